From an optimization exercise on the open Yosys and OpenROAD flow, aimed at small area and few clock cycles; shortcuts taken in it are not production practice. Where RTL was checked, it was by simulation tests only, not by an equivalence proof against the original. The runs stand in the order in which they began. Some may have run side by side, so a run need not build on the results above it, and the first need not be the original design. Some runs may be left out. An edit can pass the tests and still lose a function that they never use. Only the layout flow was run in runs 2 to 7; the RTL was not checked for function there. Power figures rest on the tool's default switching activity, not on a simulated workload.

--- flow/config.mk ---
export PLATFORM = sky130hd
export DESIGN_NAME = ftb_recv
export DESIGN_NICKNAME = ftb_recv
export VERILOG_FILES = /design/flow/design.v
export SDC_FILE = /design/flow/constraint.sdc
export NUM_CORES = 4
export LEC_CHECK = 0
export CAP_MARGIN = 20
export CORE_MARGIN = 2
export CORE_UTILIZATION = 40
export SLEW_MARGIN = 20
--- flow/constraint.sdc ---
create_clock -name core_clock -period 10.0 [get_ports {clk}]
set_input_delay 2.0000 -clock core_clock [delete_from_list [all_inputs] [get_ports {clk}]]
set_output_delay 2.0000 -clock core_clock [all_outputs]
set_load 0.01 [all_outputs]
--- flow/design.v ---
module ftb_recv (
    input  wire       clk,
    input  wire       rst,
    input  wire       start,
    output wire       ready,
    input  wire       rx_valid,
    input  wire [7:0] rx_data,
    output wire       rx_take,
    output wire       done,
    output reg  [2:0] status,
    output reg  [7:0] plen,
    output wire       pl_valid,
    output wire [7:0] pl_data,
    input  wire       pl_ready
);
    localparam [1:0] S_IDLE   = 2'd0,
                     S_POLL   = 2'd1,
                     S_RESULT = 2'd2,
                     S_STREAM = 2'd3;
    localparam [2:0] ST_OK           = 3'd0,
                     ST_TIMED_OUT    = 3'd1,
                     ST_OVERFLOWED   = 3'd2,
                     ST_CRC_MISMATCH = 3'd3;
    reg [1:0]  state;
    reg [7:0]  rb [0:255];    
    reg [8:0]  cnt;           
    reg        exp_set;       
    reg [8:0]  exp_len;       
    reg [3:0]  round;         
    reg [15:0] crc;           
    reg [7:0]  prev1, prev2;  
    reg [7:0]  rd_ptr;        
    wire [8:0] cnt_next = cnt + 9'd1;
    wire       take     = (state == S_POLL) && rx_valid;
    wire       in_pay   = exp_set && (cnt >= 9'd2) && (cnt < {1'b0, plen} + 9'd2);
    reg [15:0] crc_upd;
    integer i;
    always @* begin
        crc_upd = crc ^ {rx_data, 8'h00};
        for (i = 0; i < 8; i = i + 1)
            crc_upd = crc_upd[15] ? ((crc_upd << 1) ^ 16'h1021) : (crc_upd << 1);
    end
    assign ready    = (state == S_IDLE);
    assign rx_take  = (state == S_POLL);
    assign done     = (state == S_RESULT);
    assign pl_valid = (state == S_STREAM);
    assign pl_data  = rb[rd_ptr + 8'd2];
    always @(posedge clk) begin
        if (take)
            rb[cnt[7:0]] <= rx_data;
    end
    always @(posedge clk) begin
        if (rst) begin
            state <= S_IDLE;
        end else begin
            case (state)
            S_IDLE: begin
                if (start) begin
                    state   <= S_POLL;
                    cnt     <= 9'd0;
                    exp_set <= 1'b0;
                    round   <= 4'd0;
                    crc     <= 16'h0000;
                end
            end
            S_POLL: begin
                if (rx_valid) begin
                    cnt   <= cnt_next;
                    prev1 <= rx_data;
                    prev2 <= prev1;
                    if (in_pay)
                        crc <= crc_upd;
                    if (cnt == 9'd1 && rb[0] == 8'h02) begin
                        exp_set <= 1'b1;
                        exp_len <= {1'b0, rx_data} + 9'd5;
                        plen    <= rx_data;
                    end
                    if (cnt_next == 9'd256) begin
                        status <= ST_OVERFLOWED;
                        state  <= S_RESULT;
                    end else if (exp_set && cnt_next == exp_len && rx_data == 8'h03) begin
                        status <= (crc == {prev2, prev1}) ? ST_OK : ST_CRC_MISMATCH;
                        state  <= S_RESULT;
                    end
                end else begin
                    round <= round + 4'd1;
                    if (round == 4'd9) begin
                        status <= ST_TIMED_OUT;
                        state  <= S_RESULT;
                    end
                end
            end
            S_RESULT: begin
                rd_ptr <= 8'd0;
                if (status == ST_OK && plen != 8'd0)
                    state <= S_STREAM;
                else
                    state <= S_IDLE;
            end
            S_STREAM: begin
                if (pl_ready) begin
                    rd_ptr <= rd_ptr + 8'd1;
                    if (rd_ptr == plen - 8'd1)
                        state <= S_IDLE;
                end
            end
            endcase
        end
    end
endmodule
--- flow/run.sh ---
#!/bin/bash
# synth_recipe.tcl (not shown) runs the flow's synth.tcl, then flattens the netlist and writes it again
# the make line also repeats each setting of config.mk as NAME=value (left out here)
make -C /OpenROAD-flow-scripts/flow DESIGN_CONFIG=/design/flow/config.mk WORK_HOME=/design/flow/orfs CLKGATE_MAP_FILE= SYNTH_SCRIPT=/design/flow/synth_recipe.tcl finish
==> results of run 1 <==
logic make-up after synthesis:
group,share of synthesized area [%]
fa+ha+maj,0.297
mux,15.5
xor+xnor,1.01
buf+inv,1.87
compound gates,0.908
other cells,0.00446
flops,75.7
simple gates,4.69
path summary, 6_finish.rpt:
kind                              endpoint  slack (ns)  cells past startpoint
worst max-delay path            pl_data[5]        1.84                      9
worst min-delay path              prev2[3]        0.47                      0
worst max register to register  rb[105][5]        5.59                      6
worst min register to register    prev2[3]        0.47                      0
sequential cells by signal (all words and copies together), names as in the netlist:
register  count
cnt           9
plen          8
crc          16
exp_set       1
exp_len       9
round         4
rd_ptr        8
prev1         8
prev2         8
rb         2048
state         2
status        2
worst register-to-register path, stage by stage (launching register included):
cell and delay, ns:
dfxtp_1 0.59, nand2b_1 0.13, inv_1 0.34, nand2_1 0.34
nor3b_1 0.68, nand2_2 0.84, nor2_1 1.14
power breakdown:
part | total [mW] | switching, mW | internal, mW
logic | 1.11 | 0.711 | 0.395
registers | 9.87 | 0.0379 | 9.83
clock network | 7.43 | 3.31 | 4.11
total | 18.4 | 4.06 | 14.3
cell usage after synthesis (20+ instances only):
cell / number / area, um^2
edfxtp_1: 2121 / 63700
mux4_2: 538 / 12100
nand2_1: 326 / 1220
nor2_1: 307 / 1150
nand3_1: 143 / 716
buf_2: 69 / 345
clkbuf_1: 65 / 244
xnor2_1: 59 / 517
nand4_1: 37 / 231
mux2i_1: 35 / 350
buf_4: 34 / 255
buf_6: 34 / 383
xor2_1: 28 / 245
mux4_1: 22 / 578
ha_1: 20 / 250
inv_1: 20 / 75.1
routing by layer:
layer	vias up	routed length, um	global-route usage [%]
met1	21977	88300	27.5
met5	-	27	0
met3	287	14800	3.60
met2	1521	97400	29.4
met4	4	4480	4.80
li1	16873	-	-
cell type report:
cell class / count / area [um^2] / share of cell area, %
diodes: 2 / 5.00 / 0.00534
clock buffers: 259 / 5470 / 5.83
clock inverters: 103 / 886 / 0.945
inverters: 20 / 75.1 / 0.0801
multi-input cells: 1708 / 19000 / 20.2
flip-flops and latches: 2123 / 63700 / 68.0
well taps: 2805 / 3510 / 3.74
repair buffers: 113 / 1090 / 1.16
==> run summary, run 1 <==
- Post-Synthesis Cell Area: approximately 84000 um^2
- Vias/cell: about 5.7
- Register area share after synthesis: 75.7%
- Core ar.: between 200000 and 250000 um^2
- Syn nets: just over 4000
- Area delta synth->final: 11.4%
- Data required time of the critical path: around 8 ns
- Power Density: around 200 nW/um^2
- Tcrit/Tclk final: about 82%
- Fill cells: 17765
- Synthesized flop and latch total: roughly 2100
- Area after DPL: about 87000 um^2
- RSZ-0062 raised after global routing: no
- Reg-to-Reg Start: state[0]
- Peak VDD IR: 0.000178 V
- Slew margin rel.: between 20% and 30%
- Static leakage: 28.6 nW
- Worst setup path category: reg -> out
- Starting Density: 40.2%
- Prevailing post-synth register cell: edfxtp_1
- Crit path launch type: flop
- Max Freq: between 100 and 150 MHz
- Fin nets: between 4000 and 5000
- Max-slew violation count: 0
- Routed vias: between 40000 and 50000
- 1st-iter DRT viols: between 5000 and 6000
- Final Skew: 0.0670 ns
- Hold Crit Class: reg -> reg
- Row Count: about 170
- Max-cap violation count: 0
- Critical Path AT: a little over 6 ns
- CTS clk-pin slew, worst paths: around 0.07 ns
- Die Wd: approximately 460 um
- Routed WL: 205000 um
- Hold Vio Cnt, Final: 0
- Pin count of the biggest net entering global routing: ~150
- Post-CTS Setup Bufs: 0
- Placed cell count: 6768
- Num CTS Buffers: ~210
- Async SR Flop Fraction: 0%
- Final setup fails: 0
- CP max stage cell: edfxtp_1
- CTS max path bufs: 3
- Worst setup EP type: output pin
- Syn avg cell area: about 21 um^2
- Cells after Synth: slightly above 4000
- Layout cell share with drive strength beyond 1: a little over a fifth
- Dpl hpwl: between 100000 and 150000 um
- Commonest non-fill, non-tap cell in the layout: edfxtp_1
- Library cells used by synthesis: 71
- Synth Warn #: 1
- Post-layout min period: between 8 and 9 ns
- Setup_tns: 0 ns
- Initial antenna violation count: 10
- Core Util, Final: ~45%
- Post-route cell area: around 94000 um^2
- Routed wire per std cell: roughly 29 um
- CTS sink cnt: about 2100
- Delay-heaviest family, CP: simple AND/OR/NAND/NOR gates
- Total track usage: roughly a fifth
- I/O Buffers: 34
- DRC viols: 0
- Worst hold margin: ~0.47 ns
- Hold_sp: prev1[3]
- Grt ovf: 0
- TritonCTS clock tree: done
- DR pass1 iterations: 6
- Crit path buf inv count: 2
- Crit path cell chain: nand3_4, xor2_4, buf_4, nand2_1, nand3_1, nand4_1, or4_1, nor4_2, clkdlybuf4s50_1
- Most frequent cells in the layout: edfxtp_1 (2121), mux4_2 (538), nand2_1 (319), nor2_1 (306), clkbuf_16 (210)
- CP max stage delay: slightly below 0.9 ns
- Post-cts sizing count: 0
- Crit path max fanout: 64
- CTS Hold Bufs: 0
- Total Power: ~18 mW
- Slew @ Worst Pin: around 1.1 ns
- Clk root buf: clkbuf_16
- H-Tree Depth: 4
- Status: no timing/DRC/antenna violations
- Worst-Skew Late Latency: 0.86 ns
- GPL Wtd Cong: ~0.8
- Post-synth EDFFs: about 2100
- Die area: approximately 210000 um^2
- Ports: 36
- Pre-CTS WS: ~2.6 ns
- Crit path from: rd_ptr[3]
- Vias in the first global route: just over 40000
- Die Ht: 463 um
- First-pass GRT wire length: approximately 300000 um
- Setup ws final: 1.84 ns
- Layout Cells excl Fill: 7133
- Post-route antenna net violation count: 0
Testbench counts, summed over its fixed seeds: cycles 77,100.
==> run 2: changes to the inputs <==
==> flow/design.v (replaced) <==
module ftb_recv (
    input  wire       clk,
    input  wire       rst,
    input  wire       start,
    output wire       ready,
    input  wire       rx_valid,
    input  wire [7:0] rx_data,
    output wire       rx_take,
    output wire       done,
    output reg  [2:0] status,
    output reg  [7:0] plen,
    output wire       pl_valid,
    output wire [7:0] pl_data,
    input  wire       pl_ready
);
    localparam integer N   = 252;           
    localparam [7:0]   NM1 = N - 1;
    localparam [3:0]   TAP = 4'd11;
    localparam [2:0] ST_OK           = 3'd0,
                     ST_TIMED_OUT    = 3'd1,
                     ST_OVERFLOWED   = 3'd2,
                     ST_CRC_MISMATCH = 3'd3;
    reg [7:0]  ring [0:N-1];
    reg        busy;          
    reg [7:0]  cnt;           
    reg        exp_set;       
    reg [7:0]  len;           
    reg [15:0] crc;           
    reg [7:0]  rem;           
    reg [7:0]  tap;           
    reg [7:0]  fpos;          
    reg [7:0]  skid;          
    reg        sk_v;
    reg [15:0] crc_upd;
    integer i;
    always @* begin
        crc_upd = crc ^ {rx_data, 8'h00};
        for (i = 0; i < 8; i = i + 1)
            crc_upd = crc_upd[15] ? ((crc_upd << 1) ^ 16'h1021) : (crc_upd << 1);
    end
    wire [8:0] cnt9    = {1'b0, cnt};
    wire       rem_nz  = |rem;
    wire       owed    = rem_nz || sk_v;      
    wire       ge2     = |cnt[7:1];
    wire       in_pay  = exp_set && ge2 && (cnt9 < {1'b0, len} + 9'd2);
    wire       in_crc  = exp_set && ge2 && (cnt9 < {1'b0, len} + 9'd4);
    wire       at_end  = exp_set && (cnt9 == {1'b0, len} + 9'd4);
    wire       at_last = &cnt;
    wire       wr_pay  = in_pay && (len <= 8'd250);
    wire       first   = (cnt == 8'd2);
    wire       contig  = first || ({1'b0, fpos} + 9'd3 == cnt9);
    wire [7:0] cur;
    wire       pull;
    wire       blk     = rem_nz && ((tap == NM1 && !pull) ||
                                    ({1'b0, tap} + 9'd1 < {1'b0, rem}));
    wire       allow   = (at_last || at_end) ? !owed :
                         wr_pay ? (contig && !blk) : 1'b1;
    assign rx_take = busy && allow;
    wire   take     = rx_take && rx_valid;
    wire   wr       = take && wr_pay;
    wire   fin_take = take && (at_last || (at_end && rx_data == 8'h03));
    wire   fin_to   = busy && !rx_valid && !owed;
    wire   crc_ok   = (crc == 16'h0000);
    wire   new_pay  = fin_take && !at_last && crc_ok && (len != 8'd0);
    assign done     = fin_take || fin_to;
    assign ready    = !busy || done;
    assign cur      = rem_nz ? tap : fpos;
    wire   ring_due = rem_nz || new_pay;
    wire   at_tap   = (cur[3:0] == TAP);
    assign pull     = ring_due && at_tap && (!sk_v || pl_ready);
    reg [7:0] tapv [0:15];
    integer j;
    always @*
        for (j = 0; j < 16; j = j + 1)
            tapv[j] = ring[16*j + TAP];
    wire [7:0] tap_data = tapv[cur[7:4]];
    assign pl_valid = sk_v || (ring_due && at_tap);
    assign pl_data  = sk_v ? skid : tap_data;
    always @* begin
        plen = len;
        if (!rx_valid)      status = ST_TIMED_OUT;
        else if (at_last)   status = ST_OVERFLOWED;
        else if (crc_ok)    status = ST_OK;
        else                status = ST_CRC_MISMATCH;
    end
    integer k;
    always @(posedge clk) begin
        ring[0] <= wr ? rx_data : ring[N-1];
        for (k = 1; k < N; k = k + 1)
            ring[k] <= ring[k-1];
    end
    always @(posedge clk) begin
        fpos <= (wr && first) ? 8'd0 : (fpos == NM1) ? 8'd0 : fpos + 8'd1;
        tap  <= pull ? cur : (cur == NM1) ? 8'd0 : cur + 8'd1;
        if (pull && (sk_v || !pl_ready))
            skid <= tap_data;
        if (take) begin
            cnt <= cnt + 8'd1;
            if (cnt == 8'd0) exp_set <= (rx_data == 8'h02);
            if (cnt == 8'd1) len <= rx_data;
            if (in_crc) crc <= crc_upd;
        end
        if (rst) begin
            busy <= 1'b0;
            rem  <= 8'd0;
            sk_v <= 1'b0;
        end else begin
            if (start && ready) begin
                busy <= 1'b1;
                cnt  <= 8'd0;
                crc  <= 16'h0000;
            end else if (done) begin
                busy <= 1'b0;
            end
            rem  <= rem_nz ? rem - {7'd0, pull} : new_pay ? len - {7'd0, pull} : 8'd0;
            sk_v <= pull ? (sk_v || !pl_ready) : (sk_v && !pl_ready);
        end
    end
endmodule
==> run summary, run 2 <==
- Reg-to-Reg Start: len[3]
- DRC viols: 0 (unchanged)
- Routed wire per std cell: 14.7 um (-49%)
- Hold Vio Cnt, Final: 0 (unchanged)
- Logic pwr share: 3.7% (-2.3 points)
- Worst setup path category: reg -> out
- R2R setup slack: 4.53 ns (-1.06 ns)
- Slew margin rel.: 22.3% (-1.9 points)
- Pin count of the biggest net entering global routing: 38 (-74%)
- Die Ht: 344 um (-26%)
- Fin nets: 3067 (-27%)
- Clk root buf: clkbuf_16
- Switching pwr: 3.35 mW (-18%)
- Worst setup EP type: output pin
- Critical Path AT: 5.67 ns (-0.49 ns)
- Crit path from: len[3]
- CP max stage delay: 0.64 ns (-0.23 ns)
- Post-route cell area: 54900 um^2 (-41%)
- Clock power frac: 43.4% (+3.0 points)
- Max-cap violation count: 0 (unchanged)
- CP max stage cell: edfxtp_1
- Synth Warn #: 5 (+4)
- Post-Synthesis Cell Area: 46400 um^2 (-45%)
- Largest cells by area after synthesis: dfxtp_1 (89%), o21ai_0 (1.5%), edfxtp_1 (1.1%)
- Hold_sp: ring[250][2]
- I/O Buffers: 34 (unchanged)
- Total Power: 16.1 mW (-13%)
- TritonCTS clock tree: done
- Vias/cell: 4.14 (-27%)
- Slew @ Worst Pin: 1.16 ns (+0.0236 ns)
- Syn nets: 2864 (-30%)
- Pre-CTS WS: 2.36 ns (-0.188 ns)
- CTS Hold Bufs: 0 (unchanged)
- Async SR Flop Fraction: 0% (unchanged)
- Area leader, netlist: dfxtp_1
- Count leader, synth: dfxtp_1
- Syn avg cell area: 16.5 um^2 (-20%)
- Routed WL: 68700 um (-67%)
- Die Wd: 344 um (-26%)
- RSZ-0062 raised after global routing: no
- 1st-iter DRT viols: 1242 (-76%)
- Most frequent cells in the layout: dfxtp_1 (2066), clkbuf_16 (183), o21ai_0 (135), nor2_1 (69), nand2_1 (58)
- Layout Cells excl Fill: 4674 (-34%)
- Area delta synth->final: 18.4%
- H-Tree Depth: 4 (unchanged)
- Grt ovf: 0 (unchanged)
- Row Count: 124 (-26%)
- Fill cells: 9541 (-46%)
- Commonest non-fill, non-tap cell in the layout: dfxtp_1
- Vias in the first global route: 18953 (-53%)
- GPL Wtd Cong: 0.813 (-1.1%)
- Internal: 12.7 mW (-11%)
- Synthesized flop and latch total: 2083 (-1.9%)
- Routed vias: 19367 (-52%)
- Prevailing post-synth register cell: dfxtp_1
- CTS sink cnt: 2083 (-1.9%)
- Total track usage: 11.8% (-7.1 points)
- Die area: 119000 um^2 (-45%)
- Initial antenna violation count: 8 (-2)
- Dpl hpwl: 43400 um (-64%)
- CTS clk-pin slew, worst paths: 0.06 ns (about the same)
- First-pass GRT wire length: 107000 um (-64%)
- Crit path launch type: flop
- Tcrit/Tclk final: 76.7% (-4.9 points)
- Starting Density: 40.4% (+0.24 points)
- FF-to-FF path depth: 21 (+15)
- Crit path cell chain: ha_1, and3_1, xnor2_1, ha_1, nand4_1, a211oi_1, a21o_1, mux2_2, o22ai_2, and2_1, inv_1, a41oi_1, nand3_1, o21ai_0, nand2_1, nand2_1, clkdlybuf4s50_1
- Reg-to-Reg End: rem[6]
- Ports: 36 (unchanged)
- Core ar.: 115000 um^2 (-45%)
- Max-slew violation count: 0 (unchanged)
- Static leakage: 21.6 nW (-24%)
- Synth top area share: 89.2% (+14 points)
- Data required time of the critical path: 8.00 ns (about the same)
- Final setup fails: 0 (unchanged)
- CTS max path bufs: 3 (unchanged)
- Num CTS Buffers: 179 (-14%)
- Max reg flops: 2016 (-1.6%)
- Post-CTS Setup Bufs: 0 (unchanged)
- Post-route antenna net violation count: 0 (unchanged)
- Layout cell share with drive strength beyond 1: 10.7% (-11 points)
- Post-synth EDFFs: 17 (-99%)
- Area after DPL: 48700 um^2 (-44%)
- Post-layout min period: 7.67 ns (-0.494 ns)
- Reg power frac: 52.9% (-0.7 points)
- CP endpoint: pl_valid
- DR pass1 iterations: 5 (-1)
- Peak VDD IR: 0.000205 V (+16%)
- Worst-Skew Late Latency: 0.75 ns (-0.11 ns)
- Library cells used by synthesis: 67 (-5.6%)
- Final Skew: 0.0401 ns (-0.0269 ns)
- Post-cts sizing count: 0 (unchanged)
- Crit path depth: 17 (+8)
- Sw frac: 20.9% (-1.2 points)
- Register area share after synthesis: 90.3% (+15 points)
- Cells after Synth: 2813 (-31%)
- Placed cell count: 4347 (-36%)
- Most frequent cells after synthesis: dfxtp_1 (2066), o21ai_0 (135), nor2_1 (69)
- Status: no timing/DRC/antenna violations
- Crit path buf inv count: 2 (unchanged)
- Setup_tns: 0 ns (unchanged)
- Hold Crit Class: reg -> reg
- Max Freq: 130 MHz (+6.4%)
- Power Density: 293 nW/um^2 (+49%)
- Setup ws final: 2.33 ns (+0.494 ns)
- Crit path max fanout: 12 (-81%)
- Delay-heaviest family, CP: compound AO/OA/AOI/OAI gates
-- run 2: cell types whose count changed after synthesis, sizes merged, moves of 17 or more --
cell / delta
nand2: -268
nor3: +41
ha: +18
clkbuf: -38
mux4: -560
nand3: -124
mux2i: -28
a21oi: +23
buf: -152
dfxtp: +2064
nor2: -238
a31oi: -17
edfxtp: -2104
o21ai: +119
-- run 2: stage by stage --
stage | hold slack, ns | utilization, %
after CTS | 0.288 | 47.8
after detailed placement | 0.312 | 42.4
after global routing | 0.291 | 47.8
final | 0.287 | 47.9
after global placement | 0.309 | 42.4
after floorplan | 0.310 | -
-- run 2: how the worst min path moves through the flow --
stage                         to  slack (ns)  depth (start not counted)
finish              ring[251][2]        0.29                          0
global route        ring[246][4]        0.29                          0
CTS                  ring[52][3]        0.29                          0
detailed placement  ring[216][0]        0.31                          0
global placement    ring[191][1]        0.31                          0
floorplan           ring[100][0]        0.31                          0
-- run 2: worst register-to-register path, stage by stage (launching register included) --
cell      delay (ns)
edfxtp_1        0.64
ha_1            0.41
and3_1          0.24
xnor2_1         0.07
ha_1            0.31
nand4_1         0.10
a211oi_1        0.30
a21o_1          0.22
mux2_2          0.35
o22ai_2         0.18
and2_1          0.45
inv_1           0.09
a41oi_1         0.32
nand2_1         0.19
a21o_1          0.36
nor2_1          0.13
ha_1            0.16
nand2_1         0.09
or4_1           0.42
nor3_1          0.15
a21oi_1         0.06
a21oi_1         0.11
-- run 2: area by class of cell --
type                            count  area, um^2  area share (%)
Clock buffer                      259        5170            9.43
Multi-Input combinational cell    667        4280            7.80
Tap cell                         1512        1890            3.45
Sequential cell                  2083       41900            76.3
Timing Repair Buffer               60         536           0.976
Inverter                           25        93.8           0.171
Clock inverter                     64        1020            1.85
Antenna cell                        4        10.0          0.0182
-- run 2: layer usage --
metal	track usage, %	share of wire, %
met1	16.6	51
met2	16.9	41
met3	3.04	4.6
met4	5.72	3.7
met5	0	0
-- run 2: power groups by stage --
stage | logic (mW) | registers, mW | clock network, mW
finish | 0.591 | 8.49 | 6.97
global route | 0.650 | 8.50 | 7.51
CTS | 0.592 | 8.49 | 7.16
detailed placement | 0.586 | 8.68 | 0
global placement | 0.584 | 8.67 | 0
floorplan | 0.399 | 8.61 | 0
-- run 2: kinds of logic after synthesis --
family          after synthesis  synth area share [%]
buf+inv                      63                 0.559
flops                      2083                  90.3
compound gates              226                  2.84
mux                          19                 0.443
fa+ha+maj                    39                  1.05
simple gates                310                  3.43
other cells                   1               0.00809
xor+xnor                     72                  1.36
==> run 3: changes to the inputs <==
--- a/flow/config.mk
+++ b/flow/config.mk
@@ -8,4 +8,6 @@
 export CAP_MARGIN = 20
 export CORE_MARGIN = 2
 export CORE_UTILIZATION = 40
+export CTS_BUF_LIST = sky130_fd_sc_hd__clkbuf_4
+export CTS_CLUSTER_SIZE = 20
 export SLEW_MARGIN = 20
==> run summary, run 3 <==
- Starting Density: 40.4% (unchanged)
- Register area share after synthesis: 90.3% (unchanged)
- Slew @ Worst Pin: 1.16 ns (+0.00935 ns)
- Fin nets: 3350 (+9.2%)
- Most frequent cells in the layout: dfxtp_1 (2066), clkbuf_4 (711), o21ai_0 (135), nor2_1 (69), clkinv_1 (68)
- Count leader, synth: dfxtp_1
- Sequential cell area: 41900 um^2 (unchanged)
- Initial antenna violation count: 8 (unchanged)
- DR pass1 iterations: 6 (+1)
- TritonCTS clock tree: done
- Data required time of the critical path: 8.00 ns (about the same)
- Final Skew: 0.118 ns (+0.0781 ns)
- FF-to-FF path depth: 21 (unchanged)
- RSZ-0062 raised after global routing: no
- Area occupied by multi-input gates: 4280 um^2 (unchanged)
- Placed cell count: 4347 (unchanged)
- CTS Hold Bufs: 0 (unchanged)
- CTS max path bufs: 4 (+1)
- Post-CTS Setup Bufs: 0 (unchanged)
- Total track usage: 12.1% (+0.25 points)
- Post-Synthesis Cell Area: 46400 um^2 (unchanged)
- Static leakage: 22.1 nW (+2.4%)
- Hold-critical path endpoint: ring[63][7]
- First-pass GRT wire length: 110000 um (+2.7%)
- Critical Path AT: 6.07 ns (+0.40 ns)
- Dpl hpwl: 43400 um (unchanged)
- 1st-iter DRT viols: 1056 (-15%)
- Synth top area share: 89.2% (unchanged)
- Tcrit/Tclk final: 80.7% (+4.0 points)
- Area delta synth->final: 17.8%
- Area leader, netlist: dfxtp_1
- Slew margin rel.: 21.7% (-0.63 points)
- CTS clk-pin slew, worst paths: 0.07 ns (about the same)
- Delay-heaviest family, CP: compound AO/OA/AOI/OAI gates
- Post-cts sizing count: 0 (unchanged)
- GPL Wtd Cong: 0.813 (unchanged)
- DRC viols: 0 (unchanged)
- Die Wd: 344 um (unchanged)
- Hold Crit Class: reg -> reg
- R2R setup slack: 4.53 ns (about the same)
- Post-synth EDFFs: 17 (unchanged)
- Max Freq: 124 MHz (-5.0%)
- Peak VDD IR: 0.000165 V (-20%)
- Max-slew violation count: 0 (unchanged)
- Routed WL: 69600 um (+1.3%)
- Die Ht: 344 um (unchanged)
- Reg-to-Reg End: rem[6]
- Vias in the first global route: 21302 (+12%)
- Vias/cell: 4.07 (-1.7%)
- Crit path buf inv count: 2 (unchanged)
- Synth Warn #: 5 (unchanged)
- Crit path cell chain: nor4_2, nand2_1, o21ai_0, ha_1, o21ai_0, a21oi_1, nor3_1, a2111o_1, o22ai_2, and2_1, inv_1, a41oi_1, nand3_1, o21ai_0, nand2_1, nand2_1, clkdlybuf4s50_1
- Worst setup path category: reg -> out
- Hold_sp: ring[62][7]
- Worst hold margin: 0.218 ns (-0.0693 ns)
- Post-route antenna net violation count: 0 (unchanged)
- Synthesized flop and latch total: 2083 (unchanged)
- Layout Cells excl Fill: 5157 (+10%)
- Ports: 36 (unchanged)
- Max reg flops: 2016 (unchanged)
- Row Count: 124 (unchanged)
- CP max stage delay: 0.55 ns (-0.09 ns)
- I/O Buffers: 34 (unchanged)
- Crit path launch type: flop
- Post-layout min period: 8.07 ns (+0.404 ns)
- Async SR Flop Fraction: 0% (unchanged)
- Power Density: 281 nW/um^2 (-4.1%)
- Fill cells: 9821 (+2.9%)
- Setup_tns: 0 ns (unchanged)
- Pin count of the biggest net entering global routing: 38 (unchanged)
- Largest cells by area after synthesis: dfxtp_1 (89%), o21ai_0 (1.5%), edfxtp_1 (1.1%)
- Syn nets: 2864 (unchanged)
- Core ar.: 115000 um^2 (unchanged)
- Worst setup EP type: output pin
- Cells after Synth: 2813 (unchanged)
- Status: no timing/DRC/antenna violations
- Max-cap violation count: 0 (unchanged)
- Layout cell share with drive strength beyond 1: 21.8% (+11 points)
- H-Tree Depth: 5 (+1)
- Routed vias: 21005 (+8.5%)
- Final setup fails: 0 (unchanged)
- Routed wire per std cell: 13.5 um (-8.2%)
- Crit path max fanout: 12 (unchanged)
- Reg-to-Reg Start: rem[0]
- Num CTS Buffers: 462 (+160%)
- Library cells used by synthesis: 67 (unchanged)
- Hold Crit Depth: 0 (unchanged)
- Die area: 119000 um^2 (unchanged)
- Most frequent cells after synthesis: dfxtp_1 (2066), o21ai_0 (135), nor2_1 (69)
- Worst-Skew Late Latency: 1.17 ns (+0.42 ns)
- Grt ovf: 0 (unchanged)
- CTS sink cnt: 2083 (unchanged)
- Commonest non-fill, non-tap cell in the layout: dfxtp_1
- CP max stage cell: nor4_2
- Prevailing post-synth register cell: dfxtp_1
- Hold Vio Cnt, Final: 0 (unchanged)
- Clk root buf: clkbuf_4
- Syn avg cell area: 16.5 um^2 (unchanged)
-- run 3: cell count changes in the layout (fill, tap and decap cells not counted), sizes merged --
| cell | change |
|---|---|
| inv | -6 |
| bufinv | -10 |
| diode | +4 |
| clkbuf | +452 |
| clkinvlp | -1 |
| clkinv | +44 |
-- run 3: worst max-delay path by stage --
stage | from | end | depth (start not counted)
after detailed placement | pl_ready | pl_valid | 14
after global routing | rem[0] | pl_valid | 17
after CTS | rem[0] | pl_valid | 17
final | rem[0] | pl_valid | 17
after floorplan | pl_ready | pl_valid | 12
after global placement | rx_data[5] | pl_valid | 9
-- run 3: layout make-up --
type                            instances  share of cell area [%]
Antenna cell                            8                  0.0367
Clock inverter                         91                    1.06
Tap cell                             1512                    3.46
Inverter                               25                   0.172
Multi-Input combinational cell        667                    7.83
Sequential cell                      2083                    76.7
Clock buffer                          711                    9.77
Timing Repair Buffer                   60                   0.981
-- run 3: metrics by stage --
step	setup slack, ns	instance area, um^2	utilization [%]	power [mW]
6_report	1.93	54600	47.6	15.3
5_1_grt	1.22	54600	47.6	16.1
4_1_cts	1.77	54600	47.6	15.6
3_5_place_dp	2.36	48700	42.4	9.26
3_3_place_gp	2.46	48600	42.4	9.26
2_1_floorplan	4.09	46400	-	9.00
-- run 3: logic make-up (layout without fill, tap and decap cells) --
group	Yosys count	in the layout	share of synthesized area (%)
other cells	1	9	0.00809
flops	2083	2083	90.3
mux	19	19	0.443
xor+xnor	72	72	1.36
simple gates	310	310	3.43
compound gates	226	226	2.84
buf+inv	63	887	0.559
fa+ha+maj	39	39	1.05
-- run 3: layer usage --
layer  share of wire (%)  wire length [um]  global-route usage [%]
met1                  50             34600                    16.0
met2                  42             29000                    16.9
met3                 5.3              3700                    4.46
met4                 3.2              2250                    6.88
met5               0.014                10                       0
-- run 3: where the power goes --
| group | switching [mW] | total [mW] | internal, mW |
|---|---|---|---|
| sequential | 0.102 | 8.49 | 8.39 |
| combinational | 0.349 | 0.589 | 0.239 |
| clock | 2.85 | 6.25 | 3.40 |
==> run 4: changes to the inputs <==
--- a/flow/config.mk
+++ b/flow/config.mk
@@ -8,6 +8,6 @@
 export CAP_MARGIN = 20
 export CORE_MARGIN = 2
 export CORE_UTILIZATION = 40
-export CTS_BUF_LIST = sky130_fd_sc_hd__clkbuf_4
-export CTS_CLUSTER_SIZE = 20
+export CTS_BUF_LIST = sky130_fd_sc_hd__clkbuf_8
+export CTS_CLUSTER_SIZE = 30
 export SLEW_MARGIN = 20
==> run summary, run 4 <==
- Max-cap violation count: 0 (unchanged)
- TritonCTS clock tree: done
- Hold Crit Depth: 0 (unchanged)
- CTS sink cnt: 2083 (unchanged)
- Final Skew: 0.0647 ns (-0.0535 ns)
- Routed vias: 19957 (-5.0%)
- Die Ht: 344 um (unchanged)
- Reg-to-Reg Start: len[3]
- Most frequent cells after synthesis: dfxtp_1 (2066), o21ai_0 (135), nor2_1 (69)
- Area after DPL: 48700 um^2 (unchanged)
- R2R setup slack: 4.54 ns (about the same)
- Clk root buf: clkbuf_8
- Max Freq: 128 MHz (+3.6%)
- Fill cells: 9604 (-2.2%)
- Vias in the first global route: 19955 (-6.3%)
- Initial antenna violation count: 6 (-2)
- Dpl hpwl: 43400 um (unchanged)
- Post-synth EDFFs: 17 (unchanged)
- GPL Wtd Cong: 0.813 (unchanged)
- Starting Density: 40.4% (unchanged)
- DRC viols: 0 (unchanged)
- Largest cells by area after synthesis: dfxtp_1 (89%), o21ai_0 (1.5%), edfxtp_1 (1.1%)
- Post-layout min period: 7.79 ns (-0.280 ns)
- DR pass1 iterations: 5 (-1)
- First-pass GRT wire length: 108000 um (-1.5%)
- Syn avg cell area: 16.5 um^2 (unchanged)
- Hold Vio Cnt, Final: 0 (unchanged)
- Peak VDD IR: 0.000169 V (+2.4%)
- Grt ovf: 0 (unchanged)
- Worst hold margin: 0.268 ns (+0.0506 ns)
- Layout cell share with drive strength beyond 1: 15.0% (-6.9 points)
- Vias/cell: 4.09 (+0.34%)
- Logic pwr share: 3.8% (about the same)
- Die Wd: 344 um (unchanged)
- Setup_tns: 0 ns (unchanged)
- Die area: 119000 um^2 (unchanged)
- 1st-iter DRT viols: 1106 (+4.7%)
- Tcrit/Tclk final: 77.9% (-2.8 points)
- Worst setup EP type: output pin
- Hold_sp: ring[109][7]
- Fin nets: 3199 (-4.5%)
- FF-to-FF path depth: 21 (unchanged)
- Slew @ Worst Pin: 1.11 ns (-0.0554 ns)
- Sw frac: 21.3% (-0.26 points)
- Area occupied by multi-input gates: 4280 um^2 (unchanged)
- Status: no timing/DRC/antenna violations
- Slew margin rel.: 25.4% (+3.7 points)
- Ports: 36 (unchanged)
- Reg power frac: 53.9% (-1.5 points)
- CTS Hold Bufs: 0 (unchanged)
- Reg-to-Reg End: rem[6]
- CTS max path bufs: 4 (unchanged)
- Clock power frac: 42.4% (+1.6 points)
- Post-Synthesis Cell Area: 46400 um^2 (unchanged)
- Async SR Flop Fraction: 0% (unchanged)
- Worst setup path category: reg -> out
- Post-cts sizing count: 0 (unchanged)
- H-Tree Depth: 5 (unchanged)
- Commonest non-fill, non-tap cell in the layout: dfxtp_1
- Hold-critical path endpoint: ring[110][7]
- Final setup fails: 0 (unchanged)
- Register area share after synthesis: 90.3% (unchanged)
- Pin count of the biggest net entering global routing: 38 (unchanged)
- I/O Buffers: 34 (unchanged)
- CTS clk-pin slew, worst paths: 0.07 ns (about the same)
- Worst-Skew Late Latency: 0.92 ns (-0.25 ns)
- Area delta synth->final: 18.5%
- Library cells used by synthesis: 67 (unchanged)
- Internal: 12.4 mW (+3.2%)
- Crit path launch type: flop
- Static leakage: 22.2 nW (+0.11%)
- Routed WL: 69300 um (-0.38%)
- Synthesized flop and latch total: 2083 (unchanged)
- Most frequent cells in the layout: dfxtp_1 (2066), clkbuf_8 (382), o21ai_0 (135), inv_1 (109), nor2_1 (69)
- Area leader, netlist: dfxtp_1
- Count leader, synth: dfxtp_1
- Post-route cell area: 55000 um^2 (+0.65%)
- Max-slew violation count: 0 (unchanged)
- Synth top area share: 89.2% (unchanged)
- Synth Warn #: 5 (unchanged)
- Max reg flops: 2016 (unchanged)
- Switching pwr: 3.35 mW (+1.7%)
- Row Count: 124 (unchanged)
- Crit path max fanout: 12 (unchanged)
- Post-CTS Setup Bufs: 0 (unchanged)
- Sequential cell area: 41900 um^2 (unchanged)
- Cells after Synth: 2813 (unchanged)
- Prevailing post-synth register cell: dfxtp_1
- Routed wire per std cell: 14.2 um (+5.2%)
- Num CTS Buffers: 311 (-33%)
- Data required time of the critical path: 8.00 ns (about the same)
- Hold Crit Class: reg -> reg
- Critical Path AT: 5.79 ns (-0.28 ns)
- Total track usage: 11.9% (-0.12 points)
- Syn nets: 2864 (unchanged)
- Core ar.: 115000 um^2 (unchanged)
- Post-route antenna net violation count: 0 (unchanged)
- RSZ-0062 raised after global routing: no
- Power Density: 287 nW/um^2 (+2.2%)
run 4: changes by cell type in the layout (fill, tap and decap cells not counted), moves of 2 or more:
cell | before | now
bufinv_16 | 7 | 13
clkbuf_4 | 711 | 0
clkbuf_8 | 0 | 382
clkinv_1 | 68 | 2
clkinv_2 | 6 | 32
clkinvlp_4 | 4 | 7
inv_1 | 25 | 109
inv_6 | 3 | 5
run 4: power groups by stage:
| stage | combinational [mW] | sequential (mW) | clock, mW |
|---|---|---|---|
| after floorplan | 0.399 | 8.61 | 0 |
| after global placement | 0.584 | 8.67 | 0 |
| after detailed placement | 0.586 | 8.68 | 0 |
| after CTS | 0.592 | 8.49 | 6.91 |
| after global routing | 0.649 | 8.50 | 7.30 |
| final | 0.592 | 8.49 | 6.68 |
run 4: layout make-up:
cell class / count / area share (%)
antenna: 7 / 0.0319
clock buffer: 382 / 9.57
clock inverter: 147 / 1.85
inverter: 25 / 0.171
multi-input combinational: 667 / 7.78
sequential: 2083 / 76.2
tap: 1512 / 3.44
timing repair buffer: 60 / 0.974
run 4: worst max-delay path by stage:
stage               startpoint       end  slack, ns  depth (start not counted)
floorplan             pl_ready  pl_valid       4.09                         12
global placement    rx_data[5]  pl_valid       2.46                          9
detailed placement    pl_ready  pl_valid       2.36                         14
CTS                     len[3]  pl_valid       2.07                         17
global route            rem[1]  pl_valid       1.57                         17
finish                  len[3]  pl_valid       2.21                         17
run 4: per-stage QoR:
stage / instances / power (mW) / worst slack [ns] / utilization [%]
final: 4883 / 15.8 / 2.21 / 47.9
after global routing: 4879 / 16.4 / 1.57 / 47.9
after CTS: 4876 / 16.0 / 2.07 / 47.9
after detailed placement: 4347 / 9.26 / 2.36 / 42.4
after global placement: 4346 / 9.26 / 2.46 / 42.4
after floorplan: 2813 / 9.00 / 4.09 / -
run 4: cell families after synthesis:
kind of cell / after synthesis / share of synthesized area, %
flip-flops: 2083 / 90.3
multiplexers: 19 / 0.443
adder cells (fa/ha/maj): 39 / 1.05
AO/OA/AOI/OAI: 226 / 2.84
buffers and inverters: 63 / 0.559
XOR/XNOR: 72 / 1.36
AND/OR/NAND/NOR: 310 / 3.43
other: 1 / 0.00809
run 4: per-layer routing:
metal  vias up  GRT usage (%)  share of wire, %
li1       9928              -                 -
met4         2           6.87               3.7
met2       456           16.6                41
met1      9407           16.5                51
met3       164           3.54               4.9
met5         -              0             0.017
run 4: worst max-delay path, stage by stage (launching register included):
cell,delay [ns]
edfxtp_1,0.64
ha_1,0.41
and3_1,0.24
xnor2_1,0.07
ha_1,0.31
nand4_1,0.10
a211oi_1,0.30
a21o_1,0.22
mux2_2,0.35
o22ai_2,0.18
and2_1,0.45
inv_1,0.08
a41oi_1,0.32
nand3_1,0.27
o21ai_0,0.24
nand2_1,0.08
nand2_1,0.09
clkdlybuf4s50_1,0.54
==> run 5: changes to the inputs <==
--- a/flow/config.mk
+++ b/flow/config.mk
@@ -7,7 +7,5 @@
 export LEC_CHECK = 0
 export CAP_MARGIN = 20
 export CORE_MARGIN = 2
-export CORE_UTILIZATION = 40
-export CTS_BUF_LIST = sky130_fd_sc_hd__clkbuf_8
-export CTS_CLUSTER_SIZE = 30
+export CORE_UTILIZATION = 70
 export SLEW_MARGIN = 20
==> run summary, run 5 <==
- Status: no timing/DRC/antenna violations
- Routed WL: 118000 um (+70%)
- Ports: 36 (unchanged)
- Commonest non-fill, non-tap cell in the layout: dfxtp_1
- Library cells used by synthesis: 67 (unchanged)
- Pin count of the biggest net entering global routing: 40 (+5.3%)
- Fin nets: 3051 (-4.6%)
- CTS max path bufs: 3 (-1)
- Max-slew violation count: 0 (unchanged)
- Most frequent cells after synthesis: dfxtp_1 (2066), o21ai_0 (135), nor2_1 (69)
- Num CTS Buffers: 171 (-45%)
- Post-Synthesis Cell Area: 46400 um^2 (unchanged)
- Tcrit/Tclk final: 82.9% (+4.9 points)
- Critical Path AT: 6.29 ns (+0.50 ns)
- Post-layout min period: 8.29 ns (+0.495 ns)
- Worst-Skew Late Latency: 0.79 ns (-0.13 ns)
- Slew margin rel.: 3.56% (-22 points)
- H-Tree Depth: 4 (-1)
- CTS Hold Bufs: 0 (unchanged)
- Slew @ Worst Pin: 1.43 ns (+0.324 ns)
- Vias/cell: 5.56 (+36%)
- First-pass GRT wire length: 159000 um (+47%)
- Routed wire per std cell: 29.4 um (+110%)
- Dpl hpwl: 49200 um (+14%)
- Post-route antenna net violation count: 0 (unchanged)
- CTS sink cnt: 2083 (unchanged)
- Crit path max fanout: 39 (+27)
- Area after DPL: 47800 um^2 (-1.7%)
- Register area share after synthesis: 90.3% (unchanged)
- Core ar.: 65600 um^2 (-43%)
- Syn avg cell area: 16.5 um^2 (unchanged)
- Max Freq: 121 MHz (-6.0%)
- Total track usage: 32.8% (+21 points)
- Post-synth EDFFs: 17 (unchanged)
- Grt ovf: 0 (unchanged)
- Setup_tns: 0 ns (unchanged)
- Final setup fails: 0 (unchanged)
- Async SR Flop Fraction: 0% (unchanged)
- Post-CTS Setup Bufs: 0 (unchanged)
- Vias in the first global route: 23965 (+20%)
- Hold Crit Class: reg -> reg
- Routed vias: 22368 (+12%)
- Worst setup path category: reg -> out
- Data required time of the critical path: 8.00 ns (about the same)
- Reg-to-Reg Start: rem[0]
- Cells after Synth: 2813 (unchanged)
- Hold Vio Cnt, Final: 0 (unchanged)
- Initial antenna violation count: 22 (+16)
- Clk root buf: clkbuf_16
- Post-route cell area: 53800 um^2 (-2.0%)
- Static leakage: 21.5 nW (-3.0%)
- Synth Warn #: 5 (unchanged)
- Synthesized flop and latch total: 2083 (unchanged)
- GPL Wtd Cong: 0.867 (+6.7%)
- Layout cell share with drive strength beyond 1: 10.7% (-4.2 points)
- Hold_sp: ring[108][1]
- RSZ-0062 raised after global routing: no
- Post-cts sizing count: 0 (unchanged)
- Die Ht: 261 um (-24%)
- Crit path from: rem[0]
- DR pass1 iterations: 8 (+3)
- Final Skew: 0.0545 ns (-0.0103 ns)
- Syn nets: 2864 (unchanged)
- TritonCTS clock tree: done
- Die area: 68300 um^2 (-42%)
- DRC viols: 0 (unchanged)
- Area delta synth->final: 16.1%
- Count leader, synth: dfxtp_1
- Max-cap violation count: 0 (unchanged)
- Prevailing post-synth register cell: dfxtp_1
- Peak VDD IR: 0.000265 V (+56%)
- Row Count: 94 (-24%)
- Die Wd: 261 um (-24%)
- Power Density: 306 nW/um^2 (+6.6%)
- Area leader, netlist: dfxtp_1
- 1st-iter DRT viols: 2396 (+120%)
- Max reg flops: 2016 (unchanged)
- Synth top area share: 89.2% (unchanged)
- Crit path launch type: flop
- Starting Density: 70.6% (+30 points)
- Largest cells by area after synthesis: dfxtp_1 (89%), o21ai_0 (1.5%), edfxtp_1 (1.1%)
- Worst setup EP type: output pin
- I/O Buffers: 34 (unchanged)
- Most frequent cells in the layout: dfxtp_1 (2066), clkbuf_16 (174), o21ai_0 (135), nor2_1 (69), nand2_1 (58)
- CTS clk-pin slew, worst paths: 0.11 ns (+0.04 ns)
==> run 5: cell counts after synthesis <==
No cell type changed its count.
==> run 5: per-layer routing <==
| layer | global-route usage (%) | part of all wire, % | vias up |
|---|---|---|---|
| met5 | 0 | 0.048 | - |
| met4 | 16.2 | 6.6 | 8 |
| met3 | 8.74 | 8.4 | 506 |
| met2 | 55.2 | 49 | 1364 |
| met1 | 39.1 | 36 | 10921 |
| li1 | - | - | 9569 |
==> run 5: path summary, 6_finish.rpt <==
| path | slack, ns | depth (start not counted) | to |
|---|---|---|---|
| worst max register to register | 3.83 | 22 | rem[6] |
| worst max-delay path | 1.71 | 18 | pl_valid |
| worst min-delay path | 0.30 | 0 | ring[109][1] |
| worst min register to register | 0.30 | 0 | ring[109][1] |
==> run 5: layout make-up <==
class	instances	area, um^2
Sequential cell	2083	41900
Multi-Input combinational cell	667	4350
Antenna cell	11	27.5
Timing Repair Buffer	52	473
Inverter	25	93.8
Clock buffer	266	5230
Clock inverter	52	709
Fill cell	2729	11800
Tap cell	864	1080
==> run 5: cells by family (layout without fill, tap and decap cells) <==
logic type / after synthesis / count (layout) / synth area share, %
AND/OR/NAND/NOR: 310 / 310 / 3.43
adder cells (fa/ha/maj): 39 / 39 / 1.05
flip-flops: 2083 / 2083 / 90.3
other: 1 / 12 / 0.00809
buffers and inverters: 63 / 395 / 0.559
XOR/XNOR: 72 / 72 / 1.36
AO/OA/AOI/OAI: 226 / 226 / 2.84
multiplexers: 19 / 19 / 0.443
==> run 5: worst max-delay path, stage by stage (launching register included) <==
cell	delay (ns)
dfxtp_1	0.39
nor4_2	0.56
nand2_1	0.13
buf_4	0.32
o21ai_0	0.48
ha_1	0.43
o21ai_0	0.19
a21oi_1	0.28
nor3_1	0.11
a2111o_1	0.42
o22ai_2	0.13
and2_1	0.45
inv_1	0.08
a41oi_1	0.33
nand3_1	0.25
o21ai_0	0.27
nand2_1	0.09
nand2_1	0.08
clkdlybuf4s50_1	0.53
==> run 5: where the power goes <==
part	switching [mW]	internal [mW]	total, mW
combinational	0.466	0.239	0.706
clock	3.35	3.89	7.24
sequential	0.137	8.38	8.52
total	3.95	12.5	16.5
==> run 5: per-stage QoR <==
step / hold WS [ns] / util, % / total power, mW / setup slack [ns] / std cells
2_1_floorplan: 0.310 / - / 9.00 / 4.09 / 2813
3_3_place_gp: 0.310 / 72.8 / 9.25 / 2.54 / 3689
3_5_place_dp: 0.312 / 72.9 / 9.27 / 2.39 / 3690
4_1_cts: 0.301 / 81.9 / 16.3 / 1.98 / 4008
5_1_grt: 0.305 / 82.0 / 16.8 / 1.32 / 4010
6_report: 0.302 / 82.0 / 16.5 / 1.71 / 4020
==> run 6: changes to the inputs <==
==> flow/flow/run.sh (new file) <==
#!/bin/bash
# Standard ORFS layout, with clock tree synthesis run without dummy loads and
# with larger sink clusters driven by clkbuf_8 leaf buffers.
set -euo pipefail
export CTS_ARGS="-sink_clustering_enable -repair_clock_nets -dont_use_dummy_load -buf_list sky130_fd_sc_hd__clkbuf_8 -sink_clustering_size 20 -sink_clustering_max_diameter 60 -sink_buffer_max_cap_derate 1.0"
bash standard.sh > standard_flow.log 2>&1
==> flow/standard.sh (new file) <==
#!/bin/bash
# synth_recipe.tcl (not shown) runs the flow's synth.tcl, then flattens the netlist and writes it again
# the make line also repeats each setting of config.mk as NAME=value (left out here)
make -C /OpenROAD-flow-scripts/flow DESIGN_CONFIG=/design/flow/config.mk WORK_HOME=/design/flow/orfs CLKGATE_MAP_FILE= SYNTH_SCRIPT=/design/flow/synth_recipe.tcl "${@:-finish}"
removed: flow/run.sh
==> run summary, run 6 <==
- Routed vias: 18952 (-15%)
- Peak VDD IR: 0.000220 V (-17%)
- Post-cts sizing count: 0 (unchanged)
- Worst setup path category: reg -> out
- Met1 WL: 34600 um (-19%)
- Layout cell share with drive strength beyond 1: 5.88% (-4.9 points)
- Cells after Synth: 2813 (unchanged)
- Area delta synth->final: 6.65%
- Hold Crit Depth: 0 (unchanged)
- WL met3: 3880 um (-61%)
- DR WL met2: 32300 um (-44%)
- Synthesized flop and latch total: 2083 (unchanged)
- Die Ht: 261 um (unchanged)
- Max Freq: 126 MHz (+4.8%)
- Post-CTS Setup Bufs: 0 (unchanged)
- Prevailing post-synth register cell: dfxtp_1
- Fill cells: 3537 (+30%)
- Pin count of the biggest net entering global routing: 40 (unchanged)
- Ports: 36 (unchanged)
- CP max stage delay: 0.53 ns (-0.03 ns)
- Crit path buf inv count: 3 (unchanged)
- CTS sink cnt: 2083 (unchanged)
- Placed cell count: 3690 (unchanged)
- TritonCTS clock tree: done
- FF-to-FF path depth: 22 (unchanged)
- Routed wire per std cell: 19.3 um (-34%)
- Crit path cell chain: nor4_2, nand2_1, buf_4, o21ai_0, ha_1, o21ai_0, a21oi_1, nor3_1, a2111o_1, o22ai_2, and2_1, inv_1, a41oi_1, nand3_1, o21ai_0, nand2_1, nand2_1, clkdlybuf4s50_1
- Power Density: 249 nW/um^2 (-18%)
- Grt ovf: 0 (unchanged)
- Post-route antenna net violation count: 0 (unchanged)
- CTS max path bufs: 3 (unchanged)
- Data required time of the critical path: 8.00 ns (about the same)
- Tcrit/Tclk final: 79.1% (-3.8 points)
- First-pass GRT wire length: 110000 um (-31%)
- Most frequent cells after synthesis: dfxtp_1 (2066), o21ai_0 (135), nor2_1 (69)
- Max-slew violation count: 0 (unchanged)
- Register area share after synthesis: 90.3% (unchanged)
- Syn nets: 2864 (unchanged)
- Hold_sp: ring[237][3]
- Delay-heaviest family, CP: compound AO/OA/AOI/OAI gates
- Worst setup EP type: output pin
- Critical Path AT: 5.91 ns (-0.38 ns)
- Initial antenna violation count: 15 (-32%)
- Synth Warn #: 5 (unchanged)
- 1st-iter DRT viols: 1408 (-41%)
- R2R setup slack: 4.13 ns (+0.30 ns)
- Most frequent cells in the layout: dfxtp_1 (2066), o21ai_0 (135), clkbuf_8 (117), nor2_1 (69), nand2_1 (58)
- CP max stage cell: clkdlybuf4s50_1
- Syn avg cell area: 16.5 um^2 (unchanged)
- Reg-to-Reg Start: rem[0]
- Commonest non-fill, non-tap cell in the layout: dfxtp_1
- Total Power: 12.3 mW (-25%)
- Clk root buf: clkbuf_8
- Total track usage: 21.8% (-11 points)
- CTS Hold Bufs: 0 (unchanged)
- GPL Wtd Cong: 0.867 (unchanged)
- Row Count: 94 (unchanged)
- RSZ-0062 raised after global routing: no
- Starting Density: 70.6% (unchanged)
- Status: no timing/DRC/antenna violations
- Static leakage: 19.4 nW (-9.7%)
- Hold-critical path endpoint: ring[238][3]
- Final Skew: 0.101 ns (+0.0466 ns)
- Top routing layer used: met5
- Die area: 68300 um^2 (unchanged)
- Fin nets: 2996 (-1.8%)
- Num CTS Buffers: 117 (-32%)
- Hold Vio Cnt, Final: 0 (unchanged)
- Count leader, synth: dfxtp_1
- Crit path launch type: flop
- Die Wd: 261 um (unchanged)
- Post-synth EDFFs: 17 (unchanged)
- DRC viols: 0 (unchanged)
- Routed WL: 73400 um (-38%)
- Slew margin rel.: 21.9% (+18 points)
- Post-Synthesis Cell Area: 46400 um^2 (unchanged)
- CTS clk-pin slew, worst paths: 0.11 ns (about the same)
- Area leader, netlist: dfxtp_1
- Max-cap violation count: 0 (unchanged)
- Largest cells by area after synthesis: dfxtp_1 (89%), o21ai_0 (1.5%), edfxtp_1 (1.1%)
- Post-layout min period: 7.91 ns (-0.377 ns)
- Hold Crit Class: reg -> reg
- Slew @ Worst Pin: 1.16 ns (-0.270 ns)
- Async SR Flop Fraction: 0% (unchanged)
- Setup_tns: 0 ns (unchanged)
- Worst-Skew Late Latency: 0.75 ns (-0.04 ns)
- Core ar.: 65600 um^2 (unchanged)
- Max reg flops: 2016 (unchanged)
- Reg-to-Reg End: rem[6]
- Vias/cell: 4.97 (-11%)
- I/O Buffers: 34 (unchanged)
- Layout Cells excl Fill: 3810 (-5.2%)
- Crit path max fanout: 39 (unchanged)
- Dpl hpwl: 49200 um (unchanged)
- Library cells used by synthesis: 67 (unchanged)
- DR pass1 iterations: 5 (-3)
- Synth top area share: 89.2% (unchanged)
- Vias in the first global route: 19275 (-20%)
- Final setup fails: 0 (unchanged)
- H-Tree Depth: 3 (-1)
[run 6: cell counts after synthesis]
No cell type changed its count.
[run 6: how the worst max path moves through the flow]
stage | from | to | slack [ns] | cells past startpoint
global placement | rx_data[5] | pl_valid | 2.54 | 9
finish | rem[0] | pl_valid | 2.09 | 18
CTS | rem[0] | pl_valid | 2.05 | 18
global route | rem[0] | pl_valid | 1.57 | 18
floorplan | pl_ready | pl_valid | 4.09 | 12
detailed placement | pl_ready | pl_valid | 2.39 | 14
[run 6: cell type report]
type | count | area [um^2] | area share, %
Sequential cell | 2083 | 41900 | 84.7
Multi-Input combinational cell | 667 | 4320 | 8.73
Clock buffer | 117 | 1610 | 3.26
Tap cell | 864 | 1080 | 2.19
Timing Repair Buffer | 51 | 468 | 0.946
Inverter | 25 | 93.8 | 0.190
Antenna cell | 3 | 7.51 | 0.0152
[run 6: through the flow]
stage | hold slack (ns) | util, % | setup slack (ns) | cell area (um^2)
2_1_floorplan | 0.310 | - | 4.09 | 46400
3_3_place_gp | 0.310 | 72.8 | 2.54 | 47800
3_5_place_dp | 0.312 | 72.9 | 2.39 | 47800
4_1_cts | 0.256 | 75.3 | 2.05 | 49400
5_1_grt | 0.271 | 75.3 | 1.57 | 49400
6_report | 0.252 | 75.3 | 2.09 | 49400
[run 6: report_power, final]
group          switching [mW]  total, mW  internal (mW)
combinational           0.366      0.601          0.235
clock                    2.18       3.23           1.05
sequential              0.108       8.49           8.38
total                    2.66       12.3           9.67
[run 6: kinds of logic after synthesis]
group,Yosys count,synth area share [%]
simple gates,310,3.43
mux,19,0.443
flops,2083,90.3
other cells,1,0.00809
fa+ha+maj,39,1.05
xor+xnor,72,1.36
compound gates,226,2.84
buf+inv,63,0.559
[run 6: layer usage]
metal,up-vias,global-route usage (%)
li1,9276,-
met1,8911,30.8
met2,548,33.8
met3,213,3.99
met4,4,8.46
met5,-,0
==> run 7: changes to the inputs <==
==> flow/flow/run.sh (replaced) <==
#!/bin/bash
# Standard ORFS layout (standard.sh), with two argument overrides:
#  - clock tree synthesis without dummy loads, with clkbuf_8 leaf buffers
#    driving clusters of up to 18 registers;
#  - the port buffers that global placement inserts use the smallest buffer.
# The make output goes to standard_flow.log; each step's own log is under
# orfs/logs/.
set -euo pipefail
export CTS_ARGS="-sink_clustering_enable -repair_clock_nets -dont_use_dummy_load -buf_list sky130_fd_sc_hd__clkbuf_8 -sink_clustering_size 18 -sink_clustering_max_diameter 60 -sink_buffer_max_cap_derate 1.0"
export BUFFER_PORTS_ARGS="-buffer_cell sky130_fd_sc_hd__buf_1"
bash standard.sh > standard_flow.log 2>&1
==> run summary, run 7 <==
- Initial antenna violation count: 7 (-8)
- Grt ovf: 0 (unchanged)
- Static leakage: 19.5 nW (+0.27%)
- Post-Synthesis Cell Area: 46400 um^2 (unchanged)
- Tcrit/Tclk final: 77.2% (-1.9 points)
- Crit path cell chain: nor4_2, nand2_1, buf_4, o21ai_0, ha_1, o21ai_0, a21oi_1, nor3_1, a2111o_1, o22ai_2, and2_1, inv_1, a41oi_1, nand3_1, o21ai_0, nand2_1, nand2_1, buf_1
- Placed cell count: 3688 (-0.054%)
- Vias in the first global route: 19448 (+0.90%)
- Sw frac: 21.6% (+0.071 points)
- Power Density: 253 nW/um^2 (+1.4%)
- Num CTS Buffers: 137 (+17%)
- Synth top area share: 89.2% (unchanged)
- CTS Hold Bufs: 0 (unchanged)
- DRC viols: 0 (unchanged)
- Max-cap violation count: 0 (unchanged)
- RSZ-0062 raised after global routing: no
- H-Tree Depth: 4 (+1)
- Vias/cell: 4.99 (+0.31%)
- 1st-iter DRT viols: 1393 (-1.1%)
- Commonest non-fill, non-tap cell in the layout: dfxtp_1
- Pin count of the biggest net entering global routing: 33 (-18%)
- Syn avg cell area: 16.5 um^2 (unchanged)
- Clock power frac: 27.6% (+1.4 points)
- Routed vias: 19115 (+0.86%)
- Hold Crit Class: reg -> reg
- Reg power frac: 67.8% (-1.1 points)
- Prevailing post-synth register cell: dfxtp_1
- CTS max path bufs: 3 (unchanged)
- Crit path launch type: flop
- Dpl hpwl: 48600 um (-1.2%)
- Post-synth EDFFs: 17 (unchanged)
- Crit path depth: 18 (unchanged)
- Worst setup path category: reg -> out
- GPL Wtd Cong: 0.844 (-2.7%)
- Worst-Skew Late Latency: 0.80 ns (+0.05 ns)
- Hold Crit Depth: 0 (unchanged)
- CP max stage delay: 0.51 ns (-0.02 ns)
- Register area share after synthesis: 90.3% (unchanged)
- Slew margin rel.: 19.4% (-2.5 points)
- Post-layout min period: 7.72 ns (-0.192 ns)
- Routed wire per std cell: 19.1 um (-0.74%)
- Fill cells: 3505 (-0.90%)
- Peak VDD IR: 0.000168 V (-24%)
- Switching pwr: 2.71 mW (+1.9%)
- Layout Cells excl Fill: 3831 (+0.55%)
- Post-CTS Setup Bufs: 0 (unchanged)
- Die area: 68300 um^2 (unchanged)
- DR pass1 iterations: 6 (+1)
- Synth Warn #: 5 (unchanged)
- Logic pwr share: 4.6% (-0.3 points)
- Fin nets: 3016 (+0.67%)
- Crit path max fanout: 32 (-18%)
- Internal: 9.82 mW (+1.5%)
- Die Ht: 261 um (unchanged)
- Max-slew violation count: 0 (unchanged)
- Setup ws final: 2.28 ns (+0.192 ns)
- Starting Density: 70.6% (unchanged)
- Ports: 36 (unchanged)
- Post-cts sizing count: 0 (unchanged)
- Post-route antenna net violation count: 0 (unchanged)
- Total track usage: 21.8% (about the same)
- Async SR Flop Fraction: 0% (unchanged)
- Row Count: 94 (unchanged)
- Pre-CTS WS: 3.08 ns (+0.691 ns)
- Slew @ Worst Pin: 1.20 ns (+0.0354 ns)
- First-pass GRT wire length: 110000 um (-0.53%)
- Status: no timing/DRC/antenna violations
- Crit path buf inv count: 3 (unchanged)
- Delay-heaviest family, CP: compound AO/OA/AOI/OAI gates
- Max Freq: 130 MHz (+2.5%)
- Hold Vio Cnt, Final: 0 (unchanged)
- Max reg flops: 2016 (unchanged)
- Most frequent cells in the layout: dfxtp_1 (2066), clkbuf_8 (137), o21ai_0 (135), nor2_1 (69), nand2_1 (58)
- Largest cells by area after synthesis: dfxtp_1 (89%), o21ai_0 (1.5%), edfxtp_1 (1.1%)
- Count leader, synth: dfxtp_1
- Layout cell share with drive strength beyond 1: 6.65% (+0.77 points)
- Most frequent cells after synthesis: dfxtp_1 (2066), o21ai_0 (135), nor2_1 (69)
- Clk root buf: clkbuf_8
- Critical Path AT: 5.72 ns (-0.19 ns)
- Data required time of the critical path: 8.00 ns (about the same)
- Setup_tns: 0 ns (unchanged)
- Die Wd: 261 um (unchanged)
- Final Skew: 0.0772 ns (-0.0239 ns)
- Library cells used by synthesis: 67 (unchanged)
- Synthesized flop and latch total: 2083 (unchanged)
- FF-to-FF path depth: 22 (unchanged)
- CTS sink cnt: 2083 (unchanged)
- Cells after Synth: 2813 (unchanged)
- I/O Buffers: 34 (unchanged)
- Worst setup EP type: output pin
- Syn nets: 2864 (unchanged)
- Routed WL: 73200 um (-0.19%)
- CP max stage cell: nor4_2
- Final setup fails: 0 (unchanged)
- Core ar.: 65600 um^2 (unchanged)
- CTS clk-pin slew, worst paths: 0.10 ns (about the same)
- TritonCTS clock tree: done
- Area leader, netlist: dfxtp_1
- Area delta synth->final: 6.83%
==> run 7: cell counts after synthesis <==
No cell type changed its count.
==> run 7: power groups by stage <==
stage	Sequential, mW	Clock [mW]	Combinational [mW]
3_5_place_dp	8.68	0	0.561
3_3_place_gp	8.67	0	0.550
4_1_cts	8.49	3.54	0.566
5_1_grt	8.50	3.80	0.622
2_1_floorplan	8.61	0	0.399
6_report	8.49	3.46	0.575
==> run 7: final cells by class <==
class	count	area (um^2)	area share [%]
Inverter	25	93.8	0.189
Antenna cell	4	10.0	0.0202
Timing Repair Buffer	51	256	0.518
Clock buffer	137	1890	3.81
Multi-Input combinational cell	667	4330	8.74
Sequential cell	2083	41900	84.5
Tap cell	864	1080	2.18
==> run 7: per-layer routing <==
layer	wire length (um)	global-route usage, %
met5	0	0
met4	2350	8.84
met3	3460	4.33
met2	32300	33.3
met1	35100	30.9
==> run 7: stage by stage <==
| step | utilization [%] | power (mW) | area (um^2) | hold WS [ns] |
|---|---|---|---|---|
| 2_1_floorplan | - | 9.00 | 46400 | 0.310 |
| 3_3_place_gp | 72.5 | 9.22 | 47600 | 0.309 |
| 3_5_place_dp | 72.5 | 9.24 | 47600 | 0.312 |
| 4_1_cts | 75.4 | 12.6 | 49500 | 0.269 |
| 5_1_grt | 75.5 | 12.9 | 49500 | 0.269 |
| 6_report | 75.5 | 12.5 | 49500 | 0.270 |
==> run 7: logic make-up (layout without fill, tap and decap cells) <==
| group | count (synthesis) | count (layout) | synth area share [%] |
|---|---|---|---|
| muxes | 19 | 19 | 0.443 |
| DFF | 2083 | 2083 | 90.3 |
| xor gates and xnor gates | 72 | 72 | 1.36 |
| other | 1 | 5 | 0.00809 |
| adders and majority gates | 39 | 39 | 1.05 |
| and+or+nand+nor | 310 | 310 | 3.43 |
| buffers and inverters | 63 | 213 | 0.559 |
| AOI/OAI and AO/OA | 226 | 226 | 2.84 |
==> run 7: final timing paths <==
path | start | slack [ns] | endpoint
worst max-delay path | rem[0] | 2.28 | pl_valid
worst min-delay path | ring[2][0] | 0.27 | ring[3][0]
worst max register to register | rem[0] | 4.00 | rem[6]
worst min register to register | ring[2][0] | 0.27 | ring[3][0]
==> run 7: worst register-to-register path, stage by stage (launching register included) <==
cell and delay (ns):
dfxtp_1 0.39, nor4_2 0.51, nand2_1 0.34, buf_4 0.34
o21ai_0 0.31, ha_1 0.36, o21ai_0 0.18, a21oi_1 0.27
nor3_1 0.09, a2111o_1 0.40, o22ai_2 0.10, and2_1 0.43
inv_1 0.09, a41oi_1 0.37, nand2_1 0.19, a21o_1 0.36
nor2_1 0.16, ha_1 0.18, nand2_1 0.10, or4_1 0.43
nor3_1 0.15, a21oi_1 0.07, a21oi_1 0.12
==> run 8: changes to the inputs <==
--- a/flow/design.v
+++ b/flow/design.v
@@ -43,7 +43,6 @@
     wire       owed    = rem_nz || sk_v;      
     wire       ge2     = |cnt[7:1];
     wire       in_pay  = exp_set && ge2 && (cnt9 < {1'b0, len} + 9'd2);
-    wire       in_crc  = exp_set && ge2 && (cnt9 < {1'b0, len} + 9'd4);
     wire       at_end  = exp_set && (cnt9 == {1'b0, len} + 9'd4);
     wire       at_last = &cnt;
     wire       wr_pay  = in_pay && (len <= 8'd250);
@@ -51,7 +50,7 @@
     wire       contig  = first || ({1'b0, fpos} + 9'd3 == cnt9);
     wire [7:0] cur;
     wire       pull;
-    wire       blk     = rem_nz && ((tap == NM1 && !pull) ||
+    wire       blk     = rem_nz && ((tap == NM1 && sk_v && !pl_ready) ||
                                     ({1'b0, tap} + 9'd1 < {1'b0, rem}));
     wire       allow   = (at_last || at_end) ? !owed :
                          wr_pay ? (contig && !blk) : 1'b1;
@@ -98,7 +97,7 @@
             cnt <= cnt + 8'd1;
             if (cnt == 8'd0) exp_set <= (rx_data == 8'h02);
             if (cnt == 8'd1) len <= rx_data;
-            if (in_crc) crc <= crc_upd;
+            crc <= ge2 ? crc_upd : 16'h0000;
         end
         if (rst) begin
             busy <= 1'b0;
@@ -108,7 +107,6 @@
             if (start && ready) begin
                 busy <= 1'b1;
                 cnt  <= 8'd0;
-                crc  <= 16'h0000;
             end else if (done) begin
                 busy <= 1'b0;
             end
==> run summary, run 8 <==
- CTS max path bufs: 3 (unchanged)
- H-Tree Depth: 4 (unchanged)
- DR pass1 iterations: 5 (-1)
- Fin nets: 2885 (-4.3%)
- DRC viols: 0 (unchanged)
- GPL Wtd Cong: 0.844 (about the same)
- Max-slew violation count: 0 (unchanged)
- Status: no timing/DRC/antenna violations
- Core ar.: 65500 um^2 (-0.18%)
- Switching pwr: 2.47 mW (-8.8%)
- Ports: 36 (unchanged)
- Crit path launch type: flop
- Reg power frac: 69.2% (+1.4 points)
- Slew margin rel.: 23.5% (+4.1 points)
- Hold-critical path endpoint: ring[1][0]
- Die area: 68100 um^2 (-0.37%)
- Slew @ Worst Pin: 1.15 ns (-0.0526 ns)
- Library cells used by synthesis: 72 (+7.5%)
- Critical Path AT: 4.24 ns (-1.48 ns)
- FF-to-FF path depth: 13 (-41%)
- Max reg flops: 2016 (unchanged)
- 1st-iter DRT viols: 963 (-31%)
- Initial antenna violation count: 5 (-2)
- Static leakage: 19.4 nW (-0.39%)
- Reg-to-Reg End: rem[6]
- Vias in the first global route: 18118 (-6.8%)
- RSZ-0062 raised after global routing: no
- Pre-CTS WS: 3.78 ns (+0.696 ns)
- Hold Vio Cnt, Final: 0 (unchanged)
- Worst setup EP type: output pin
- Hold_sp: ring[0][0]
- Async SR Flop Fraction: 0% (unchanged)
- Layout cell share with drive strength beyond 1: 7.16% (+0.51 points)
- Cells after Synth: 2685 (-4.6%)
- Starting Density: 70.5% (-0.14 points)
- Clk root buf: clkbuf_8
- Prevailing post-synth register cell: dfxtp_1
- Most frequent cells after synthesis: dfxtp_1 (2050), nor2_1 (56), xnor2_1 (45)
- Dpl hpwl: 40200 um (-17%)
- Worst-Skew Late Latency: 0.78 ns (-0.02 ns)
- Area leader, netlist: dfxtp_1
- Vias/cell: 4.91 (-1.5%)
- Post-synth EDFFs: 33 (+16)
- Synthesized flop and latch total: 2083 (unchanged)
- Power Density: 246 nW/um^2 (-2.6%)
- Max Freq: 160 MHz (+24%)
- Routed vias: 18199 (-4.8%)
- Logic pwr share: 2.6% (-2.0 points)
- Core Util, Final: 75.2% (-0.24 points)
- TritonCTS clock tree: done
- Post-layout min period: 6.24 ns (-1.48 ns)
- Clock power frac: 28.3% (+0.7 points)
- CTS clk-pin slew, worst paths: 0.11 ns (about the same)
- Hold Crit Class: reg -> reg
- Row Count: 94 (unchanged)
- Register area share after synthesis: 91.0% (+0.69 points)
- CTS sink cnt: 2083 (unchanged)
- Area delta synth->final: 6.70%
- Post-cts sizing count: 0 (unchanged)
- Setup_tns: 0 ns (unchanged)
- Peak VDD IR: 0.000153 V (-8.4%)
- I/O Buffers: 34 (unchanged)
- Commonest non-fill, non-tap cell in the layout: dfxtp_1
- Worst setup path category: reg -> out
- Hold Crit Depth: 0 (unchanged)
- Pin count of the biggest net entering global routing: 39 (+18%)
- Max-cap violation count: 0 (unchanged)
- Worst hold margin: 0.253 ns (-0.0173 ns)
- Crit path max fanout: 38 (+19%)
- Post-Synthesis Cell Area: 46200 um^2 (-0.38%)
- CTS Hold Bufs: 0 (unchanged)
- First-pass GRT wire length: 100000 um (-8.7%)
- Num CTS Buffers: 135 (-1.5%)
- Total track usage: 19.8% (-2.0 points)
- Post-CTS Setup Bufs: 0 (unchanged)
- Routed WL: 66100 um (-9.8%)
- Internal: 9.67 mW (-1.5%)
- Most frequent cells in the layout: dfxtp_1 (2050), clkbuf_8 (135), nor2_1 (56), xnor2_1 (45), a22oi_1 (42)
- Final Skew: 0.0804 ns (+0.00324 ns)
- Die Ht: 261 um (-0.19%)
- Routed wire per std cell: 17.8 um (-6.7%)
- Syn avg cell area: 17.2 um^2 (+4.4%)
- Syn nets: 2731 (-4.6%)
- Grt ovf: 0 (unchanged)
- Synth top area share: 88.9% (-0.36 points)
- Final setup fails: 0 (unchanged)
- Sw frac: 20.3% (-1.3 points)
- Data required time of the critical path: 8.00 ns (about the same)
- Largest cells by area after synthesis: dfxtp_1 (89%), edfxtp_1 (2.1%), ha_1 (0.89%)
- Count leader, synth: dfxtp_1
- Die Wd: 261 um (-0.19%)
- Area after DPL: 47400 um^2 (-0.39%)
- Setup ws final: 3.76 ns (+1.48 ns)
- Synth Warn #: 3 (-2)
- Tcrit/Tclk final: 62.4% (-15 points)
- Post-route cell area: 49300 um^2 (-0.49%)
- Reg-to-Reg Start: rem[3]
- Fill cells: 3746 (+6.9%)
- R2R setup slack: 5.65 ns (+1.65 ns)
- Post-route antenna net violation count: 0 (unchanged)
## run 8: cell types whose count changed after synthesis, moves of 10 or more
cell / before / now
edfxtp_1: 17 / 33
nor4_1: 22 / 8
nor2b_1: 3 / 19
nor3_1: 53 / 17
a221oi_1: 0 / 10
nand2_1: 58 / 32
dfxtp_1: 2066 / 2050
nand3_1: 20 / 35
o21ai_0: 135 / 14
nor2_1: 69 / 56
nand4_1: 45 / 33
a22oi_1: 2 / 42
## run 8: worst max-delay path by stage
stage,slack (ns),cells past startpoint,end,startpoint
4_1_cts,3.73,10,pl_data[3],rem[3]
3_3_place_gp,3.80,9,pl_valid,rx_data[2]
5_1_grt,3.50,10,pl_data[3],rem[3]
3_5_place_dp,3.78,9,pl_valid,rx_data[2]
6_report,3.76,10,pl_data[3],rem[3]
2_1_floorplan,4.54,8,done,pl_ready
## run 8: kinds of logic (layout without fill, tap and decap cells)
kind of cell	Yosys count	in the layout	share of synthesized area [%]
compound gates	164	164	2.72
buf+inv	62	214	0.582
xor+xnor	68	68	1.29
fa+ha+maj	33	33	0.894
mux	23	23	0.550
other cells	1	3	0.00812
flops	2083	2083	91.0
simple gates	251	251	2.95
## run 8: worst max-delay path: stages, from the launching register on
cell and delay (ns):
dfxtp_1 0.37, nor4_4 0.71, and2_4 0.60, o31ai_2 0.36, buf_4 0.26, a22o_1 0.23, a221oi_1 0.22, nand3_1 0.13
o22a_1 0.20, mux2_2 0.28, buf_1 0.13
## run 8: through the flow
stage	instances	power [mW]
floorplan	2685	8.76
global route	3702	12.6
CTS	3701	12.2
detailed placement	3566	8.90
global placement	3566	8.89
finish	3703	12.1
## run 8: power groups by stage
stage | sequential, mW | combinational, mW | clock, mW
CTS | 8.40 | 0.311 | 3.53
finish | 8.40 | 0.312 | 3.43
global placement | 8.59 | 0.300 | 0
floorplan | 8.54 | 0.218 | 0
detailed placement | 8.59 | 0.309 | 0
global route | 8.41 | 0.331 | 3.82
## run 8: final cells by class
| cell class | count | area [um^2] | share of cell area (%) |
|---|---|---|---|
| diodes | 2 | 5.00 | 0.0102 |
| clock buffers | 135 | 1860 | 3.77 |
| multi-input cells | 540 | 3950 | 8.00 |
| repair buffers | 52 | 263 | 0.533 |
| flip-flops and latches | 2083 | 42000 | 85.3 |
| inverters | 27 | 101 | 0.206 |
| well taps | 864 | 1080 | 2.19 |
## run 8: layer usage
layer | track usage (%) | part of all wire [%] | vias to the layer above
met5 | 0 | 0 | -
met4 | 7.32 | 2.6 | 0
met3 | 4.39 | 5.0 | 127
met2 | 29.2 | 43 | 452
met1 | 29.1 | 50 | 8703
li1 | - | - | 8917
Testbench counts for the RTL of run 8, summed over its fixed seeds: cycles 55,728.
==> run 9: changes to the inputs <==
--- a/flow/config.mk
+++ b/flow/config.mk
@@ -7,5 +7,5 @@
 export LEC_CHECK = 0
 export CAP_MARGIN = 20
 export CORE_MARGIN = 2
-export CORE_UTILIZATION = 70
+export CORE_UTILIZATION = 85
 export SLEW_MARGIN = 20
==> run summary, run 9 <==
- Synthesized flop and latch total: 2083 (unchanged)
- Synth Warn #: 3 (unchanged)
- Die Wd: 237 um (-9.1%)
- Area leader, netlist: dfxtp_1
- Starting Density: 85.8% (+15 points)
- Row Count: 85 (-9.6%)
- GPL Wtd Cong: 0.817 (-3.2%)
- Syn avg cell area: 17.2 um^2 (unchanged)
- Register area share after synthesis: 91.0% (unchanged)
- Largest cells by area after synthesis: dfxtp_1 (89%), edfxtp_1 (2.1%), ha_1 (0.89%)
- Syn nets: 2731 (unchanged)
- Cells after Synth: 2685 (unchanged)
- Count leader, synth: dfxtp_1
- Prevailing post-synth register cell: dfxtp_1
- Library cells used by synthesis: 72 (unchanged)
- Dpl hpwl: 76600 um (+91%)
- Die Ht: 237 um (-9.1%)
- Post-synth EDFFs: 33 (unchanged)
- Error: [ERROR DPL-0033] detailed placement checks failed during check placement.
- Status: aborted with a tool error
- Most frequent cells after synthesis: dfxtp_1 (2050), nor2_1 (56), xnor2_1 (45)
- Post-Synthesis Cell Area: 46200 um^2 (unchanged)
- Synth top area share: 88.9% (unchanged)
- Async SR Flop Fraction: 0% (unchanged)
- Ports: 36 (unchanged)
- I/O Buffers: 34 (unchanged)
- Failed at: detailed placement (3_5_place_dp)
==> run 9: cell counts after synthesis <==
Identical to the previous run, type by type.
==> run 9: per-stage QoR <==
stage / setup WS (ns) / cell area (um^2) / instances / hold WS (ns) / power [mW]
after global placement: 3.84 / 47200 / 3397 / 0.309 / 8.88
after floorplan: 4.54 / 46200 / 2685 / 0.310 / 8.76
==> run 9: kinds of logic after synthesis <==
group | Yosys count | synth area share (%)
adders and majority gates | 33 | 0.894
AOI/OAI and AO/OA | 164 | 2.72
muxes | 23 | 0.550
and+or+nand+nor | 251 | 2.95
DFF | 2083 | 91.0
other | 1 | 0.00812
xor gates and xnor gates | 68 | 1.29
buffers and inverters | 62 | 0.582
==> run 9: how the worst max path moves through the flow <==
stage / from / endpoint / slack (ns) / cells past startpoint
global placement: rx_data[2] / pl_valid / 3.84 / 9
floorplan: pl_ready / done / 4.54 / 8
==> run 9: power groups by stage <==
stage	clock network, mW	registers (mW)	logic (mW)
after floorplan	0	8.54	0.218
after global placement	0	8.59	0.290
==> run 10: changes to the inputs <==
--- a/flow/design.v
+++ b/flow/design.v
@@ -13,9 +13,11 @@
     output wire [7:0] pl_data,
     input  wire       pl_ready
 );
-    localparam integer N   = 252;           
-    localparam [7:0]   NM1 = N - 1;
-    localparam [3:0]   TAP = 4'd11;
+    localparam integer N = 252;             
+    localparam [7:0] PLAST = N;             
+    localparam [7:0] PFIRST = 8'd1;         
+    localparam integer TAP = 11;
+    localparam [3:0] TAP_LO = TAP + 1;
     localparam [2:0] ST_OK           = 3'd0,
                      ST_TIMED_OUT    = 3'd1,
                      ST_OVERFLOWED   = 3'd2,
@@ -38,36 +40,31 @@
         for (i = 0; i < 8; i = i + 1)
             crc_upd = crc_upd[15] ? ((crc_upd << 1) ^ 16'h1021) : (crc_upd << 1);
     end
-    wire [8:0] cnt9    = {1'b0, cnt};
     wire       rem_nz  = |rem;
     wire       owed    = rem_nz || sk_v;      
-    wire       ge2     = |cnt[7:1];
-    wire       in_pay  = exp_set && ge2 && (cnt9 < {1'b0, len} + 9'd2);
-    wire       at_end  = exp_set && (cnt9 == {1'b0, len} + 9'd4);
-    wire       at_last = &cnt;
-    wire       wr_pay  = in_pay && (len <= 8'd250);
-    wire       first   = (cnt == 8'd2);
-    wire       contig  = first || ({1'b0, fpos} + 9'd3 == cnt9);
-    wire [7:0] cur;
-    wire       pull;
-    wire       blk     = rem_nz && ((tap == NM1 && sk_v && !pl_ready) ||
-                                    ({1'b0, tap} + 9'd1 < {1'b0, rem}));
+    wire       hdr     = &cnt[7:1];           
+    wire       in_pay  = exp_set && !hdr && (cnt < len);
+    wire       at_end  = exp_set && !hdr && ({1'b0, cnt} == {1'b0, len} + 9'd2);
+    wire       at_last = (cnt == 8'd253);     
+    wire       first   = (cnt == 8'd0);
+    wire       contig  = first || (fpos == cnt);
+    wire       blk     = rem_nz && ((tap == PLAST && sk_v && !pl_ready) || (tap < rem));
     wire       allow   = (at_last || at_end) ? !owed :
-                         wr_pay ? (contig && !blk) : 1'b1;
+                         in_pay ? (contig && !blk) : 1'b1;
     assign rx_take = busy && allow;
     wire   take     = rx_take && rx_valid;
-    wire   wr       = take && wr_pay;
+    wire   wr       = take && in_pay;
     wire   fin_take = take && (at_last || (at_end && rx_data == 8'h03));
     wire   fin_to   = busy && !rx_valid && !owed;
     wire   crc_ok   = (crc == 16'h0000);
     wire   new_pay  = fin_take && !at_last && crc_ok && (len != 8'd0);
     assign done     = fin_take || fin_to;
     assign ready    = !busy || done;
-    assign cur      = rem_nz ? tap : fpos;
-    wire   ring_due = rem_nz || new_pay;
-    wire   at_tap   = (cur[3:0] == TAP);
-    assign pull     = ring_due && at_tap && (!sk_v || pl_ready);
-    reg [7:0] tapv [0:15];
+    wire [7:0] cur      = rem_nz ? tap : fpos;
+    wire       ring_due = rem_nz || new_pay;
+    wire       at_tap   = (cur[3:0] == TAP_LO);
+    wire       pull     = ring_due && at_tap && (!sk_v || pl_ready);
+    reg  [7:0] tapv [0:15];
     integer j;
     always @*
         for (j = 0; j < 16; j = j + 1)
@@ -89,15 +86,15 @@
             ring[k] <= ring[k-1];
     end
     always @(posedge clk) begin
-        fpos <= (wr && first) ? 8'd0 : (fpos == NM1) ? 8'd0 : fpos + 8'd1;
-        tap  <= pull ? cur : (cur == NM1) ? 8'd0 : cur + 8'd1;
+        fpos <= (wr && first) ? PFIRST : (fpos == PLAST) ? PFIRST : fpos + 8'd1;
+        tap  <= pull ? cur : (cur == PLAST) ? PFIRST : cur + 8'd1;
         if (pull && (sk_v || !pl_ready))
             skid <= tap_data;
         if (take) begin
             cnt <= cnt + 8'd1;
-            if (cnt == 8'd0) exp_set <= (rx_data == 8'h02);
-            if (cnt == 8'd1) len <= rx_data;
-            crc <= ge2 ? crc_upd : 16'h0000;
+            if (cnt == 8'd254) exp_set <= (rx_data == 8'h02);
+            if (cnt == 8'd255) len <= rx_data;
+            crc <= hdr ? 16'h0000 : crc_upd;
         end
         if (rst) begin
             busy <= 1'b0;
@@ -106,7 +103,7 @@
         end else begin
             if (start && ready) begin
                 busy <= 1'b1;
-                cnt  <= 8'd0;
+                cnt  <= 8'd254;
             end else if (done) begin
                 busy <= 1'b0;
             end
--- a/flow/config.mk
+++ b/flow/config.mk
@@ -7,5 +7,5 @@
 export LEC_CHECK = 0
 export CAP_MARGIN = 20
 export CORE_MARGIN = 2
-export CORE_UTILIZATION = 85
+export CORE_UTILIZATION = 70
 export SLEW_MARGIN = 20
==> run summary, run 10 <==
- Post-route antenna net violation count: 0
- Setup ws final: between 3 and 4 ns
- GPL Wtd Cong: 0.829 (+1.5%)
- Crit path buf inv count: 1
- Crit path cell chain: nor4_4, nand2_1, mux2i_1, a22o_1, a221oi_1, o2111ai_1, mux2_2, buf_1
- Synth Warn #: 3 (unchanged)
- Syn avg cell area: 17.2 um^2 (+0.25%)
- Fin nets: 2869
- Pre-CTS WS: roughly 3.8 ns
- Area delta synth->final: 6.70%
- Routed WL: just under 70000 um
- Hold_sp: ring[132][5]
- Starting Density: 70.4% (-15 points)
- Max-cap violation count: 0
- Vias/cell: between 4 and 5
- CTS sink cnt: 2083
- RSZ-0062 raised after global routing: no
- Clk root buf: clkbuf_8
- Pin count of the biggest net entering global routing: 42
- Most frequent cells in the layout: dfxtp_1 (2050), clkbuf_8 (136), nor2_1 (53), nand2_1 (43), xnor2_1 (36)
- Slew @ Worst Pin: 1.08 ns
- Post-synth EDFFs: 33 (unchanged)
- CTS max path bufs: 3
- Critical Path AT: between 4 and 5 ns
- DRC viols: 0
- Crit path max fanout: 21
- Hold Crit Depth: 0
- Async SR Flop Fraction: 0% (unchanged)
- Post-layout min period: 6.69 ns
- Max-slew violation count: 0
- Count leader, synth: dfxtp_1
- Slew margin rel.: 27.9%
- CP max stage delay: about 0.97 ns
- Reg-to-Reg End: rem[7]
- Row Count: 94 (+11%)
- Most frequent cells after synthesis: dfxtp_1 (2050), nor2_1 (53), nand2_1 (43)
- CP max stage cell: mux2i_1
- Synth top area share: 89.0% (+0.11 points)
- Fill cells: ~3700
- Post-CTS Setup Bufs: 0
- Hold Crit Class: reg -> reg
- Hold Vio Cnt, Final: 0
- CTS clk-pin slew, worst paths: 0.09 ns
- Initial antenna violation count: 16
- Worst setup EP type: output pin
- Power Density: 244 nW/um^2
- Library cells used by synthesis: 80 (+11%)
- Register area share after synthesis: 91.1% (+0.11 points)
- Dpl hpwl: 44700 um (-42%)
- Routed vias: 18168
- Max reg flops: around 2000
- H-Tree Depth: 4
- Core ar.: between 60000 and 70000 um^2
- Die Wd: 261 um (+10%)
- FF-to-FF path depth: 13
- Commonest non-fill, non-tap cell in the layout: dfxtp_1
- Die area: ~68000 um^2
- Static leakage: a little under 20 nW
- Syn nets: 2718 (-0.48%)
- Cells after Synth: 2675 (-0.37%)
- Reg-to-Reg Start: rem[5]
- Peak VDD IR: approximately 0.00022 V
- First-pass GRT wire length: 104000 um
- Synthesized flop and latch total: 2083 (unchanged)
- Tcrit/Tclk final: around two thirds
- TritonCTS clock tree: done
- Setup_tns: 0 ns
- Routed wire per std cell: between 15 and 20 um
- Largest cells by area after synthesis: dfxtp_1 (89%), edfxtp_1 (2.1%), ha_1 (0.81%)
- Data required time of the critical path: around 8.0 ns
- Crit path launch type: flop
- Area leader, netlist: dfxtp_1
- Num CTS Buffers: between 100 and 150
- Max Freq: about 150 MHz
- Prevailing post-synth register cell: dfxtp_1
- 1st-iter DRT viols: about 1300
- Hold-critical path endpoint: ring[133][5]
- Total track usage: around a fifth
- Final Skew: between 0.07 and 0.08 ns
- Final setup fails: 0
- Vias in the first global route: between 15000 and 20000
- Die Ht: 261 um (+10%)
- Layout cell share with drive strength beyond 1: roughly 6.7%
- DR pass1 iterations: 6
- I/O Buffers: 34 (unchanged)
- Worst-Skew Late Latency: approximately 0.8 ns
- Status: no timing/DRC/antenna violations
- Worst setup path category: reg -> out
- CTS Hold Bufs: 0
- Ports: 36 (unchanged)
- Post-cts sizing count: 0
- Post-Synthesis Cell Area: 46100 um^2 (-0.12%)
- R2R setup slack: around 5.2 ns
- Grt ovf: 0
- Delay-heaviest family, CP: simple AND/OR/NAND/NOR gates
-- run 10: cell count changes after synthesis, sizes merged, moves of 6 or more --
cell    before  now
o22a         8    2
nor3        17    8
xnor2       45   36
a22oi       42   35
nand2b       8   15
nand4       33   27
nand3       36   23
o21ai       16   33
nor2b       19   12
nand2       32   43
-- run 10: worst max-delay path by stage --
stage | slack (ns) | end | start | depth (start not counted)
final | 3.31 | pl_data[7] | rem[5] | 8
after global routing | 3.01 | pl_data[4] | rem[5] | 9
after CTS | 3.29 | pl_data[7] | rem[5] | 8
after detailed placement | 3.78 | pl_valid | rx_data[4] | 9
after global placement | 3.80 | pl_valid | rx_data[4] | 9
after floorplan | 4.44 | pl_valid | rx_data[5] | 7
-- run 10: stage by stage --
| step | hold WS, ns | utilization, % | std cells | total power [mW] | cell area, um^2 |
|---|---|---|---|---|---|
| floorplan | 0.310 | - | 2675 | 8.70 | 46100 |
| global placement | 0.309 | 72.2 | 3551 | 8.75 | 47300 |
| detailed placement | 0.312 | 72.2 | 3551 | 8.75 | 47300 |
| CTS | 0.283 | 75.1 | 3687 | 12.1 | 49200 |
| global route | 0.287 | 75.1 | 3691 | 12.4 | 49200 |
| finish | 0.286 | 75.1 | 3694 | 12.0 | 49200 |
-- run 10: cell families (layout without fill, tap and decap cells) --
group | Yosys count | in the layout | share of synthesized area [%]
flip-flops | 2083 | 2083 | 91.1
AND/OR/NAND/NOR | 233 | 233 | 2.73
AO/OA/AOI/OAI | 181 | 181 | 3.01
buffers and inverters | 62 | 211 | 0.578
XOR/XNOR | 58 | 58 | 1.10
adder cells (fa/ha/maj) | 31 | 31 | 0.835
multiplexers | 26 | 26 | 0.624
other | 1 | 7 | 0.00813
-- run 10: power breakdown --
part	internal, mW	switching (mW)
Clock	1.23	2.22
Sequential	8.34	0.0385
Combinational	0.0726	0.110
-- run 10: cell type report --
cell class                 count  area (um^2)  share of cell area [%]
antenna                        6         15.0                  0.0305
clock buffer                 136         1870                    3.80
inverter                      32          120                   0.244
multi-input combinational    530         3880                    7.89
sequential                  2083        42000                    85.4
tap                          864         1080                    2.20
timing repair buffer          43          215                   0.437
-- run 10: routing by layer --
metal | vias to the layer above | track usage, % | wire, um
li1 | 8884 | - | -
met1 | 8671 | 30.1 | 34000
met2 | 456 | 30.5 | 29500
met3 | 157 | 4.52 | 3570
met4 | 0 | 9.02 | 2270
met5 | - | 0 | 0
Testbench counts for the RTL of run 10, summed over its fixed seeds: cycles 55,728.
==> run 11: changes to the inputs <==
--- a/flow/config.mk
+++ b/flow/config.mk
@@ -7,5 +7,7 @@
 export LEC_CHECK = 0
 export CAP_MARGIN = 20
 export CORE_MARGIN = 2
-export CORE_UTILIZATION = 70
+export CORE_UTILIZATION = 80
+export GPL_ROUTABILITY_DRIVEN = 0
+export GPL_TIMING_DRIVEN = 0
 export SLEW_MARGIN = 20
==> run summary, run 11 <==
- Vias/cell: 5.46 (+11%)
- Hold Crit Class: reg -> reg
- Total track usage: 30.4% (+9.6 points)
- Register area share after synthesis: 91.1% (unchanged)
- Crit path cell chain: nor4_4, nand2_1, buf_2, a31oi_2, nor2_1, a221oi_1, o2111ai_1, o22a_1, mux2_2, buf_1
- Worst-Skew Late Latency: 0.82 ns (+0.04 ns)
- DRC viols: 0 (unchanged)
- CTS max path bufs: 3 (unchanged)
- CTS sink cnt: 2083 (unchanged)
- Synth Warn #: 3 (unchanged)
- Peak VDD IR: 0.000212 V (-2.3%)
- Library cells used by synthesis: 80 (unchanged)
- Post-CTS Setup Bufs: 0 (unchanged)
- Prevailing post-synth register cell: dfxtp_1
- Final setup fails: 0 (unchanged)
- Crit path from: rem[5]
- Tcrit/Tclk final: 68.5% (+1.7 points)
- Power Density: 246 nW/um^2 (+0.70%)
- Commonest non-fill, non-tap cell in the layout: dfxtp_1
- Crit path buf inv count: 2 (+1)
- Max-slew violation count: 0 (unchanged)
- Layout cell share with drive strength beyond 1: 7.49% (+0.76 points)
- Routed wire per std cell: 24.2 um (+29%)
- Data required time of the critical path: 8.00 ns (about the same)
- Post-layout min period: 6.85 ns (+0.167 ns)
- Sw frac: 20.5% (+0.76 points)
- Post-synth EDFFs: 33 (unchanged)
- Hold Vio Cnt, Final: 0 (unchanged)
- Setup_tns: 0 ns (unchanged)
- Vias in the first global route: 21272 (+16%)
- Final Skew: 0.0516 ns (-0.0201 ns)
- CTS clk-pin slew, worst paths: 0.11 ns (+0.02 ns)
- Max reg flops: 2016 (unchanged)
- Status: no timing/DRC/antenna violations
- DR pass1 iterations: 8 (+2)
- Die Wd: 244 um (-6.4%)
- Pin count of the biggest net entering global routing: 26 (-38%)
- Fin nets: 2903 (+1.2%)
- Hold_sp: ring[158][5]
- Reg-to-Reg Start: rem[5]
- CP max stage delay: 0.71 ns (-0.26 ns)
- Dpl hpwl: 51700 um (+16%)
- H-Tree Depth: 4 (unchanged)
- Starting Density: 80.4% (+10 points)
- Routed vias: 19798 (+9.0%)
- CTS Hold Bufs: 0 (unchanged)
- Slew @ Worst Pin: 1.18 ns (+0.104 ns)
- Worst setup path category: reg -> out
- Fill cells: 1994 (-45%)
- Count leader, synth: dfxtp_1
- Slew margin rel.: 19.7% (-8.2 points)
- Most frequent cells in the layout: dfxtp_1 (2050), clkbuf_8 (134), nor2_1 (53), nand2_1 (43), xnor2_1 (36)
- Core ar.: 57400 um^2 (-12%)
- Die area: 59600 um^2 (-12%)
- Area occupied by multi-input gates: 3950 um^2 (+1.6%)
- Clk root buf: clkbuf_8
- Largest cells by area after synthesis: dfxtp_1 (89%), edfxtp_1 (2.1%), ha_1 (0.81%)
- I/O Buffers: 33 (-2.9%)
- Total Power: 12.1 mW (+0.87%)
- Static leakage: 19.5 nW (+0.35%)
- Die Ht: 244 um (-6.4%)
- Clock power frac: 29.2% (+0.5 points)
- Synth top area share: 89.0% (unchanged)
- Grt ovf: 0 (unchanged)
- Cells after Synth: 2675 (unchanged)
- Area leader, netlist: dfxtp_1
- Worst setup EP type: output pin
- Synthesized flop and latch total: 2083 (unchanged)
- Crit path launch type: flop
- Switching pwr: 2.48 mW (+4.8%)
- Ports: 36 (unchanged)
- Critical Path AT: 4.85 ns (+0.16 ns)
- Most frequent cells after synthesis: dfxtp_1 (2050), nor2_1 (53), nand2_1 (43)
- TritonCTS clock tree: done
- 1st-iter DRT viols: 1954 (+47%)
- RSZ-0062 raised after global routing: no
- Syn nets: 2718 (unchanged)
- Max-cap violation count: 0 (unchanged)
- Num CTS Buffers: 134 (-1.5%)
- Initial antenna violation count: 11 (-5)
- Routed WL: 87700 um (+26%)
- CP max stage cell: nor4_4
- Delay-heaviest family, CP: compound AO/OA/AOI/OAI gates
- Max Freq: 146 MHz (-2.4%)
- Area delta synth->final: 6.88%
- Async SR Flop Fraction: 0% (unchanged)
- Logic pwr share: 1.7% (+0.2 points)
- Internal: 9.63 mW (about the same)
- Syn avg cell area: 17.2 um^2 (unchanged)
- Sequential cell area: 42000 um^2 (unchanged)
- Row Count: 88 (-6.4%)
- Reg power frac: 69.0% (-0.8 points)
- Post-route antenna net violation count: 0 (unchanged)
- First-pass GRT wire length: 131000 um (+26%)
- Crit path max fanout: 10 (-52%)
- Post-Synthesis Cell Area: 46100 um^2 (unchanged)
- Post-cts sizing count: 0 (unchanged)
## run 11: cell counts after synthesis
Identical to the previous run, type by type.
## run 11: area by class of cell
type                       instances  area share, %
antenna                            2         0.0102
buffer                            30          0.299
clock buffer                     134           3.74
inverter                          32          0.244
multi-input combinational        530           8.01
sequential                      2083           85.2
tap                              765           1.94
timing repair buffer              49          0.513
## run 11: stage by stage
stage               hold slack, ns  setup slack (ns)  instances  area [um^2]  util (%)
floorplan                    0.310              4.44       2675        46100         -
global placement             0.310              2.77       3473        47200      82.3
detailed placement           0.312              3.65       3489        47500      82.7
CTS                          0.288              3.27       3623        49300      85.9
global route                 0.283              3.13       3623        49300      85.9
finish                       0.282              3.15       3625        49300      85.9
## run 11: routing by layer
| metal | vias to the layer above | global-route usage [%] | wire length, um |
|---|---|---|---|
| li1 | 8959 | - | - |
| met1 | 9579 | 38.3 | 34900 |
| met2 | 943 | 50.0 | 42300 |
| met3 | 315 | 7.20 | 5720 |
| met4 | 2 | 14.8 | 4650 |
| met5 | - | 0 | 15 |
## run 11: cell families (layout without fill, tap and decap cells)
| logic type | Yosys count | count (layout) | synth area share, % |
|---|---|---|---|
| other cells | 1 | 3 | 0.00813 |
| xor+xnor | 58 | 58 | 1.10 |
| buf+inv | 62 | 245 | 0.578 |
| flops | 2083 | 2083 | 91.1 |
| simple gates | 233 | 233 | 2.73 |
| mux | 26 | 26 | 0.624 |
| fa+ha+maj | 31 | 31 | 0.835 |
| compound gates | 181 | 181 | 3.01 |
## run 11: power groups by stage
| stage | clock [mW] | combinational, mW | sequential (mW) |
|---|---|---|---|
| after floorplan | 0 | 0.151 | 8.55 |
| after global placement | 0 | 0.189 | 8.55 |
| after detailed placement | 0 | 0.202 | 8.55 |
| after CTS | 3.59 | 0.207 | 8.36 |
| after global routing | 3.86 | 0.231 | 8.37 |
| final | 3.54 | 0.211 | 8.36 |
## run 11: path summary, 6_finish.rpt
path	to	slack [ns]	cells after the start
setup / recovery	pl_data[4]	3.15	10
hold / removal	ring[159][5]	0.28	0
setup reg to reg	rem[7]	5.26	15
hold reg to reg	ring[159][5]	0.28	0
## run 11: worst reg2reg max path, stage by stage (launching register included)
cell and delay (ns):
dfxtp_1 0.41, nor4_4 0.71, nand2_1 0.22, buf_2 0.29, clkbuf_1 0.28, a21oi_1 0.43
ha_1 0.30, o21a_1 0.25, nand3_1 0.29, inv_1 0.21, ha_1 0.19, o21ai_0 0.13
or3_1 0.38, nor3_1 0.24, xnor2_1 0.17, o21ai_0 0.10
==> run 12: changes to the inputs <==
--- a/flow/config.mk
+++ b/flow/config.mk
@@ -7,7 +7,6 @@
 export LEC_CHECK = 0
 export CAP_MARGIN = 20
 export CORE_MARGIN = 2
-export CORE_UTILIZATION = 80
-export GPL_ROUTABILITY_DRIVEN = 0
+export CORE_UTILIZATION = 75
 export GPL_TIMING_DRIVEN = 0
 export SLEW_MARGIN = 20
==> run summary, run 12 <==
- Power Density: 243 nW/um^2 (-1.1%)
- Commonest non-fill, non-tap cell in the layout: dfxtp_1
- Synth top area share: 89.0% (unchanged)
- Vias/cell: 5.10 (-6.6%)
- Crit path launch type: flop
- Layout cell share with drive strength beyond 1: 7.49% (about the same)
- Worst setup EP type: output pin
- Slew @ Worst Pin: 1.13 ns (-0.0546 ns)
- Prevailing post-synth register cell: dfxtp_1
- Count leader, synth: dfxtp_1
- Total Power: 12.0 mW (-0.96%)
- Row Count: 90 (+2.3%)
- Die area: 63500 um^2 (+6.6%)
- Crit path max fanout: 10 (unchanged)
- Internal: 9.63 mW (about the same)
- Most frequent cells after synthesis: dfxtp_1 (2050), nor2_1 (53), nand2_1 (43)
- Static leakage: 19.5 nW (about the same)
- Synth Warn #: 3 (unchanged)
- Max-cap violation count: 0 (unchanged)
- Syn nets: 2718 (unchanged)
- Max reg flops: 2016 (unchanged)
- Reg power frac: 69.7% (+0.7 points)
- Cells after Synth: 2675 (unchanged)
- Status: no timing/DRC/antenna violations
- Pin count of the biggest net entering global routing: 26 (unchanged)
- Worst-Skew Late Latency: 0.80 ns (-0.02 ns)
- R2R setup slack: 5.78 ns (+0.52 ns)
- 1st-iter DRT viols: 1225 (-37%)
- Area occupied by multi-input gates: 3950 um^2 (unchanged)
- Logic pwr share: 1.8% (about the same)
- Post-cts sizing count: 0 (unchanged)
- Data required time of the critical path: 8.00 ns (about the same)
- Hold Crit Depth: 0 (unchanged)
- Post-Synthesis Cell Area: 46100 um^2 (unchanged)
- Hold Vio Cnt, Final: 0 (unchanged)
- Final Skew: 0.0786 ns (+0.0270 ns)
- Area leader, netlist: dfxtp_1
- Routed vias: 18596 (-6.1%)
- Final setup fails: 0 (unchanged)
- Post-layout min period: 6.51 ns (-0.348 ns)
- Area delta synth->final: 6.99% (about the same)
- Crit path cell chain: nor4_4, nand2_1, buf_2, a31oi_2, nor2_1, a221oi_1, o2111ai_1, o22a_1, mux2_2, buf_1
- Clk root buf: clkbuf_8
- Routed WL: 76000 um (-13%)
- Critical Path AT: 4.51 ns (-0.34 ns)
- I/O Buffers: 33 (unchanged)
- Hold_sp: ring[79][5]
- DR pass1 iterations: 6 (-2)
- Die Wd: 252 um (+3.2%)
- RSZ-0062 raised after global routing: no
- Post-route antenna net violation count: 0 (unchanged)
- Clock power frac: 28.5% (-0.7 points)
- CTS sink cnt: 2083 (unchanged)
- Sw frac: 19.8% (-0.73 points)
- Async SR Flop Fraction: 0% (unchanged)
- Switching pwr: 2.37 mW (-4.5%)
- Reg-to-Reg Start: rem[5]
- CTS Hold Bufs: 0 (unchanged)
- Tcrit/Tclk final: 65.1% (-3.5 points)
- CP max stage delay: 0.64 ns (-0.07 ns)
- Core ar.: 60600 um^2 (+5.6%)
- Num CTS Buffers: 134 (unchanged)
- TritonCTS clock tree: done
- Crit path buf inv count: 2 (unchanged)
- Routed wire per std cell: 20.9 um (-14%)
- Most frequent cells in the layout: dfxtp_1 (2050), clkbuf_8 (134), nor2_1 (53), nand2_1 (43), xnor2_1 (36)
- Worst setup path category: reg -> out
- Synthesized flop and latch total: 2083 (unchanged)
- Setup_tns: 0 ns (unchanged)
- Slew margin rel.: 23.4% (+3.7 points)
- CP max stage cell: nor4_4
- GPL Wtd Cong: 0.799
- Delay-heaviest family, CP: compound AO/OA/AOI/OAI gates
- Dpl hpwl: 50900 um (-1.4%)
- Post-synth EDFFs: 33 (unchanged)
- Hold-critical path endpoint: ring[80][5]
- Library cells used by synthesis: 80 (unchanged)
- Fill cells: 2675 (+34%)
- DRC viols: 0 (unchanged)
- Register area share after synthesis: 91.1% (unchanged)
- Peak VDD IR: 0.000223 V (+5.6%)
- Largest cells by area after synthesis: dfxtp_1 (89%), edfxtp_1 (2.1%), ha_1 (0.81%)
- Starting Density: 76.1% (-4.3 points)
- Sequential cell area: 42000 um^2 (unchanged)
- Total track usage: 24.8% (-5.6 points)
- Die Ht: 252 um (+3.2%)
- CTS max path bufs: 3 (unchanged)
- CTS clk-pin slew, worst paths: 0.10 ns (about the same)
- Fin nets: 2904 (+0.034%)
- H-Tree Depth: 4 (unchanged)
- Reg-to-Reg End: rem[7]
- Vias in the first global route: 19488 (-8.4%)
- Ports: 36 (unchanged)
- Max-slew violation count: 0 (unchanged)
- Syn avg cell area: 17.2 um^2 (unchanged)
- Hold Crit Class: reg -> reg
- Grt ovf: 0 (unchanged)
- FF-to-FF path depth: 15 (unchanged)
- Initial antenna violation count: 10 (-1)
- Max Freq: 154 MHz (+5.3%)
- First-pass GRT wire length: 115000 um (-12%)
- Post-CTS Setup Bufs: 0 (unchanged)
==> run 12: area by class of cell <==
class | instances | share of cell area [%]
Timing Repair Buffer | 50 | 0.563
Tap cell | 782 | 1.98
Sequential cell | 2083 | 85.2
Multi-Input combinational cell | 530 | 8.00
Inverter | 32 | 0.243
Antenna cell | 3 | 0.0152
Buffer | 30 | 0.297
Clock buffer | 134 | 3.74
==> run 12: power by group through the flow <==
stage	logic (mW)	registers (mW)	clock network, mW
after floorplan	0.151	8.55	0
after global routing	0.235	8.37	3.78
after CTS	0.211	8.36	3.49
after detailed placement	0.206	8.56	0
final	0.212	8.36	3.43
after global placement	0.196	8.55	0
==> run 12: metrics by stage <==
step	hold WS [ns]	instance area [um^2]	util (%)	worst slack (ns)	instances
2_1_floorplan	0.310	46100	-	4.44	2675
6_report	0.285	49400	81.5	3.49	3644
3_5_place_dp	0.312	47500	78.4	3.61	3507
5_1_grt	0.291	49300	81.5	3.39	3642
3_3_place_gp	0.310	47200	78.0	2.14	3490
4_1_cts	0.293	49300	81.4	3.47	3641
==> run 12: per-layer routing <==
metal / GRT usage [%] / part of all wire, % / up-vias
met4: 11.2 / 3.7 / 6
met5: 0 / 0.059 / -
met3: 4.91 / 4.8 / 192
li1: - / - / 8972
met1: 33.9 / 45 / 8901
met2: 38.9 / 46 / 525
==> run 12: logic make-up (layout without fill, tap and decap cells) <==
family          Yosys count  after routing  synth area share, %
simple gates            233            233                 2.73
fa+ha+maj                31             31                0.835
buf+inv                  62            246                0.578
other cells               1              4              0.00813
compound gates          181            181                 3.01
flops                  2083           2083                 91.1
mux                      26             26                0.624
xor+xnor                 58             58                 1.10
==> run 12: worst register-to-register path, stage by stage (launching register included) <==
cell and delay [ns]:
dfxtp_1 0.37, nor4_4 0.65, nand2_1 0.19, buf_2 0.28, clkbuf_1 0.29, a21oi_1 0.32
ha_1 0.23, o21a_1 0.20, nand3_1 0.26, inv_1 0.17, ha_1 0.19, o21ai_0 0.13
or3_1 0.38, nor3_1 0.19, xnor2_1 0.17, o21ai_0 0.09
==> run 12: worst max-delay path by stage <==
stage,endpoint,slack (ns),depth (start not counted),from
floorplan,pl_valid,4.44,7,rx_data[5]
global placement,pl_data[0],2.14,7,tap[7]
detailed placement,pl_valid,3.61,9,rx_data[5]
CTS,pl_data[4],3.47,10,rem[5]
global route,pl_valid,3.39,9,rx_data[5]
finish,pl_data[4],3.49,10,rem[5]
==> run 13: changes to the inputs <==
--- a/flow/config.mk
+++ b/flow/config.mk
@@ -5,8 +5,8 @@
 export SDC_FILE = /design/flow/constraint.sdc
 export NUM_CORES = 4
 export LEC_CHECK = 0
+export ABC_AREA = 1
 export CAP_MARGIN = 20
 export CORE_MARGIN = 2
-export CORE_UTILIZATION = 75
-export GPL_TIMING_DRIVEN = 0
+export CORE_UTILIZATION = 70
 export SLEW_MARGIN = 20
==> run summary, run 13 <==
- Initial antenna violation count: 2 (-8)
- Crit path max fanout: 24 (+14)
- Row Count: 93 (+3.3%)
- TritonCTS clock tree: done
- Max Freq: 167 MHz (+8.7%)
- Final setup fails: 0 (unchanged)
- DR pass1 iterations: 6 (unchanged)
- Ports: 36 (unchanged)
- Crit path cell chain: inv_1, nand3_2, nor2_8, inv_4, nand2_2, o21ai_4, nor2_2, inv_1, nor2_2, nand2_1, nand3_1, nor3_2, a21boi_2, nand2_1, nand2_1, buf_1
- Synth top area share: 89.2% (+0.26 points)
- Vias/cell: 4.67 (-8.6%)
- Delay-heaviest family, CP: simple AND/OR/NAND/NOR gates
- Routed wire per std cell: 16.8 um (-19%)
- Power Density: 252 nW/um^2 (+3.8%)
- Hold_sp: ring[242][3]
- Worst setup path category: reg -> out
- Core ar.: 64700 um^2 (+6.8%)
- Post-layout min period: 5.99 ns (-0.520 ns)
- FF-to-FF path depth: 21 (+6)
- H-Tree Depth: 4 (unchanged)
- Slew @ Worst Pin: 0.910 ns (-0.217 ns)
- Grt ovf: 0 (unchanged)
- Final Skew: 0.0962 ns (+0.0176 ns)
- Cells after Synth: 2847 (+6.4%)
- CP max stage delay: 0.69 ns (+0.05 ns)
- Post-cts sizing count: 0 (unchanged)
- Max-cap violation count: 0 (unchanged)
- Syn avg cell area: 16.2 um^2 (-6.3%)
- Die Wd: 260 um (+3.3%)
- Num CTS Buffers: 135 (+0.75%)
- Synth Warn #: 3 (unchanged)
- Fill cells: 3622 (+35%)
- Worst hold margin: 0.227 ns (-0.0583 ns)
- Starting Density: 71.1% (-5.1 points)
- Hold Crit Class: reg -> reg
- Largest cells by area after synthesis: dfxtp_1 (89%), nand2_1 (2.3%), edfxtp_1 (2.2%)
- DR WL met2: 28100 um (-20%)
- Area occupied by multi-input gates: 3500 um^2 (-11%)
- Crit path launch type: flop
- Post-synth EDFFs: 33 (unchanged)
- CTS Hold Bufs: 0 (unchanged)
- Commonest non-fill, non-tap cell in the layout: dfxtp_1
- Die area: 67800 um^2 (+6.7%)
- CTS clk-pin slew, worst paths: 0.10 ns (about the same)
- I/O Buffers: 34 (+3.0%)
- Prevailing post-synth register cell: dfxtp_1
- Post-Synthesis Cell Area: 46000 um^2 (-0.29%)
- Sequential cell area: 42000 um^2 (unchanged)
- Reg-to-Reg Start: len[1]
- Peak VDD IR: 0.000199 V (-11%)
- Synthesized flop and latch total: 2083 (unchanged)
- Most frequent cells after synthesis: dfxtp_1 (2050), nand2_1 (277), inv_1 (87)
- Hold Vio Cnt, Final: 0 (unchanged)
- Data required time of the critical path: 8.00 ns (about the same)
- Crit path from: rem[6]
- Status: no timing/DRC/antenna violations
- WL met3: 2450 um (-33%)
- CP max stage cell: nor2_2
- 1st-iter DRT viols: 921 (-25%)
- Register area share after synthesis: 91.4% (+0.27 points)
- Tcrit/Tclk final: 59.9% (-5.2 points)
- Routed vias: 18047 (-3.0%)
- Crit path buf inv count: 4 (+2)
- Async SR Flop Fraction: 0% (unchanged)
- Critical Path AT: 3.99 ns (-0.52 ns)
- Worst setup EP type: output pin
- Max-slew violation count: 0 (unchanged)
- CTS max path bufs: 3 (unchanged)
- Post-CTS Setup Bufs: 0 (unchanged)
- RSZ-0062 raised after global routing: no
- Met1 WL: 32200 um (-6.6%)
- Layout cell share with drive strength beyond 1: 6.77% (-0.71 points)
- Fin nets: 3057 (+5.3%)
- Routed WL: 65000 um (-15%)
- Count leader, synth: dfxtp_1
- Syn nets: 2890 (+6.3%)
- Most frequent cells in the layout: dfxtp_1 (2050), nand2_1 (277), clkbuf_8 (135), inv_1 (87), nor2_1 (79)
- Area leader, netlist: dfxtp_1
- CTS sink cnt: 2083 (unchanged)
- Dpl hpwl: 41500 um (-18%)
- Setup_tns: 0 ns (unchanged)
- Hold Crit Depth: 0 (unchanged)
- First-pass GRT wire length: 101000 um (-12%)
- Area delta synth->final: 6.60%
- Crit path depth: 16 (+6)
- Slew margin rel.: 39.3% (+16 points)
- Worst-Skew Late Latency: 0.79 ns (about the same)
- Post-route antenna net violation count: 0 (unchanged)
- Static leakage: 19.9 nW (+2.2%)
- DRC viols: 0 (unchanged)
- GPL Wtd Cong: 0.842 (+5.4%)
- Top routing layer used: met4
- Total track usage: 19.9% (-4.9 points)
- Die Ht: 260 um (+3.3%)
- Library cells used by synthesis: 55 (-31%)
- Clk root buf: clkbuf_8
- Pin count of the biggest net entering global routing: 25 (-3.8%)
- Max reg flops: 2016 (unchanged)
- Top cell by count, worst path: nand2_1
- Vias in the first global route: 18445 (-5.4%)
==> run 13: cell types whose count changed after synthesis, sizes merged, moves of 11 or more <==
cell | previous run | this run
nand3 | 23 | 54
a22oi | 35 | 0
nor2b | 12 | 0
xnor2 | 36 | 13
nand2b | 15 | 0
clkbuf | 18 | 1
nor2 | 54 | 95
nand2 | 43 | 287
and3 | 12 | 1
inv | 32 | 96
mux2 | 19 | 2
==> run 13: report_power, final <==
| group | internal, mW | switching [mW] | leakage (nW) |
|---|---|---|---|
| Combinational | 0.163 | 0.356 | 2.13 |
| Clock | 1.22 | 2.20 | 0.971 |
| Sequential | 8.38 | 0.0576 | 16.8 |
==> run 13: stage by stage <==
step | instance area, um^2 | utilization [%] | setup slack (ns) | power, mW | std cells
floorplan | 46000 | - | 4.71 | 8.95 | 2847
global placement | 47200 | 72.9 | 4.17 | 9.14 | 3732
detailed placement | 47200 | 72.9 | 4.11 | 9.15 | 3732
CTS | 49000 | 75.8 | 3.91 | 12.5 | 3867
global route | 49000 | 75.8 | 3.78 | 12.8 | 3868
finish | 49000 | 75.8 | 4.01 | 12.4 | 3868
==> run 13: cell families after synthesis <==
family	after synthesis	synth area share (%)
xor+xnor	30	0.571
flops	2083	91.4
mux	2	0.0490
fa+ha+maj	30	0.816
other cells	1	0.00815
compound gates	89	1.23
simple gates	504	4.93
buf+inv	108	1.01
==> run 13: final timing paths <==
| check | endpoint | slack, ns |
|---|---|---|
| setup / recovery | pl_data[7] | 4.01 |
| setup reg to reg | rem[4] | 6.04 |
| hold reg to reg | ring[243][3] | 0.23 |
| hold / removal | ring[243][3] | 0.23 |
==> run 13: layout make-up <==
cell class / instances / share of cell area [%]
diodes: 1 / 0.00510
well taps: 855 / 2.18
multi-input cells: 656 / 7.15
clock buffers: 135 / 3.79
inverters: 97 / 0.781
flip-flops and latches: 2083 / 85.7
repair buffers: 41 / 0.367
==> run 13: routing by layer <==
layer | global-route usage (%) | vias to the layer above
met1 | 28.4 | 8432
met5 | 0 | -
met4 | 8.90 | 0
met2 | 29.8 | 324
li1 | - | 9139
met3 | 3.95 | 152
==> run 14: changes to the inputs <==
==> flow/flow/run.sh (replaced) <==
#!/bin/bash
# Standard ORFS layout (standard.sh), with two argument overrides:
#  - clock tree synthesis without dummy loads, with clkbuf_8 leaf buffers
#    driving clusters of up to 21 registers;
#  - the port buffers that global placement inserts use the smallest buffer.
# The make output goes to standard_flow.log; each step's own log is under
# orfs/logs/.
set -euo pipefail
export CTS_ARGS="-sink_clustering_enable -repair_clock_nets -dont_use_dummy_load -buf_list sky130_fd_sc_hd__clkbuf_8 -sink_clustering_size 21 -sink_clustering_max_diameter 60 -sink_buffer_max_cap_derate 1.0"
export BUFFER_PORTS_ARGS="-buffer_cell sky130_fd_sc_hd__buf_1"
bash standard.sh > standard_flow.log 2>&1
==> run summary, run 14 <==
- Crit path launch type: flop
- Met1 WL: 32300 um (+0.45%)
- Most frequent cells after synthesis: dfxtp_1 (2050), nand2_1 (277), inv_1 (87)
- Prevailing post-synth register cell: dfxtp_1
- Post-cts sizing count: 0 (unchanged)
- Vias in the first global route: 18866 (+2.3%)
- CP max stage cell: nor2_2
- Total track usage: 20.6% (+0.78 points)
- Post-Synthesis Cell Area: 46000 um^2 (unchanged)
- Routed vias: 18187 (+0.78%)
- Post-layout min period: 5.96 ns (-0.0223 ns)
- Vias/cell: 4.73 (+1.4%)
- Count leader, synth: dfxtp_1
- Data required time of the critical path: 8.00 ns (about the same)
- Post-route antenna net violation count: 0 (unchanged)
- FF-to-FF path depth: 21 (unchanged)
- Most frequent cells in the layout: dfxtp_1 (2050), nand2_1 (277), clkbuf_8 (111), inv_1 (87), nor2_1 (79)
- Reg-to-Reg Start: len[1]
- Top cell by count, worst path: nand2_1
- Critical Path AT: 3.96 ns (-0.03 ns)
- Setup ws final: 4.04 ns (+0.0223 ns)
- Post-route cell area: 48700 um^2 (-0.67%)
- Die Ht: 260 um (unchanged)
- Hold_sp: ring[242][3]
- Cells after Synth: 2847 (unchanged)
- Max reg flops: 2016 (unchanged)
- Max-slew violation count: 0 (unchanged)
- Status: no timing/DRC/antenna violations
- CTS clk-pin slew, worst paths: 0.11 ns (about the same)
- Max Freq: 168 MHz (+0.37%)
- Register area share after synthesis: 91.4% (unchanged)
- Pre-CTS WS: 4.11 ns (unchanged)
- Ports: 36 (unchanged)
- Routed wire per std cell: 17.6 um (+4.7%)
- Syn nets: 2890 (unchanged)
- Core Util, Final: 75.3% (-0.51 points)
- CP max stage delay: 0.73 ns (+0.04 ns)
- Initial antenna violation count: 3 (+1)
- Area delta synth->final: 5.88%
- Setup_tns: 0 ns (unchanged)
- Syn avg cell area: 16.2 um^2 (unchanged)
- Fin nets: 3033 (-0.79%)
- Library cells used by synthesis: 55 (unchanged)
- Worst setup path category: reg -> out
- Synth top area share: 89.2% (unchanged)
- R2R setup slack: 6.03 ns (about the same)
- Fill cells: 3626 (+0.11%)
- Hold Vio Cnt, Final: 0 (unchanged)
- RSZ-0062 raised after global routing: no
- Final setup fails: 0 (unchanged)
- Hold-critical path endpoint: ring[243][3]
- Largest cells by area after synthesis: dfxtp_1 (89%), nand2_1 (2.3%), edfxtp_1 (2.2%)
- Total Power: 12.2 mW (-1.8%)
- CTS Hold Bufs: 0 (unchanged)
- Hold Crit Depth: 0 (unchanged)
- DRC viols: 0 (unchanged)
- Grt ovf: 0 (unchanged)
- Static leakage: 19.7 nW (-0.87%)
- Worst-Skew Late Latency: 0.75 ns (-0.04 ns)
- Slew margin rel.: 36.0% (-3.3 points)
- Routed WL: 67600 um (+4.1%)
- First-pass GRT wire length: 105000 um (+4.3%)
- Synthesized flop and latch total: 2083 (unchanged)
- H-Tree Depth: 3 (-1)
- Tcrit/Tclk final: 59.6% (-0.22 points)
- Row Count: 93 (unchanged)
- Top routing layer used: met4
- Worst setup EP type: output pin
- Area leader, netlist: dfxtp_1
- CTS max path bufs: 3 (unchanged)
- Num CTS Buffers: 111 (-18%)
- CTS sink cnt: 2083 (unchanged)
- Power Density: 250 nW/um^2 (-1.2%)
- Post-CTS Setup Bufs: 0 (unchanged)
- Pin count of the biggest net entering global routing: 25 (unchanged)
- GPL Wtd Cong: 0.842 (unchanged)
- Die Wd: 260 um (unchanged)
- Max-cap violation count: 0 (unchanged)
- Crit path cell chain: inv_1, nand3_2, nor2_8, inv_4, nand2_2, o21ai_4, nor2_2, inv_1, nor2_2, nand2_1, nand3_1, nor3_2, a21boi_2, nand2_1, nand2_1, buf_1
- WL met3: 2460 um (+0.41%)
- Async SR Flop Fraction: 0% (unchanged)
- Final Skew: 0.112 ns (+0.0162 ns)
- Area after DPL: 47200 um^2 (unchanged)
- Layout cell share with drive strength beyond 1: 6.02% (-0.75 points)
- I/O Buffers: 34 (unchanged)
- Post-synth EDFFs: 33 (unchanged)
- Core ar.: 64700 um^2 (unchanged)
- Synth Warn #: 3 (unchanged)
- Slew @ Worst Pin: 0.960 ns (+0.0495 ns)
- Crit path max fanout: 24 (unchanged)
- Reg-to-Reg End: rem[4]
- 1st-iter DRT viols: 953 (+3.5%)
- Die area: 67800 um^2 (unchanged)
- DR WL met2: 30600 um (+8.9%)
- Peak VDD IR: 0.000179 V (-9.9%)
- Clk root buf: clkbuf_8
- Starting Density: 71.1% (unchanged)
- TritonCTS clock tree: done
- DR pass1 iterations: 6 (unchanged)
- Commonest non-fill, non-tap cell in the layout: dfxtp_1
- Hold Crit Class: reg -> reg
- Dpl hpwl: 41500 um (unchanged)
## run 14: cell counts after synthesis
No cell type changed its count.
## run 14: critical path, delay by kind of cell, from the launching register on
kind / cells / cell delay (ns)
AO/OA/AOI/OAI: 2 / 0.28
buffers and inverters: 4 / 0.53
flip-flops: 1 / 0.35
AND/OR/NAND/NOR: 10 / 2.09
## run 14: worst max-delay path by stage
stage,from,to,slack (ns),cells after the start
CTS,rem[6],pl_data[7],3.99,16
global placement,rx_data[1],pl_valid,4.17,11
floorplan,rx_data[3],pl_valid,4.71,8
detailed placement,rx_data[1],pl_valid,4.11,11
finish,rem[6],pl_data[7],4.04,16
global route,rx_data[1],pl_valid,3.85,11
## run 14: final cells by class
class / instances / area, um^2 / area share, %
multi-input cells: 656 / 3500 / 7.20
repair buffers: 41 / 180 / 0.370
flip-flops and latches: 2083 / 42000 / 86.3
well taps: 855 / 1070 / 2.20
clock buffers: 111 / 1530 / 3.14
inverters: 97 / 383 / 0.786
diodes: 1 / 2.50 / 0.00514
## run 14: cell families (layout without fill, tap and decap cells)
logic type | count (synthesis) | after routing | share of synthesized area [%]
other | 1 | 2 | 0.00815
and+or+nand+nor | 504 | 504 | 4.93
muxes | 2 | 2 | 0.0490
AOI/OAI and AO/OA | 89 | 89 | 1.23
buffers and inverters | 108 | 249 | 1.01
xor gates and xnor gates | 30 | 30 | 0.571
DFF | 2083 | 2083 | 91.4
adders and majority gates | 30 | 30 | 0.816
## run 14: metal layers
metal	track usage, %	up-vias
met1	29.1	8676
met2	32.5	285
met3	3.28	139
met5	0	-
met4	8.35	0
li1	-	9087
## run 14: power by group
part / switching [mW] / internal [mW] / total [mW]
Sequential: 0.0582 / 8.39 / 8.45
Combinational: 0.358 / 0.163 / 0.521
Clock: 2.18 / 1.00 / 3.18
Total: 2.60 / 9.55 / 12.2
## run 14: through the flow
stage                     hold WS (ns)  std cells
after global placement           0.310       3732
after CTS                        0.253       3843
after detailed placement         0.312       3732
after floorplan                  0.310       2847
final                            0.248       3844
after global routing             0.252       3844
==> run 15: changes to the inputs <==
--- a/flow/design.v
+++ b/flow/design.v
@@ -64,12 +64,16 @@
     wire       ring_due = rem_nz || new_pay;
     wire       at_tap   = (cur[3:0] == TAP_LO);
     wire       pull     = ring_due && at_tap && (!sk_v || pl_ready);
-    reg  [7:0] tapv [0:15];
+    reg  [15:0] oh;
+    reg  [7:0] tap_data;
     integer j;
-    always @*
+    always @* begin
         for (j = 0; j < 16; j = j + 1)
-            tapv[j] = ring[16*j + TAP];
-    wire [7:0] tap_data = tapv[cur[7:4]];
+            oh[j] = (cur[7:4] == j);
+        tap_data = 8'd0;
+        for (j = 0; j < 16; j = j + 1)
+            tap_data = tap_data | (ring[16*j + TAP] & {8{oh[j]}});
+    end
     assign pl_valid = sk_v || (ring_due && at_tap);
     assign pl_data  = sk_v ? skid : tap_data;
     always @* begin
==> flow/flow/run.sh (replaced) <==
#!/bin/bash
# Standard ORFS layout (standard.sh), with two argument overrides:
#  - clock tree synthesis without dummy loads, with clkbuf_8 leaf buffers
#    driving clusters of up to 18 registers;
#  - the port buffers that global placement inserts use the smallest buffer.
# The make output goes to standard_flow.log; each step's own log is under
# orfs/logs/.
set -euo pipefail
export CTS_ARGS="-sink_clustering_enable -repair_clock_nets -dont_use_dummy_load -buf_list sky130_fd_sc_hd__clkbuf_8 -sink_clustering_size 18 -sink_clustering_max_diameter 60 -sink_buffer_max_cap_derate 1.0"
export BUFFER_PORTS_ARGS="-buffer_cell sky130_fd_sc_hd__buf_1"
bash standard.sh > standard_flow.log 2>&1
==> run summary, run 15 <==
- Starting Density: 71.1% (about the same)
- CTS clk-pin slew, worst paths: 0.10 ns (about the same)
- Syn nets: 2889 (-0.035%)
- Routed WL: 67300 um (-0.47%)
- DR pass1 iterations: 5 (-1)
- Cells after Synth: 2846 (-0.035%)
- Post-cts sizing count: 0 (unchanged)
- Count leader, synth: dfxtp_1
- Largest cells by area after synthesis: dfxtp_1 (89%), edfxtp_1 (2.2%), nand2_1 (2.1%)
- Layout cell share with drive strength beyond 1: 6.15% (+0.13 points)
- Setup_tns: 0 ns (unchanged)
- Core ar.: 64600 um^2 (-0.18%)
- Slew @ Worst Pin: 0.768 ns (-0.192 ns)
- Die Wd: 260 um (-0.12%)
- Max-slew violation count: 0 (unchanged)
- Prevailing post-synth register cell: dfxtp_1
- Syn avg cell area: 16.1 um^2 (-0.20%)
- Max reg flops: 2016 (unchanged)
- Row Count: 93 (unchanged)
- DRC viols: 0 (unchanged)
- Grt ovf: 0 (unchanged)
- CTS max path bufs: 3 (unchanged)
- Vias in the first global route: 18536 (-1.7%)
- Top cell by count, worst path: nand2_1
- Ports: 36 (unchanged)
- Crit path cell chain: buf_1, inv_1, nand2_1, nor3_1, nand2_1, nand3_1, nand2_1, nor2_1, nor2_2, nand2_2, inv_2, nand2_1, o211ai_2, buf_1
- Dpl hpwl: 43300 um (+4.2%)
- Async SR Flop Fraction: 0% (unchanged)
- TritonCTS clock tree: done
- Hold Vio Cnt, Final: 0 (unchanged)
- Placed cell count: 3726 (-0.16%)
- Die Ht: 260 um (-0.12%)
- R2R setup slack: 5.88 ns (-0.15 ns)
- Met1 GRT Util: 29.2% (+0.15 points)
- Vias/cell: 4.71 (-0.45%)
- Area delta synth->final: 6.55%
- Power Density: 246 nW/um^2 (-1.4%)
- Final setup fails: 0 (unchanged)
- Post-synth EDFFs: 33 (unchanged)
- Met3 Track Usage GR: 4.00% (+0.71 points)
- Final Skew: 0.0906 ns (-0.0218 ns)
- Most frequent cells after synthesis: dfxtp_1 (2050), nand2_1 (257), inv_1 (99)
- Crit path from: pl_ready
- Max Freq: 172 MHz (+2.4%)
- Worst setup EP type: output pin
- RSZ-0062 raised after global routing: no
- Layout Cells excl Fill: 3862 (+0.47%)
- Layer with the highest usage: met2
- Data required time of the critical path: 8.00 ns (about the same)
- Static leakage: 20.0 nW (+1.0%)
- Crit path depth: 14 (-2)
- Die area: 67600 um^2 (-0.23%)
- Worst-Skew Late Latency: 0.77 ns (+0.02 ns)
- CP endpoint: ready
- Fin nets: 3051 (+0.59%)
- Reg-to-Reg End: rem[7]
- Synthesized flop and latch total: 2083 (unchanged)
- Hold Crit Class: reg -> reg
- CTS Hold Bufs: 0 (unchanged)
- Pin count of the biggest net entering global routing: 27 (+8.0%)
- Synth Warn #: 2 (-1)
- Total track usage: 20.6% (-0.027 points)
- Routed vias: 18190 (+0.016%)
- Clk root buf: clkbuf_8
- Status: no timing/DRC/antenna violations
- Post-layout min period: 5.83 ns (-0.139 ns)
- Peak VDD IR: 0.000181 V (+0.78%)
- 1st-iter DRT viols: 1095 (+15%)
- CP max stage delay: 0.37 ns (-0.36 ns)
- CP max stage cell: inv_2
- Area leader, netlist: dfxtp_1
- Post-Synthesis Cell Area: 45900 um^2 (-0.24%)
- Register area share after synthesis: 91.6% (+0.22 points)
- Post-CTS Setup Bufs: 0 (unchanged)
- Worst hold margin: 0.281 ns (+0.0336 ns)
- Critical Path AT: 3.83 ns (-0.13 ns)
- Max-cap violation count: 0 (unchanged)
- Crit path buf inv count: 4 (unchanged)
- Routed wire per std cell: 17.4 um (-0.93%)
- Initial antenna violation count: 7 (+4)
- I/O Buffers: 34 (unchanged)
- FF-to-FF path depth: 26 (+24%)
- Commonest non-fill, non-tap cell in the layout: dfxtp_1
- Tcrit/Tclk final: 58.3% (-1.4 points)
- Post-route antenna net violation count: 0 (unchanged)
- Num CTS Buffers: 135 (+22%)
- GPL Wtd Cong: 0.866 (+2.9%)
- Synth top area share: 89.4% (+0.21 points)
- Worst setup path category: in -> out
- Crit path launch type: primary input
- Library cells used by synthesis: 45 (-18%)
- Slew margin rel.: 48.6% (+13 points)
- Delay-heaviest family, CP: simple AND/OR/NAND/NOR gates
- Most frequent cells in the layout: dfxtp_1 (2050), nand2_1 (257), clkbuf_8 (135), inv_1 (99), nor2_1 (79)
- CTS sink cnt: 2083 (unchanged)
- Hold_sp: ring[225][4]
- Reg-to-Reg Start: len[2]
- Crit path max fanout: 20 (-17%)
- First-pass GRT wire length: 104000 um (-1.1%)
- Met2 usage: 31.8% (-0.69 points)
- H-Tree Depth: 4 (+1)
run 15: cells by family (layout without fill, tap and decap cells):
group / after synthesis / count (layout) / share of synthesized area, %
adder cells (fa/ha/maj): 30 / 30 / 0.818
other: 1 / 2 / 0.00817
AO/OA/AOI/OAI: 106 / 106 / 1.45
buffers and inverters: 130 / 290 / 1.12
XOR/XNOR: 30 / 30 / 0.573
flip-flops: 2083 / 2083 / 91.6
AND/OR/NAND/NOR: 466 / 466 / 4.43
run 15: metal layers:
layer	up-vias	share of wire, %
li1	9103	-
met1	8593	48
met2	355	45
met3	137	3.8
met4	2	2.9
met5	-	0.019
run 15: how the worst min path moves through the flow:
stage,end,slack (ns),cells past startpoint
floorplan,ring[100][0],0.31,0
global placement,ring[103][3],0.31,0
detailed placement,ring[201][7],0.31,0
CTS,ring[1][5],0.28,0
global route,ring[1][5],0.28,0
finish,ring[226][4],0.28,0
run 15: final cells by class:
cell class / instances / area, um^2
tap: 855 / 1070
sequential: 2083 / 42000
antenna: 1 / 2.50
timing repair buffer: 36 / 143
fill: 3527 / 15700
clock buffer: 135 / 1860
inverter: 119 / 447
multi-input combinational: 633 / 3340
run 15: stage by stage:
stage,power [mW],area (um^2),util (%),setup slack (ns)
floorplan,8.72,45900,-,4.73
global placement,8.77,47000,72.8,4.28
detailed placement,8.78,47000,72.8,4.20
CTS,12.1,48900,75.7,4.16
global route,12.4,48900,75.7,3.89
finish,12.0,48900,75.7,4.17
run 15: where the power goes:
part | total [mW] | internal, mW | switching, mW | leakage (nW)
logic | 0.192 | 0.0629 | 0.129 | 2.15
clock network | 3.44 | 1.22 | 2.22 | 0.971
registers | 8.40 | 8.36 | 0.0339 | 16.8
total | 12.0 | 9.65 | 2.38 | 20.0
Testbench counts for the RTL of run 15, summed over its fixed seeds: cycles 55,728.
==> run 16: changes to the inputs <==
==> flow/flow/run.sh (replaced) <==
#!/bin/bash
# Standard ORFS layout (standard.sh), with two argument overrides:
#  - clock tree synthesis without dummy loads, with clkbuf_8 leaf buffers
#    driving clusters of up to 19 registers;
#  - the port buffers that global placement inserts use the smallest buffer.
# The make output goes to standard_flow.log; each step's own log is under
# orfs/logs/.
set -euo pipefail
export CTS_ARGS="-sink_clustering_enable -repair_clock_nets -dont_use_dummy_load -buf_list sky130_fd_sc_hd__clkbuf_8 -sink_clustering_size 19 -sink_clustering_max_diameter 60 -sink_buffer_max_cap_derate 1.0"
export BUFFER_PORTS_ARGS="-buffer_cell sky130_fd_sc_hd__buf_1"
bash standard.sh > standard_flow.log 2>&1
==> run summary, run 16 <==
- Status: no timing/DRC/antenna violations
- H-Tree Depth: 3 (-1)
- Routed vias: 18109 (-0.45%)
- Dpl hpwl: 43300 um (unchanged)
- Slew @ Worst Pin: 0.798 ns (+0.0305 ns)
- Worst-Skew Late Latency: 0.75 ns (-0.02 ns)
- Count leader, synth: dfxtp_1
- Total Power: 11.9 mW (-1.4%)
- GPL Wtd Cong: 0.866 (unchanged)
- Worst setup path category: in -> out
- Grt ovf: 0 (unchanged)
- Most frequent cells after synthesis: dfxtp_1 (2050), nand2_1 (257), inv_1 (99)
- Pre-CTS WS: 4.20 ns (unchanged)
- Core ar.: 64600 um^2 (unchanged)
- Delay-heaviest family, CP: simple AND/OR/NAND/NOR gates
- Routed WL: 66200 um (-1.6%)
- Slew margin rel.: 46.6% (-2.0 points)
- Layout cell share with drive strength beyond 1: 5.72% (-0.44 points)
- Max-slew violation count: 0 (unchanged)
- 1st-iter DRT viols: 1060 (-3.2%)
- Crit path launch type: primary input
- I/O Buffers: 34 (unchanged)
- Post-layout min period: 5.81 ns (-0.0137 ns)
- Num CTS Buffers: 121 (-10%)
- Initial antenna violation count: 8 (+1)
- Fin nets: 3037 (-0.46%)
- Core Util, Final: 75.4% (-0.29 points)
- Routed wire per std cell: 17.2 um (-1.3%)
- Layout Cells excl Fill: 3849 (-0.34%)
- Syn avg cell area: 16.1 um^2 (unchanged)
- Final Skew: 0.114 ns (+0.0230 ns)
- TritonCTS clock tree: done
- Hold_sp: ring[0][5]
- Ports: 36 (unchanged)
- Hold Vio Cnt, Final: 0 (unchanged)
- Static leakage: 19.8 nW (-0.50%)
- Max Freq: 172 MHz (+0.24%)
- RSZ-0062 raised after global routing: no
- Prevailing post-synth register cell: dfxtp_1
- Reg-to-Reg Start: len[2]
- CTS max path bufs: 3 (unchanged)
- Die Ht: 260 um (unchanged)
- Hold Crit Depth: 0 (unchanged)
- DRC viols: 0 (unchanged)
- Final setup fails: 0 (unchanged)
- Largest cells by area after synthesis: dfxtp_1 (89%), edfxtp_1 (2.2%), nand2_1 (2.1%)
- Reg-to-Reg End: rem[7]
- Peak VDD IR: 0.000233 V (+29%)
- Synthesized flop and latch total: 2083 (unchanged)
- Crit path buf inv count: 4 (unchanged)
- Vias in the first global route: 18437 (-0.53%)
- Register area share after synthesis: 91.6% (unchanged)
- CP max stage delay: 0.36 ns (about the same)
- CTS Hold Bufs: 0 (unchanged)
- Die area: 67600 um^2 (unchanged)
- Post-cts sizing count: 0 (unchanged)
- Syn nets: 2889 (unchanged)
- Synth top area share: 89.4% (unchanged)
- Crit path cell chain: buf_1, inv_1, nand2_1, nor3_1, nand2_1, nand3_1, nand2_1, nor2_1, nor2_2, nand2_2, inv_2, nand2_1, o211ai_2, buf_1
- First-pass GRT wire length: 103000 um (-1.4%)
- Synth Warn #: 2 (unchanged)
- Total track usage: 20.1% (-0.50 points)
- Clk root buf: clkbuf_8
- Library cells used by synthesis: 45 (unchanged)
- Post-route antenna net violation count: 0 (unchanged)
- Starting Density: 71.1% (unchanged)
- R2R setup slack: 5.91 ns (+0.03 ns)
- Post-CTS Setup Bufs: 0 (unchanged)
- Die Wd: 260 um (unchanged)
- Area leader, netlist: dfxtp_1
- Worst setup EP type: output pin
- Tcrit/Tclk final: 58.1% (-0.14 points)
- Placed cell count: 3726 (unchanged)
- Crit path max fanout: 20 (unchanged)
- Max-cap violation count: 0 (unchanged)
- Post-synth EDFFs: 33 (unchanged)
- Top cell by count, worst path: nand2_1
- Commonest non-fill, non-tap cell in the layout: dfxtp_1
- Async SR Flop Fraction: 0% (unchanged)
- Area delta synth->final: 6.13%
- Hold-critical path endpoint: ring[1][5]
- Row Count: 93 (unchanged)
- DR pass1 iterations: 5 (unchanged)
- Hold Crit Class: reg -> reg
- CTS clk-pin slew, worst paths: 0.10 ns (about the same)
- CTS sink cnt: 2083 (unchanged)
- Cells after Synth: 2846 (unchanged)
- Critical Path AT: 3.81 ns (-0.02 ns)
- Max reg flops: 2016 (unchanged)
- Pin count of the biggest net entering global routing: 27 (unchanged)
- Data required time of the critical path: 8.00 ns (about the same)
- Most frequent cells in the layout: dfxtp_1 (2050), nand2_1 (257), clkbuf_8 (121), inv_1 (99), nor2_1 (79)
- Power Density: 243 nW/um^2 (-1.0%)
- Setup_tns: 0 ns (unchanged)
- Post-Synthesis Cell Area: 45900 um^2 (unchanged)
- Vias/cell: 4.70 (-0.11%)
- Setup ws final: 4.19 ns (+0.0137 ns)
- CP max stage cell: inv_2
- FF-to-FF path depth: 26 (unchanged)
-- run 16: changes by cell type in the layout (fill, tap and decap cells not counted) --
cell / change
clkbuf_8: -14
diode_2: +1
-- run 16: worst reg2reg max path, cell delays in order, from the launching register on --
cell	delay, ns
edfxtp_1	0.56
inv_1	0.18
ha_1	0.36
nand2_1	0.08
nand3_1	0.06
nor2_1	0.08
nand3_1	0.11
nor2_1	0.13
nand3_1	0.12
nand2_1	0.11
nor2_1	0.07
nor2_2	0.17
nand4_1	0.23
nand2_1	0.20
nand3_2	0.26
inv_1	0.29
ha_1	0.22
inv_1	0.05
nand2_1	0.05
nand2_1	0.06
inv_1	0.07
nand2_1	0.07
inv_1	0.07
nand3_1	0.08
a21oi_1	0.14
o211ai_1	0.11
a21oi_1	0.13
-- run 16: metal layers --
metal / track usage [%] / vias up / wire length, um / part of all wire (%)
met1: 29.2 / 8553 / 32700 / 49
li1: - / 9099 / - / -
met2: 31.0 / 334 / 29300 / 44
met4: 7.28 / 0 / 1770 / 2.7
met5: 0 / - / 0 / 0
met3: 3.17 / 123 / 2470 / 3.7
-- run 16: worst max-delay path by stage --
stage / start / endpoint / cells after the start
floorplan: pl_ready / ready / 12
global placement: pl_ready / ready / 14
detailed placement: pl_ready / ready / 14
CTS: pl_ready / ready / 14
global route: rem[5] / pl_data[6] / 15
finish: pl_ready / ready / 14
-- run 16: cells by family after synthesis --
family          after synthesis  synth area share, %
xor+xnor                     30                0.573
other cells                   1              0.00817
flops                      2083                 91.6
buf+inv                     130                 1.12
fa+ha+maj                    30                0.818
compound gates              106                 1.45
simple gates                466                 4.43
-- run 16: power breakdown --
group / internal, mW / switching (mW) / total [mW]
sequential: 8.36 / 0.0339 / 8.40
clock: 1.09 / 2.18 / 3.27
combinational: 0.0629 / 0.129 / 0.192
total: 9.51 / 2.34 / 11.9
-- run 16: stage by stage --
step	hold WS (ns)	cell area, um^2
global route	0.268	48700
finish	0.271	48700
floorplan	0.310	45900
global placement	0.310	47000
detailed placement	0.312	47000
CTS	0.278	48700
-- run 16: cell type report --
class / count / area [um^2]
flip-flops and latches: 2083 / 42000
fillers: 3539 / 15900
multi-input cells: 633 / 3340
clock buffers: 121 / 1670
inverters: 119 / 447
well taps: 855 / 1070
repair buffers: 36 / 143
diodes: 2 / 5.00
==> run 17: changes to the inputs <==
--- a/flow/design.v
+++ b/flow/design.v
@@ -48,7 +48,7 @@
     wire       at_last = (cnt == 8'd253);     
     wire       first   = (cnt == 8'd0);
     wire       contig  = first || (fpos == cnt);
-    wire       blk     = rem_nz && ((tap == PLAST && sk_v && !pl_ready) || (tap < rem));
+    wire       blk     = rem_nz && (((&tap[7:2]) && sk_v && !pl_ready) || (tap < rem));
     wire       allow   = (at_last || at_end) ? !owed :
                          in_pay ? (contig && !blk) : 1'b1;
     assign rx_take = busy && allow;
@@ -90,8 +90,8 @@
             ring[k] <= ring[k-1];
     end
     always @(posedge clk) begin
-        fpos <= (wr && first) ? PFIRST : (fpos == PLAST) ? PFIRST : fpos + 8'd1;
-        tap  <= pull ? cur : (cur == PLAST) ? PFIRST : cur + 8'd1;
+        fpos <= (wr && first) ? PFIRST : (&fpos[7:2]) ? PFIRST : fpos + 8'd1;
+        tap  <= pull ? cur : (&cur[7:2]) ? PFIRST : cur + 8'd1;
         if (pull && (sk_v || !pl_ready))
             skid <= tap_data;
         if (take) begin
==> run summary, run 17 <==
- Status: no timing/DRC/antenna violations
- DRC viols: 0 (unchanged)
- Final Skew: 0.0696 ns (-0.0440 ns)
- Setup_tns: 0 ns (unchanged)
- First-pass GRT wire length: 104000 um (+1.5%)
- Core Util, Final: 75.3% (-0.13 points)
- Core ar.: 64600 um^2 (unchanged)
- Routed vias: 17899 (-1.2%)
- Synth Warn #: 2 (unchanged)
- Final setup fails: 0 (unchanged)
- Post-synth EDFFs: 33 (unchanged)
- Largest cells by area after synthesis: dfxtp_1 (90%), edfxtp_1 (2.2%), nand2_1 (1.8%)
- I/O Buffers: 34 (unchanged)
- Vias/cell: 4.70 (about the same)
- Data required time of the critical path: 8.00 ns (about the same)
- Post-Synthesis Cell Area: 45800 um^2 (-0.16%)
- Sequential cell area: 42000 um^2 (unchanged)
- Crit path buf inv count: 3 (-1)
- Post-cts sizing count: 0 (unchanged)
- CTS max path bufs: 3 (unchanged)
- Tcrit/Tclk final: 61.1% (+3.0 points)
- Hold Crit Depth: 0 (unchanged)
- Library cells used by synthesis: 46 (+2.2%)
- Register area share after synthesis: 91.7% (+0.15 points)
- Crit path depth: 14 (unchanged)
- Worst-Skew Late Latency: 0.73 ns (-0.02 ns)
- Area leader, netlist: dfxtp_1
- CTS sink cnt: 2083 (unchanged)
- DR pass1 iterations: 5 (unchanged)
- Async SR Flop Fraction: 0% (unchanged)
- Post-route antenna net violation count: 0 (unchanged)
- Post-CTS Setup Bufs: 0 (unchanged)
- Post-layout min period: 6.11 ns (+0.298 ns)
- Routed wire per std cell: 17.7 um (+2.9%)
- Max Freq: 164 MHz (-4.9%)
- Top cell by count, worst path: nand2_1
- Peak VDD IR: 0.000223 V (-4.3%)
- R2R setup slack: 5.69 ns (-0.22 ns)
- Worst setup EP type: output pin
- Synth top area share: 89.6% (+0.14 points)
- GPL Wtd Cong: 0.856 (-1.2%)
- Crit path max fanout: 27 (+35%)
- Count leader, synth: dfxtp_1
- Die Wd: 260 um (about the same)
- RSZ-0062 raised after global routing: no
- Syn avg cell area: 16.3 um^2 (+1.3%)
- Clk root buf: clkbuf_8
- Crit path launch type: primary input
- Crit path cell chain: buf_1, nor2_1, nand4_1, nand2_1, nand2_1, nand2_1, nand2_1, nor2_1, nor2_4, nand2_2, inv_2, nand2_1, o211ai_2, buf_1
- Slew margin rel.: 28.9% (-18 points)
- Delay-heaviest family, CP: simple AND/OR/NAND/NOR gates
- Hold Vio Cnt, Final: 0 (unchanged)
- Total Power: 12.2 mW (+3.2%)
- Vias in the first global route: 18421 (-0.087%)
- Routed WL: 67400 um (+1.7%)
- Slew @ Worst Pin: 1.06 ns (+0.264 ns)
- Area occupied by multi-input gates: 3320 um^2 (-0.45%)
- Syn nets: 2846 (-1.5%)
- Area delta synth->final: 6.11% (about the same)
- Most frequent cells in the layout: dfxtp_1 (2050), nand2_1 (220), clkbuf_8 (121), inv_1 (87), nor2_1 (75)
- Dpl hpwl: 42500 um (-1.7%)
- CTS Hold Bufs: 0 (unchanged)
- Ports: 36 (unchanged)
- TritonCTS clock tree: done
- Pin count of the biggest net entering global routing: 28 (+3.7%)
- Die Ht: 260 um (about the same)
- Total track usage: 20.5% (+0.42 points)
- CP max stage delay: 0.44 ns (+0.08 ns)
- Worst setup path category: in -> out
- Cells after Synth: 2804 (-1.5%)
- Layout cell share with drive strength beyond 1: 5.84% (+0.12 points)
- Max reg flops: 2016 (unchanged)
- Die area: 67500 um^2 (-0.16%)
- CTS clk-pin slew, worst paths: 0.11 ns (about the same)
- Power Density: 252 nW/um^2 (+3.4%)
- Initial antenna violation count: 7 (-1)
- Max-slew violation count: 0 (unchanged)
- Row Count: 93 (unchanged)
- Commonest non-fill, non-tap cell in the layout: dfxtp_1
- Max-cap violation count: 0 (unchanged)
- Hold Crit Class: reg -> reg
- Static leakage: 19.6 nW (-1.1%)
- Synthesized flop and latch total: 2083 (unchanged)
- Starting Density: 70.9% (-0.11 points)
- Fin nets: 2990 (-1.5%)
- CP max stage cell: inv_2
- H-Tree Depth: 3 (unchanged)
- Grt ovf: 0 (unchanged)
- FF-to-FF path depth: 20 (-23%)
- Critical Path AT: 4.11 ns (+0.30 ns)
- Prevailing post-synth register cell: dfxtp_1
- Fill cells: 3511 (-0.79%)
- Num CTS Buffers: 121 (unchanged)
- 1st-iter DRT viols: 958 (-9.6%)
- Most frequent cells after synthesis: dfxtp_1 (2050), nand2_1 (220), inv_1 (87)
-- run 17: changes by cell type in the layout (fill, tap and decap cells not counted), moves of 6 or more --
cell,previous run,this run
nor2_4,0,6
nand2_1,257,220
a21oi_1,34,43
o21ai_0,33,20
a221oi_1,1,9
o21ai_1,5,11
inv_1,99,87
nand3_1,55,47
-- run 17: where the power goes --
part           leakage, nW  switching (mW)  internal [mW]
Sequential            16.8          0.0663           8.39
Clock                0.870            2.19           1.09
Combinational         1.93           0.353          0.153
-- run 17: logic make-up (layout without fill, tap and decap cells) --
group	Yosys count	in the layout	share of synthesized area (%)
flip-flops	2083	2083	91.7
buffers and inverters	115	257	1.00
AO/OA/AOI/OAI	118	118	1.62
multiplexers	2	2	0.0492
XOR/XNOR	34	34	0.650
adder cells (fa/ha/maj)	29	29	0.792
AND/OR/NAND/NOR	422	422	4.14
other	1	6	0.00819
-- run 17: layer usage --
metal  GRT usage [%]  routed length, um  up-vias  share of wire [%]
met5               0                 12        -              0.018
li1                -                  -     8993                  -
met3            3.32               2450       94                3.6
met4            6.64               1480        2                2.2
met1            29.5              32500     8505                 48
met2            32.3              30900      305                 46
-- run 17: cell type report --
cell class                 count  area share, %
timing repair buffer          34          0.263
tap                          855           2.20
clock buffer                 121           3.43
antenna                        5         0.0257
sequential                  2083           86.5
inverter                     102          0.788
multi-input combinational    606           6.84
-- run 17: final timing paths --
path | startpoint | endpoint
max reg2reg | len[3] | rem[6]
min reg2reg | ring[9][0] | ring[10][0]
max | pl_ready | ready
min | ring[9][0] | ring[10][0]
-- run 17: per-stage QoR --
stage | area (um^2) | instances | hold WS, ns | setup WS [ns]
after CTS | 48600 | 3801 | 0.271 | 3.85
after floorplan | 45800 | 2804 | 0.310 | 4.85
after detailed placement | 46900 | 3680 | 0.312 | 3.96
after global placement | 46900 | 3680 | 0.310 | 3.97
after global routing | 48600 | 3806 | 0.280 | 3.57
final | 48600 | 3806 | 0.281 | 3.89
Testbench counts for the RTL of run 17, summed over its fixed seeds: cycles 55,728.

## what the ideal ports hide
How much do the figures lean on ideal ports? The routed layouts below were timed once more, with nothing changed but the port constraints. Step 1, drivers: a clkbuf_16 drives clk and a buf_2 each remaining input, both assumed. Step 2 also shifts input and output timing later by t, the mid clock arrival at the registers, as if the neighbouring blocks saw the same clock. Slacks: ideal / step 1 / step 2; pairs: ideal / step 1.
| run | t (ns) | setup WS [ns] | worst setup path after step 2 | worst slew at a driven data input, ns |
|---|---|---|---|---|
| run 1 | 0.907 | 1.838 / 1.752 / 2.659 | register to output | 0.08 |
| run 2 | 0.809 | 2.332 / 2.262 / 2.307 | input to output | 0.04 |
| run 3 | 1.159 | 1.929 / 1.867 / 2.254 | input to output | 0.04 |
| run 4 | 0.946 | 2.208 / 2.148 / 2.282 | input to output | 0.04 |
| run 5 | 0.831 | 1.714 / 1.646 / 2.317 | input to output | 0.04 |
| run 6 | 0.760 | 2.091 / 2.027 / 2.294 | input to output | 0.04 |
| run 7 | 0.808 | 2.283 / 2.228 / 3.036 | register to output | 0.03 |
| run 8 | 0.806 | 3.761 / 3.703 / 3.764 | input to output | 0.05 |
| run 10 | 0.818 | 3.313 / 3.250 / 3.709 | input to output | 0.07 |
| run 11 | 0.853 | 3.146 / 3.082 / 3.496 | input to output | 0.07 |
| run 12 | 0.819 | 3.494 / 3.438 / 3.533 | input to output | 0.08 |
| run 13 | 0.805 | 4.013 / 3.949 / 4.096 | input to output | 0.04 |
| run 14 | 0.759 | 4.036 / 3.977 / 4.081 | input to output | 0.04 |
| run 15 | 0.791 | 4.174 / 4.144 / 4.144 | input to output | 0.04 |
| run 16 | 0.764 | 4.188 / 4.158 / 4.158 | input to output | 0.04 |
| run 17 | 0.777 | 3.890 / 3.789 / 3.789 | input to output | 0.10 |
After both steps every run listed still meets setup and hold. The setup slack of run 17, which loses most, moves by -0.101 ns with the drivers and by -0.101 ns with both steps.
